This is an optimization exercise on Yosys and OpenROAD, whose aim is small area, not a production implementation.
Where RTL was checked, it was by simulation tests only, not by an equivalence proof against the original.
The runs stand in the order in which they began. Some may have run side by side, so a run need not build on the results above it, and the first need not be the original design.
Not every run is shown, and edits may drop behaviour that the tests do not exercise.
Only the layout flow was run in runs 4 and 5; the RTL was not checked for function there.

`config.mk`:
```
export PLATFORM = sky130hd
export DESIGN_NAME = epd_ctrl
export DESIGN_NICKNAME = epd_ctrl
export VERILOG_FILES = /design/flow/design.v
export SDC_FILE = /design/flow/constraint.sdc
export NUM_CORES = 4
export LEC_CHECK = 0
export CAP_MARGIN = 20
export CORE_MARGIN = 2
export CORE_UTILIZATION = 40
export PLACE_DENSITY = 0.6
export SLEW_MARGIN = 20
```
`constraint.sdc`:
```
create_clock -name core_clock -period 10.0 [get_ports {clk}]
set_input_delay 2.0000 -clock core_clock [delete_from_list [all_inputs] [get_ports {clk}]]
set_output_delay 2.0000 -clock core_clock [all_outputs]
set_load 0.01 [all_outputs]
```
`design.v`:
```
module epd_scan (
    input  wire       clk,
    input  wire       rst,
    input  wire       start,       
    input  wire [3:0] op,
    input  wire [7:0] arg,         
    output reg        busy,
    output reg        vdd,
    output reg        vneg,
    output reg        vpos,
    output reg        le,
    output reg        oe,
    output reg        cl,
    output reg        sph,
    output reg  [7:0] d,
    output reg        ckv,
    output reg        gmode,
    output reg        spv
);
    localparam OP_SET    = 4'd0;
    localparam OP_WAIT   = 4'd1;
    localparam OP_QCLK   = 4'd2;
    localparam OP_VSTART = 4'd3;
    localparam OP_VSTOP  = 4'd4;
    localparam OP_VWRITE = 4'd5;
    localparam OP_VSKIP  = 4'd6;
    localparam OP_VBULK  = 4'd7;
    localparam OP_HSTART = 4'd8;
    localparam OP_HWRITE = 4'd9;
    localparam OP_HSTOP  = 4'd10;
    localparam OP_GROUND = 4'd11;
    localparam P_VDD = 4'd0, P_VNEG = 4'd1, P_VPOS = 4'd2, P_LE = 4'd3, P_OE = 4'd4;
    localparam P_CL = 4'd5, P_SPH = 4'd6, P_CKV = 4'd7, P_GMODE = 4'd8, P_SPV = 4'd9;
    localparam P_BUS = 4'd15;
    localparam W_CLK = 4'd0, W_QCLK = 4'd1, W_SW = 4'd2, W_SB = 4'd3, W_SS = 4'd4;
    localparam W_IDLE = 4'd5, W_IDLES = 4'd6, W_LATCH = 4'd7, W_VDD = 4'd8;
    localparam W_VNEG = 4'd9, W_DIS = 4'd10, W_SETTLE = 4'd11;
    localparam T_CLK           = 9'd1;
    localparam T_QCLK          = 9'd1;
    localparam T_STROBE_WRITE  = 9'd5;
    localparam T_STROBE_BULK   = 9'd8;
    localparam T_STROBE_SKIP   = 9'd1;
    localparam T_IDLE          = 9'd12;
    localparam T_IDLE_SKIP     = 9'd2;
    localparam T_LATCH         = 9'd1;
    localparam T_PWR_VDD       = 9'd40;
    localparam T_PWR_VNEG      = 9'd200;
    localparam T_PWR_DISCHARGE = 9'd400;
    localparam T_CLEAR_SETTLE  = 9'd20;
    reg [3:0]  cur_op;
    reg [7:0]  cur_arg;
    reg [4:0]  step;
    reg [8:0] tmr;
    reg        s_wait;      
    reg [3:0]  s_pin;       
    reg        s_val;       
    reg [7:0]  s_bus;       
    reg [3:0]  s_tsel;      
    reg        s_last;      
    reg [8:0] s_len;       
    task qclk_step(input [1:0] q);
        begin
            case (q)
                2'd0: begin s_pin = P_CKV; s_val = 1'b1; end
                2'd1: begin s_wait = 1'b1; s_tsel = W_QCLK; end
                2'd2: begin s_pin = P_CKV; s_val = 1'b0; end
                default: begin s_wait = 1'b1; s_tsel = W_QCLK; end
            endcase
        end
    endtask
    reg [4:0] sm1;
    always @(*) begin
        s_wait = 1'b0;
        s_pin  = P_CKV;
        s_val  = 1'b0;
        s_bus  = 8'h00;
        s_tsel = W_CLK;
        s_last = 1'b0;
        sm1    = step - 5'd1;
        case (cur_op)
            OP_SET: begin
                s_pin  = cur_arg[4:1];
                s_val  = cur_arg[0];
                s_last = 1'b1;
            end
            OP_WAIT: begin
                s_wait = 1'b1;
                s_tsel = cur_arg[3:0];
                s_last = 1'b1;
            end
            OP_QCLK: begin
                qclk_step(step[1:0]);
                s_last = (step == 5'd3);
            end
            OP_VSTART: begin
                case (step)
                    5'd0:  begin s_pin = P_GMODE; s_val = 1'b1; end
                    5'd5:  begin s_pin = P_SPV;   s_val = 1'b0; end
                    5'd10: begin s_pin = P_SPV;   s_val = 1'b1; end
                    5'd1, 5'd2, 5'd3, 5'd4:     qclk_step(sm1[1:0]);
                    5'd6, 5'd7, 5'd8, 5'd9:     qclk_step(step[1:0] - 2'd2);
                    default:                    qclk_step(step[1:0] - 2'd3);
                endcase
                s_last = (step == 5'd14);
            end
            OP_VSTOP: begin
                if (step == 5'd0) begin
                    s_pin = P_GMODE; s_val = 1'b0;
                end else begin
                    qclk_step(sm1[1:0]);
                end
                s_last = (step == 5'd20);
            end
            OP_VWRITE, OP_VSKIP: begin
                case (step)
                    5'd0: begin s_pin = P_CKV; s_val = 1'b1; end
                    5'd1: begin s_pin = P_OE;  s_val = 1'b1; end
                    5'd2: begin s_wait = 1'b1; s_tsel = (cur_op == OP_VWRITE) ? W_SW : W_SS; end
                    5'd3: begin s_pin = P_OE;  s_val = 1'b0; end
                    5'd4: begin s_pin = P_CKV; s_val = 1'b0; end
                    default: begin s_wait = 1'b1; s_tsel = (cur_op == OP_VWRITE) ? W_IDLE : W_IDLES; end
                endcase
                s_last = (step == 5'd5);
            end
            OP_VBULK: begin
                case (step)
                    5'd0: begin s_pin = P_CKV; s_val = 1'b1; end
                    5'd1: begin s_wait = 1'b1; s_tsel = W_SB; end
                    5'd2: begin s_pin = P_CKV; s_val = 1'b0; end
                    default: begin s_wait = 1'b1; s_tsel = W_IDLE; end
                endcase
                s_last = (step == 5'd3);
            end
            OP_HSTART: begin
                case (step)
                    5'd0: begin s_pin = P_LE;  s_val = 1'b0; end
                    5'd1: begin s_pin = P_OE;  s_val = 1'b0; end
                    default: begin s_pin = P_SPH; s_val = 1'b0; end
                endcase
                s_last = (step == 5'd2);
            end
            OP_HWRITE: begin
                case (step)
                    5'd0: begin s_pin = P_BUS; s_bus = cur_arg; end
                    5'd1: begin s_wait = 1'b1; s_tsel = W_CLK; end
                    5'd2: begin s_pin = P_CL; s_val = 1'b1; end
                    5'd3: begin s_wait = 1'b1; s_tsel = W_CLK; end
                    default: begin s_pin = P_CL; s_val = 1'b0; end
                endcase
                s_last = (step == 5'd4);
            end
            OP_HSTOP: begin
                case (step)
                    5'd0: begin s_pin = P_LE; s_val = 1'b1; end
                    5'd1: begin s_wait = 1'b1; s_tsel = W_LATCH; end
                    5'd2: begin s_pin = P_LE; s_val = 1'b0; end
                    default: begin s_pin = P_SPH; s_val = 1'b1; end
                endcase
                s_last = (step == 5'd3);
            end
            OP_GROUND: begin
                case (step)
                    5'd0: s_pin = P_LE;
                    5'd1: s_pin = P_OE;
                    5'd2: s_pin = P_CL;
                    5'd3: s_pin = P_SPH;
                    5'd4: begin s_pin = P_BUS; s_bus = 8'h00; end
                    5'd5: s_pin = P_CKV;
                    5'd6: s_pin = P_GMODE;
                    default: s_pin = P_SPV;
                endcase
                s_val  = 1'b0;
                s_last = (step == 5'd7);
            end
            default: s_last = 1'b1;
        endcase
        case (s_tsel)
            W_CLK:    s_len = T_CLK;
            W_QCLK:   s_len = T_QCLK;
            W_SW:     s_len = T_STROBE_WRITE;
            W_SB:     s_len = T_STROBE_BULK;
            W_SS:     s_len = T_STROBE_SKIP;
            W_IDLE:   s_len = T_IDLE;
            W_IDLES:  s_len = T_IDLE_SKIP;
            W_LATCH:  s_len = T_LATCH;
            W_VDD:    s_len = T_PWR_VDD;
            W_VNEG:   s_len = T_PWR_VNEG;
            W_DIS:    s_len = T_PWR_DISCHARGE;
            default:  s_len = T_CLEAR_SETTLE;
        endcase
    end
    wire step_done = !s_wait || (tmr + 9'd1 >= s_len);
    always @(posedge clk) begin
        if (rst) begin
            busy  <= 1'b0;
            step  <= 5'd0;
            tmr   <= 9'd0;
            cur_op  <= OP_SET;
            cur_arg <= 8'd0;
            vdd <= 1'b0; vneg <= 1'b0; vpos <= 1'b0; le <= 1'b0; oe <= 1'b0;
            cl <= 1'b0; sph <= 1'b0; d <= 8'h00; ckv <= 1'b0; gmode <= 1'b0; spv <= 1'b0;
        end else if (!busy) begin
            if (start) begin
                busy    <= 1'b1;
                cur_op  <= op;
                cur_arg <= arg;
                step    <= 5'd0;
                tmr     <= 9'd0;
            end
        end else begin
            if (!s_wait) begin
                case (s_pin)
                    P_VDD:   vdd   <= s_val;
                    P_VNEG:  vneg  <= s_val;
                    P_VPOS:  vpos  <= s_val;
                    P_LE:    le    <= s_val;
                    P_OE:    oe    <= s_val;
                    P_CL:    cl    <= s_val;
                    P_SPH:   sph   <= s_val;
                    P_CKV:   ckv   <= s_val;
                    P_GMODE: gmode <= s_val;
                    P_SPV:   spv   <= s_val;
                    P_BUS:   d     <= s_bus;
                    default: ;
                endcase
            end
            if (step_done) begin
                tmr <= 9'd0;
                if (s_last) busy <= 1'b0;
                else        step <= step + 5'd1;
            end else begin
                tmr <= tmr + 9'd1;
            end
        end
    end
endmodule
module epd_ctrl (
    input  wire        clk,
    input  wire        rst,
    input  wire        bus_valid,
    input  wire        bus_write,
    input  wire [2:0]  bus_addr,
    input  wire [31:0] bus_wdata,
    output wire        bus_ready,
    output reg  [31:0] bus_rdata,
    output wire        pin_drv_en,
    output wire        pin_vdd,
    output wire        pin_vneg,
    output wire        pin_vpos,
    output wire        pin_le,
    output wire        pin_oe,
    output wire        pin_cl,
    output wire        pin_sph,
    output wire [7:0]  pin_d,
    output wire        pin_ckv,
    output wire        pin_gmode,
    output wire        pin_spv
);
    localparam WIDTH      = 64;
    localparam HEIGHT     = 32;
    localparam BW         = 16;
    localparam BH         = 8;
    localparam N          = 6;
    localparam WRITECOUNT = 4;
    localparam CLEARCOUNT = 10;
    localparam BLINK      = 1;
    localparam ORIENT     = 0;
    localparam BLOCKS_X   = WIDTH / BW;         
    localparam BLOCKS_Y   = HEIGHT / BH;        
    localparam TBYTES     = BW / 4;             
    localparam BBYTES     = BH * TBYTES;        
    localparam LBYTES     = WIDTH / 4;          
    localparam NTILES     = BLOCKS_X * BLOCKS_Y;
    localparam [1:0] PWR_ON = 2'd3;
    localparam OP_SET    = 4'd0;
    localparam OP_WAIT   = 4'd1;
    localparam OP_QCLK   = 4'd2;
    localparam OP_VSTART = 4'd3;
    localparam OP_VSTOP  = 4'd4;
    localparam OP_VWRITE = 4'd5;
    localparam OP_VSKIP  = 4'd6;
    localparam OP_VBULK  = 4'd7;
    localparam OP_HSTART = 4'd8;
    localparam OP_HWRITE = 4'd9;
    localparam OP_HSTOP  = 4'd10;
    localparam OP_GROUND = 4'd11;
    localparam [7:0] A_VDD0 = {3'd0, 4'd0, 1'b0}, A_VDD1 = {3'd0, 4'd0, 1'b1};
    localparam [7:0] A_VNEG0 = {3'd0, 4'd1, 1'b0}, A_VNEG1 = {3'd0, 4'd1, 1'b1};
    localparam [7:0] A_VPOS0 = {3'd0, 4'd2, 1'b0}, A_VPOS1 = {3'd0, 4'd2, 1'b1};
    localparam [7:0] A_OE0 = {3'd0, 4'd4, 1'b0}, A_OE1 = {3'd0, 4'd4, 1'b1};
    localparam [7:0] A_W_VDD = 8'd8, A_W_VNEG = 8'd9, A_W_DIS = 8'd10, A_W_SETTLE = 8'd11;
    localparam S_IDLE     = 6'd0;
    localparam S_WAIT     = 6'd1;    
    localparam S_INIT     = 6'd2;
    localparam S_POFF0    = 6'd3;
    localparam S_POFF1    = 6'd4;
    localparam S_POFF2    = 6'd5;
    localparam S_POFF3    = 6'd6;
    localparam S_POFF4    = 6'd7;
    localparam S_POFF_RET = 6'd8;
    localparam S_BOARD    = 6'd9;
    localparam S_B1       = 6'd10;
    localparam S_B2       = 6'd11;
    localparam S_B3       = 6'd12;
    localparam S_B4       = 6'd13;
    localparam S_CMAP     = 6'd14;
    localparam S_CMAP_RET = 6'd15;
    localparam S_FL       = 6'd16;
    localparam S_FL_PASS  = 6'd17;
    localparam S_FL_ROW   = 6'd18;
    localparam S_FL_SKIP  = 6'd19;
    localparam S_FL_SKIP2 = 6'd20;
    localparam S_FL_LINE  = 6'd21;
    localparam S_FL_BYTE  = 6'd22;
    localparam S_FL_BYTE2 = 6'd23;
    localparam S_FL_HSTOP = 6'd24;
    localparam S_FL_VW    = 6'd25;
    localparam S_FL_LINE2 = 6'd26;
    localparam S_FL_NROW  = 6'd27;
    localparam S_FL_VSTOP = 6'd28;
    localparam S_FL_PASS2 = 6'd29;
    localparam S_DR       = 6'd30;
    localparam S_DR_ALLOC = 6'd31;
    localparam S_DR_ZF    = 6'd32;
    localparam S_DR_MAP   = 6'd33;
    localparam S_DR_RMW   = 6'd34;
    localparam S_SP       = 6'd35;
    localparam S_PON0     = 6'd36;
    localparam S_PON1     = 6'd37;
    localparam S_PON2     = 6'd38;
    localparam S_PON3     = 6'd39;
    localparam S_PON4     = 6'd40;
    localparam S_PON5     = 6'd41;
    localparam S_PON6     = 6'd42;
    localparam S_PON7     = 6'd43;
    localparam S_PON8     = 6'd44;
    localparam S_SP_DONE  = 6'd45;
    localparam S_SC       = 6'd46;
    localparam S_SC_B     = 6'd47;
    localparam S_SC_B2    = 6'd48;
    localparam S_SC_HSTOP = 6'd49;
    localparam S_SC_OE1   = 6'd50;
    localparam S_SC_VST   = 6'd51;
    localparam S_SC_BULK  = 6'd52;
    localparam S_SC_BULK2 = 6'd53;
    localparam S_SC_VSTOP = 6'd54;
    localparam S_SC_OE0   = 6'd55;
    localparam S_SC_WAIT  = 6'd56;
    localparam S_SC_NEXT  = 6'd57;
    localparam S_FL_RET   = 6'd58;
    reg [5:0]  state;
    reg [5:0]  ret;
    reg [31:0] cmd;
    reg        init_done;
    reg [1:0]  power;
    reg        err_illegal;
    reg        err_noinit;
    reg        drv_en;
    reg [7:0]  cursor;
    reg [7:0]  map [0:NTILES-1];
    reg [7:0]  bufm [0:N*BBYTES-1];
    reg [2:0]  wc;        
    reg [1:0]  by;        
    reg [2:0]  dy;        
    reg [3:0]  lb;        
    reg [5:0]  cnt;       
    reg [3:0]  sc;        
    reg [3:0]  cm_i;      
    reg [4:0]  zf_j;      
    reg [7:0]  slot;
    reg        eng_start;
    reg [3:0]  eng_op;
    reg [7:0]  eng_arg;
    wire       eng_busy;
    epd_scan u_scan (
        .clk(clk), .rst(rst),
        .start(eng_start), .op(eng_op), .arg(eng_arg), .busy(eng_busy),
        .vdd(pin_vdd), .vneg(pin_vneg), .vpos(pin_vpos), .le(pin_le), .oe(pin_oe),
        .cl(pin_cl), .sph(pin_sph), .d(pin_d), .ckv(pin_ckv), .gmode(pin_gmode),
        .spv(pin_spv)
    );
    assign pin_drv_en = drv_en;
    wire busy = (state != S_IDLE);
    wire cmd_wr = bus_valid && bus_write && (bus_addr == 3'd0);
    assign bus_ready = !(cmd_wr && busy);
    wire [31:0] status = {7'd0, drv_en, cursor, 6'd0, err_noinit, err_illegal,
                          2'd0, power, 2'd0, init_done, busy};
    always @(*) begin
        case (bus_addr)
            3'd1: bus_rdata = status;
            3'd2: bus_rdata = {16'd32, 16'd64};
            3'd3: bus_rdata = {16'd8, 16'd16};
            3'd4: bus_rdata = {4'd4, 1'b0, 2'd0, 1'b1, 8'd10, 8'd4, 8'd6};
            default: bus_rdata = 32'd0;
        endcase
    end
    wire [31:0] w = bus_wdata;
    wire w_legal = ((w[31:28] == 4'h1 || w[31:28] == 4'h4) && w[27:0] == 28'd0) ||
                   (w[31:28] == 4'h2 && w[26:24] == 3'd0) ||
                   (w[31:28] == 4'h3 && w[27:2] == 26'd0) ||
                   (w[31:28] == 4'h5 && w[26:0] == 27'd0);
    wire [3:0]  op     = cmd[31:28];
    wire [11:0] px     = cmd[11:0];
    wire [11:0] py     = cmd[23:12];
    wire        colour = cmd[27];
    wire [1:0]  mode   = cmd[1:0];
    wire [1:0] t_bx = px[5:4];
    wire [1:0] t_by = py[4:3];
    wire [3:0] tile = {t_by, t_bx};
    wire [7:0] tile_map = map[tile];
    wire row_resident = (map[{by, 2'd0}] != 8'd0) || (map[{by, 2'd1}] != 8'd0) ||
                        (map[{by, 2'd2}] != 8'd0) || (map[{by, 2'd3}] != 8'd0);
    wire [7:0] line_map  = map[{by, lb[3:2]}];
    wire [7:0] line_slot = line_map - 8'd1;
    wire [7:0] line_byte = (line_map == 8'd0) ? 8'h00
                         : bufm[line_slot * BBYTES + dy * TBYTES + lb[1:0]];
    wire [10:0] pix_addr = slot * BBYTES + py[2:0] * TBYTES + px[3:2];
    wire [7:0]  pix_old  = bufm[pix_addr];
    wire [2:0]  pix_sh   = 3'd6 - {px[1:0], 1'b0};
    wire [7:0]  pix_code = colour ? 8'h02 : 8'h01;
    wire [7:0]  pix_new  = (pix_old & ~(8'h03 << pix_sh)) | (pix_code << pix_sh);
    wire [7:0] clr_byte = (BLINK && sc == 4'd0) ? (colour ? 8'h55 : 8'hAA)
                                                : (colour ? 8'hAA : 8'h55);
    task issue(input [3:0] o, input [7:0] a, input [5:0] r);
        begin
            eng_start <= 1'b1;
            eng_op    <= o;
            eng_arg   <= a;
            ret       <= r;
            state     <= S_WAIT;
        end
    endtask
    integer i;
    always @(posedge clk) begin
        if (rst) begin
            state       <= S_IDLE;
            ret         <= S_IDLE;
            cmd         <= 32'd0;
            init_done   <= 1'b0;
            power       <= 2'd0;
            err_illegal <= 1'b0;
            err_noinit  <= 1'b0;
            drv_en      <= 1'b0;
            eng_start   <= 1'b0;
            eng_op      <= 4'd0;
            eng_arg     <= 8'd0;
        end else begin
            eng_start <= 1'b0;
            case (state)
                S_IDLE: begin
                    if (cmd_wr) begin
                        if (!w_legal)
                            err_illegal <= 1'b1;
                        else if (!init_done && w[31:28] != 4'h1)
                            err_noinit <= 1'b1;
                        else begin
                            cmd <= w;
                            case (w[31:28])
                                4'h1:    state <= S_INIT;
                                4'h2:    state <= S_DR;
                                4'h3:    state <= S_SP;
                                4'h4:    state <= S_FL;
                                default: begin cm_i <= 4'd0; state <= S_CMAP; end
                            endcase
                        end
                    end
                end
                S_WAIT: if (!eng_start && !eng_busy) state <= ret;
                S_INIT: begin
                    if (init_done && power == PWR_ON) state <= S_POFF0;
                    else                              state <= S_BOARD;
                end
                S_BOARD: begin
                    drv_en <= 1'b1;
                    state  <= S_B1;
                end
                S_B1: issue(OP_SET, A_VPOS0, S_B2);
                S_B2: issue(OP_SET, A_VNEG0, S_B3);
                S_B3: issue(OP_GROUND, 8'd0, S_B4);
                S_B4: begin
                    cm_i <= 4'd0;
                    issue(OP_SET, A_VDD0, S_CMAP);
                end
                S_POFF0: issue(OP_SET, A_VPOS0, S_POFF1);
                S_POFF1: issue(OP_SET, A_VNEG0, S_POFF2);
                S_POFF2: issue(OP_WAIT, A_W_DIS, S_POFF3);
                S_POFF3: issue(OP_GROUND, 8'd0, S_POFF4);
                S_POFF4: issue(OP_SET, A_VDD0, S_POFF_RET);
                S_POFF_RET: state <= (op == 4'h1) ? S_BOARD : S_SP_DONE;
                S_CMAP: begin
                    map[cm_i] <= 8'd0;
                    cm_i <= cm_i + 4'd1;
                    if (cm_i == NTILES - 1) begin
                        cursor <= 8'd0;
                        state  <= S_CMAP_RET;
                    end
                end
                S_CMAP_RET: begin
                    case (op)
                        4'h1: begin
                            power     <= 2'd0;
                            init_done <= 1'b1;
                            state     <= S_IDLE;
                        end
                        4'h5: begin
                            sc    <= 4'd0;
                            state <= S_SC;
                        end
                        default: state <= S_FL_RET;
                    endcase
                end
                S_FL: begin
                    wc    <= 3'd0;
                    state <= S_FL_PASS;
                end
                S_FL_PASS: begin
                    by <= 2'd0;
                    issue(OP_VSTART, 8'd0, S_FL_ROW);
                end
                S_FL_ROW: begin
                    cnt <= 6'd0;
                    dy  <= 3'd0;
                    state <= row_resident ? S_FL_LINE : S_FL_SKIP;
                end
                S_FL_SKIP: issue(OP_VSKIP, 8'd0, S_FL_SKIP2);
                S_FL_SKIP2: begin
                    cnt <= cnt + 6'd1;
                    state <= (cnt == BH - 1) ? S_FL_NROW : S_FL_SKIP;
                end
                S_FL_LINE: begin
                    lb <= 4'd0;
                    issue(OP_HSTART, 8'd0, S_FL_BYTE);
                end
                S_FL_BYTE: issue(OP_HWRITE, line_byte, S_FL_BYTE2);
                S_FL_BYTE2: begin
                    lb <= lb + 4'd1;
                    state <= (lb == LBYTES - 1) ? S_FL_HSTOP : S_FL_BYTE;
                end
                S_FL_HSTOP: issue(OP_HSTOP, 8'd0, S_FL_VW);
                S_FL_VW: issue(OP_VWRITE, 8'd0, S_FL_LINE2);
                S_FL_LINE2: begin
                    dy <= dy + 3'd1;
                    state <= (dy == BH - 1) ? S_FL_NROW : S_FL_LINE;
                end
                S_FL_NROW: begin
                    by <= by + 2'd1;
                    state <= (by == BLOCKS_Y - 1) ? S_FL_VSTOP : S_FL_ROW;
                end
                S_FL_VSTOP: issue(OP_VSTOP, 8'd0, S_FL_PASS2);
                S_FL_PASS2: begin
                    wc <= wc + 3'd1;
                    if (wc == WRITECOUNT - 1) begin
                        cm_i  <= 4'd0;
                        state <= S_CMAP;
                    end else begin
                        state <= S_FL_PASS;
                    end
                end
                S_FL_RET: begin
                    case (op)
                        4'h2:    state <= S_DR_ALLOC;
                        4'h3:    state <= S_POFF0;
                        default: state <= S_IDLE;
                    endcase
                end
                S_DR: begin
                    if (px >= WIDTH || py >= HEIGHT)
                        state <= S_IDLE;
                    else if (tile_map != 8'd0) begin
                        slot  <= tile_map - 8'd1;
                        state <= S_DR_RMW;
                    end else if (cursor == N)
                        state <= S_FL;
                    else
                        state <= S_DR_ALLOC;
                end
                S_DR_ALLOC: begin
                    slot  <= cursor;
                    zf_j  <= 5'd0;
                    state <= S_DR_ZF;
                end
                S_DR_ZF: begin
                    bufm[slot * BBYTES + zf_j] <= 8'h00;
                    zf_j <= zf_j + 5'd1;
                    if (zf_j == BBYTES - 1) state <= S_DR_MAP;
                end
                S_DR_MAP: begin
                    map[tile] <= slot + 8'd1;
                    cursor    <= slot + 8'd1;
                    state     <= S_DR_RMW;
                end
                S_DR_RMW: begin
                    bufm[pix_addr] <= pix_new;
                    state <= S_IDLE;
                end
                S_SP: begin
                    if (mode == power)
                        state <= S_IDLE;
                    else if (mode == PWR_ON)
                        state <= S_PON0;
                    else if (power == PWR_ON)
                        state <= S_FL;
                    else
                        state <= S_SP_DONE;
                end
                S_PON0: issue(OP_SET, A_VDD1, S_PON1);
                S_PON1: issue(OP_WAIT, A_W_VDD, S_PON2);
                S_PON2: issue(OP_SET, A_VNEG1, S_PON3);
                S_PON3: issue(OP_WAIT, A_W_VNEG, S_PON4);
                S_PON4: issue(OP_SET, A_VPOS1, S_PON5);
                S_PON5: begin
                    cnt <= 6'd0;
                    issue(OP_VSTART, 8'd0, S_PON6);
                end
                S_PON6: issue(OP_QCLK, 8'd0, S_PON7);
                S_PON7: begin
                    cnt <= cnt + 6'd1;
                    state <= (cnt == HEIGHT - 1) ? S_PON8 : S_PON6;
                end
                S_PON8: issue(OP_VSTOP, 8'd0, S_SP_DONE);
                S_SP_DONE: begin
                    power <= mode;
                    state <= S_IDLE;
                end
                S_SC: begin
                    lb <= 4'd0;
                    issue(OP_HSTART, 8'd0, S_SC_B);
                end
                S_SC_B: issue(OP_HWRITE, clr_byte, S_SC_B2);
                S_SC_B2: begin
                    lb <= lb + 4'd1;
                    state <= (lb == LBYTES - 1) ? S_SC_HSTOP : S_SC_B;
                end
                S_SC_HSTOP: issue(OP_HSTOP, 8'd0, S_SC_OE1);
                S_SC_OE1: issue(OP_SET, A_OE1, S_SC_VST);
                S_SC_VST: begin
                    cnt <= 6'd0;
                    issue(OP_VSTART, 8'd0, S_SC_BULK);
                end
                S_SC_BULK: issue(OP_VBULK, 8'd0, S_SC_BULK2);
                S_SC_BULK2: begin
                    cnt <= cnt + 6'd1;
                    state <= (cnt == HEIGHT - 1) ? S_SC_VSTOP : S_SC_BULK;
                end
                S_SC_VSTOP: issue(OP_VSTOP, 8'd0, S_SC_OE0);
                S_SC_OE0: issue(OP_SET, A_OE0, S_SC_WAIT);
                S_SC_WAIT: issue(OP_WAIT, A_W_SETTLE, S_SC_NEXT);
                S_SC_NEXT: begin
                    sc <= sc + 4'd1;
                    state <= (sc == BLINK + CLEARCOUNT - 1) ? S_IDLE : S_SC;
                end
                default: state <= S_IDLE;
            endcase
        end
    end
endmodule
```
`run.sh`:
```
#!/bin/bash
# synth_recipe.tcl (not shown) runs the flow's synth.tcl, then flattens the netlist and writes it again
# the make line also repeats each setting of config.mk as NAME=value (left out here)
make -C /OpenROAD-flow-scripts/flow DESIGN_CONFIG=/design/flow/config.mk WORK_HOME=/design/flow/orfs CLKGATE_MAP_FILE= SYNTH_SCRIPT=/design/flow/synth_recipe.tcl finish
```
==> impl_metrics.csv, run 1 <==
group,metric,value,unit
timing,setup_violations,0,
global_routing,grt_pass1_wl,400000,µm
clock_tree,cts_buffers,186,
synth,ys_types,90,
synth,synth-edff-count,1711,
clock_tree,post_cts_resized,0,
clock_tree,cts_tree,"done",
global_routing,grt-ovfl-total,0,
drt,wirelength,281000,µm
global_routing,grt_pass1_vias,53562,
clock_tree,cts_setup_buffers,0,
worst_hold_path,hold_path_depth,2,
clock_tree,path_clk_slew,60,ps
synth,yosysTopAreaCellShare,58.4,%
die,die_h,473,µm
timing,min_period,6080,ps
synth,yosysMostFrequentCell,"edfxtp_1",
synth,synth_warnings,2,
clock_tree,cts_buffer_depth,3,
die,design.core.area,219000,µm²
drt,final_antenna_net_count,0,
cells_and_area,drive_gt1_share,23.4,%
worst_setup_path,worstSetupStartpointType,"primary input",
worst_setup_path,reg2reg_depth,11,
drt,drt-wirelength-per-cell,33.6,µm
clock_tree,cts_root_buf,"clkbuf_16",
worst_hold_path,min_path_type,"flop to flop",
global_routing,grt_use_total,24.8,%
job,max_cap_violations,0,
timing,hold_violations,0,
clock_tree,htreeDepth,4,
timing,rsz0062_at_grt,"false",
worst_hold_path,hold_path_end,"u_scan.cur_arg[2]$_SDFFE_PP0P_",
die,pin_count,91,
worst_setup_path,crit_type,"primary input to output port",
drt,drt_iter0_markers,7783,
worst_setup_path,regToRegSetupSlack,4270,ps
worst_setup_path,reg2reg_from,"cmd[12]$_SDFFE_PP0P_",
worst_setup_path,cp_max_fo,7,
worst_setup_path,arrival,4080,ps
worst_setup_path,crit_path_end_kind,"output port",
clock_tree,cts.sinks,1822,
placement,dpl.hpwl,185000,µm
drt,vias_per_cell,6.53,
cells_and_area,nNetsFinal,5414,
synth,syn_avg_cell_area,16.5,µm²
drt,num_vias,54613,
synth,synth_top_area_cell,"edfxtp_1",
synth,ys_seq_elements,1822,
synth,synthFlopType,"edfxtp_1",
synth,synth_common_cells,"edfxtp_1 (1711), mux4_2 (807), nor2_1 (458)",
timing,finalCritPeriodShare,60.8,%
global_routing,antenna_found_initial,12,
drt,drc,0,
outcome,status,"complete, no violations",
worst_setup_path,timing.rr.end,"bufm[176][7]$_DFFE_PP_",
die,num_rows,172,
timing,finClkSkew,69.2,ps
worst_hold_path,hold_start,"eng_arg[2]$_SDFFE_PP0P_",
timing,max_slew_margin,15.1,%
synth,syn_area,88000,µm²
timing,max_freq,164,MHz
timing,whs,441,ps
timing,worstMarginPinSlew,1250,ps
placement,portBuffers,77,
die,dieArea,224000,µm²
timing,drv_slew,0,
synth,ys_async_sr_fraction,0,%
cells_and_area,fillers,18847,
synth,ys_top_cells_by_area,"edfxtp_1 (58%), mux4_2 (21%), mux2i_1 (2.6%), dfxtp_1 (2.5%), nor2_1 (2.0%)",
clock_tree,hold_buffers,0,
global_routing,grt_start_max_net_pins,161,
timing,fin_tns_setup,0,ps
drt,dr.pass1.iters,6,
die,fp.dieW,473,µm
die,start_util,40.1,%
synth,syn_inst,5346,
worst_setup_path,cp.required,8000,ps
clock_tree,clk_latency,850,ps
placement,finalWeightedCongestion,0.927,
cells_and_area,areaGrowthSynthToFinish,11.6,%
synth,yosysSeqAreaShare,60.9,%
==> state kept, by name, summed over array words and instances (netlist names), 8 cells and up, named ones only <==
signal,cells
bufm,1536
map,128
cmd,29
u_scan.tmr,9
cursor,8
eng_arg,8
slot,8
u_scan.cur_arg,8
u_scan.d,8
==> how the worst max path moves through the flow <==
| stage | from | end | cells past startpoint |
|---|---|---|---|
| after global placement | rst | bufm[102][5]$_DFFE_PP_ | 5 |
| after CTS | bus_addr[1] | bus_rdata[19] | 4 |
| final | bus_addr[1] | bus_rdata[19] | 4 |
| after floorplan | rst | bufm[0][5]$_DFFE_PP_ | 4 |
| after global routing | bus_addr[1] | bus_rdata[19] | 4 |
| after detailed placement | rst | bufm[97][5]$_DFFE_PP_ | 5 |
==> area by class of cell <==
cell class,instances,area (µm²),area share [%]
diodes,3,7.51,0.00765
clock buffers,226,4960,5.05
clock inverters,117,1250,1.27
inverters,56,215,0.219
multi-input cells,3063,32600,33.2
flip-flops and latches,1822,53600,54.6
well taps,2871,3590,3.66
repair buffers,208,1960,2.00
==> stage by stage <==
step / instances / cell area, µm² / setup WS (ps) / utilization (%)
finish: 8366 / 98200 / 3920 / 44.8
global route: 8363 / 98200 / 3780 / 44.8
CTS: 8360 / 98100 / 3940 / 44.7
detailed placement: 8017 / 91900 / 3890 / 41.9
global placement: 8016 / 91900 / 3960 / 41.9
floorplan: 5358 / 88000 / -2040 / -
==> worst max-delay path: stages <==
cell	delay (ps)
clkdlybuf4s50_1	530
nor3b_1	800
o21bai_1	210
clkdlybuf4s50_1	540
==> cells in the final DEF (no fill, tap or decap), types with 15 or more instances in the layout <==
| cell | Yosys | layout |
|---|---|---|
| edfxtp_1 | 1711 | 1711 |
| or3_1 | 19 | 19 |
| bufinv_16 | 0 | 19 |
| nand2b_1 | 44 | 44 |
| clkinv_2 | 0 | 38 |
| mux2i_1 | 227 | 226 |
| o22ai_1 | 90 | 90 |
| o211ai_1 | 18 | 18 |
| o21ai_0 | 55 | 55 |
| a21oi_1 | 150 | 150 |
| and2_1 | 31 | 31 |
| xor2_1 | 16 | 15 |
| clkinv_1 | 2 | 38 |
| clkdlybuf4s50_1 | 0 | 76 |
| nor3_1 | 59 | 57 |
| clkbuf_16 | 0 | 191 |
| a31oi_1 | 35 | 33 |
| o21ai_1 | 36 | 33 |
| mux4_2 | 807 | 807 |
| mux4_1 | 17 | 17 |
| a21o_1 | 17 | 17 |
| ha_1 | 38 | 38 |
| xnor2_1 | 23 | 22 |
| buf_4 | 38 | 115 |
| a22oi_1 | 135 | 135 |
| nor2_1 | 458 | 455 |
| dfxtp_1 | 111 | 105 |
| inv_1 | 48 | 48 |
| nand2_1 | 265 | 257 |
| a211oi_1 | 39 | 36 |
| nand4_1 | 22 | 22 |
| nand3_1 | 97 | 97 |
| nor2b_1 | 37 | 34 |
| buf_12 | 2 | 15 |
| o221ai_1 | 21 | 21 |
| clkbuf_1 | 239 | 30 |
| nor4_1 | 52 | 50 |
| or4_1 | 19 | 19 |
| a221oi_1 | 22 | 22 |
==> metal layers <==
layer	routed length, µm	global-route usage, %	vias to the layer above
met5	161	0	-
met4	11700	8.96	22
met3	32000	6.13	599
met2	128000	37.8	3416
met1	109000	34.6	28480
li1	-	-	22096
==> cells by family (layout without fill, tap and decap cells) <==
group	after synthesis	after routing	share of synthesized area, %
fa+ha+maj	38	38	0.540
mux	1065	1065	23.9
other cells	1	16	0.00426
compound gates	730	730	5.57
buf+inv	473	607	2.37
xor+xnor	39	39	0.388
flops	1822	1822	60.9
simple gates	1178	1178	6.30
Power of run 1 is not shown: the default activity estimate is doubtful for this run.
==> run 2, diff against run 1 <==
--- a/design.v
+++ b/design.v
@@ -5,3 +5,4 @@
     input  wire [3:0] op,
-    input  wire [7:0] arg,         
+    input  wire [4:0] arg,         
+    input  wire [7:0] hw_byte,     
     output reg        busy,
@@ -50,3 +51,3 @@
     reg [3:0]  cur_op;
-    reg [7:0]  cur_arg;
+    reg [4:0]  cur_arg;
     reg [4:0]  step;
@@ -143,3 +144,3 @@
                 case (step)
-                    5'd0: begin s_pin = P_BUS; s_bus = cur_arg; end
+                    5'd0: begin s_pin = P_BUS; s_bus = hw_byte; end
                     5'd1: begin s_wait = 1'b1; s_tsel = W_CLK; end
@@ -198,3 +199,3 @@
             cur_op  <= OP_SET;
-            cur_arg <= 8'd0;
+            cur_arg <= 5'd0;
             vdd <= 1'b0; vneg <= 1'b0; vpos <= 1'b0; le <= 1'b0; oe <= 1'b0;
@@ -258,6 +259,2 @@
 );
-    localparam WIDTH      = 64;
-    localparam HEIGHT     = 32;
-    localparam BW         = 16;
-    localparam BH         = 8;
     localparam N          = 6;
@@ -266,9 +263,6 @@
     localparam BLINK      = 1;
-    localparam ORIENT     = 0;
-    localparam BLOCKS_X   = WIDTH / BW;         
-    localparam BLOCKS_Y   = HEIGHT / BH;        
-    localparam TBYTES     = BW / 4;             
-    localparam BBYTES     = BH * TBYTES;        
-    localparam LBYTES     = WIDTH / 4;          
-    localparam NTILES     = BLOCKS_X * BLOCKS_Y;
+    localparam BH         = 8;
+    localparam HEIGHT     = 32;
+    localparam LBYTES     = 16;
+    localparam NTILES     = 16;
     localparam [1:0] PWR_ON = 2'd3;
@@ -286,7 +280,7 @@
     localparam OP_GROUND = 4'd11;
-    localparam [7:0] A_VDD0 = {3'd0, 4'd0, 1'b0}, A_VDD1 = {3'd0, 4'd0, 1'b1};
-    localparam [7:0] A_VNEG0 = {3'd0, 4'd1, 1'b0}, A_VNEG1 = {3'd0, 4'd1, 1'b1};
-    localparam [7:0] A_VPOS0 = {3'd0, 4'd2, 1'b0}, A_VPOS1 = {3'd0, 4'd2, 1'b1};
-    localparam [7:0] A_OE0 = {3'd0, 4'd4, 1'b0}, A_OE1 = {3'd0, 4'd4, 1'b1};
-    localparam [7:0] A_W_VDD = 8'd8, A_W_VNEG = 8'd9, A_W_DIS = 8'd10, A_W_SETTLE = 8'd11;
+    localparam [4:0] A_VDD0 = {4'd0, 1'b0}, A_VDD1 = {4'd0, 1'b1};
+    localparam [4:0] A_VNEG0 = {4'd1, 1'b0}, A_VNEG1 = {4'd1, 1'b1};
+    localparam [4:0] A_VPOS0 = {4'd2, 1'b0}, A_VPOS1 = {4'd2, 1'b1};
+    localparam [4:0] A_OE0 = {4'd4, 1'b0}, A_OE1 = {4'd4, 1'b1};
+    localparam [4:0] A_W_VDD = 5'd8, A_W_VNEG = 5'd9, A_W_DIS = 5'd10, A_W_SETTLE = 5'd11;
     localparam S_IDLE     = 6'd0;
@@ -352,3 +346,7 @@
     reg [5:0]  ret;
-    reg [31:0] cmd;
+    reg [2:0]  op;        
+    reg        colour;    
+    reg [5:0]  px;        
+    reg [4:0]  py;        
+    reg        inr;       
     reg        init_done;
@@ -358,21 +356,17 @@
     reg        drv_en;
-    reg [7:0]  cursor;
-    reg [7:0]  map [0:NTILES-1];
-    reg [7:0]  bufm [0:N*BBYTES-1];
-    reg [2:0]  wc;        
+    reg [2:0]  cursor;
+    reg [3:0]  ctile [0:N-1];
+    reg [1:0]  wc;        
     reg [1:0]  by;        
     reg [2:0]  dy;        
-    reg [3:0]  lb;        
-    reg [5:0]  cnt;       
+    reg [4:0]  cnt;       
     reg [3:0]  sc;        
-    reg [3:0]  cm_i;      
-    reg [4:0]  zf_j;      
-    reg [7:0]  slot;
     reg        eng_start;
     reg [3:0]  eng_op;
-    reg [7:0]  eng_arg;
+    reg [4:0]  eng_arg;
     wire       eng_busy;
+    wire [7:0] hw_byte;
     epd_scan u_scan (
         .clk(clk), .rst(rst),
-        .start(eng_start), .op(eng_op), .arg(eng_arg), .busy(eng_busy),
+        .start(eng_start), .op(eng_op), .arg(eng_arg), .hw_byte(hw_byte), .busy(eng_busy),
         .vdd(pin_vdd), .vneg(pin_vneg), .vpos(pin_vpos), .le(pin_le), .oe(pin_oe),
@@ -385,3 +379,3 @@
     assign bus_ready = !(cmd_wr && busy);
-    wire [31:0] status = {7'd0, drv_en, cursor, 6'd0, err_noinit, err_illegal,
+    wire [31:0] status = {7'd0, drv_en, 5'd0, cursor, 6'd0, err_noinit, err_illegal,
                           2'd0, power, 2'd0, init_done, busy};
@@ -401,19 +395,30 @@
                    (w[31:28] == 4'h5 && w[26:0] == 27'd0);
-    wire [3:0]  op     = cmd[31:28];
-    wire [11:0] px     = cmd[11:0];
-    wire [11:0] py     = cmd[23:12];
-    wire        colour = cmd[27];
-    wire [1:0]  mode   = cmd[1:0];
-    wire [1:0] t_bx = px[5:4];
-    wire [1:0] t_by = py[4:3];
-    wire [3:0] tile = {t_by, t_bx};
-    wire [7:0] tile_map = map[tile];
-    wire row_resident = (map[{by, 2'd0}] != 8'd0) || (map[{by, 2'd1}] != 8'd0) ||
-                        (map[{by, 2'd2}] != 8'd0) || (map[{by, 2'd3}] != 8'd0);
-    wire [7:0] line_map  = map[{by, lb[3:2]}];
-    wire [7:0] line_slot = line_map - 8'd1;
-    wire [7:0] line_byte = (line_map == 8'd0) ? 8'h00
-                         : bufm[line_slot * BBYTES + dy * TBYTES + lb[1:0]];
-    wire [10:0] pix_addr = slot * BBYTES + py[2:0] * TBYTES + px[3:2];
-    wire [7:0]  pix_old  = bufm[pix_addr];
+    wire [1:0] mode = px[1:0];
+    wire drawing;
+    reg        rmw_d;     
+    wire [3:0] lk_tile = drawing ? {py[4:3], px[5:4]} : {by, cnt[3:2]};
+    wire [5:0] hv;
+    genvar k;
+    generate
+        for (k = 0; k < N; k = k + 1) begin : g_cam
+            assign hv[k] = (k < cursor) && (ctile[k] == lk_tile);
+        end
+    endgenerate
+    wire       hit = |hv;
+    wire       h_hi = hv[1] | hv[3] | hv[5];
+    wire [1:0] h_lo = {hv[4] | hv[5], hv[2] | hv[3]};
+    wire row_resident = (cursor > 3'd0 && ctile[0][3:2] == by) ||
+                        (cursor > 3'd1 && ctile[1][3:2] == by) ||
+                        (cursor > 3'd2 && ctile[2][3:2] == by) ||
+                        (cursor > 3'd3 && ctile[3][3:2] == by) ||
+                        (cursor > 3'd4 && ctile[4][3:2] == by) ||
+                        (cursor > 3'd5 && ctile[5][3:2] == by);
+    reg  [1:0]    ph;
+    reg  [64*7-1:0] q0, q1, q2;
+    wire          t_hi = hit ? h_hi : cursor[0];
+    wire [1:0]    t_lo = hit ? h_lo : cursor[2:1];
+    wire [5:0]    ridx = drawing ? {t_hi, py[2:0], px[3:2]} : {t_hi, dy, cnt[1:0]};
+    wire [6:0]    tap  = q0[ridx*7 +: 7];
+    wire          at_tap = (ph == t_lo);
+    wire [7:0]  pix_old  = tdec(tap);
     wire [2:0]  pix_sh   = 3'd6 - {px[1:0], 1'b0};
@@ -421,5 +426,197 @@
     wire [7:0]  pix_new  = (pix_old & ~(8'h03 << pix_sh)) | (pix_code << pix_sh);
+    wire        rmw_en   = (((state == S_DR && inr) || state == S_DR_MAP) && (hit || state == S_DR_MAP))
+                           || state == S_DR_RMW || rmw_d;
+    wire        rmw_go   = rmw_en && at_tap;
+    wire        zf_go    = (state == S_DR_ZF) && (ph == cursor[2:1]);
+    wire [6:0]  wval     = zf_go ? 7'd0 : tenc(pix_new);
+    reg  [6:0]  sg;
+    wire [7:0]  line_byte = hit ? tdec(at_tap ? tap : sg) : 8'h00;
     wire [7:0] clr_byte = (BLINK && sc == 4'd0) ? (colour ? 8'h55 : 8'hAA)
                                                 : (colour ? 8'hAA : 8'h55);
-    task issue(input [3:0] o, input [7:0] a, input [5:0] r);
+    assign hw_byte = (op == 3'd5) ? clr_byte : line_byte;
+    integer r;
+    always @(posedge clk) begin
+        if (rst) ph <= 2'd0;
+        else     ph <= ph[1] ? 2'd0 : ph + 2'd1;
+        if (at_tap) sg <= tap;
+        q0 <= q1;
+        q1 <= q2;
+        for (r = 0; r < 64; r = r + 1)
+            q2[r*7 +: 7] <= ((rmw_go && ridx == r) || (zf_go && r[5] == cursor[0]))
+                            ? wval : q0[r*7 +: 7];
+    end
+    function [7:0] tdec(input [6:0] g);
+        case (g)
+            7'd0: tdec = 8'h00;
+            7'd1: tdec = 8'h01;
+            7'd2: tdec = 8'h02;
+            7'd3: tdec = 8'h04;
+            7'd4: tdec = 8'h05;
+            7'd5: tdec = 8'h06;
+            7'd6: tdec = 8'h08;
+            7'd7: tdec = 8'h09;
+            7'd8: tdec = 8'h0a;
+            7'd9: tdec = 8'h10;
+            7'd10: tdec = 8'h11;
+            7'd11: tdec = 8'h12;
+            7'd12: tdec = 8'h14;
+            7'd13: tdec = 8'h15;
+            7'd14: tdec = 8'h16;
+            7'd15: tdec = 8'h18;
+            7'd16: tdec = 8'h19;
+            7'd17: tdec = 8'h1a;
+            7'd18: tdec = 8'h20;
+            7'd19: tdec = 8'h21;
+            7'd20: tdec = 8'h22;
+            7'd21: tdec = 8'h24;
+            7'd22: tdec = 8'h25;
+            7'd23: tdec = 8'h26;
+            7'd24: tdec = 8'h28;
+            7'd25: tdec = 8'h29;
+            7'd26: tdec = 8'h2a;
+            7'd27: tdec = 8'h40;
+            7'd28: tdec = 8'h41;
+            7'd29: tdec = 8'h42;
+            7'd30: tdec = 8'h44;
+            7'd31: tdec = 8'h45;
+            7'd32: tdec = 8'h46;
+            7'd33: tdec = 8'h48;
+            7'd34: tdec = 8'h49;
+            7'd35: tdec = 8'h4a;
+            7'd36: tdec = 8'h50;
+            7'd37: tdec = 8'h51;
+            7'd38: tdec = 8'h52;
+            7'd39: tdec = 8'h54;
+            7'd40: tdec = 8'h55;
+            7'd41: tdec = 8'h56;
+            7'd42: tdec = 8'h58;
+            7'd43: tdec = 8'h59;
+            7'd44: tdec = 8'h5a;
+            7'd45: tdec = 8'h60;
+            7'd46: tdec = 8'h61;
+            7'd47: tdec = 8'h62;
+            7'd48: tdec = 8'h64;
+            7'd49: tdec = 8'h65;
+            7'd50: tdec = 8'h66;
+            7'd51: tdec = 8'h68;
+            7'd52: tdec = 8'h69;
+            7'd53: tdec = 8'h6a;
+            7'd54: tdec = 8'h80;
+            7'd55: tdec = 8'h81;
+            7'd56: tdec = 8'h82;
+            7'd57: tdec = 8'h84;
+            7'd58: tdec = 8'h85;
+            7'd59: tdec = 8'h86;
+            7'd60: tdec = 8'h88;
+            7'd61: tdec = 8'h89;
+            7'd62: tdec = 8'h8a;
+            7'd63: tdec = 8'h90;
+            7'd64: tdec = 8'h91;
+            7'd65: tdec = 8'h92;
+            7'd66: tdec = 8'h94;
+            7'd67: tdec = 8'h95;
+            7'd68: tdec = 8'h96;
+            7'd69: tdec = 8'h98;
+            7'd70: tdec = 8'h99;
+            7'd71: tdec = 8'h9a;
+            7'd72: tdec = 8'ha0;
+            7'd73: tdec = 8'ha1;
+            7'd74: tdec = 8'ha2;
+            7'd75: tdec = 8'ha4;
+            7'd76: tdec = 8'ha5;
+            7'd77: tdec = 8'ha6;
+            7'd78: tdec = 8'ha8;
+            7'd79: tdec = 8'ha9;
+            7'd80: tdec = 8'haa;
+            default: tdec = 8'h00;
+        endcase
+    endfunction
+    function [6:0] tenc(input [7:0] b);
+        case (b)
+            8'h00: tenc = 7'd0;
+            8'h01: tenc = 7'd1;
+            8'h02: tenc = 7'd2;
+            8'h04: tenc = 7'd3;
+            8'h05: tenc = 7'd4;
+            8'h06: tenc = 7'd5;
+            8'h08: tenc = 7'd6;
+            8'h09: tenc = 7'd7;
+            8'h0a: tenc = 7'd8;
+            8'h10: tenc = 7'd9;
+            8'h11: tenc = 7'd10;
+            8'h12: tenc = 7'd11;
+            8'h14: tenc = 7'd12;
+            8'h15: tenc = 7'd13;
+            8'h16: tenc = 7'd14;
+            8'h18: tenc = 7'd15;
+            8'h19: tenc = 7'd16;
+            8'h1a: tenc = 7'd17;
+            8'h20: tenc = 7'd18;
+            8'h21: tenc = 7'd19;
+            8'h22: tenc = 7'd20;
+            8'h24: tenc = 7'd21;
+            8'h25: tenc = 7'd22;
+            8'h26: tenc = 7'd23;
+            8'h28: tenc = 7'd24;
+            8'h29: tenc = 7'd25;
+            8'h2a: tenc = 7'd26;
+            8'h40: tenc = 7'd27;
+            8'h41: tenc = 7'd28;
+            8'h42: tenc = 7'd29;
+            8'h44: tenc = 7'd30;
+            8'h45: tenc = 7'd31;
+            8'h46: tenc = 7'd32;
+            8'h48: tenc = 7'd33;
+            8'h49: tenc = 7'd34;
+            8'h4a: tenc = 7'd35;
+            8'h50: tenc = 7'd36;
+            8'h51: tenc = 7'd37;
+            8'h52: tenc = 7'd38;
+            8'h54: tenc = 7'd39;
+            8'h55: tenc = 7'd40;
+            8'h56: tenc = 7'd41;
+            8'h58: tenc = 7'd42;
+            8'h59: tenc = 7'd43;
+            8'h5a: tenc = 7'd44;
+            8'h60: tenc = 7'd45;
+            8'h61: tenc = 7'd46;
+            8'h62: tenc = 7'd47;
+            8'h64: tenc = 7'd48;
+            8'h65: tenc = 7'd49;
+            8'h66: tenc = 7'd50;
+            8'h68: tenc = 7'd51;
+            8'h69: tenc = 7'd52;
+            8'h6a: tenc = 7'd53;
+            8'h80: tenc = 7'd54;
+            8'h81: tenc = 7'd55;
+            8'h82: tenc = 7'd56;
+            8'h84: tenc = 7'd57;
+            8'h85: tenc = 7'd58;
+            8'h86: tenc = 7'd59;
+            8'h88: tenc = 7'd60;
+            8'h89: tenc = 7'd61;
+            8'h8a: tenc = 7'd62;
+            8'h90: tenc = 7'd63;
+            8'h91: tenc = 7'd64;
+            8'h92: tenc = 7'd65;
+            8'h94: tenc = 7'd66;
+            8'h95: tenc = 7'd67;
+            8'h96: tenc = 7'd68;
+            8'h98: tenc = 7'd69;
+            8'h99: tenc = 7'd70;
+            8'h9a: tenc = 7'd71;
+            8'ha0: tenc = 7'd72;
+            8'ha1: tenc = 7'd73;
+            8'ha2: tenc = 7'd74;
+            8'ha4: tenc = 7'd75;
+            8'ha5: tenc = 7'd76;
+            8'ha6: tenc = 7'd77;
+            8'ha8: tenc = 7'd78;
+            8'ha9: tenc = 7'd79;
+            8'haa: tenc = 7'd80;
+            default: tenc = 7'd0;
+        endcase
+    endfunction
+    assign drawing = (state >= S_DR && state <= S_DR_RMW) || rmw_d;
+    task issue(input [3:0] o, input [4:0] a, input [5:0] rt);
         begin
@@ -428,3 +625,3 @@
             eng_arg   <= a;
-            ret       <= r;
+            ret       <= rt;
             state     <= S_WAIT;
@@ -432,3 +629,2 @@
     endtask
-    integer i;
     always @(posedge clk) begin
@@ -437,3 +633,3 @@
             ret         <= S_IDLE;
-            cmd         <= 32'd0;
+            op          <= 3'd0;
             init_done   <= 1'b0;
@@ -445,5 +641,7 @@
             eng_op      <= 4'd0;
-            eng_arg     <= 8'd0;
+            eng_arg     <= 5'd0;
+            rmw_d       <= 1'b0;
         end else begin
             eng_start <= 1'b0;
+            rmw_d     <= (state == S_DR_RMW);
             case (state)
@@ -456,3 +654,7 @@
                         else begin
-                            cmd <= w;
+                            op     <= w[30:28];
+                            colour <= w[27];
+                            px     <= w[5:0];
+                            py     <= w[16:12];
+                            inr    <= (w[11:6] == 6'd0) && (w[23:17] == 7'd0);
                             case (w[31:28])
@@ -462,3 +664,3 @@
                                 4'h4:    state <= S_FL;
-                                default: begin cm_i <= 4'd0; state <= S_CMAP; end
+                                default: begin cnt <= 5'd0; state <= S_CMAP; end
                             endcase
@@ -478,5 +680,5 @@
                 S_B2: issue(OP_SET, A_VNEG0, S_B3);
-                S_B3: issue(OP_GROUND, 8'd0, S_B4);
+                S_B3: issue(OP_GROUND, 5'd0, S_B4);
                 S_B4: begin
-                    cm_i <= 4'd0;
+                    cnt <= 5'd0;
                     issue(OP_SET, A_VDD0, S_CMAP);
@@ -486,10 +688,9 @@
                 S_POFF2: issue(OP_WAIT, A_W_DIS, S_POFF3);
-                S_POFF3: issue(OP_GROUND, 8'd0, S_POFF4);
+                S_POFF3: issue(OP_GROUND, 5'd0, S_POFF4);
                 S_POFF4: issue(OP_SET, A_VDD0, S_POFF_RET);
-                S_POFF_RET: state <= (op == 4'h1) ? S_BOARD : S_SP_DONE;
+                S_POFF_RET: state <= (op == 3'd1) ? S_BOARD : S_SP_DONE;
                 S_CMAP: begin
-                    map[cm_i] <= 8'd0;
-                    cm_i <= cm_i + 4'd1;
-                    if (cm_i == NTILES - 1) begin
-                        cursor <= 8'd0;
+                    cnt <= cnt + 5'd1;
+                    if (cnt == NTILES - 1) begin
+                        cursor <= 3'd0;
                         state  <= S_CMAP_RET;
@@ -499,3 +700,3 @@
                     case (op)
-                        4'h1: begin
+                        3'd1: begin
                             power     <= 2'd0;
@@ -504,3 +705,3 @@
                         end
-                        4'h5: begin
+                        3'd5: begin
                             sc    <= 4'd0;
@@ -512,3 +713,3 @@
                 S_FL: begin
-                    wc    <= 3'd0;
+                    wc    <= 2'd0;
                     state <= S_FL_PASS;
@@ -517,6 +718,6 @@
                     by <= 2'd0;
-                    issue(OP_VSTART, 8'd0, S_FL_ROW);
+                    issue(OP_VSTART, 5'd0, S_FL_ROW);
                 end
                 S_FL_ROW: begin
-                    cnt <= 6'd0;
+                    cnt <= 5'd0;
                     dy  <= 3'd0;
@@ -524,5 +725,5 @@
                 end
-                S_FL_SKIP: issue(OP_VSKIP, 8'd0, S_FL_SKIP2);
+                S_FL_SKIP: issue(OP_VSKIP, 5'd0, S_FL_SKIP2);
                 S_FL_SKIP2: begin
-                    cnt <= cnt + 6'd1;
+                    cnt <= cnt + 5'd1;
                     state <= (cnt == BH - 1) ? S_FL_NROW : S_FL_SKIP;
@@ -530,12 +731,12 @@
                 S_FL_LINE: begin
-                    lb <= 4'd0;
-                    issue(OP_HSTART, 8'd0, S_FL_BYTE);
+                    cnt <= 5'd0;
+                    issue(OP_HSTART, 5'd0, S_FL_BYTE);
                 end
-                S_FL_BYTE: issue(OP_HWRITE, line_byte, S_FL_BYTE2);
+                S_FL_BYTE: issue(OP_HWRITE, 5'd0, S_FL_BYTE2);
                 S_FL_BYTE2: begin
-                    lb <= lb + 4'd1;
-                    state <= (lb == LBYTES - 1) ? S_FL_HSTOP : S_FL_BYTE;
+                    cnt <= cnt + 5'd1;
+                    state <= (cnt == LBYTES - 1) ? S_FL_HSTOP : S_FL_BYTE;
                 end
-                S_FL_HSTOP: issue(OP_HSTOP, 8'd0, S_FL_VW);
-                S_FL_VW: issue(OP_VWRITE, 8'd0, S_FL_LINE2);
+                S_FL_HSTOP: issue(OP_HSTOP, 5'd0, S_FL_VW);
+                S_FL_VW: issue(OP_VWRITE, 5'd0, S_FL_LINE2);
                 S_FL_LINE2: begin
@@ -546,9 +747,9 @@
                     by <= by + 2'd1;
-                    state <= (by == BLOCKS_Y - 1) ? S_FL_VSTOP : S_FL_ROW;
+                    state <= (by == 2'd3) ? S_FL_VSTOP : S_FL_ROW;
                 end
-                S_FL_VSTOP: issue(OP_VSTOP, 8'd0, S_FL_PASS2);
+                S_FL_VSTOP: issue(OP_VSTOP, 5'd0, S_FL_PASS2);
                 S_FL_PASS2: begin
-                    wc <= wc + 3'd1;
+                    wc <= wc + 2'd1;
                     if (wc == WRITECOUNT - 1) begin
-                        cm_i  <= 4'd0;
+                        cnt   <= 5'd0;
                         state <= S_CMAP;
@@ -560,4 +761,4 @@
                     case (op)
-                        4'h2:    state <= S_DR_ALLOC;
-                        4'h3:    state <= S_POFF0;
+                        3'd2:    state <= S_DR_ALLOC;
+                        3'd3:    state <= S_POFF0;
                         default: state <= S_IDLE;
@@ -566,8 +767,7 @@
                 S_DR: begin
-                    if (px >= WIDTH || py >= HEIGHT)
+                    if (!inr)
                         state <= S_IDLE;
-                    else if (tile_map != 8'd0) begin
-                        slot  <= tile_map - 8'd1;
+                    else if (hit)
                         state <= S_DR_RMW;
-                    end else if (cursor == N)
+                    else if (cursor == N)
                         state <= S_FL;
@@ -577,4 +777,3 @@
                 S_DR_ALLOC: begin
-                    slot  <= cursor;
-                    zf_j  <= 5'd0;
+                    cnt   <= 5'd0;
                     state <= S_DR_ZF;
@@ -582,15 +781,11 @@
                 S_DR_ZF: begin
-                    bufm[slot * BBYTES + zf_j] <= 8'h00;
-                    zf_j <= zf_j + 5'd1;
-                    if (zf_j == BBYTES - 1) state <= S_DR_MAP;
+                    cnt <= cnt + 5'd1;
+                    if (cnt == 5'd31) state <= S_DR_MAP;
                 end
                 S_DR_MAP: begin
-                    map[tile] <= slot + 8'd1;
-                    cursor    <= slot + 8'd1;
-                    state     <= S_DR_RMW;
-                end
-                S_DR_RMW: begin
-                    bufm[pix_addr] <= pix_new;
-                    state <= S_IDLE;
+                    ctile[cursor] <= {py[4:3], px[5:4]};
+                    cursor        <= cursor + 3'd1;
+                    state         <= S_DR_RMW;
                 end
+                S_DR_RMW: state <= S_IDLE;
                 S_SP: begin
@@ -611,11 +806,11 @@
                 S_PON5: begin
-                    cnt <= 6'd0;
-                    issue(OP_VSTART, 8'd0, S_PON6);
+                    cnt <= 5'd0;
+                    issue(OP_VSTART, 5'd0, S_PON6);
                 end
-                S_PON6: issue(OP_QCLK, 8'd0, S_PON7);
+                S_PON6: issue(OP_QCLK, 5'd0, S_PON7);
                 S_PON7: begin
-                    cnt <= cnt + 6'd1;
+                    cnt <= cnt + 5'd1;
                     state <= (cnt == HEIGHT - 1) ? S_PON8 : S_PON6;
                 end
-                S_PON8: issue(OP_VSTOP, 8'd0, S_SP_DONE);
+                S_PON8: issue(OP_VSTOP, 5'd0, S_SP_DONE);
                 S_SP_DONE: begin
@@ -625,22 +820,22 @@
                 S_SC: begin
-                    lb <= 4'd0;
-                    issue(OP_HSTART, 8'd0, S_SC_B);
+                    cnt <= 5'd0;
+                    issue(OP_HSTART, 5'd0, S_SC_B);
                 end
-                S_SC_B: issue(OP_HWRITE, clr_byte, S_SC_B2);
+                S_SC_B: issue(OP_HWRITE, 5'd0, S_SC_B2);
                 S_SC_B2: begin
-                    lb <= lb + 4'd1;
-                    state <= (lb == LBYTES - 1) ? S_SC_HSTOP : S_SC_B;
+                    cnt <= cnt + 5'd1;
+                    state <= (cnt == LBYTES - 1) ? S_SC_HSTOP : S_SC_B;
                 end
-                S_SC_HSTOP: issue(OP_HSTOP, 8'd0, S_SC_OE1);
+                S_SC_HSTOP: issue(OP_HSTOP, 5'd0, S_SC_OE1);
                 S_SC_OE1: issue(OP_SET, A_OE1, S_SC_VST);
                 S_SC_VST: begin
-                    cnt <= 6'd0;
-                    issue(OP_VSTART, 8'd0, S_SC_BULK);
+                    cnt <= 5'd0;
+                    issue(OP_VSTART, 5'd0, S_SC_BULK);
                 end
-                S_SC_BULK: issue(OP_VBULK, 8'd0, S_SC_BULK2);
+                S_SC_BULK: issue(OP_VBULK, 5'd0, S_SC_BULK2);
                 S_SC_BULK2: begin
-                    cnt <= cnt + 6'd1;
+                    cnt <= cnt + 5'd1;
                     state <= (cnt == HEIGHT - 1) ? S_SC_VSTOP : S_SC_BULK;
                 end
-                S_SC_VSTOP: issue(OP_VSTOP, 8'd0, S_SC_OE0);
+                S_SC_VSTOP: issue(OP_VSTOP, 5'd0, S_SC_OE0);
                 S_SC_OE0: issue(OP_SET, A_OE0, S_SC_WAIT);
==> run 2 against run 1 <==
  * Clock skew fell by 37 ps
  * Still clean
  * Final cell count fell by 22%
  * Design area decreased by 41%
  * Count of clock-buffer cells in the layout decreased by 20
==> impl_metrics.csv, run 2 <==
group,metric,value,unit
outcome,status,"complete, no violations",
drt,drt-wirelength-per-cell,21.9,µm
timing,max_slew_margin,19.6,%
die,dieArea,128000,µm²
clock_tree,cts_buffer_depth,3,
timing,setup_violations,0,
worst_setup_path,cp_max_fo,64,
worst_setup_path,cp.required,10700,ps
worst_hold_path,hold_path_depth,0,
worst_setup_path,crit_top_cell,"buf_4",
die,num_rows,129,
drt,final_antenna_net_count,0,
synth,yosysTopAreaCellShare,57.0,%
worst_hold_path,min_path_type,"flop to flop",
worst_setup_path,reg2reg_depth,26,
placement,dpl.hpwl,95200,µm
drt,drc,0,
worst_setup_path,worstSetupStartpointType,"flop",
synth,syn_inst,4720,
global_routing,grt_busiest_layer,"met2",
timing,min_period,8660,ps
worst_hold_path,hold_start,"q1[231]$_DFF_P_",
timing,rsz0062_at_grt,"false",
die,fp.dieW,358,µm
worst_setup_path,regToRegSetupSlack,1340,ps
synth,synth_common_cells,"dfxtp_1 (1425), nand2_1 (620), o21ai_0 (230)",
synth,ys_top_cells_by_area,"dfxtp_1 (57%), nand2_1 (4.6%), mux2_2 (4.3%), edfxtp_1 (3.4%), mux2i_1 (3.0%)",
clock_tree,cts_buffers,147,
synth,synth-edff-count,56,
cells_and_area,drive_gt1_share,12.7,%
cells_and_area,fillers,11420,
clock_tree,htreeDepth,4,
cells_and_area,areaGrowthSynthToFinish,15.1,%
clock_tree,cts.sinks,1481,
synth,yosysSeqAreaShare,60.4,%
cells_and_area,nNetsFinal,4871,
worst_setup_path,arrival,9360,ps
cells_and_area,antennaDiodeCount,0,
synth,ys_async_sr_fraction,0,%
timing,drv_slew,0,
die,die_h,358,µm
drt,wirelength,143000,µm
clock_tree,cts_tree,"done",
synth,ys_seq_elements,1481,
worst_setup_path,cp_slowest_cell,"nor4b_4",
clock_tree,path_clk_slew,60,ps
global_routing,grt-ovfl-total,0,
global_routing,grt_pass1_wl,217000,µm
worst_hold_path,hold_path_end,"q0[231]$_DFF_P_",
placement,portBuffers,74,
drt,dr.pass1.iters,6,
global_routing,antenna_found_initial,1,
job,max_cap_violations,0,
timing,hold_violations,0,
die,pin_count,91,
worst_setup_path,path_delay_family,"compound AO/OA/AOI/OAI gates",
drt,vias_per_cell,5.43,
worst_setup_path,crit_path_end_kind,"flop",
clock_tree,hold_buffers,0,
synth,yosysMostFrequentCell,"dfxtp_1",
drt,drt_iter0_markers,3810,
clock_tree,cts_setup_buffers,0,
drt,num_vias,35510,
synth,synth_warnings,2,
cells_and_area,largestRegisters,"q0: 448 flops, q1: 448 flops, q2: 448 flops",
worst_setup_path,max_stage_delay,750,ps
clock_tree,post_cts_resized,0,
global_routing,grt_use_total,22.0,%
worst_setup_path,reg2reg_from,"state[2]$_SDFFE_PP0P_",
die,start_util,40.4,%
cells_and_area,layout_commonest_cell,"dfxtp_1",
placement,finalWeightedCongestion,0.915,
global_routing,grt_pass1_vias,34325,
clock_tree,clk_latency,770,ps
cells_and_area,final_cell_mix,"dfxtp_1 (1424), nand2_1 (619), o21ai_0 (230)",
timing,finalCritPeriodShare,86.6,%
global_routing,grt_util_met2,34.5,%
worst_setup_path,crit_type,"flop to flop",
synth,ys_types,108,
worst_setup_path,timing.rr.end,"q2[248]$_DFF_P_",
timing,max_freq,115,MHz
timing,worstMarginPinSlew,1200,ps
global_routing,grtUsageMet3,3.39,%
clock_tree,cts_root_buf,"clkbuf_16",
synth,synth_top_area_cell,"dfxtp_1",
global_routing,use_met1,30.9,%
timing,finClkSkew,32.6,ps
timing,fin_tns_setup,0,ps
global_routing,grt_start_max_net_pins,70,
worst_setup_path,crit_buf_inv,6,
synth,syn_area,50100,µm²
synth,synthFlopType,"dfxtp_1",
synth,syn_avg_cell_area,10.6,µm²
die,design.core.area,124000,µm²
-- run 2: cell types whose count changed in the layout (fill, tap and decap cells not counted), moves of 92 or more --
cell and change:
o21ai_0 +175, dfxtp_1 +1319, o31ai_1 +130, mux4_2 -807, a22oi_1 -106, mux2_2 +181, edfxtp_1 -1655, nand3_1 +92
nand2_1 +362, nor2_1 -243
-- run 2: final cells by class --
| class | instances | area [µm²] | area share [%] |
|---|---|---|---|
| Tap cell | 1637 | 2050 | 3.55 |
| Timing Repair Buffer | 199 | 1870 | 3.24 |
| Multi-Input combinational cell | 2846 | 18100 | 31.4 |
| Sequential cell | 1481 | 30200 | 52.4 |
| Inverter | 113 | 424 | 0.736 |
| Clock inverter | 55 | 722 | 1.25 |
| Clock buffer | 206 | 4250 | 7.37 |
-- run 2: through the flow --
stage | setup slack [ps] | util, % | hold WS [ps] | cell area (µm²) | instances
after floorplan | 3670 | - | 310 | 50100 | 4735
after global placement | 1310 | 42.4 | 310 | 52600 | 6275
after detailed placement | 1160 | 42.5 | 312 | 52600 | 6275
after CTS | 1120 | 46.5 | 307 | 57600 | 6536
after global routing | 844 | 46.5 | 312 | 57600 | 6537
final | 1340 | 46.5 | 308 | 57600 | 6537
-- run 2: how the worst max path moves through the flow --
stage / startpoint / end / slack [ps] / cells after the start
floorplan: state[1]$_SDFFE_PP0P_ / q2[381]$_DFF_P_ / 3670 / 28
global placement: state[2]$_SDFFE_PP0P_ / q2[269]$_DFF_P_ / 1310 / 24
detailed placement: state[2]$_SDFFE_PP0P_ / q2[381]$_DFF_P_ / 1160 / 24
CTS: state[2]$_SDFFE_PP0P_ / q2[409]$_DFF_P_ / 1120 / 24
global route: state[2]$_SDFFE_PP0P_ / q2[276]$_DFF_P_ / 840 / 27
finish: state[2]$_SDFFE_PP0P_ / q2[248]$_DFF_P_ / 1340 / 26
-- run 2: cells by family after synthesis --
logic type / synth area share [%]
AOI/OAI and AO/OA: 13.7
xor gates and xnor gates: 0.945
adders and majority gates: 1.10
buffers and inverters: 3.85
DFF: 60.4
muxes: 7.50
other: 0.00749
and+or+nand+nor: 12.5
-- run 2: per-layer routing --
metal  vias to the layer above  part of all wire [%]
met5                         -                0.0077
met1                     17142                    46
met2                      1241                    45
li1                      16856                     -
met4                         2                   3.0
met3                       269                   5.8
Power of run 2 is not shown: the default activity estimate is doubtful for this run.
==> run 3, diff against run 2 <==
==> design.v (replaced) <==
module epd_scan (
    input  wire       clk,
    input  wire       rst,
    input  wire [3:0] op,
    input  wire [4:0] arg,         
    input  wire [4:0] t,
    input  wire [7:0] hw_byte,     
    output reg        vdd,
    output reg        vneg,
    output reg        vpos,
    output reg        le,
    output reg        oe,
    output reg        cl,
    output reg        sph,
    output reg  [7:0] d,
    output reg        ckv,
    output reg        gmode,
    output reg        spv
);
    localparam OP_NONE   = 4'd15;
    localparam OP_SET    = 4'd0;
    localparam OP_QCLK   = 4'd2;
    localparam OP_VSTART = 4'd3;
    localparam OP_VSTOP  = 4'd4;
    localparam OP_VWRITE = 4'd5;
    localparam OP_VSKIP  = 4'd6;
    localparam OP_VBULK  = 4'd7;
    localparam OP_HSTART = 4'd8;
    localparam OP_HWRITE = 4'd9;
    localparam OP_HSTOP  = 4'd10;
    localparam OP_GROUND = 4'd11;
    always @(posedge clk) begin
        if (rst) begin
            vdd <= 1'b0; vneg <= 1'b0; vpos <= 1'b0; le <= 1'b0; oe <= 1'b0;
            cl <= 1'b0; sph <= 1'b0; d <= 8'h00; ckv <= 1'b0; gmode <= 1'b0; spv <= 1'b0;
        end else begin
            case (op)
                OP_SET: if (t == 5'd2) begin
                    case (arg[4:1])
                        4'd0: vdd  <= arg[0];
                        4'd1: vneg <= arg[0];
                        4'd2: vpos <= arg[0];
                        default: oe <= arg[0];
                    endcase
                end
                OP_GROUND: case (t)
                    5'd2: le    <= 1'b0;
                    5'd3: oe    <= 1'b0;
                    5'd4: cl    <= 1'b0;
                    5'd5: sph   <= 1'b0;
                    5'd6: d     <= 8'h00;
                    5'd7: ckv   <= 1'b0;
                    5'd8: gmode <= 1'b0;
                    5'd9: spv   <= 1'b0;
                    default: ;
                endcase
                OP_HSTART: case (t)
                    5'd2: le  <= 1'b0;
                    5'd3: oe  <= 1'b0;
                    5'd4: sph <= 1'b0;
                    default: ;
                endcase
                OP_HWRITE: case (t)
                    5'd2: d  <= hw_byte;
                    5'd4: cl <= 1'b1;
                    5'd6: cl <= 1'b0;
                    default: ;
                endcase
                OP_HSTOP: case (t)
                    5'd2: le  <= 1'b1;
                    5'd4: le  <= 1'b0;
                    5'd5: sph <= 1'b1;
                    default: ;
                endcase
                OP_VSTART: case (t)
                    5'd2: gmode <= 1'b1;
                    5'd3, 5'd8, 5'd13: ckv <= 1'b1;
                    5'd5, 5'd10, 5'd15: ckv <= 1'b0;
                    5'd7: spv <= 1'b0;
                    5'd12: spv <= 1'b1;
                    default: ;
                endcase
                OP_VSTOP: begin
                    if (t == 5'd2) gmode <= 1'b0;
                    else if (t[0] && t >= 5'd3 && t <= 5'd21) ckv <= t[1];
                end
                OP_QCLK: case (t)
                    5'd2: ckv <= 1'b1;
                    5'd4: ckv <= 1'b0;
                    default: ;
                endcase
                OP_VWRITE: case (t)
                    5'd2: ckv <= 1'b1;
                    5'd3: oe  <= 1'b1;
                    5'd9: oe  <= 1'b0;
                    5'd10: ckv <= 1'b0;
                    default: ;
                endcase
                OP_VSKIP: case (t)
                    5'd2: ckv <= 1'b1;
                    5'd3: oe  <= 1'b1;
                    5'd5: oe  <= 1'b0;
                    5'd6: ckv <= 1'b0;
                    default: ;
                endcase
                OP_VBULK: case (t)
                    5'd2: ckv <= 1'b1;
                    5'd11: ckv <= 1'b0;
                    default: ;
                endcase
                default: ;
            endcase
        end
    end
endmodule
module epd_ctrl (
    input  wire        clk,
    input  wire        rst,
    input  wire        bus_valid,
    input  wire        bus_write,
    input  wire [2:0]  bus_addr,
    input  wire [31:0] bus_wdata,
    output wire        bus_ready,
    output reg  [31:0] bus_rdata,
    output wire        pin_drv_en,
    output wire        pin_vdd,
    output wire        pin_vneg,
    output wire        pin_vpos,
    output wire        pin_le,
    output wire        pin_oe,
    output wire        pin_cl,
    output wire        pin_sph,
    output wire [7:0]  pin_d,
    output wire        pin_ckv,
    output wire        pin_gmode,
    output wire        pin_spv
);
    localparam N = 6;
    localparam [1:0] PWR_ON = 2'd3;
    localparam OP_NONE   = 4'd15;
    localparam OP_SET    = 4'd0;
    localparam OP_QCLK   = 4'd2;
    localparam OP_VSTART = 4'd3;
    localparam OP_VSTOP  = 4'd4;
    localparam OP_VWRITE = 4'd5;
    localparam OP_VSKIP  = 4'd6;
    localparam OP_VBULK  = 4'd7;
    localparam OP_HSTART = 4'd8;
    localparam OP_HWRITE = 4'd9;
    localparam OP_HSTOP  = 4'd10;
    localparam OP_GROUND = 4'd11;
    localparam [4:0] A_VDD0 = {4'd0, 1'b0}, A_VDD1 = {4'd0, 1'b1};
    localparam [4:0] A_VNEG0 = {4'd1, 1'b0}, A_VNEG1 = {4'd1, 1'b1};
    localparam [4:0] A_VPOS0 = {4'd2, 1'b0}, A_VPOS1 = {4'd2, 1'b1};
    localparam [4:0] A_OE0 = {4'd4, 1'b0}, A_OE1 = {4'd4, 1'b1};
    localparam S_IDLE      = 6'd0;
    localparam S_INIT      = 6'd1;
    localparam S_POFF0     = 6'd2;
    localparam S_POFF1     = 6'd3;
    localparam S_POFF2     = 6'd4;
    localparam S_POFF3     = 6'd5;
    localparam S_POFF4     = 6'd6;
    localparam S_BOARD     = 6'd7;
    localparam S_B1        = 6'd8;
    localparam S_B2        = 6'd9;
    localparam S_B3        = 6'd10;
    localparam S_B4        = 6'd11;
    localparam S_CMAP      = 6'd12;
    localparam S_FL_RET    = 6'd13;
    localparam S_FL        = 6'd14;
    localparam S_PASS      = 6'd15;
    localparam S_ROW       = 6'd16;
    localparam S_SKIP      = 6'd17;
    localparam S_LINE      = 6'd18;
    localparam S_BYTE      = 6'd19;
    localparam S_HSTOP     = 6'd20;
    localparam S_VW        = 6'd21;
    localparam S_NROW      = 6'd22;
    localparam S_VSTOP     = 6'd23;
    localparam S_DR        = 6'd24;
    localparam S_ALLOC     = 6'd25;
    localparam S_ZF        = 6'd26;
    localparam S_RMW       = 6'd27;
    localparam S_SP        = 6'd28;
    localparam S_PON0      = 6'd29;
    localparam S_PON1      = 6'd30;
    localparam S_PON2      = 6'd31;
    localparam S_PON3      = 6'd32;
    localparam S_PON4      = 6'd33;
    localparam S_PON5      = 6'd34;
    localparam S_PON6      = 6'd35;
    localparam S_PON8      = 6'd36;
    localparam S_SP_DONE   = 6'd37;
    localparam S_SC        = 6'd38;
    localparam S_SC_B      = 6'd39;
    localparam S_SC_HSTOP  = 6'd40;
    localparam S_SC_OE1    = 6'd41;
    localparam S_SC_VST    = 6'd42;
    localparam S_SC_BULK   = 6'd43;
    localparam S_SC_VSTOP  = 6'd44;
    localparam S_SC_OE0    = 6'd45;
    localparam S_SC_WAIT   = 6'd46;
    reg [5:0]  state;
    reg [8:0]  t;         
    reg [2:0]  op;        
    reg        colour;    
    reg [5:0]  px;        
    reg [4:0]  py;        
    reg        inr;       
    reg        init_done;
    reg [1:0]  power;
    reg        err_illegal;
    reg        err_noinit;
    reg        drv_en;
    reg [2:0]  cursor;
    reg [3:0]  ctile [0:N-1];
    reg [1:0]  wc;        
    reg [1:0]  by;        
    reg [2:0]  dy;        
    reg [4:0]  cnt;       
    reg [3:0]  sc;        
    reg [3:0]  s_op;
    reg [4:0]  s_arg;
    reg [8:0]  s_end;
    always @(*) begin
        s_op  = OP_NONE;
        s_arg = 5'd0;
        s_end = 9'd0;
        case (state)
            S_POFF0:    begin s_op = OP_SET; s_arg = A_VPOS0; s_end = 9'd3; end
            S_POFF1:    begin s_op = OP_SET; s_arg = A_VNEG0; s_end = 9'd3; end
            S_POFF2:    s_end = 9'd402;
            S_POFF3:    begin s_op = OP_GROUND; s_end = 9'd10; end
            S_POFF4:    begin s_op = OP_SET; s_arg = A_VDD0; s_end = 9'd4; end
            S_B1:       begin s_op = OP_SET; s_arg = A_VPOS0; s_end = 9'd3; end
            S_B2:       begin s_op = OP_SET; s_arg = A_VNEG0; s_end = 9'd3; end
            S_B3:       begin s_op = OP_GROUND; s_end = 9'd10; end
            S_B4:       begin s_op = OP_SET; s_arg = A_VDD0; s_end = 9'd3; end
            S_CMAP:     s_end = 9'd16;
            S_PASS:     begin s_op = OP_VSTART; s_end = 9'd17; end
            S_SKIP:     begin s_op = OP_VSKIP; s_end = 9'd10; end
            S_LINE:     begin s_op = OP_HSTART; s_end = 9'd5; end
            S_BYTE:     begin s_op = OP_HWRITE; s_end = 9'd8; end
            S_HSTOP:    begin s_op = OP_HSTOP; s_end = 9'd6; end
            S_VW:       begin s_op = OP_VWRITE; s_end = 9'd24; end
            S_VSTOP:    begin s_op = OP_VSTOP; s_end = 9'd24; end
            S_ZF:       s_end = 9'd33;
            S_PON0:     begin s_op = OP_SET; s_arg = A_VDD1; s_end = 9'd3; end
            S_PON1:     s_end = 9'd42;
            S_PON2:     begin s_op = OP_SET; s_arg = A_VNEG1; s_end = 9'd3; end
            S_PON3:     s_end = 9'd202;
            S_PON4:     begin s_op = OP_SET; s_arg = A_VPOS1; s_end = 9'd3; end
            S_PON5:     begin s_op = OP_VSTART; s_end = 9'd17; end
            S_PON6:     begin s_op = OP_QCLK; s_end = 9'd7; end
            S_PON8:     begin s_op = OP_VSTOP; s_end = 9'd24; end
            S_SC:       begin s_op = OP_HSTART; s_end = 9'd5; end
            S_SC_B:     begin s_op = OP_HWRITE; s_end = 9'd8; end
            S_SC_HSTOP: begin s_op = OP_HSTOP; s_end = 9'd6; end
            S_SC_OE1:   begin s_op = OP_SET; s_arg = A_OE1; s_end = 9'd3; end
            S_SC_VST:   begin s_op = OP_VSTART; s_end = 9'd17; end
            S_SC_BULK:  begin s_op = OP_VBULK; s_end = 9'd25; end
            S_SC_VSTOP: begin s_op = OP_VSTOP; s_end = 9'd23; end
            S_SC_OE0:   begin s_op = OP_SET; s_arg = A_OE0; s_end = 9'd3; end
            S_SC_WAIT:  s_end = 9'd23;
            default: ;
        endcase
    end
    wire last = (t == s_end);
    wire [7:0] hw_byte;
    epd_scan u_scan (
        .clk(clk), .rst(rst),
        .op(s_op), .arg(s_arg), .t(t[4:0]), .hw_byte(hw_byte),
        .vdd(pin_vdd), .vneg(pin_vneg), .vpos(pin_vpos), .le(pin_le), .oe(pin_oe),
        .cl(pin_cl), .sph(pin_sph), .d(pin_d), .ckv(pin_ckv), .gmode(pin_gmode),
        .spv(pin_spv)
    );
    assign pin_drv_en = drv_en;
    wire busy = (state != S_IDLE);
    wire cmd_wr = bus_valid && bus_write && (bus_addr == 3'd0);
    assign bus_ready = !(cmd_wr && busy);
    wire [31:0] status = {7'd0, drv_en, 5'd0, cursor, 6'd0, err_noinit, err_illegal,
                          2'd0, power, 2'd0, init_done, busy};
    always @(*) begin
        case (bus_addr)
            3'd1: bus_rdata = status;
            3'd2: bus_rdata = {16'd32, 16'd64};
            3'd3: bus_rdata = {16'd8, 16'd16};
            3'd4: bus_rdata = {4'd4, 1'b0, 2'd0, 1'b1, 8'd10, 8'd4, 8'd6};
            default: bus_rdata = 32'd0;
        endcase
    end
    wire [31:0] w = bus_wdata;
    wire w_legal = ((w[31:28] == 4'h1 || w[31:28] == 4'h4) && w[27:0] == 28'd0) ||
                   (w[31:28] == 4'h2 && w[26:24] == 3'd0) ||
                   (w[31:28] == 4'h3 && w[27:2] == 26'd0) ||
                   (w[31:28] == 4'h5 && w[26:0] == 27'd0);
    wire [1:0] mode = px[1:0];
    reg        rmw_d;     
    wire       drawing = state == S_DR || state == S_ALLOC || state == S_ZF || state == S_RMW || rmw_d;
    wire [3:0] lk_tile = drawing ? {py[4:3], px[5:4]} : {by, cnt[3:2]};
    wire [5:0] hv;
    genvar k;
    generate
        for (k = 0; k < N; k = k + 1) begin : g_cam
            assign hv[k] = (k < cursor) && (ctile[k] == lk_tile);
        end
    endgenerate
    wire       hit = |hv;
    wire       h_hi = hv[1] | hv[3] | hv[5];
    wire [1:0] h_lo = {hv[4] | hv[5], hv[2] | hv[3]};
    wire row_resident = (cursor > 3'd0 && ctile[0][3:2] == by) ||
                        (cursor > 3'd1 && ctile[1][3:2] == by) ||
                        (cursor > 3'd2 && ctile[2][3:2] == by) ||
                        (cursor > 3'd3 && ctile[3][3:2] == by) ||
                        (cursor > 3'd4 && ctile[4][3:2] == by) ||
                        (cursor > 3'd5 && ctile[5][3:2] == by);
    reg  [1:0]    ph;
    reg  [64*7-1:0] q0, q1, q2;
    wire          t_hi = hit ? h_hi : cursor[0];
    wire [1:0]    t_lo = hit ? h_lo : cursor[2:1];
    wire [5:0]    ridx = drawing ? {t_hi, py[2:0], px[3:2]} : {t_hi, dy, cnt[1:0]};
    wire [6:0]    tap  = q0[ridx*7 +: 7];
    wire          at_tap = (ph == t_lo);
    wire [7:0]  pix_old  = tdec(tap);
    wire [2:0]  pix_sh   = 3'd6 - {px[1:0], 1'b0};
    wire [7:0]  pix_code = colour ? 8'h02 : 8'h01;
    wire [7:0]  pix_new  = (pix_old & ~(8'h03 << pix_sh)) | (pix_code << pix_sh);
    wire        zf_fill  = (state == S_ZF) && !t[5];
    wire        rmw_en   = (state == S_DR && inr && hit) || (state == S_ZF && t[5])
                           || state == S_RMW || rmw_d;
    wire        rmw_go   = rmw_en && at_tap;
    wire        zf_go    = zf_fill && (ph == cursor[2:1]);
    wire [6:0]  wval     = zf_go ? 7'd0 : tenc(pix_new);
    reg  [6:0]  sg;
    wire [7:0]  line_byte = hit ? tdec(at_tap ? tap : sg) : 8'h00;
    wire [7:0] clr_byte = (sc == 4'd0) ? (colour ? 8'h55 : 8'hAA)
                                       : (colour ? 8'hAA : 8'h55);
    assign hw_byte = (op == 3'd5) ? clr_byte : line_byte;
    integer r;
    always @(posedge clk) begin
        if (rst) ph <= 2'd0;
        else     ph <= ph[1] ? 2'd0 : ph + 2'd1;
        if (at_tap) sg <= tap;
        q0 <= q1;
        q1 <= q2;
        for (r = 0; r < 64; r = r + 1)
            q2[r*7 +: 7] <= ((rmw_go && ridx == r) || (zf_go && r[5] == cursor[0]))
                            ? wval : q0[r*7 +: 7];
    end
    function [7:0] tdec(input [6:0] g);
        case (g)
            7'd0: tdec = 8'h00;
            7'd1: tdec = 8'h01;
            7'd2: tdec = 8'h02;
            7'd3: tdec = 8'h04;
            7'd4: tdec = 8'h05;
            7'd5: tdec = 8'h06;
            7'd6: tdec = 8'h08;
            7'd7: tdec = 8'h09;
            7'd8: tdec = 8'h0a;
            7'd9: tdec = 8'h10;
            7'd10: tdec = 8'h11;
            7'd11: tdec = 8'h12;
            7'd12: tdec = 8'h14;
            7'd13: tdec = 8'h15;
            7'd14: tdec = 8'h16;
            7'd15: tdec = 8'h18;
            7'd16: tdec = 8'h19;
            7'd17: tdec = 8'h1a;
            7'd18: tdec = 8'h20;
            7'd19: tdec = 8'h21;
            7'd20: tdec = 8'h22;
            7'd21: tdec = 8'h24;
            7'd22: tdec = 8'h25;
            7'd23: tdec = 8'h26;
            7'd24: tdec = 8'h28;
            7'd25: tdec = 8'h29;
            7'd26: tdec = 8'h2a;
            7'd27: tdec = 8'h40;
            7'd28: tdec = 8'h41;
            7'd29: tdec = 8'h42;
            7'd30: tdec = 8'h44;
            7'd31: tdec = 8'h45;
            7'd32: tdec = 8'h46;
            7'd33: tdec = 8'h48;
            7'd34: tdec = 8'h49;
            7'd35: tdec = 8'h4a;
            7'd36: tdec = 8'h50;
            7'd37: tdec = 8'h51;
            7'd38: tdec = 8'h52;
            7'd39: tdec = 8'h54;
            7'd40: tdec = 8'h55;
            7'd41: tdec = 8'h56;
            7'd42: tdec = 8'h58;
            7'd43: tdec = 8'h59;
            7'd44: tdec = 8'h5a;
            7'd45: tdec = 8'h60;
            7'd46: tdec = 8'h61;
            7'd47: tdec = 8'h62;
            7'd48: tdec = 8'h64;
            7'd49: tdec = 8'h65;
            7'd50: tdec = 8'h66;
            7'd51: tdec = 8'h68;
            7'd52: tdec = 8'h69;
            7'd53: tdec = 8'h6a;
            7'd54: tdec = 8'h80;
            7'd55: tdec = 8'h81;
            7'd56: tdec = 8'h82;
            7'd57: tdec = 8'h84;
            7'd58: tdec = 8'h85;
            7'd59: tdec = 8'h86;
            7'd60: tdec = 8'h88;
            7'd61: tdec = 8'h89;
            7'd62: tdec = 8'h8a;
            7'd63: tdec = 8'h90;
            7'd64: tdec = 8'h91;
            7'd65: tdec = 8'h92;
            7'd66: tdec = 8'h94;
            7'd67: tdec = 8'h95;
            7'd68: tdec = 8'h96;
            7'd69: tdec = 8'h98;
            7'd70: tdec = 8'h99;
            7'd71: tdec = 8'h9a;
            7'd72: tdec = 8'ha0;
            7'd73: tdec = 8'ha1;
            7'd74: tdec = 8'ha2;
            7'd75: tdec = 8'ha4;
            7'd76: tdec = 8'ha5;
            7'd77: tdec = 8'ha6;
            7'd78: tdec = 8'ha8;
            7'd79: tdec = 8'ha9;
            7'd80: tdec = 8'haa;
            default: tdec = 8'h00;
        endcase
    endfunction
    function [6:0] tenc(input [7:0] b);
        case (b)
            8'h00: tenc = 7'd0;
            8'h01: tenc = 7'd1;
            8'h02: tenc = 7'd2;
            8'h04: tenc = 7'd3;
            8'h05: tenc = 7'd4;
            8'h06: tenc = 7'd5;
            8'h08: tenc = 7'd6;
            8'h09: tenc = 7'd7;
            8'h0a: tenc = 7'd8;
            8'h10: tenc = 7'd9;
            8'h11: tenc = 7'd10;
            8'h12: tenc = 7'd11;
            8'h14: tenc = 7'd12;
            8'h15: tenc = 7'd13;
            8'h16: tenc = 7'd14;
            8'h18: tenc = 7'd15;
            8'h19: tenc = 7'd16;
            8'h1a: tenc = 7'd17;
            8'h20: tenc = 7'd18;
            8'h21: tenc = 7'd19;
            8'h22: tenc = 7'd20;
            8'h24: tenc = 7'd21;
            8'h25: tenc = 7'd22;
            8'h26: tenc = 7'd23;
            8'h28: tenc = 7'd24;
            8'h29: tenc = 7'd25;
            8'h2a: tenc = 7'd26;
            8'h40: tenc = 7'd27;
            8'h41: tenc = 7'd28;
            8'h42: tenc = 7'd29;
            8'h44: tenc = 7'd30;
            8'h45: tenc = 7'd31;
            8'h46: tenc = 7'd32;
            8'h48: tenc = 7'd33;
            8'h49: tenc = 7'd34;
            8'h4a: tenc = 7'd35;
            8'h50: tenc = 7'd36;
            8'h51: tenc = 7'd37;
            8'h52: tenc = 7'd38;
            8'h54: tenc = 7'd39;
            8'h55: tenc = 7'd40;
            8'h56: tenc = 7'd41;
            8'h58: tenc = 7'd42;
            8'h59: tenc = 7'd43;
            8'h5a: tenc = 7'd44;
            8'h60: tenc = 7'd45;
            8'h61: tenc = 7'd46;
            8'h62: tenc = 7'd47;
            8'h64: tenc = 7'd48;
            8'h65: tenc = 7'd49;
            8'h66: tenc = 7'd50;
            8'h68: tenc = 7'd51;
            8'h69: tenc = 7'd52;
            8'h6a: tenc = 7'd53;
            8'h80: tenc = 7'd54;
            8'h81: tenc = 7'd55;
            8'h82: tenc = 7'd56;
            8'h84: tenc = 7'd57;
            8'h85: tenc = 7'd58;
            8'h86: tenc = 7'd59;
            8'h88: tenc = 7'd60;
            8'h89: tenc = 7'd61;
            8'h8a: tenc = 7'd62;
            8'h90: tenc = 7'd63;
            8'h91: tenc = 7'd64;
            8'h92: tenc = 7'd65;
            8'h94: tenc = 7'd66;
            8'h95: tenc = 7'd67;
            8'h96: tenc = 7'd68;
            8'h98: tenc = 7'd69;
            8'h99: tenc = 7'd70;
            8'h9a: tenc = 7'd71;
            8'ha0: tenc = 7'd72;
            8'ha1: tenc = 7'd73;
            8'ha2: tenc = 7'd74;
            8'ha4: tenc = 7'd75;
            8'ha5: tenc = 7'd76;
            8'ha6: tenc = 7'd77;
            8'ha8: tenc = 7'd78;
            8'ha9: tenc = 7'd79;
            8'haa: tenc = 7'd80;
            default: tenc = 7'd0;
        endcase
    endfunction
    always @(posedge clk) begin
        if (rst) begin
            state       <= S_IDLE;
            t           <= 9'd0;
            init_done   <= 1'b0;
            power       <= 2'd0;
            err_illegal <= 1'b0;
            err_noinit  <= 1'b0;
            drv_en      <= 1'b0;
            rmw_d       <= 1'b0;
        end else begin
            rmw_d <= state == S_RMW || (state == S_ZF && last);
            t     <= last ? 9'd0 : t + 9'd1;
            if (state == S_ZF && t == 9'd32) begin
                ctile[cursor] <= {py[4:3], px[5:4]};
                cursor        <= cursor + 3'd1;
            end
            if (state == S_CMAP && t == 9'd15) cursor <= 3'd0;
            if (last) case (state)
                S_IDLE: begin
                    if (cmd_wr) begin
                        if (!w_legal)
                            err_illegal <= 1'b1;
                        else if (!init_done && w[31:28] != 4'h1)
                            err_noinit <= 1'b1;
                        else begin
                            op     <= w[30:28];
                            colour <= w[27];
                            px     <= w[5:0];
                            py     <= w[16:12];
                            inr    <= (w[11:6] == 6'd0) && (w[23:17] == 7'd0);
                            case (w[31:28])
                                4'h1:    state <= S_INIT;
                                4'h2:    state <= S_DR;
                                4'h3:    state <= S_SP;
                                4'h4:    state <= S_FL;
                                default: state <= S_CMAP;
                            endcase
                        end
                    end
                end
                S_INIT:  state <= (init_done && power == PWR_ON) ? S_POFF0 : S_BOARD;
                S_BOARD: begin drv_en <= 1'b1; state <= S_B1; end
                S_B1:    state <= S_B2;
                S_B2:    state <= S_B3;
                S_B3:    state <= S_B4;
                S_B4:    state <= S_CMAP;
                S_POFF0: state <= S_POFF1;
                S_POFF1: state <= S_POFF2;
                S_POFF2: state <= S_POFF3;
                S_POFF3: state <= S_POFF4;
                S_POFF4: state <= (op == 3'd1) ? S_BOARD : S_SP_DONE;
                S_CMAP: begin
                    case (op)
                        3'd1: begin
                            power     <= 2'd0;
                            init_done <= 1'b1;
                            state     <= S_IDLE;
                        end
                        3'd5: begin
                            sc    <= 4'd0;
                            state <= S_SC;
                        end
                        default: state <= S_FL_RET;
                    endcase
                end
                S_FL_RET: begin
                    case (op)
                        3'd2:    state <= S_ALLOC;
                        3'd3:    state <= S_POFF0;
                        default: state <= S_IDLE;
                    endcase
                end
                S_FL: begin
                    wc    <= 2'd0;
                    state <= S_PASS;
                end
                S_PASS: begin
                    by    <= 2'd0;
                    state <= S_ROW;
                end
                S_ROW: begin
                    cnt <= 5'd0;
                    dy  <= 3'd0;
                    state <= row_resident ? S_LINE : S_SKIP;
                end
                S_SKIP: begin
                    cnt <= cnt + 5'd1;
                    state <= (cnt == 5'd7) ? S_NROW : S_SKIP;
                end
                S_LINE: begin
                    cnt   <= 5'd0;
                    state <= S_BYTE;
                end
                S_BYTE: begin
                    cnt <= cnt + 5'd1;
                    state <= (cnt == 5'd15) ? S_HSTOP : S_BYTE;
                end
                S_HSTOP: state <= S_VW;
                S_VW: begin
                    dy <= dy + 3'd1;
                    state <= (dy == 3'd7) ? S_NROW : S_LINE;
                end
                S_NROW: begin
                    by <= by + 2'd1;
                    state <= (by == 2'd3) ? S_VSTOP : S_ROW;
                end
                S_VSTOP: begin
                    wc <= wc + 2'd1;
                    state <= (wc == 2'd3) ? S_CMAP : S_PASS;
                end
                S_DR: begin
                    if (!inr)
                        state <= S_IDLE;
                    else if (hit)
                        state <= S_RMW;
                    else if (cursor == N)
                        state <= S_FL;
                    else
                        state <= S_ALLOC;
                end
                S_ALLOC: state <= S_ZF;
                S_ZF:    state <= S_IDLE;
                S_RMW:   state <= S_IDLE;
                S_SP: begin
                    if (mode == power)
                        state <= S_IDLE;
                    else if (mode == PWR_ON)
                        state <= S_PON0;
                    else if (power == PWR_ON)
                        state <= S_FL;
                    else
                        state <= S_SP_DONE;
                end
                S_PON0: state <= S_PON1;
                S_PON1: state <= S_PON2;
                S_PON2: state <= S_PON3;
                S_PON3: state <= S_PON4;
                S_PON4: state <= S_PON5;
                S_PON5: begin
                    cnt   <= 5'd0;
                    state <= S_PON6;
                end
                S_PON6: begin
                    cnt <= cnt + 5'd1;
                    state <= (cnt == 5'd31) ? S_PON8 : S_PON6;
                end
                S_PON8, S_SP_DONE: begin
                    power <= mode;
                    state <= S_IDLE;
                end
                S_SC: begin
                    cnt   <= 5'd0;
                    state <= S_SC_B;
                end
                S_SC_B: begin
                    cnt <= cnt + 5'd1;
                    state <= (cnt == 5'd15) ? S_SC_HSTOP : S_SC_B;
                end
                S_SC_HSTOP: state <= S_SC_OE1;
                S_SC_OE1:   state <= S_SC_VST;
                S_SC_VST: begin
                    cnt   <= 5'd0;
                    state <= S_SC_BULK;
                end
                S_SC_BULK: begin
                    cnt <= cnt + 5'd1;
                    state <= (cnt == 5'd31) ? S_SC_VSTOP : S_SC_BULK;
                end
                S_SC_VSTOP: state <= S_SC_OE0;
                S_SC_OE0:   state <= S_SC_WAIT;
                S_SC_WAIT: begin
                    sc <= sc + 4'd1;
                    state <= (sc == 4'd10) ? S_IDLE : S_SC;
                end
                default: state <= S_IDLE;
            endcase
        end
    end
endmodule
==> run 3 against run 2 <==
  * Utilization barely moved
  * Design area fell by 5.0%
  * Via count fell by 8.5%
  * Largest cell class unchanged
==> impl_metrics.csv, run 3 <==
group,metric,value,unit
cells_and_area,nNetsFinal,4449,
drt,drt-wirelength-per-cell,21.5,µm
worst_setup_path,arrival,9160,ps
placement,finalWeightedCongestion,0.907,
die,start_util,40.3,%
synth,synth_warnings,2,
timing,rsz0062_at_grt,"false",
worst_setup_path,cp.required,10700,ps
worst_setup_path,startpoint,"state[3]$_SDFFE_PP0P_",
die,dieArea,121000,µm²
synth,syn_avg_cell_area,11.0,µm²
worst_setup_path,crit_path_end_kind,"flop",
timing,finClkSkew,33.7,ps
synth,synth_common_cells,"dfxtp_1 (1410), nand2_1 (486), o21ai_0 (363)",
drt,num_vias,32486,
timing,min_period,8460,ps
clock_tree,cts_tree,"done",
clock_tree,clk_latency,780,ps
cells_and_area,final_cell_mix,"dfxtp_1 (1410), nand2_1 (481), o21ai_0 (362)",
clock_tree,hold_buffers,0,
synth,yosysTopAreaCellShare,59.5,%
synth,yosysSeqAreaShare,63.2,%
clock_tree,cts_setup_buffers,0,
synth,ys_types,119,
global_routing,antenna_found_initial,1,
die,pin_count,91,
drt,drc,0,
synth,synth-edff-count,59,
placement,portBuffers,74,
timing,max_slew_margin,26.3,%
worst_hold_path,hold_start,"q2[274]$_DFF_P_",
drt,final_antenna_net_count,0,
synth,synth_top_area_cell,"dfxtp_1",
clock_tree,cts_buffers,144,
drt,wirelength,129000,µm
cells_and_area,drive_gt1_share,14.4,%
timing,hold_violations,0,
worst_setup_path,reg2reg_depth,27,
timing,setup_violations,0,
clock_tree,cts.sinks,1469,
die,num_rows,126,
timing,max_freq,118,MHz
global_routing,grt_pass1_wl,196000,µm
global_routing,grtUsageMet3,3.62,%
synth,synthFlopType,"dfxtp_1",
clock_tree,path_clk_slew,70,ps
worst_setup_path,regToRegSetupSlack,1540,ps
job,max_cap_violations,0,
clock_tree,htreeDepth,4,
synth,syn_inst,4300,
synth,ys_seq_elements,1469,
clock_tree,cts_root_buf,"clkbuf_16",
drt,drt_iter0_markers,3260,
worst_setup_path,crit_top_cell,"buf_4",
cells_and_area,layout_commonest_cell,"dfxtp_1",
timing,worstMarginPinSlew,1100,ps
timing,fin_tns_setup,0,ps
timing,drv_slew,0,
drt,dr.pass1.iters,6,
global_routing,grt_pass1_vias,31030,
worst_setup_path,cp_num_cells,27,
cells_and_area,areaGrowthSynthToFinish,15.3,%
cells_and_area,antennaDiodeCount,0,
global_routing,use_met1,29.4,%
worst_setup_path,timing.rr.end,"q2[423]$_DFF_P_",
synth,ys_top_cells_by_area,"dfxtp_1 (59%), mux2_2 (4.7%), nand2_1 (3.8%), o21ai_0 (3.8%), edfxtp_1 (3.7%)",
synth,yosysMostFrequentCell,"dfxtp_1",
worst_setup_path,crit_path_end,"q2[423]$_DFF_P_",
worst_setup_path,cp_slowest_cell,"a311oi_4",
die,design.core.area,118000,µm²
synth,syn_area,47500,µm²
worst_setup_path,crit_buf_inv,6,
drt,vias_per_cell,5.40,
clock_tree,post_cts_resized,0,
worst_setup_path,path_delay_family,"compound AO/OA/AOI/OAI gates",
global_routing,grt_busiest_layer,"met2",
global_routing,grt_use_total,20.9,%
worst_setup_path,crit_type,"flop to flop",
worst_setup_path,max_stage_delay,840,ps
global_routing,grt-ovfl-total,0,
die,fp.dieW,349,µm
global_routing,grt_util_met2,32.3,%
die,die_h,349,µm
worst_setup_path,cp_max_fo,24,
worst_setup_path,reg2reg_from,"state[3]$_SDFFE_PP0P_",
synth,ys_async_sr_fraction,0,%
cells_and_area,utilization,46.4,%
clock_tree,cts_buffer_depth,3,
placement,dpl.hpwl,85600,µm
worst_setup_path,worstSetupStartpointType,"flop",
global_routing,grt_start_max_net_pins,65,
outcome,status,"complete, no violations",
timing,finalCritPeriodShare,84.6,%
cells_and_area,largestRegisters,"q0: 448 flops, q1: 448 flops, q2: 448 flops",
worst_hold_path,min_path_type,"flop to flop",
run 3: cell type report:
cell class | count | area, µm²
clock buffer | 208 | 4240
clock inverter | 51 | 748
fill | 10756 | 63200
inverter | 61 | 229
multi-input combinational | 2508 | 16000
sequential | 1469 | 30000
tap | 1536 | 1920
timing repair buffer | 186 | 1650
run 3: worst min-delay path by stage:
| stage | depth (start not counted) | to |
|---|---|---|
| finish | 0 | q1[274]$_DFF_P_ |
| global placement | 0 | q1[196]$_DFF_P_ |
| CTS | 0 | q0[406]$_DFF_P_ |
| global route | 0 | q1[431]$_DFF_P_ |
| floorplan | 0 | q0[0]$_DFF_P_ |
| detailed placement | 0 | q0[116]$_DFF_P_ |
run 3: per-stage QoR:
stage | area, µm² | worst slack (ps) | instances | hold slack, ps
3_3_place_gp | 49800 | 1860 | 5760 | 309
2_1_floorplan | 47500 | 4280 | 4315 | 310
5_1_grt | 54800 | 1120 | 6019 | 315
4_1_cts | 54700 | 1680 | 6019 | 302
3_5_place_dp | 49800 | 1770 | 5760 | 312
6_report | 54800 | 1540 | 6019 | 307
run 3: cell families (layout without fill, tap and decap cells):
logic type                 count (synthesis)  in the layout  share of synthesized area (%)
and+or+nand+nor                         1087           1087                           10.7
muxes                                    253            253                           6.17
xor gates and xnor gates                  47             47                          0.883
other                                      1             16                        0.00790
adders and majority gates                 41             41                           1.08
buffers and inverters                    338            506                           3.62
DFF                                     1469           1469                           63.2
AOI/OAI and AO/OA                       1064           1064                           14.4
run 3: routing by layer:
metal  part of all wire (%)  wire length (µm)  vias to the layer above
met1                     46             60000                    15755
met5                  0.010                13                        -
met3                    6.5              8360                      226
met4                    2.9              3700                        2
met2                     44             57400                     1149
li1                       -                 -                    15354
Power of run 3 is not shown: the default activity estimate is doubtful for this run.
==> run 4, diff against run 3 <==
--- a/design.v
+++ b/design.v
@@ -323,3 +323,5 @@
     wire          at_tap = (ph == t_lo);
-    wire [7:0]  pix_old  = tdec(tap);
+    reg  [6:0]  sg;
+    wire [7:0]  rd_byte  = tdec(at_tap ? tap : sg);
+    wire [7:0]  pix_old  = rd_byte;
     wire [2:0]  pix_sh   = 3'd6 - {px[1:0], 1'b0};
@@ -333,4 +335,3 @@
     wire [6:0]  wval     = zf_go ? 7'd0 : tenc(pix_new);
-    reg  [6:0]  sg;
-    wire [7:0]  line_byte = hit ? tdec(at_tap ? tap : sg) : 8'h00;
+    wire [7:0]  line_byte = hit ? rd_byte : 8'h00;
     wire [7:0] clr_byte = (sc == 4'd0) ? (colour ? 8'h55 : 8'hAA)
@@ -349,173 +350,24 @@
     end
+    function [3:0] pdec(input [2:0] c);
+        pdec = (c[1] & c[0]) ? {2'b10, 1'b0, c[2]} : {1'b0, c[2], c[1:0]};
+    endfunction
+    function [2:0] penc(input [3:0] p);
+        penc = {p[3] ? p[0] : p[2], p[3] | p[1], p[3] | p[0]};
+    endfunction
     function [7:0] tdec(input [6:0] g);
-        case (g)
-            7'd0: tdec = 8'h00;
-            7'd1: tdec = 8'h01;
-            7'd2: tdec = 8'h02;
-            7'd3: tdec = 8'h04;
-            7'd4: tdec = 8'h05;
-            7'd5: tdec = 8'h06;
-            7'd6: tdec = 8'h08;
-            7'd7: tdec = 8'h09;
-            7'd8: tdec = 8'h0a;
-            7'd9: tdec = 8'h10;
-            7'd10: tdec = 8'h11;
-            7'd11: tdec = 8'h12;
-            7'd12: tdec = 8'h14;
-            7'd13: tdec = 8'h15;
-            7'd14: tdec = 8'h16;
-            7'd15: tdec = 8'h18;
-            7'd16: tdec = 8'h19;
-            7'd17: tdec = 8'h1a;
-            7'd18: tdec = 8'h20;
-            7'd19: tdec = 8'h21;
-            7'd20: tdec = 8'h22;
-            7'd21: tdec = 8'h24;
-            7'd22: tdec = 8'h25;
-            7'd23: tdec = 8'h26;
-            7'd24: tdec = 8'h28;
-            7'd25: tdec = 8'h29;
-            7'd26: tdec = 8'h2a;
-            7'd27: tdec = 8'h40;
-            7'd28: tdec = 8'h41;
-            7'd29: tdec = 8'h42;
-            7'd30: tdec = 8'h44;
-            7'd31: tdec = 8'h45;
-            7'd32: tdec = 8'h46;
-            7'd33: tdec = 8'h48;
-            7'd34: tdec = 8'h49;
-            7'd35: tdec = 8'h4a;
-            7'd36: tdec = 8'h50;
-            7'd37: tdec = 8'h51;
-            7'd38: tdec = 8'h52;
-            7'd39: tdec = 8'h54;
-            7'd40: tdec = 8'h55;
-            7'd41: tdec = 8'h56;
-            7'd42: tdec = 8'h58;
-            7'd43: tdec = 8'h59;
-            7'd44: tdec = 8'h5a;
-            7'd45: tdec = 8'h60;
-            7'd46: tdec = 8'h61;
-            7'd47: tdec = 8'h62;
-            7'd48: tdec = 8'h64;
-            7'd49: tdec = 8'h65;
-            7'd50: tdec = 8'h66;
-            7'd51: tdec = 8'h68;
-            7'd52: tdec = 8'h69;
-            7'd53: tdec = 8'h6a;
-            7'd54: tdec = 8'h80;
-            7'd55: tdec = 8'h81;
-            7'd56: tdec = 8'h82;
-            7'd57: tdec = 8'h84;
-            7'd58: tdec = 8'h85;
-            7'd59: tdec = 8'h86;
-            7'd60: tdec = 8'h88;
-            7'd61: tdec = 8'h89;
-            7'd62: tdec = 8'h8a;
-            7'd63: tdec = 8'h90;
-            7'd64: tdec = 8'h91;
-            7'd65: tdec = 8'h92;
-            7'd66: tdec = 8'h94;
-            7'd67: tdec = 8'h95;
-            7'd68: tdec = 8'h96;
-            7'd69: tdec = 8'h98;
-            7'd70: tdec = 8'h99;
-            7'd71: tdec = 8'h9a;
-            7'd72: tdec = 8'ha0;
-            7'd73: tdec = 8'ha1;
-            7'd74: tdec = 8'ha2;
-            7'd75: tdec = 8'ha4;
-            7'd76: tdec = 8'ha5;
-            7'd77: tdec = 8'ha6;
-            7'd78: tdec = 8'ha8;
-            7'd79: tdec = 8'ha9;
-            7'd80: tdec = 8'haa;
-            default: tdec = 8'h00;
-        endcase
+        reg [3:0] a, b;
+        begin
+            a = pdec(g[6] ? g[2:0] : g[5:3]);
+            b = pdec(g[2:0]);
+            tdec = {(g[6] & g[5]) ? 4'b1010 : a, (g[6] & g[4]) ? 4'b1010 : b};
+        end
     endfunction
-    function [6:0] tenc(input [7:0] b);
-        case (b)
-            8'h00: tenc = 7'd0;
-            8'h01: tenc = 7'd1;
-            8'h02: tenc = 7'd2;
-            8'h04: tenc = 7'd3;
-            8'h05: tenc = 7'd4;
-            8'h06: tenc = 7'd5;
-            8'h08: tenc = 7'd6;
-            8'h09: tenc = 7'd7;
-            8'h0a: tenc = 7'd8;
-            8'h10: tenc = 7'd9;
-            8'h11: tenc = 7'd10;
-            8'h12: tenc = 7'd11;
-            8'h14: tenc = 7'd12;
-            8'h15: tenc = 7'd13;
-            8'h16: tenc = 7'd14;
-            8'h18: tenc = 7'd15;
-            8'h19: tenc = 7'd16;
-            8'h1a: tenc = 7'd17;
-            8'h20: tenc = 7'd18;
-            8'h21: tenc = 7'd19;
-            8'h22: tenc = 7'd20;
-            8'h24: tenc = 7'd21;
-            8'h25: tenc = 7'd22;
-            8'h26: tenc = 7'd23;
-            8'h28: tenc = 7'd24;
-            8'h29: tenc = 7'd25;
-            8'h2a: tenc = 7'd26;
-            8'h40: tenc = 7'd27;
-            8'h41: tenc = 7'd28;
-            8'h42: tenc = 7'd29;
-            8'h44: tenc = 7'd30;
-            8'h45: tenc = 7'd31;
-            8'h46: tenc = 7'd32;
-            8'h48: tenc = 7'd33;
-            8'h49: tenc = 7'd34;
-            8'h4a: tenc = 7'd35;
-            8'h50: tenc = 7'd36;
-            8'h51: tenc = 7'd37;
-            8'h52: tenc = 7'd38;
-            8'h54: tenc = 7'd39;
-            8'h55: tenc = 7'd40;
-            8'h56: tenc = 7'd41;
-            8'h58: tenc = 7'd42;
-            8'h59: tenc = 7'd43;
-            8'h5a: tenc = 7'd44;
-            8'h60: tenc = 7'd45;
-            8'h61: tenc = 7'd46;
-            8'h62: tenc = 7'd47;
-            8'h64: tenc = 7'd48;
-            8'h65: tenc = 7'd49;
-            8'h66: tenc = 7'd50;
-            8'h68: tenc = 7'd51;
-            8'h69: tenc = 7'd52;
-            8'h6a: tenc = 7'd53;
-            8'h80: tenc = 7'd54;
-            8'h81: tenc = 7'd55;
-            8'h82: tenc = 7'd56;
-            8'h84: tenc = 7'd57;
-            8'h85: tenc = 7'd58;
-            8'h86: tenc = 7'd59;
-            8'h88: tenc = 7'd60;
-            8'h89: tenc = 7'd61;
-            8'h8a: tenc = 7'd62;
-            8'h90: tenc = 7'd63;
-            8'h91: tenc = 7'd64;
-            8'h92: tenc = 7'd65;
-            8'h94: tenc = 7'd66;
-            8'h95: tenc = 7'd67;
-            8'h96: tenc = 7'd68;
-            8'h98: tenc = 7'd69;
-            8'h99: tenc = 7'd70;
-            8'h9a: tenc = 7'd71;
-            8'ha0: tenc = 7'd72;
-            8'ha1: tenc = 7'd73;
-            8'ha2: tenc = 7'd74;
-            8'ha4: tenc = 7'd75;
-            8'ha5: tenc = 7'd76;
-            8'ha6: tenc = 7'd77;
-            8'ha8: tenc = 7'd78;
-            8'ha9: tenc = 7'd79;
-            8'haa: tenc = 7'd80;
-            default: tenc = 7'd0;
-        endcase
+    function [6:0] tenc(input [7:0] v);
+        reg e1, e2;
+        begin
+            e1 = v[7] & v[5];
+            e2 = v[3] & v[1];
+            tenc = (e1 | e2) ? {1'b1, e1, e2, 1'b0, penc(e1 ? v[3:0] : v[7:4])}
+                             : {1'b0, penc(v[7:4]), penc(v[3:0])};
+        end
     endfunction
--- a/config.mk
+++ b/config.mk
@@ -7,2 +7,3 @@
 export LEC_CHECK = 0
+export ABC_AREA = 1
 export CAP_MARGIN = 20
@@ -10,2 +11,3 @@
 export CORE_UTILIZATION = 40
+export CTS_BUF_LIST = sky130_fd_sc_hd__clkbuf_4 sky130_fd_sc_hd__clkbuf_8
 export PLACE_DENSITY = 0.6
==> run 4 against run 3 <==
  * Maximum frequency grew 22%
  * Utilization decreased by 0.78 points
  * Final cell count is 13% higher
  * Area after synthesis is 2.1% lower
  * Worst hold slack worse by 20 ps
  * Critical path depth rose by 5
  * Die area is 2.1% lower
  * Design area decreased by 3.5%
  * Sequential share of layout area rose by 2.0 points
  * Critical path type unchanged
  * Largest cell class unchanged
==> impl_metrics.csv, run 4 <==
group,metric,value,unit
job,max_cap_violations,0,
timing,worstMarginPinSlew,1080,ps
synth,yosysSeqAreaShare,64.6,%
clock_tree,cts_tree,"done",
timing,max_freq,144,MHz
clock_tree,cts_buffer_depth,3,
timing,rsz0062_at_grt,"false",
worst_hold_path,min_path_type,"flop to flop",
drt,drt_iter0_markers,2698,
drt,drt-wirelength-per-cell,17.7,µm
cells_and_area,final_cell_mix,"nand2_1 (1604), dfxtp_1 (1410), o21ai_1 (299)",
synth,ys_async_sr_fraction,0,%
worst_setup_path,startpoint,"state[4]$_SDFFE_PP0P_",
timing,hold_violations,0,
synth,syn_inst,5000,
synth,synth-edff-count,59,
drt,vias_per_cell,4.82,
timing,finClkSkew,71.9,ps
cells_and_area,drive_gt1_share,10.7,%
placement,dpl.hpwl,76400,µm
global_routing,grt_start_max_net_pins,65,
clock_tree,cts.sinks,1469,
synth,syn_area,46500,µm²
worst_setup_path,cp_max_fo,57,
worst_setup_path,worstSetupStartpointType,"flop",
worst_setup_path,cp.required,10720,ps
worst_setup_path,max_stage_delay,670,ps
timing,drv_slew,0,
placement,finalWeightedCongestion,0.901,
synth,yosysMostFrequentCell,"nand2_1",
worst_setup_path,cp_slowest_cell,"buf_4",
global_routing,grt_use_total,20.2,%
die,fp.dieW,345,µm
timing,finalCritPeriodShare,69.6,%
synth,yosysTopAreaCellShare,60.8,%
clock_tree,path_clk_slew,70,ps
die,start_util,40.1,%
die,design.core.area,116000,µm²
cells_and_area,nNetsFinal,5168,
outcome,status,"complete, no violations",
synth,syn_avg_cell_area,9.29,µm²
die,num_rows,125,
cells_and_area,final_cells,6810,
drt,num_vias,32807,
synth,synthFlopType,"dfxtp_1",
cells_and_area,layout_commonest_cell,"nand2_1",
clock_tree,htreeDepth,4,
die,dieArea,119000,µm²
placement,portBuffers,74,
clock_tree,post_cts_resized,0,
clock_tree,hold_buffers,0,
die,die_h,345,µm
worst_setup_path,arrival,7680,ps
drt,final_antenna_net_count,0,
clock_tree,cts_setup_buffers,0,
clock_tree,cts_root_buf,"clkbuf_8",
synth,synth_warnings,2,
worst_setup_path,reg2reg_from,"state[4]$_SDFFE_PP0P_",
timing,max_slew_margin,28.1,%
synth,ys_seq_elements,1469,
drt,drc,0,
worst_setup_path,crit_top_cell,"nand2_1",
synth,ys_types,58,
die,pin_count,91,
timing,fin_tns_setup,0,ps
worst_setup_path,crit_path_end_kind,"flop",
timing,min_period,6960,ps
cells_and_area,largestRegisters,"q0: 448 flops, q1: 448 flops, q2: 448 flops",
timing,setup_violations,0,
worst_setup_path,crit_type,"flop to flop",
cells_and_area,areaGrowthSynthToFinish,13.7,%
global_routing,grt_pass1_vias,32046,
global_routing,antenna_found_initial,1,
clock_tree,clk_latency,910,ps
drt,dr.pass1.iters,5,
synth,ys_top_cells_by_area,"dfxtp_1 (61%), nand2_1 (13%), edfxtp_1 (3.8%), o21ai_1 (3.2%), nand3_1 (3.2%)",
synth,synth_top_area_cell,"dfxtp_1",
global_routing,grt-ovfl-total,0,
drt,wirelength,120000,µm
placement,numPlacedInstances,6400,
global_routing,grt_pass1_wl,185000,µm
clock_tree,cts_buffers,222,
cells_and_area,utilization,45.7,%
worst_hold_path,hold_start,"q1[72]$_DFF_P_",
synth,synth_common_cells,"nand2_1 (1605), dfxtp_1 (1410), o21ai_1 (299)",
[run 4: area by class of cell]
class	count	area [µm²]
Multi-Input combinational cell	3031	13900
Tap cell	1524	1910
Timing Repair Buffer	106	998
Clock buffer	347	4390
Clock inverter	60	594
Sequential cell	1469	30000
Antenna cell	1	2.50
Fill cell	11195	62900
Inverter	272	1020
[run 4: through the flow]
stage	area, µm²	hold WS (ps)	worst slack, ps
after floorplan	46500	310	4790
after global placement	47800	310	3150
after detailed placement	47800	312	3150
after CTS	52800	285	3060
after global routing	52800	299	2630
final	52800	287	3040
[run 4: worst paths after layout]
check,to,slack [ps],cells after the start
max,q2[10]$_DFF_P_,3040,32
min,q0[72]$_DFF_P_,290,0
max reg2reg,q2[10]$_DFF_P_,3040,32
min reg2reg,q0[72]$_DFF_P_,290,0
[run 4: critical path: cells and delay by family (launching register included)]
kind,cells,cell delay (ps)
flip-flops,1,410
AO/OA/AOI/OAI,4,780
AND/OR/NAND/NOR,23,3440
buffers and inverters,5,1990
[run 4: logic make-up (layout without fill, tap and decap cells)]
kind of cell             Yosys count  count (layout)  synth area share, %
other                              1              17              0.00807
XOR/XNOR                          26              26                0.490
adder cells (fa/ha/maj)           27              27                0.727
AND/OR/NAND/NOR                 2325            2325                 20.7
flip-flops                      1469            1469                 64.6
buffers and inverters            515             785                 5.71
AO/OA/AOI/OAI                    637             637                 7.78
[run 4: routing by layer]
layer / part of all wire, % / global-route usage, % / vias to the layer above
li1: - / - / 16270
met1: 46 / 26.8 / 15298
met2: 45 / 31.8 / 1011
met3: 6.2 / 4.41 / 228
met4: 3.3 / 8.32 / 0
met5: 0 / 0 / -
Power of run 4 is not shown: the default activity estimate is doubtful for this run.
==> run 5, diff against run 4 <==
--- a/design.v
+++ b/design.v
@@ -329,3 +329,2 @@
     wire [7:0]  pix_new  = (pix_old & ~(8'h03 << pix_sh)) | (pix_code << pix_sh);
-    wire        zf_fill  = (state == S_ZF) && !t[5];
     wire        rmw_en   = (state == S_DR && inr && hit) || (state == S_ZF && t[5])
@@ -333,3 +332,3 @@
     wire        rmw_go   = rmw_en && at_tap;
-    wire        zf_go    = zf_fill && (ph == cursor[2:1]);
+    wire        zf_go    = (state == S_CMAP);
     wire [6:0]  wval     = zf_go ? 7'd0 : tenc(pix_new);
@@ -347,3 +346,3 @@
         for (r = 0; r < 64; r = r + 1)
-            q2[r*7 +: 7] <= ((rmw_go && ridx == r) || (zf_go && r[5] == cursor[0]))
+            q2[r*7 +: 7] <= ((rmw_go && ridx == r) || zf_go)
                             ? wval : q0[r*7 +: 7];
--- a/config.mk
+++ b/config.mk
@@ -12,2 +12,4 @@
 export CTS_BUF_LIST = sky130_fd_sc_hd__clkbuf_4 sky130_fd_sc_hd__clkbuf_8
+export CTS_CLUSTER_DIAMETER = 60
+export CTS_CLUSTER_SIZE = 16
 export PLACE_DENSITY = 0.6
==> run 5 against run 4 <==
  * Register-to-register slack lost 260 ps
  * Routed wire length shrank 1.1%
  * Synthesized cell count is 0.66% higher
  * Final cell count fell by 3.6%
  * Design area decreased by 5.7%
==> impl_metrics.csv, run 5 <==
group,metric,value,unit
clock_tree,post_cts_resized,0,
worst_setup_path,cp_max_fo,65,
clock_tree,clk_latency,830,ps
cells_and_area,largestRegisters,"q0: 448 flops, q1: 448 flops, q2: 448 flops",
synth,synth-edff-count,59,
synth,syn_area,46200,µm²
timing,finClkSkew,60.9,ps
synth,synth_common_cells,"nand2_1 (1650), dfxtp_1 (1410), nand3_1 (389)",
drt,vias_per_cell,4.92,
timing,max_slew_margin,28.5,%
clock_tree,cts_buffers,111,
worst_setup_path,startpoint,"state[3]$_SDFFE_PP0P_",
worst_hold_path,min_path_type,"flop to flop",
worst_setup_path,crit_path_end_kind,"flop",
outcome,status,"complete, no violations",
synth,ys_types,64,
clock_tree,path_clk_slew,90,ps
timing,worstMarginPinSlew,1060,ps
drt,drc,0,
drt,drt_iter0_markers,2745,
placement,finalWeightedCongestion,0.926,
worst_setup_path,reg2reg_from,"state[3]$_SDFFE_PP0P_",
placement,dpl.hpwl,75200,µm
die,fp.dieW,344,µm
worst_setup_path,crit_path_end,"q2[387]$_DFF_P_",
timing,worst_slack,2790,ps
die,design.core.area,115000,µm²
drt,wirelength,119000,µm
cells_and_area,final_cell_mix,"nand2_1 (1649), dfxtp_1 (1410), nand3_1 (389)",
worst_setup_path,cp.required,10720,ps
worst_setup_path,regToRegSetupSlack,2790,ps
die,num_rows,124,
timing,setup_violations,0,
die,start_util,40.3,%
worst_setup_path,crit_top_cell,"nand2_1",
global_routing,grt_start_max_net_pins,105,
die,die_h,344,µm
synth,synthFlopType,"dfxtp_1",
timing,min_period,7210,ps
synth,synth_warnings,2,
worst_setup_path,reg2reg_depth,33,
cells_and_area,areaGrowthSynthToFinish,7.90,%
clock_tree,cts_setup_buffers,0,
synth,ys_seq_elements,1469,
drt,num_vias,32296,
clock_tree,hold_buffers,0,
cells_and_area,layout_commonest_cell,"nand2_1",
timing,fin_tns_setup,0,ps
die,pin_count,91,
synth,syn_inst,5033,
synth,yosysSeqAreaShare,65.0,%
worst_setup_path,crit_type,"flop to flop",
global_routing,grt_pass1_vias,31120,
cells_and_area,drive_gt1_share,5.17,%
timing,rsz0062_at_grt,"false",
global_routing,antenna_found_initial,2,
timing,drv_slew,0,
clock_tree,cts_buffer_depth,3,
placement,portBuffers,74,
placement,place_worst_setup_slack,2940,ps
worst_setup_path,worstSetupStartpointType,"flop",
timing,max_freq,139,MHz
die,dieArea,118000,µm²
worst_setup_path,arrival,7930,ps
cells_and_area,nNetsFinal,5077,
clock_tree,cts_tree,"done",
global_routing,grt-ovfl-total,0,
drt,final_antenna_net_count,0,
synth,syn_avg_cell_area,9.18,µm²
synth,ys_top_cells_by_area,"dfxtp_1 (61%), nand2_1 (13%), nand3_1 (4.2%), edfxtp_1 (3.8%), o21ai_0 (3.2%)",
worst_setup_path,timing.rr.end,"q2[387]$_DFF_P_",
global_routing,grt_pass1_wl,184000,µm
clock_tree,cts.sinks,1469,
global_routing,grt_use_total,20.0,%
clock_tree,htreeDepth,3,
cells_and_area,utilization,43.5,%
placement,numPlacedInstances,6409,
job,max_cap_violations,0,
worst_setup_path,max_stage_delay,720,ps
worst_setup_path,cp_slowest_cell,"nor2_8",
cells_and_area,fillers,11310,
cells_and_area,final_cells,6564,
synth,synth_top_area_cell,"dfxtp_1",
timing,finalCritPeriodShare,72.1,%
synth,yosysMostFrequentCell,"nand2_1",
clock_tree,cts_root_buf,"clkbuf_8",
timing,hold_violations,0,
drt,dr.pass1.iters,6,
synth,yosysTopAreaCellShare,61.1,%
synth,ys_async_sr_fraction,0,%
drt,drt-wirelength-per-cell,18.1,µm
-- run 5: changes by cell type in the layout (fill, tap and decap cells not counted), moves of 29 or more --
| cell | delta |
|---|---|
| clkinv_2 | -29 |
| nand2_1 | +45 |
| o21ai_0 | +162 |
| clkbuf_4 | -54 |
| o21ai_1 | -160 |
| clkbuf_8 | -166 |
| nor2_1 | -43 |
| o21ai_2 | -63 |
| nand3_1 | +94 |
-- run 5: how the worst min path moves through the flow --
stage,cells past startpoint,endpoint,slack (ps),from
CTS,0,q0[327]$_DFF_P_,300,q1[327]$_DFF_P_
finish,0,q0[383]$_DFF_P_,310,q1[383]$_DFF_P_
global route,0,q0[379]$_DFF_P_,300,q1[379]$_DFF_P_
global placement,0,q1[211]$_DFF_P_,310,q2[211]$_DFF_P_
detailed placement,0,q0[9]$_DFF_P_,310,q1[9]$_DFF_P_
floorplan,0,q0[0]$_DFF_P_,310,q1[0]$_DFF_P_
-- run 5: metal layers --
layer	track usage [%]	share of wire, %	vias up
met3	3.03	5.9	180
met1	29.0	49	15205
met5	0	0.011	-
met4	5.75	2.3	2
met2	30.7	43	938
li1	-	-	15971
-- run 5: critical path: cells and delay by family (launching register included) --
family / cells / cell delay [ps]
simple gates: 25 / 3850
buf+inv: 5 / 2130
compound gates: 3 / 550
flops: 1 / 440
-- run 5: final cells by class --
class	instances	area (µm²)	share of cell area, %
tap	1512	1890	3.80
antenna	2	5.00	0.0100
sequential	1469	30000	60.2
clock inverter	25	352	0.706
timing repair buffer	104	1010	2.03
inverter	270	1020	2.04
multi-input combinational	3055	13800	27.8
clock buffer	127	1700	3.42
-- run 5: kinds of logic after synthesis --
group           count (synthesis)  synth area share (%)
other cells                     1               0.00812
xor+xnor                       27                 0.512
buf+inv                       524                  5.35
flops                        1469                  65.0
fa+ha+maj                      27                 0.732
compound gates                558                  6.53
simple gates                 2427                  21.9
-- run 5: per-stage QoR --
step / cell area, µm² / hold slack [ps]
floorplan: 46200 / 310
global route: 49800 / 300
CTS: 49800 / 303
global placement: 47700 / 310
detailed placement: 47700 / 312
finish: 49800 / 307
Power of run 5 is not shown: the default activity estimate is doubtful for this run.
==> run 6, diff against run 5 <==
--- a/design.v
+++ b/design.v
@@ -1,116 +1 @@
-module epd_scan (
-    input  wire       clk,
-    input  wire       rst,
-    input  wire [3:0] op,
-    input  wire [4:0] arg,         
-    input  wire [4:0] t,
-    input  wire [7:0] hw_byte,     
-    output reg        vdd,
-    output reg        vneg,
-    output reg        vpos,
-    output reg        le,
-    output reg        oe,
-    output reg        cl,
-    output reg        sph,
-    output reg  [7:0] d,
-    output reg        ckv,
-    output reg        gmode,
-    output reg        spv
-);
-    localparam OP_NONE   = 4'd15;
-    localparam OP_SET    = 4'd0;
-    localparam OP_QCLK   = 4'd2;
-    localparam OP_VSTART = 4'd3;
-    localparam OP_VSTOP  = 4'd4;
-    localparam OP_VWRITE = 4'd5;
-    localparam OP_VSKIP  = 4'd6;
-    localparam OP_VBULK  = 4'd7;
-    localparam OP_HSTART = 4'd8;
-    localparam OP_HWRITE = 4'd9;
-    localparam OP_HSTOP  = 4'd10;
-    localparam OP_GROUND = 4'd11;
-    always @(posedge clk) begin
-        if (rst) begin
-            vdd <= 1'b0; vneg <= 1'b0; vpos <= 1'b0; le <= 1'b0; oe <= 1'b0;
-            cl <= 1'b0; sph <= 1'b0; d <= 8'h00; ckv <= 1'b0; gmode <= 1'b0; spv <= 1'b0;
-        end else begin
-            case (op)
-                OP_SET: if (t == 5'd2) begin
-                    case (arg[4:1])
-                        4'd0: vdd  <= arg[0];
-                        4'd1: vneg <= arg[0];
-                        4'd2: vpos <= arg[0];
-                        default: oe <= arg[0];
-                    endcase
-                end
-                OP_GROUND: case (t)
-                    5'd2: le    <= 1'b0;
-                    5'd3: oe    <= 1'b0;
-                    5'd4: cl    <= 1'b0;
-                    5'd5: sph   <= 1'b0;
-                    5'd6: d     <= 8'h00;
-                    5'd7: ckv   <= 1'b0;
-                    5'd8: gmode <= 1'b0;
-                    5'd9: spv   <= 1'b0;
-                    default: ;
-                endcase
-                OP_HSTART: case (t)
-                    5'd2: le  <= 1'b0;
-                    5'd3: oe  <= 1'b0;
-                    5'd4: sph <= 1'b0;
-                    default: ;
-                endcase
-                OP_HWRITE: case (t)
-                    5'd2: d  <= hw_byte;
-                    5'd4: cl <= 1'b1;
-                    5'd6: cl <= 1'b0;
-                    default: ;
-                endcase
-                OP_HSTOP: case (t)
-                    5'd2: le  <= 1'b1;
-                    5'd4: le  <= 1'b0;
-                    5'd5: sph <= 1'b1;
-                    default: ;
-                endcase
-                OP_VSTART: case (t)
-                    5'd2: gmode <= 1'b1;
-                    5'd3, 5'd8, 5'd13: ckv <= 1'b1;
-                    5'd5, 5'd10, 5'd15: ckv <= 1'b0;
-                    5'd7: spv <= 1'b0;
-                    5'd12: spv <= 1'b1;
-                    default: ;
-                endcase
-                OP_VSTOP: begin
-                    if (t == 5'd2) gmode <= 1'b0;
-                    else if (t[0] && t >= 5'd3 && t <= 5'd21) ckv <= t[1];
-                end
-                OP_QCLK: case (t)
-                    5'd2: ckv <= 1'b1;
-                    5'd4: ckv <= 1'b0;
-                    default: ;
-                endcase
-                OP_VWRITE: case (t)
-                    5'd2: ckv <= 1'b1;
-                    5'd3: oe  <= 1'b1;
-                    5'd9: oe  <= 1'b0;
-                    5'd10: ckv <= 1'b0;
-                    default: ;
-                endcase
-                OP_VSKIP: case (t)
-                    5'd2: ckv <= 1'b1;
-                    5'd3: oe  <= 1'b1;
-                    5'd5: oe  <= 1'b0;
-                    5'd6: ckv <= 1'b0;
-                    default: ;
-                endcase
-                OP_VBULK: case (t)
-                    5'd2: ckv <= 1'b1;
-                    5'd11: ckv <= 1'b0;
-                    default: ;
-                endcase
-                default: ;
-            endcase
-        end
-    end
-endmodule
 module epd_ctrl (
@@ -269,9 +154,99 @@
     wire [7:0] hw_byte;
-    epd_scan u_scan (
-        .clk(clk), .rst(rst),
-        .op(s_op), .arg(s_arg), .t(t[4:0]), .hw_byte(hw_byte),
-        .vdd(pin_vdd), .vneg(pin_vneg), .vpos(pin_vpos), .le(pin_le), .oe(pin_oe),
-        .cl(pin_cl), .sph(pin_sph), .d(pin_d), .ckv(pin_ckv), .gmode(pin_gmode),
-        .spv(pin_spv)
-    );
+    wire [4:0] t5 = t[4:0];
+    reg vdd, vneg, vpos, le, oe, cl, sph, ckv, gmode, spv;
+    reg [7:0] d;
+    assign pin_vdd = vdd;
+    assign pin_vneg = vneg;
+    assign pin_vpos = vpos;
+    assign pin_le = le;
+    assign pin_oe = oe;
+    assign pin_cl = cl;
+    assign pin_sph = sph;
+    assign pin_d = d;
+    assign pin_ckv = ckv;
+    assign pin_gmode = gmode;
+    assign pin_spv = spv;
+    always @(posedge clk) begin
+        if (rst) begin
+            vdd <= 1'b0; vneg <= 1'b0; vpos <= 1'b0; le <= 1'b0; oe <= 1'b0;
+            cl <= 1'b0; sph <= 1'b0; d <= 8'h00; ckv <= 1'b0; gmode <= 1'b0; spv <= 1'b0;
+        end else begin
+            case (s_op)
+                OP_SET: if (t5 == 5'd2) begin
+                    case (s_arg[4:1])
+                        4'd0: vdd  <= s_arg[0];
+                        4'd1: vneg <= s_arg[0];
+                        4'd2: vpos <= s_arg[0];
+                        default: oe <= s_arg[0];
+                    endcase
+                end
+                OP_GROUND: case (t5)
+                    5'd2: le    <= 1'b0;
+                    5'd3: oe    <= 1'b0;
+                    5'd4: cl    <= 1'b0;
+                    5'd5: sph   <= 1'b0;
+                    5'd6: d     <= 8'h00;
+                    5'd7: ckv   <= 1'b0;
+                    5'd8: gmode <= 1'b0;
+                    5'd9: spv   <= 1'b0;
+                    default: ;
+                endcase
+                OP_HSTART: case (t5)
+                    5'd2: le  <= 1'b0;
+                    5'd3: oe  <= 1'b0;
+                    5'd4: sph <= 1'b0;
+                    default: ;
+                endcase
+                OP_HWRITE: case (t5)
+                    5'd2: d  <= hw_byte;
+                    5'd4: cl <= 1'b1;
+                    5'd6: cl <= 1'b0;
+                    default: ;
+                endcase
+                OP_HSTOP: case (t5)
+                    5'd2: le  <= 1'b1;
+                    5'd4: le  <= 1'b0;
+                    5'd5: sph <= 1'b1;
+                    default: ;
+                endcase
+                OP_VSTART: case (t5)
+                    5'd2: gmode <= 1'b1;
+                    5'd3, 5'd8, 5'd13: ckv <= 1'b1;
+                    5'd5, 5'd10, 5'd15: ckv <= 1'b0;
+                    5'd7: spv <= 1'b0;
+                    5'd12: spv <= 1'b1;
+                    default: ;
+                endcase
+                OP_VSTOP: begin
+                    if (t5 == 5'd2) gmode <= 1'b0;
+                    else if (t5[0] && t5 >= 5'd3 && t5 <= 5'd21) ckv <= t5[1];
+                end
+                OP_QCLK: case (t5)
+                    5'd2: ckv <= 1'b1;
+                    5'd4: ckv <= 1'b0;
+                    default: ;
+                endcase
+                OP_VWRITE: case (t5)
+                    5'd2: ckv <= 1'b1;
+                    5'd3: oe  <= 1'b1;
+                    5'd9: oe  <= 1'b0;
+                    5'd10: ckv <= 1'b0;
+                    default: ;
+                endcase
+                OP_VSKIP: case (t5)
+                    5'd2: ckv <= 1'b1;
+                    5'd3: oe  <= 1'b1;
+                    5'd5: oe  <= 1'b0;
+                    5'd6: ckv <= 1'b0;
+                    default: ;
+                endcase
+                OP_VBULK: case (t5)
+                    5'd2: ckv <= 1'b1;
+                    5'd11: ckv <= 1'b0;
+                    default: ;
+                endcase
+                default: ;
+            endcase
+        end
+    end
     assign pin_drv_en = drv_en;
==> run 6 against run 5 <==
  * Utilization up 0.35 points
  * Routed wire length up 0.18%
  * Largest cell class unchanged
  * Setup slack better by 290 ps
  * Die area down 1.1%
  * Critical endpoint is now q2[168]$_DFF_P_
  * Critical path depth down 3
  * Design area down 0.56%
  * Clock skew about the same
  * Global-route usage up 0.18 points
  * Count of clock-buffer cells in the layout down 15
  * Still clean on timing, DRC and antenna
  * Highest routed layer is now met4
==> impl_metrics.csv, run 6 <==
group,metric,value,unit
outcome,status,"complete, no violations",
die,dieArea,117000,µm²
worst_setup_path,regToRegSetupSlack,3070,ps
cells_and_area,fin_area,49500,µm²
worst_hold_path,hold_path_end,"q1[366]$_DFF_P_",
placement,place_worst_setup_slack,3140,ps
global_routing,grt_pass1_wl,183000,µm
synth,synthFlopType,"dfxtp_1",
cells_and_area,largestRegisters,"q0: 448 flops, q1: 448 flops, q2: 448 flops",
job,max_cap_violations,0,
synth,syn_avg_cell_area,9.15,µm²
timing,max_freq,144,MHz
clock_tree,htreeDepth,3,
synth,ys_types,55,
timing,hold_violations,0,
clock_tree,cts.sinks,1469,
timing,max_slew_margin,24.4,%
drt,drt_iter0_markers,2689,
worst_setup_path,cp_slowest_cell,"nor2_4",
die,die_h,342,µm
timing,worstMarginPinSlew,1130,ps
worst_setup_path,worstSetupStartpointType,"flop",
die,pin_count,91,
timing,worst_slack,3070,ps
cells_and_area,final_cell_mix,"nand2_1 (1595), dfxtp_1 (1410), inv_1 (297)",
worst_setup_path,crit_type,"flop to flop",
die,design.core.area,113000,µm²
clock_tree,cts_buffer_depth,3,
synth,synth_common_cells,"nand2_1 (1601), dfxtp_1 (1410), inv_1 (297)",
clock_tree,cts_root_buf,"clkbuf_8",
cells_and_area,nNetsFinal,5097,
synth,ys_top_cells_by_area,"dfxtp_1 (62%), nand2_1 (13%), edfxtp_1 (3.9%), o21ai_0 (3.0%), nand3_1 (2.8%)",
synth,yosysSeqAreaShare,65.7,%
worst_setup_path,cp.required,10700,ps
synth,syn_inst,4996,
synth,synth_warnings,1,
drt,wirelength,119000,µm
placement,dpl.hpwl,76200,µm
clock_tree,cts_buffers,107,
timing,finalCritPeriodShare,69.3,%
cells_and_area,drive_gt1_share,4.79,%
global_routing,antenna_found_initial,1,
worst_setup_path,arrival,7630,ps
worst_setup_path,crit_path_end_kind,"flop",
clock_tree,clk_latency,800,ps
synth,yosysMostFrequentCell,"nand2_1",
synth,syn_area,45700,µm²
worst_setup_path,timing.rr.end,"q2[168]$_DFF_P_",
drt,drt-wirelength-per-cell,18.2,µm
placement,finalWeightedCongestion,0.888,
timing,whs,298,ps
worst_hold_path,min_path_type,"flop to flop",
synth,ys_async_sr_fraction,0,%
synth,yosysTopAreaCellShare,61.8,%
timing,drv_slew,0,
die,fp.dieW,342,µm
worst_setup_path,reg2reg_from,"state[3]$_SDFFE_PP0P_",
die,start_util,40.4,%
timing,finClkSkew,61.2,ps
worst_setup_path,reg2reg_depth,30,
drt,dr.pass1.iters,5,
global_routing,grt_use_total,20.1,%
worst_hold_path,hold_start,"q2[366]$_DFF_P_",
cells_and_area,areaGrowthSynthToFinish,8.45,%
placement,placed_cell_area,47800,µm²
clock_tree,path_clk_slew,100,ps
worst_setup_path,startpoint,"state[3]$_SDFFE_PP0P_",
worst_hold_path,hold_path_depth,0,
drt,drc,0,
cells_and_area,layout_commonest_cell,"nand2_1",
synth,ys_seq_elements,1469,
placement,portBuffers,74,
timing,setup_violations,0,
global_routing,grt-ovfl-total,0,
drt,num_vias,31839,
global_routing,grt_pass1_vias,30872,
clock_tree,cts_tree,"done",
timing,fin_tns_setup,0,ps
clock_tree,post_cts_resized,0,
synth,synth_top_area_cell,"dfxtp_1",
worst_setup_path,cp_max_fo,42,
drt,final_antenna_net_count,0,
global_routing,grt_start_max_net_pins,65,
clock_tree,cts_setup_buffers,0,
worst_setup_path,max_stage_delay,940,ps
synth,synth-edff-count,59,
drt,vias_per_cell,4.86,
timing,rsz0062_at_grt,"false",
worst_setup_path,crit_top_cell,"nand2_1",
clock_tree,hold_buffers,0,
timing,min_period,6930,ps
die,num_rows,123,
[run 6: cell types whose count changed after synthesis, sizes merged, moves of 31 or more]
cell and change:
nand3 -130, clkbuf -38, nor2 +59, inv +39, o21ai +54, nand2 -57
clkinv +31, a21oi +50
[run 6: worst max path at each step]
stage                            end  slack (ps)  cells past startpoint
floorplan           s_end[4]$_DFF_P_        4740                     18
global placement     q2[322]$_DFF_P_        3120                     29
detailed placement   q2[280]$_DFF_P_        3140                     30
CTS                  q2[168]$_DFF_P_        3110                     30
global route         q2[266]$_DFF_P_        2610                     30
finish               q2[168]$_DFF_P_        3070                     30
[run 6: kinds of logic after synthesis]
| kind of cell | share of synthesized area, % |
|---|---|
| buf+inv | 5.04 |
| fa+ha+maj | 0.685 |
| flops | 65.7 |
| compound gates | 7.71 |
| xor+xnor | 0.537 |
| simple gates | 20.4 |
| other cells | 0.00821 |
[run 6: per-stage QoR]
| step | instances | util, % |
|---|---|---|
| finish | 6554 | 43.9 |
| global route | 6554 | 43.9 |
| CTS | 6553 | 43.9 |
| detailed placement | 6424 | 42.3 |
| global placement | 6421 | 42.2 |
| floorplan | 5011 | - |
[run 6: final cells by class]
class                      instances  area [µm²]
fill                           11118       63400
sequential                      1469       30000
multi-input combinational       3004       13600
tap                             1500        1880
clock buffer                     112        1520
inverter                         340        1280
timing repair buffer             111        1060
clock inverter                    17         255
antenna                            1        2.50
[run 6: per-layer routing]
metal / vias up / global-route usage (%) / part of all wire [%]
met5: - / 0 / 0
met4: 0 / 5.49 / 2.2
met3: 157 / 2.48 / 5.0
met2: 838 / 33.1 / 45
met1: 14980 / 28.0 / 47
li1: 15864 / - / -
[run 6: worst max-delay path: cells and delay by family, from the launching register on]
kind | cells | cell delay, ps
buf+inv | 4 | 1900
flops | 1 | 410
compound gates | 3 | 990
simple gates | 23 | 3460
Power of run 6 is not shown: the default activity estimate is doubtful for this run.
==> run 7, diff against run 6 <==
==> flow/run.sh (new file) <==
#!/bin/bash
# Own layout flow: the standard layout (standard.sh), with two changes in how
# the layout is made:
#  - synthesis is the standard synthesis (synth_recipe.tcl), except that ABC maps
#    the combinational logic with an area-oriented script (flow/area.abc);
#    registers, their names and cell types are those of the standard synthesis;
#  - clock tree synthesis runs without dummy loads and with small clock buffers.
# Each tool's full output goes to a log file in the work folder.
set -euo pipefail
W=$(pwd)
cat > "$W/own_synth.tcl" <<EOT
proc abc {args} {
  set i [lsearch \$args -script]
  if {\$i >= 0} { lset args [expr {\$i + 1}] {$W/flow/area.abc} }
  yosys abc {*}\$args
}
source {$W/synth_recipe.tcl}
EOT
sed "s#SYNTH_SCRIPT=[^ ]*synth_recipe.tcl#SYNTH_SCRIPT=$W/own_synth.tcl#" standard.sh > own_standard.sh
grep -q "SYNTH_SCRIPT=$W/own_synth.tcl" own_standard.sh
export CTS_ARGS="-sink_clustering_enable -repair_clock_nets -dont_use_dummy_load -sink_clustering_size 16 -sink_clustering_max_diameter 60 -buf_list {sky130_fd_sc_hd__clkbuf_4 sky130_fd_sc_hd__clkbuf_8}"
bash own_standard.sh synth > synth.log 2>&1
bash own_standard.sh > layout.log 2>&1
test -s out/final.def
==> flow/area.abc (new file) <==
strash
&get -n
&dch -f
&nf -a -R 1000
&put
topo
==> standard.sh (new file) <==
#!/bin/bash
# synth_recipe.tcl (not shown) runs the flow's synth.tcl, then flattens the netlist and writes it again
# the make line also repeats each setting of config.mk as NAME=value (left out here)
make -C /OpenROAD-flow-scripts/flow DESIGN_CONFIG=/design/flow/config.mk WORK_HOME=/design/flow/orfs CLKGATE_MAP_FILE= SYNTH_SCRIPT=/design/flow/synth_recipe.tcl "${@:-finish}"
--- a/config.mk
+++ b/config.mk
@@ -7,3 +7,2 @@
 export LEC_CHECK = 0
-export ABC_AREA = 1
 export CAP_MARGIN = 20
@@ -11,5 +10,2 @@
 export CORE_UTILIZATION = 40
-export CTS_BUF_LIST = sky130_fd_sc_hd__clkbuf_4 sky130_fd_sc_hd__clkbuf_8
-export CTS_CLUSTER_DIAMETER = 60
-export CTS_CLUSTER_SIZE = 16
 export PLACE_DENSITY = 0.6
removed: run.sh
==> run 7 against run 6 <==
  * Setup slack lost 1600 ps
  * Via count fell by 16%
  * Still clean on timing, DRC and antenna
  * Worst hold slack got worse by 65 ps
  * Critical endpoint is now q2[0]$_DFF_P_
  * First-iteration DRC count decreased by 23%
==> impl_metrics.csv, run 7 <==
group,metric,value,unit
worst_setup_path,crit_top_cell,"nor2_1",
placement,portBuffers,74,
clock_tree,htreeDepth,3,
synth,synth_comb_area_leader,"compound AO/OA/AOI/OAI gates",
die,die_h,327,µm
worst_setup_path,worstSetupStartpointType,"flop",
cells_and_area,areaGrowthSynthToFinish,11.2,%
drt,final_antenna_net_count,0,
synth,synth_common_cells,"dfxtp_1 (1410), nand2_1 (581), o21ai_0 (511)",
drt,wirelength,99100,µm
synth,yosysTopAreaCellShare,67.5,%
synth,synth_top_area_cell,"dfxtp_1",
timing,fin_tns_setup,0,ps
cells_and_area,multi_input_area,11800,µm²
worst_setup_path,crit_type,"flop to flop",
clock_tree,post_cts_resized,0,
cells_and_area,seq_area,30000,µm²
synth,ys_async_sr_fraction,0,%
timing,drv_slew,0,
drt,dr.pass1.iters,5,
worst_setup_path,crit_path_end_kind,"flop",
worst_setup_path,cp_slowest_cell,"mux2i_1",
drt,drt_iter0_markers,2081,
cells_and_area,drive_gt1_share,5.22,%
timing,worstMarginPinSlew,1110,ps
global_routing,grt-ovfl-total,0,
drt,num_vias,26874,
worst_setup_path,max_stage_delay,760,ps
clock_tree,cts_buffers,107,
worst_setup_path,cp.required,10590,ps
timing,finClkSkew,105,ps
cells_and_area,final_cell_mix,"dfxtp_1 (1410), nand2_1 (580), o21ai_0 (507)",
timing,min_period,8510,ps
worst_setup_path,cp_max_fo,64,
worst_setup_path,crit_buf_inv,2,
synth,syn_inst,3701,
placement,finalWeightedCongestion,0.894,
clock_tree,cts.sinks,1469,
synth,syn_area,41800,µm²
synth,synth-edff-count,59,
drt,drt-wirelength-per-cell,18.6,µm
synth,yosysMostFrequentCell,"dfxtp_1",
clock_tree,clk_latency,780,ps
synth,ys_seq_elements,1469,
clock_tree,cts_setup_buffers,0,
clock_tree,cts_root_buf,"clkbuf_8",
synth,synth_warnings,1,
clock_tree,cts_buffer_depth,3,
die,pin_count,91,
job,max_cap_violations,0,
synth,ys_types,58,
clock_tree,hold_buffers,0,
die,design.core.area,104000,µm²
cells_and_area,fillers,9778,
synth,synthFlopType,"dfxtp_1",
global_routing,grt_use_total,18.2,%
synth,synth_xor_area_share,0.963,%
synth,synth.area.mux_share,0.670,%
die,fp.dieW,327,µm
worst_setup_path,path_delay_family,"simple AND/OR/NAND/NOR gates",
worst_setup_path,arrival,9100,ps
global_routing,antenna_found_initial,2,
synth,yosysSeqAreaShare,71.7,%
cells_and_area,nNetsFinal,4012,
timing,max_freq,117,MHz
drt,vias_per_cell,5.04,
timing,whs,233,ps
timing,max_slew_margin,25.1,%
cells_and_area,largestRegisters,"q0: 448 flops, q1: 448 flops, q2: 448 flops",
die,dieArea,107000,µm²
drt,drc,0,
synth,yosys.area_share.simple,10.6,%
outcome,status,"complete, no violations",
global_routing,grt_pass1_vias,25691,
clock_tree,cts_tree,"done",
worst_hold_path,min_path_type,"flop to flop",
placement,dpl.hpwl,63300,µm
die,num_rows,118,
timing,rsz0062_at_grt,"false",
synth,ys_top_cells_by_area,"dfxtp_1 (67%), o21ai_0 (6.1%), nand2_1 (5.2%), a22oi_1 (4.2%), edfxtp_1 (4.2%)",
cells_and_area,layout_commonest_cell,"dfxtp_1",
global_routing,grt_pass1_wl,153000,µm
clock_tree,path_clk_slew,90,ps
synth,synth-adder-area-share,0.748,%
timing,finalCritPeriodShare,85.1,%
synth,synth_compound_area_share,14.7,%
timing,setup_violations,0,
synth,syn_avg_cell_area,11.3,µm²
die,start_util,40.3,%
timing,hold_violations,0,
global_routing,grt_start_max_net_pins,72,
## run 7: cell count changes after synthesis, sizes merged, moves of 60 or more
cell	previous run	this run
a21oi	111	171
buf	144	19
inv	303	0
a22oi	2	236
nand2	1625	581
nand3	265	40
## run 7: worst register-to-register path, delay by kind of cell (launching register included)
kind | cells | cell delay (ps)
buffers and inverters | 2 | 860
AND/OR/NAND/NOR | 13 | 3220
XOR/XNOR | 1 | 200
AO/OA/AOI/OAI | 8 | 2570
flip-flops | 1 | 360
multiplexers | 2 | 1190
## run 7: kinds of logic after synthesis
group,after synthesis
multiplexers,26
XOR/XNOR,46
AND/OR/NAND/NOR,1039
AO/OA/AOI/OAI,1049
flip-flops,1469
buffers and inverters,46
adder cells (fa/ha/maj),25
other,1
## run 7: path summary, 6_finish.rpt
kind,startpoint,end,slack [ps],cells past startpoint
worst min-delay path,q1[440]$_DFF_P_,q0[440]$_DFF_P_,230,0
worst max register to register,state[4]$_SDFFE_PP0P_,q2[0]$_DFF_P_,1490,26
worst max-delay path,state[4]$_SDFFE_PP0P_,q2[0]$_DFF_P_,1490,26
worst min register to register,q1[440]$_DFF_P_,q0[440]$_DFF_P_,230,0
## run 7: per-stage QoR
stage                     instance area, µm²  cells  utilization [%]  setup WS (ps)
after floorplan                        41900   3716                -            226
after global placement                 44900   5218             43.3           1880
after detailed placement               45000   5218             43.4           1570
after CTS                              46400   5325             44.8           1580
after global routing                   46500   5328             44.9            692
final                                  46500   5328             44.9           1490
## run 7: per-layer routing
| metal | share of wire [%] | GRT usage [%] | routed length [µm] |
|---|---|---|---|
| met1 | 50 | 26.6 | 49500 |
| met2 | 44 | 28.0 | 43200 |
| met5 | 0 | 0 | 0 |
| met4 | 2.3 | 5.05 | 2300 |
| met3 | 4.1 | 2.45 | 4100 |
## run 7: area by class of cell
cell class	count	area share, %
sequential	1469	64.5
multi-input combinational	2201	25.5
tap	1380	3.71
clock buffer	107	3.17
timing repair buffer	142	2.88
inverter	27	0.218
antenna	2	0.0108
Power of run 7 is not shown: the default activity estimate is doubtful for this run.
==> run 8, diff against run 7 <==
--- a/design.v
+++ b/design.v
@@ -292,14 +292,13 @@
     reg  [1:0]    ph;
-    reg  [64*7-1:0] q0, q1, q2;
+    reg  [32*13-1:0] q0, q1, q2;
     wire          t_hi = hit ? h_hi : cursor[0];
     wire [1:0]    t_lo = hit ? h_lo : cursor[2:1];
-    wire [5:0]    ridx = drawing ? {t_hi, py[2:0], px[3:2]} : {t_hi, dy, cnt[1:0]};
-    wire [6:0]    tap  = q0[ridx*7 +: 7];
+    wire [4:0]    ridx = drawing ? {t_hi, py[2:0], px[3]} : {t_hi, dy, cnt[1]};
+    wire [12:0]   tap  = q0[ridx*13 +: 13];
     wire          at_tap = (ph == t_lo);
-    reg  [6:0]  sg;
-    wire [7:0]  rd_byte  = tdec(at_tap ? tap : sg);
-    wire [7:0]  pix_old  = rd_byte;
-    wire [2:0]  pix_sh   = 3'd6 - {px[1:0], 1'b0};
-    wire [7:0]  pix_code = colour ? 8'h02 : 8'h01;
-    wire [7:0]  pix_new  = (pix_old & ~(8'h03 << pix_sh)) | (pix_code << pix_sh);
+    reg  [12:0] sg;
+    wire [15:0] rd_pair  = gdec(at_tap ? tap : sg);
+    wire [3:0]  pix_sh   = 4'd14 - {px[2:0], 1'b0};
+    wire [15:0] pix_code = colour ? 16'h02 : 16'h01;
+    wire [15:0] pix_new  = (rd_pair & ~(16'h03 << pix_sh)) | (pix_code << pix_sh);
     wire        rmw_en   = (state == S_DR && inr && hit) || (state == S_ZF && t[5])
@@ -308,4 +307,4 @@
     wire        zf_go    = (state == S_CMAP);
-    wire [6:0]  wval     = zf_go ? 7'd0 : tenc(pix_new);
-    wire [7:0]  line_byte = hit ? rd_byte : 8'h00;
+    wire [12:0] wval     = zf_go ? 13'd0 : genc(pix_new);
+    wire [7:0]  line_byte = !hit ? 8'h00 : cnt[0] ? rd_pair[7:0] : rd_pair[15:8];
     wire [7:0] clr_byte = (sc == 4'd0) ? (colour ? 8'h55 : 8'hAA)
@@ -320,5 +319,5 @@
         q1 <= q2;
-        for (r = 0; r < 64; r = r + 1)
-            q2[r*7 +: 7] <= ((rmw_go && ridx == r) || zf_go)
-                            ? wval : q0[r*7 +: 7];
+        for (r = 0; r < 32; r = r + 1)
+            q2[r*13 +: 13] <= ((rmw_go && ridx == r) || zf_go)
+                              ? wval : q0[r*13 +: 13];
     end
@@ -330,17 +329,48 @@
     endfunction
-    function [7:0] tdec(input [6:0] g);
-        reg [3:0] a, b;
+    function [15:0] gdec(input [12:0] g);
+        reg [2:0] c [0:3];
+        reg [3:0] m;
+        integer i;
         begin
-            a = pdec(g[6] ? g[2:0] : g[5:3]);
-            b = pdec(g[2:0]);
-            tdec = {(g[6] & g[5]) ? 4'b1010 : a, (g[6] & g[4]) ? 4'b1010 : b};
+            m = 4'd0;
+            if (!g[12]) begin
+                c[0] = g[11:9]; c[1] = g[8:6]; c[2] = g[5:3]; c[3] = g[2:0];
+            end else if (!g[11]) begin
+                m[g[10:9]] = 1'b1;
+                c[0] = g[8:6];
+                c[1] = (g[10:9] == 2'd0) ? g[8:6] : g[5:3];
+                c[2] = (g[10:9] == 2'd3) ? g[2:0] : g[5:3];
+                c[3] = g[2:0];
+            end else begin
+                m = g[10:7];
+                c[0] = g[5:3];
+                c[1] = m[0] ? g[5:3] : g[2:0];
+                c[2] = (m[0] & m[1]) ? g[5:3] : g[2:0];
+                c[3] = (m[0] & m[1] & m[2]) ? g[5:3] : g[2:0];
+            end
+            for (i = 0; i < 4; i = i + 1)
+                gdec[15-4*i -: 4] = m[i] ? 4'b1010 : pdec(c[i]);
         end
     endfunction
-    function [6:0] tenc(input [7:0] v);
-        reg e1, e2;
+    function [12:0] genc(input [15:0] v);
+        reg [3:0] e;
+        reg [2:0] c [0:3];
+        reg [2:0] u, w;
+        integer i;
         begin
-            e1 = v[7] & v[5];
-            e2 = v[3] & v[1];
-            tenc = (e1 | e2) ? {1'b1, e1, e2, 1'b0, penc(e1 ? v[3:0] : v[7:4])}
-                             : {1'b0, penc(v[7:4]), penc(v[3:0])};
+            for (i = 0; i < 4; i = i + 1) begin
+                e[i] = v[15-4*i] & v[13-4*i];
+                c[i] = penc(v[15-4*i -: 4]);
+            end
+            u = !e[0] ? c[0] : !e[1] ? c[1] : !e[2] ? c[2] : c[3];
+            w = (!e[0] & !e[1]) ? c[1] : ((!e[0] | !e[1]) & !e[2]) ? c[2] : c[3];
+            if (e == 4'd0)
+                genc = {1'b0, c[0], c[1], c[2], c[3]};
+            else if (e == 4'b0001) genc = {2'b10, 2'd0, c[1], c[2], c[3]};
+            else if (e == 4'b0010) genc = {2'b10, 2'd1, c[0], c[2], c[3]};
+            else if (e == 4'b0100) genc = {2'b10, 2'd2, c[0], c[1], c[3]};
+            else if (e == 4'b1000) genc = {2'b10, 2'd3, c[0], c[1], c[2]};
+            else
+                genc = {2'b11, e, 1'b0, (e[0] + e[1] + e[2] + e[3] >= 3) ? (e == 4'b1111 ? 3'd0 : u) : u,
+                        (e[0] + e[1] + e[2] + e[3] >= 3) ? 3'd0 : w};
         end
==> run 8 against run 7 <==
  * Still clean on timing, DRC and antenna
  * Final cell count is 2.0% lower
  * Area after synthesis is 3.3% lower
  * Routed wire length is 2.1% higher
  * Count of clock-buffer cells in the layout is 7 lower
  * First-iteration DRC count is 1.5% higher
  * Register-to-register slack worse by 600 ps
  * Sequential share of layout area is 2.0 points lower
  * Setup slack worse by 600 ps
  * Flip-flop and latch count is 90 lower
  * Non-clock buffer count is 23 higher
  * Critical path type unchanged
  * Critical endpoint is now q2[356]$_DFF_P_
==> impl_metrics.csv, run 8 <==
group,metric,value,unit
worst_setup_path,crit_top_cell,"o211ai_1",
timing,finClkSkew,150,ps
clock_tree,cts.sinks,1379,
timing,max_slew_margin,27.3,%
cells_and_area,nNetsFinal,4002,
synth,ys_types,60,
global_routing,grt_pass1_vias,25990,
clock_tree,clk_latency,770,ps
timing,finalCritPeriodShare,91.2,%
timing,worstMarginPinSlew,1090,ps
worst_setup_path,cp_slowest_cell,"mux2i_1",
synth,synth-edff-count,59,
worst_setup_path,arrival,9600,ps
clock_tree,path_clk_slew,100,ps
die,dieArea,104000,µm²
drt,drt-wirelength-per-cell,19.4,µm
die,pin_count,91,
clock_tree,cts_buffers,100,
synth,synth_common_cells,"dfxtp_1 (1320), nand2_1 (566), o21ai_0 (503)",
global_routing,grt_start_max_net_pins,50,
clock_tree,hold_buffers,0,
die,fp.dieW,322,µm
synth,ys_seq_elements,1379,
drt,dr.pass1.iters,5,
cells_and_area,layout_commonest_cell,"dfxtp_1",
die,design.core.area,100000,µm²
cells_and_area,final_cell_mix,"dfxtp_1 (1320), nand2_1 (566), o21ai_0 (499)",
timing,whs,232,ps
cells_and_area,largestRegisters,"q0: 416 flops, q1: 416 flops, q2: 416 flops",
worst_setup_path,crit_type,"flop to flop",
drt,drc,0,
drt,vias_per_cell,5.15,
timing,rsz0062_at_grt,"false",
cells_and_area,drive_gt1_share,5.64,%
placement,numPlacedInstances,5118,
synth,synth_warnings,3,
global_routing,antenna_found_initial,2,
timing,min_period,9120,ps
placement,finalWeightedCongestion,0.902,
global_routing,grt_use_total,19.4,%
drt,drt_iter0_markers,2113,
synth,synthFlopType,"dfxtp_1",
worst_setup_path,cp_max_fo,32,
clock_tree,htreeDepth,3,
cells_and_area,final_cells,5222,
global_routing,grt_pass1_wl,156000,µm
worst_setup_path,max_stage_delay,700,ps
worst_setup_path,worstSetupStartpointType,"flop",
worst_hold_path,min_path_type,"flop to flop",
die,num_rows,116,
cells_and_area,areaGrowthSynthToFinish,11.5,%
synth,yosysTopAreaCellShare,65.4,%
drt,final_antenna_net_count,0,
global_routing,grt-ovfl-total,0,
outcome,status,"complete, no violations",
drt,num_vias,26870,
worst_setup_path,crit_path_end_kind,"flop",
die,die_h,322,µm
clock_tree,cts_root_buf,"clkbuf_8",
synth,yosysMostFrequentCell,"dfxtp_1",
placement,dpl.hpwl,66300,µm
timing,hold_violations,0,
clock_tree,cts_setup_buffers,0,
placement,portBuffers,74,
cells_and_area,fillers,9501,
synth,synth_top_area_cell,"dfxtp_1",
synth,syn_inst,3660,
job,max_cap_violations,0,
timing,drv_slew,0,
clock_tree,cts_buffer_depth,3,
synth,yosysSeqAreaShare,69.8,%
die,start_util,40.4,%
synth,syn_avg_cell_area,11.0,µm²
synth,ys_async_sr_fraction,0,%
clock_tree,cts_tree,"done",
timing,max_freq,110,MHz
timing,setup_violations,0,
clock_tree,post_cts_resized,0,
drt,wirelength,101000,µm
worst_setup_path,cp.required,10490,ps
synth,ys_top_cells_by_area,"dfxtp_1 (65%), o21ai_0 (6.2%), nand2_1 (5.3%), edfxtp_1 (4.4%), a22oi_1 (4.1%)",
timing,fin_tns_setup,0,ps
synth,syn_area,40400,µm²
## run 8: cell types whose count changed after synthesis, moves of 17 or more
cell | before | now
dfxtp_1 | 1410 | 1320
mux2i_1 | 19 | 36
clkinv_1 | 27 | 49
a31oi_1 | 52 | 24
nor2_1 | 224 | 243
## run 8: final timing paths
kind                                            start              end  slack [ps]  cells after the start
worst min-delay path                  q2[354]$_DFF_P_  q1[354]$_DFF_P_         230                      0
worst max-delay path            state[2]$_SDFFE_PP0P_  q2[356]$_DFF_P_         880                     35
worst min register to register        q2[354]$_DFF_P_  q1[354]$_DFF_P_         230                      0
worst max register to register  state[2]$_SDFFE_PP0P_  q2[356]$_DFF_P_         880                     35
## run 8: logic make-up after synthesis
logic type      synth area share [%]
compound gates                  14.8
xor+xnor                        1.06
fa+ha+maj                       1.26
buf+inv                        0.808
flops                           69.8
mux                             1.09
other cells                  0.00928
simple gates                    11.2
## run 8: per-layer routing
metal  global-route usage [%]  wire length [µm]  up-vias
met5                        0                 0        -
met4                     5.19              2370        0
met3                     2.74              4550      143
met2                     30.8             45400      644
met1                     27.7             48900    12824
li1                         -                 -    13259
## run 8: layout make-up
type                    count  area (µm²)  area share (%)
clock buffers             100        1380            3.05
repair buffers            165        1570            3.47
diodes                      3        7.51          0.0167
inverters                  49         184           0.408
flip-flops and latches   1379       28200            62.6
well taps                1298        1620            3.60
multi-input cells        2228       12100            26.9
## run 8: metrics by stage
| step | cell area [µm²] | setup WS [ps] | utilization [%] |
|---|---|---|---|
| 6_report | 45100 | 884 | 45.0 |
| 5_1_grt | 45100 | 74.2 | 45.0 |
| 4_1_cts | 45000 | 842 | 45.0 |
| 3_5_place_dp | 43600 | 912 | 43.6 |
| 3_3_place_gp | 43600 | 1040 | 43.6 |
| 2_1_floorplan | 40500 | 237 | - |
## run 8: worst max-delay path: cells and delay by family (launching register included)
family | cells | cell delay, ps
AND/OR/NAND/NOR | 11 | 2390
AO/OA/AOI/OAI | 13 | 2320
multiplexers | 3 | 1230
buffers and inverters | 5 | 1210
adder cells (fa/ha/maj) | 3 | 1000
flip-flops | 1 | 680
Power of run 8 is not shown: the default activity estimate is doubtful for this run.
==> run 9, diff against run 8 <==
--- a/flow/run.sh
+++ b/flow/run.sh
@@ -6,3 +6,4 @@
 #    registers, their names and cell types are those of the standard synthesis;
-#  - clock tree synthesis runs without dummy loads and with small clock buffers.
+#  - clock tree synthesis runs without dummy loads and with small clock buffers;
+#  - the port buffers are the smallest buffer cell.
 # Each tool's full output goes to a log file in the work folder.
@@ -21,2 +22,3 @@
 export CTS_ARGS="-sink_clustering_enable -repair_clock_nets -dont_use_dummy_load -sink_clustering_size 16 -sink_clustering_max_diameter 60 -buf_list {sky130_fd_sc_hd__clkbuf_4 sky130_fd_sc_hd__clkbuf_8}"
+export BUFFER_PORTS_ARGS="-inputs -outputs -buffer_cell sky130_fd_sc_hd__buf_1"
 bash own_standard.sh synth > synth.log 2>&1
--- a/config.mk
+++ b/config.mk
@@ -9,4 +9,4 @@
 export CORE_MARGIN = 2
-export CORE_UTILIZATION = 40
-export PLACE_DENSITY = 0.6
+export CORE_UTILIZATION = 55
+export PLACE_DENSITY = 0.7
 export SLEW_MARGIN = 20
==> run 9 against run 8 <==
  * Still clean
  * Utilization up 16 points
  * Maximum frequency down 0.14%
  * Count of clock-buffer cells in the layout unchanged
  * Worst hold slack better by 40 ps
  * Area after synthesis unchanged
  * Clock skew down 42 ps
  * Largest cell class unchanged
==> impl_metrics.csv, run 9 <==
group,metric,value,unit
outcome,status,"complete, no violations",
die,design.core.area,72800,µm²
timing,hold_violations,0,
timing,finClkSkew,108,ps
worst_setup_path,crit_path_end_kind,"flop",
synth,ys_types,60,
synth,synth_common_cells,"dfxtp_1 (1320), nand2_1 (566), o21ai_0 (503)",
cells_and_area,layout_commonest_cell,"dfxtp_1",
worst_setup_path,crit_top_cell,"a21oi_1",
timing,setup_violations,0,
synth,yosysSeqAreaShare,69.8,%
synth,syn_area,40400,µm²
drt,route.met2.wl,43900,µm
clock_tree,cts_buffer_depth,3,
worst_hold_path,min_path_type,"flop to flop",
cells_and_area,fillers,6099,
worst_setup_path,worstSetupStartpointType,"flop",
worst_setup_path,timing.rr.end,"q2[356]$_DFF_P_",
drt,vias_per_cell,5.56,
drt,routed-wl-met3,5560,µm
synth,syn_avg_cell_area,11.0,µm²
synth,yosysTopAreaCellShare,65.4,%
clock_tree,cts.sinks,1379,
cells_and_area,largestRegisters,"q0: 416 flops, q1: 416 flops, q2: 416 flops",
placement,dpl.hpwl,64200,µm
global_routing,grt_pass1_wl,153000,µm
die,die_h,275,µm
drt,top_layer_used,"met4",
worst_setup_path,max_stage_delay,710,ps
worst_setup_path,arrival,9650,ps
synth,synth-edff-count,59,
worst_setup_path,regToRegSetupSlack,870,ps
synth,syn_inst,3660,
drt,final_antenna_net_count,0,
cells_and_area,utilization,60.6,%
clock_tree,cts_buffers,100,
drt,dr.pass1.iters,9,
worst_setup_path,cp.required,10520,ps
worst_setup_path,reg2reg_from,"state[2]$_SDFFE_PP0P_",
synth,yosysMostFrequentCell,"dfxtp_1",
global_routing,grt-ovfl-total,0,
cells_and_area,drive_gt1_share,5.58,%
timing,worstMarginPinSlew,1210,ps
global_routing,grt_use_total,26.2,%
cells_and_area,final_cell_mix,"dfxtp_1 (1320), nand2_1 (566), o21ai_0 (500)",
clock_tree,cts_tree,"done",
placement,portBuffers,74,
clock_tree,post_cts_resized,0,
worst_setup_path,cp_slowest_cell,"mux2i_1",
synth,synth_compound_area_share,14.8,%
clock_tree,cts_root_buf,"clkbuf_8",
drt,drt-met1-wl,46300,µm
synth,synth_xor_area_share,1.06,%
die,num_rows,99,
worst_setup_path,crit_type,"flop to flop",
synth,synth_warnings,3,
die,start_util,55.5,%
clock_tree,htreeDepth,3,
clock_tree,clk_latency,740,ps
timing,min_period,9130,ps
die,pin_count,91,
worst_setup_path,reg2reg_depth,36,
drt,wirelength,98800,µm
cells_and_area,areaGrowthSynthToFinish,9.19,%
synth,synth_comb_area_leader,"compound AO/OA/AOI/OAI gates",
job,max_cap_violations,0,
worst_setup_path,cp_max_fo,32,
cells_and_area,nNetsFinal,4005,
clock_tree,path_clk_slew,100,ps
synth,synthFlopType,"dfxtp_1",
drt,drt_iter0_markers,2531,
clock_tree,hold_buffers,0,
synth,synth-adder-area-share,1.26,%
timing,fin_tns_setup,0,ps
global_routing,grt_start_max_net_pins,60,
timing,max_slew_margin,17.5,%
worst_setup_path,startpoint,"state[2]$_SDFFE_PP0P_",
timing,rsz0062_at_grt,"false",
worst_hold_path,hold_path_depth,0,
placement,finalWeightedCongestion,0.992,
timing,finalCritPeriodShare,91.3,%
synth,ys_async_sr_fraction,0,%
synth,synth_top_area_cell,"dfxtp_1",
drt,num_vias,27158,
timing,max_freq,110,MHz
global_routing,antenna_found_initial,1,
synth,yosys.area_share.simple,11.2,%
clock_tree,cts_setup_buffers,0,
drt,drc,0,
die,fp.dieW,275,µm
drt,drt-wirelength-per-cell,20.2,µm
synth,ys_top_cells_by_area,"dfxtp_1 (65%), o21ai_0 (6.2%), nand2_1 (5.3%), edfxtp_1 (4.4%), a22oi_1 (4.1%)",
worst_setup_path,crit_path_end,"q2[356]$_DFF_P_",
global_routing,grt_pass1_vias,26011,
synth,synth.area.mux_share,1.09,%
timing,drv_slew,0,
synth,ys_seq_elements,1379,
die,dieArea,75700,µm²
run 9: cell counts after synthesis:
Identical to the previous run, type by type.
run 9: critical path: cells and delay by family (launching register included):
kind	cells	cell delay, ps
AO/OA/AOI/OAI	17	2890
AND/OR/NAND/NOR	10	2330
multiplexers	2	1100
adder cells (fa/ha/maj)	3	1040
buffers and inverters	4	960
flip-flops	1	650
run 9: kinds of logic (layout without fill, tap and decap cells):
logic type | Yosys count | after routing
AO/OA/AOI/OAI | 1020 | 1020
XOR/XNOR | 49 | 49
adder cells (fa/ha/maj) | 40 | 40
buffers and inverters | 68 | 317
flip-flops | 1379 | 1379
multiplexers | 43 | 43
other | 1 | 17
AND/OR/NAND/NOR | 1060 | 1060
run 9: per-stage QoR:
stage	worst slack [ps]	instance area, µm²	cells	hold WS (ps)
floorplan	237	40500	3675	310
global placement	1180	42700	4782	310
detailed placement	1040	42700	4783	312
CTS	995	44100	4883	255
global route	59.9	44100	4884	270
finish	871	44100	4884	272
run 9: area by class of cell:
class	count	area (µm²)	area share (%)
Antenna cell	1	2.50	0.00567
Clock buffer	100	1380	3.12
Inverter	49	184	0.417
Multi-Input combinational cell	2228	12100	27.4
Sequential cell	1379	28200	63.9
Tap cell	959	1200	2.72
Timing Repair Buffer	168	1090	2.47
run 9: worst min-delay path by stage:
stage | start | end | slack (ps)
after floorplan | q1[0]$_DFF_P_ | q0[0]$_DFF_P_ | 310
final | q1[204]$_DFF_P_ | q0[204]$_DFF_P_ | 270
after CTS | q1[165]$_DFF_P_ | q0[165]$_DFF_P_ | 260
after global placement | q1[219]$_DFF_P_ | q0[219]$_DFF_P_ | 310
after detailed placement | q1[202]$_DFF_P_ | q0[202]$_DFF_P_ | 310
after global routing | q1[204]$_DFF_P_ | q0[204]$_DFF_P_ | 270
run 9: metal layers:
layer	up-vias	global-route usage [%]
met5	-	0
met4	0	9.17
met3	169	3.62
met2	809	41.0
met1	12906	37.4
li1	13274	-
Power of run 9 is not shown: the default activity estimate is doubtful for this run.
==> run 10, diff against run 9 <==
--- a/design.v
+++ b/design.v
@@ -298,4 +298,3 @@
     wire          at_tap = (ph == t_lo);
-    reg  [12:0] sg;
-    wire [15:0] rd_pair  = gdec(at_tap ? tap : sg);
+    wire [15:0] rd_pair  = gdec(tap);
     wire [3:0]  pix_sh   = 4'd14 - {px[2:0], 1'b0};
@@ -308,3 +307,5 @@
     wire [12:0] wval     = zf_go ? 13'd0 : genc(pix_new);
-    wire [7:0]  line_byte = !hit ? 8'h00 : cnt[0] ? rd_pair[7:0] : rd_pair[15:8];
+    reg  [7:0]  sg;
+    wire [7:0]  tap_byte  = cnt[0] ? rd_pair[7:0] : rd_pair[15:8];
+    wire [7:0]  line_byte = !hit ? 8'h00 : at_tap ? tap_byte : sg;
     wire [7:0] clr_byte = (sc == 4'd0) ? (colour ? 8'h55 : 8'hAA)
@@ -316,3 +317,3 @@
         else     ph <= ph[1] ? 2'd0 : ph + 2'd1;
-        if (at_tap) sg <= tap;
+        if (at_tap) sg <= tap_byte;
         q0 <= q1;
--- a/flow/run.sh
+++ b/flow/run.sh
@@ -1,3 +1,3 @@
 #!/bin/bash
-# Own layout flow: the standard layout (standard.sh), with two changes in how
+# Own layout flow: the standard layout (standard.sh), with these changes in how
 # the layout is made:
==> run 10 against run 9 <==
  * Area after synthesis down 0.83%
  * Sequential share of layout area is 0.25 points higher
  * Design area shrank 0.75%
  * Setup slack lost 27 ps
  * Final cell count is 0.47% lower
  * Clock skew rose by 1.4 ps
==> impl_metrics.csv, run 10 <==
group,metric,value,unit
drt,drc,0,
clock_tree,cts_buffer_depth,3,
clock_tree,htreeDepth,3,
worst_setup_path,worstSetupStartpointType,"flop",
outcome,status,"complete, no violations",
synth,synthFlopType,"dfxtp_1",
synth,synth_compound_area_share,14.5,%
global_routing,grt_pass1_vias,26466,
timing,setup_violations,0,
clock_tree,cts_root_buf,"clkbuf_8",
synth,ys_async_sr_fraction,0,%
die,dieArea,75100,µm²
synth,syn_inst,3640,
synth,syn_avg_cell_area,11.0,µm²
clock_tree,cts_buffers,102,
global_routing,grt-ovfl-total,0,
die,design.core.area,71900,µm²
worst_setup_path,cp_max_fo,26,
synth,synth-edff-count,59,
timing,finClkSkew,109,ps
drt,wirelength,99800,µm
global_routing,grt_pass1_wl,154000,µm
synth,synth_top_area_cell,"dfxtp_1",
timing,fin_tns_setup,0,ps
synth,synth_warnings,3,
clock_tree,clk_latency,750,ps
cells_and_area,nNetsFinal,3990,
synth,ys_top_cells_by_area,"dfxtp_1 (66%), o21ai_0 (7.2%), nand2_1 (5.3%), edfxtp_1 (4.4%), o22ai_1 (2.5%)",
worst_setup_path,crit_type,"flop to flop",
synth,synth.area.mux_share,1.10,%
synth,yosysTopAreaCellShare,65.7,%
cells_and_area,drive_gt1_share,5.99,%
synth,synth_xor_area_share,1.05,%
drt,dr.pass1.iters,5,
worst_setup_path,crit_top_cell,"nand2_1",
timing,max_slew_margin,30.4,%
worst_setup_path,arrival,9780,ps
synth,yosysSeqAreaShare,70.1,%
drt,drt-wirelength-per-cell,20.5,µm
worst_setup_path,crit_path_end_kind,"flop",
die,die_h,274,µm
job,max_cap_violations,0,
worst_setup_path,cp_slowest_cell,"a21oi_1",
synth,yosys.area_share.simple,11.1,%
drt,final_antenna_net_count,0,
placement,numPlacedInstances,4757,
worst_hold_path,min_path_type,"flop to flop",
timing,max_freq,109,MHz
cells_and_area,layout_commonest_cell,"dfxtp_1",
timing,hold_violations,0,
timing,worstMarginPinSlew,1030,ps
timing,drv_slew,0,
drt,drt_iter0_markers,2219,
synth,synth_common_cells,"dfxtp_1 (1315), o21ai_0 (580), nand2_1 (567)",
timing,min_period,9160,ps
synth,ys_seq_elements,1374,
global_routing,grt_use_total,26.6,%
cells_and_area,utilization,61.0,%
cells_and_area,final_cells,4861,
clock_tree,cts.sinks,1374,
placement,finalWeightedCongestion,0.953,
clock_tree,path_clk_slew,100,ps
cells_and_area,areaGrowthSynthToFinish,9.29,%
die,num_rows,98,
synth,syn_area,40100,µm²
die,start_util,55.8,%
global_routing,antenna_found_initial,1,
clock_tree,cts_tree,"done",
die,fp.dieW,274,µm
cells_and_area,largestRegisters,"q0: 416 flops, q1: 416 flops, q2: 416 flops",
placement,dpl.hpwl,65600,µm
global_routing,grt_start_max_net_pins,41,
timing,finalCritPeriodShare,91.6,%
placement,portBuffers,74,
drt,vias_per_cell,5.62,
timing,rsz0062_at_grt,"false",
synth,yosysMostFrequentCell,"dfxtp_1",
synth,synth_comb_area_leader,"compound AO/OA/AOI/OAI gates",
timing,whs,287,ps
synth,synth-adder-area-share,1.27,%
worst_setup_path,max_stage_delay,740,ps
clock_tree,hold_buffers,0,
cells_and_area,final_cell_mix,"dfxtp_1 (1315), o21ai_0 (577), nand2_1 (562)",
drt,num_vias,27337,
die,pin_count,91,
synth,ys_types,60,
worst_setup_path,cp.required,10630,ps
## run 10: final cells by class
cell class	instances	area [µm²]
Timing Repair Buffer	171	1080
Clock buffer	102	1400
Multi-Input combinational cell	2214	11900
Antenna cell	2	5.00
Inverter	48	180
Sequential cell	1374	28100
Tap cell	950	1190
Fill cell	6032	28000
## run 10: worst paths after layout
kind | startpoint | to | slack [ps] | cells after the start
max | state[2]$_SDFFE_PP0P_ | q2[174]$_DFF_P_ | 840 | 34
min | q2[5]$_DFF_P_ | q1[5]$_DFF_P_ | 290 | 0
max reg2reg | state[2]$_SDFFE_PP0P_ | q2[174]$_DFF_P_ | 840 | 34
min reg2reg | q2[5]$_DFF_P_ | q1[5]$_DFF_P_ | 290 | 0
## run 10: repair_timing
| action | 4_1_cts | 5_1_grt |
|---|---|---|
| setup buffers | 0 | 0 |
| endpoints found under the setup margin | 0 | 4 |
| gates resized for setup | 0 | 1 |
## run 10: stage by stage
step	area, µm²	setup slack (ps)
after detailed placement	42400	611
after global placement	42400	730
final	43800	844
after global routing	43800	48.5
after CTS	43800	520
after floorplan	40100	349
## run 10: cells by family (layout without fill, tap and decap cells)
| logic type | Yosys count | after routing |
|---|---|---|
| adders and majority gates | 40 | 40 |
| AOI/OAI and AO/OA | 1027 | 1027 |
| xor gates and xnor gates | 48 | 48 |
| DFF | 1374 | 1374 |
| buffers and inverters | 67 | 321 |
| other | 1 | 18 |
| muxes | 43 | 43 |
| and+or+nand+nor | 1040 | 1040 |
## run 10: per-layer routing
metal  wire length [µm]  GRT usage, %  share of wire, %  vias up
li1                   -             -                 -    13266
met1              45300          36.5                45    12922
met2              45100          42.9                45      924
met3               5620          3.62               5.6      225
met4               3680          9.81               3.7        0
met5                  0             0                 0        -
## run 10: worst max-delay path, delay by kind of cell, from the launching register on
kind	cells	cell delay, ps
compound gates	14	3530
fa+ha+maj	3	1030
mux	2	840
flops	1	570
buf+inv	4	1010
simple gates	11	2040
Power of run 10 is not shown: the default activity estimate is doubtful for this run.
==> run 11, diff against run 10 <==
--- a/design.v
+++ b/design.v
@@ -113,40 +113,37 @@
         s_end = 9'd0;
-        case (state)
-            S_POFF0:    begin s_op = OP_SET; s_arg = A_VPOS0; s_end = 9'd3; end
-            S_POFF1:    begin s_op = OP_SET; s_arg = A_VNEG0; s_end = 9'd3; end
-            S_POFF2:    s_end = 9'd402;
-            S_POFF3:    begin s_op = OP_GROUND; s_end = 9'd10; end
-            S_POFF4:    begin s_op = OP_SET; s_arg = A_VDD0; s_end = 9'd4; end
-            S_B1:       begin s_op = OP_SET; s_arg = A_VPOS0; s_end = 9'd3; end
-            S_B2:       begin s_op = OP_SET; s_arg = A_VNEG0; s_end = 9'd3; end
-            S_B3:       begin s_op = OP_GROUND; s_end = 9'd10; end
-            S_B4:       begin s_op = OP_SET; s_arg = A_VDD0; s_end = 9'd3; end
-            S_CMAP:     s_end = 9'd16;
-            S_PASS:     begin s_op = OP_VSTART; s_end = 9'd17; end
-            S_SKIP:     begin s_op = OP_VSKIP; s_end = 9'd10; end
-            S_LINE:     begin s_op = OP_HSTART; s_end = 9'd5; end
-            S_BYTE:     begin s_op = OP_HWRITE; s_end = 9'd8; end
-            S_HSTOP:    begin s_op = OP_HSTOP; s_end = 9'd6; end
-            S_VW:       begin s_op = OP_VWRITE; s_end = 9'd24; end
-            S_VSTOP:    begin s_op = OP_VSTOP; s_end = 9'd24; end
-            S_ZF:       s_end = 9'd33;
-            S_PON0:     begin s_op = OP_SET; s_arg = A_VDD1; s_end = 9'd3; end
-            S_PON1:     s_end = 9'd42;
-            S_PON2:     begin s_op = OP_SET; s_arg = A_VNEG1; s_end = 9'd3; end
-            S_PON3:     s_end = 9'd202;
-            S_PON4:     begin s_op = OP_SET; s_arg = A_VPOS1; s_end = 9'd3; end
-            S_PON5:     begin s_op = OP_VSTART; s_end = 9'd17; end
-            S_PON6:     begin s_op = OP_QCLK; s_end = 9'd7; end
-            S_PON8:     begin s_op = OP_VSTOP; s_end = 9'd24; end
-            S_SC:       begin s_op = OP_HSTART; s_end = 9'd5; end
-            S_SC_B:     begin s_op = OP_HWRITE; s_end = 9'd8; end
-            S_SC_HSTOP: begin s_op = OP_HSTOP; s_end = 9'd6; end
-            S_SC_OE1:   begin s_op = OP_SET; s_arg = A_OE1; s_end = 9'd3; end
-            S_SC_VST:   begin s_op = OP_VSTART; s_end = 9'd17; end
-            S_SC_BULK:  begin s_op = OP_VBULK; s_end = 9'd25; end
-            S_SC_VSTOP: begin s_op = OP_VSTOP; s_end = 9'd23; end
-            S_SC_OE0:   begin s_op = OP_SET; s_arg = A_OE0; s_end = 9'd3; end
-            S_SC_WAIT:  s_end = 9'd23;
-            default: ;
-        endcase
+        if (state == S_POFF0) begin s_op = OP_SET; s_arg = A_VPOS0; s_end = 9'd3; end
+        else if (state == S_POFF1) begin s_op = OP_SET; s_arg = A_VNEG0; s_end = 9'd3; end
+        else if (state == S_POFF2) begin s_end = 9'd402; end
+        else if (state == S_POFF3) begin s_op = OP_GROUND; s_end = 9'd10; end
+        else if (state == S_POFF4) begin s_op = OP_SET; s_arg = A_VDD0; s_end = 9'd4; end
+        else if (state == S_B1) begin s_op = OP_SET; s_arg = A_VPOS0; s_end = 9'd3; end
+        else if (state == S_B2) begin s_op = OP_SET; s_arg = A_VNEG0; s_end = 9'd3; end
+        else if (state == S_B3) begin s_op = OP_GROUND; s_end = 9'd10; end
+        else if (state == S_B4) begin s_op = OP_SET; s_arg = A_VDD0; s_end = 9'd3; end
+        else if (state == S_CMAP) begin s_end = 9'd16; end
+        else if (state == S_PASS) begin s_op = OP_VSTART; s_end = 9'd17; end
+        else if (state == S_SKIP) begin s_op = OP_VSKIP; s_end = 9'd10; end
+        else if (state == S_LINE) begin s_op = OP_HSTART; s_end = 9'd5; end
+        else if (state == S_BYTE) begin s_op = OP_HWRITE; s_end = 9'd8; end
+        else if (state == S_HSTOP) begin s_op = OP_HSTOP; s_end = 9'd6; end
+        else if (state == S_VW) begin s_op = OP_VWRITE; s_end = 9'd24; end
+        else if (state == S_VSTOP) begin s_op = OP_VSTOP; s_end = 9'd24; end
+        else if (state == S_ZF) begin s_end = 9'd33; end
+        else if (state == S_PON0) begin s_op = OP_SET; s_arg = A_VDD1; s_end = 9'd3; end
+        else if (state == S_PON1) begin s_end = 9'd42; end
+        else if (state == S_PON2) begin s_op = OP_SET; s_arg = A_VNEG1; s_end = 9'd3; end
+        else if (state == S_PON3) begin s_end = 9'd202; end
+        else if (state == S_PON4) begin s_op = OP_SET; s_arg = A_VPOS1; s_end = 9'd3; end
+        else if (state == S_PON5) begin s_op = OP_VSTART; s_end = 9'd17; end
+        else if (state == S_PON6) begin s_op = OP_QCLK; s_end = 9'd7; end
+        else if (state == S_PON8) begin s_op = OP_VSTOP; s_end = 9'd24; end
+        else if (state == S_SC) begin s_op = OP_HSTART; s_end = 9'd5; end
+        else if (state == S_SC_B) begin s_op = OP_HWRITE; s_end = 9'd8; end
+        else if (state == S_SC_HSTOP) begin s_op = OP_HSTOP; s_end = 9'd6; end
+        else if (state == S_SC_OE1) begin s_op = OP_SET; s_arg = A_OE1; s_end = 9'd3; end
+        else if (state == S_SC_VST) begin s_op = OP_VSTART; s_end = 9'd17; end
+        else if (state == S_SC_BULK) begin s_op = OP_VBULK; s_end = 9'd25; end
+        else if (state == S_SC_VSTOP) begin s_op = OP_VSTOP; s_end = 9'd23; end
+        else if (state == S_SC_OE0) begin s_op = OP_SET; s_arg = A_OE0; s_end = 9'd3; end
+        else if (state == S_SC_WAIT) begin s_end = 9'd23; end
     end
--- a/flow/run.sh
+++ b/flow/run.sh
@@ -21,3 +21,3 @@
 grep -q "SYNTH_SCRIPT=$W/own_synth.tcl" own_standard.sh
-export CTS_ARGS="-sink_clustering_enable -repair_clock_nets -dont_use_dummy_load -sink_clustering_size 16 -sink_clustering_max_diameter 60 -buf_list {sky130_fd_sc_hd__clkbuf_4 sky130_fd_sc_hd__clkbuf_8}"
+export CTS_ARGS="-sink_clustering_enable -repair_clock_nets -dont_use_dummy_load -sink_clustering_size 10 -sink_clustering_max_diameter 45 -buf_list {sky130_fd_sc_hd__clkbuf_4}"
 export BUFFER_PORTS_ARGS="-inputs -outputs -buffer_cell sky130_fd_sc_hd__buf_1"
==> run 11 against run 10 <==
  * Count of clock-buffer cells in the layout grew 58
  * Largest cell class unchanged
  * Maximum frequency increased by 0.37%
  * Global-route usage rose by 0.53 points
  * Still clean on timing, DRC and antenna
  * Highest routed layer is now met5
==> impl_metrics.csv, run 11 <==
group,metric,value,unit
synth,yosysMostFrequentCell,"dfxtp_1",
worst_setup_path,reg2reg_depth,34,
cells_and_area,layout_commonest_cell,"dfxtp_1",
drt,drc,0,
timing,setup_violations,0,
worst_setup_path,arrival,10010,ps
cells_and_area,nNetsFinal,3967,
synth,ys_async_sr_fraction,0,%
cells_and_area,areaGrowthSynthToFinish,8.88,%
worst_setup_path,crit_type,"flop to flop",
synth,synth_top_area_cell,"dfxtp_1",
placement,finalWeightedCongestion,0.966,
cells_and_area,fillers,6045,
timing,hold_violations,0,
timing,finalCritPeriodShare,91.2,%
global_routing,grt_start_max_net_pins,57,
clock_tree,cts_buffer_depth,3,
clock_tree,cts_root_buf,"clkbuf_4",
die,fp.dieW,271,µm
cells_and_area,drive_gt1_share,7.51,%
clock_tree,cts_buffers,160,
timing,fin_tns_setup,0,ps
synth,synthFlopType,"dfxtp_1",
synth,synth_common_cells,"dfxtp_1 (1298), nand2_1 (567), o21ai_0 (539)",
drt,drt_iter0_markers,2154,
global_routing,grt_use_total,27.1,%
die,num_rows,98,
synth,syn_area,39400,µm²
synth,synth_warnings,3,
synth,yosysSeqAreaShare,70.5,%
timing,finClkSkew,117,ps
worst_setup_path,max_stage_delay,900,ps
timing,rsz0062_at_grt,"false",
worst_setup_path,cp.required,10890,ps
synth,synth-edff-count,59,
worst_setup_path,worstSetupStartpointType,"flop",
timing,min_period,9120,ps
die,design.core.area,71100,µm²
clock_tree,hold_buffers,0,
clock_tree,path_clk_slew,110,ps
die,die_h,271,µm
drt,num_vias,27148,
die,pin_count,91,
timing,worstMarginPinSlew,1120,ps
die,dieArea,73700,µm²
drt,drt-wirelength-per-cell,20.6,µm
worst_setup_path,cp_max_fo,33,
clock_tree,clk_latency,1060,ps
timing,max_slew_margin,25.2,%
worst_setup_path,crit_path_end_kind,"flop",
timing,drv_slew,0,
drt,vias_per_cell,5.59,
worst_setup_path,crit_top_cell,"a21oi_1",
die,start_util,55.3,%
cells_and_area,largestRegisters,"q0: 416 flops, q1: 416 flops, q2: 416 flops",
global_routing,grt-ovfl-total,0,
global_routing,grt_pass1_vias,25997,
timing,max_freq,110,MHz
placement,portBuffers,74,
placement,dpl.hpwl,66400,µm
synth,ys_top_cells_by_area,"dfxtp_1 (66%), o21ai_0 (6.9%), nand2_1 (5.4%), edfxtp_1 (4.5%), a22oi_1 (2.4%)",
job,max_cap_violations,0,
synth,syn_avg_cell_area,11.0,µm²
global_routing,antenna_found_initial,6,
synth,ys_seq_elements,1357,
clock_tree,htreeDepth,4,
drt,dr.pass1.iters,5,
synth,syn_inst,3574,
drt,wirelength,100000,µm
worst_hold_path,min_path_type,"flop to flop",
synth,ys_types,52,
global_routing,grt_pass1_wl,154000,µm
worst_setup_path,cp_slowest_cell,"nor4_1",
outcome,status,"complete, no violations",
synth,yosysTopAreaCellShare,66.0,%
clock_tree,cts.sinks,1357,
cells_and_area,final_cell_mix,"dfxtp_1 (1298), nand2_1 (563), o21ai_0 (531)",
worst_hold_path,hold_path_depth,0,
clock_tree,cts_tree,"done",
drt,final_antenna_net_count,0,
-- run 11: cell type report --
cell class                      count  area (µm²)  share of cell area [%]
Sequential cell                  1357       27800                    64.8
Multi-Input combinational cell   2175       11500                    26.8
Clock buffer                      160        1200                    2.80
Tap cell                          950        1190                    2.77
Timing Repair Buffer              172        1040                    2.43
Inverter                           38         143                   0.333
Antenna cell                        6        15.0                  0.0350
-- run 11: metal layers --
| metal | track usage, % | vias to the layer above | part of all wire (%) |
|---|---|---|---|
| li1 | - | 13182 | - |
| met2 | 42.0 | 858 | 45 |
| met3 | 4.48 | 180 | 6.2 |
| met5 | 0 | - | 0.013 |
| met1 | 38.6 | 12926 | 46 |
| met4 | 9.36 | 2 | 2.5 |
-- run 11: repair_timing --
action / in CTS / in global routing
setup endpoints to repair: 0 / 103
resized for setup: 0 / 1
setup buffers: 0 / 0
-- run 11: metrics by stage --
step | utilization, % | instance area, µm² | worst slack (ps) | instances | hold WS, ps
after floorplan | - | 39400 | 153 | 3589 | 310
after global placement | 58.5 | 41600 | 1030 | 4691 | 310
after detailed placement | 58.5 | 41600 | 895 | 4692 | 312
after CTS | 60.2 | 42800 | 854 | 4852 | 257
after global routing | 60.2 | 42800 | 66.6 | 4858 | 272
final | 60.2 | 42800 | 878 | 4858 | 270
-- run 11: kinds of logic after synthesis --
logic type	after synthesis	synth area share, %
AO/OA/AOI/OAI	967	14.0
XOR/XNOR	45	1.00
other	1	0.00953
AND/OR/NAND/NOR	1088	12.0
adder cells (fa/ha/maj)	24	0.782
multiplexers	35	0.916
buffers and inverters	57	0.725
flip-flops	1357	70.5
-- run 11: final timing paths --
check	start	to	slack (ps)
worst max-delay path	state[3]$_SDFFE_PP0P_	q2[303]$_DFF_P_	880
worst min-delay path	q1[159]$_DFF_P_	q0[159]$_DFF_P_	270
worst max register to register	state[3]$_SDFFE_PP0P_	q2[303]$_DFF_P_	880
worst min register to register	q1[159]$_DFF_P_	q0[159]$_DFF_P_	270
-- run 11: worst max-delay path, delay by kind of cell, from the launching register on --
kind	cells	cell delay [ps]
muxes	1	660
buffers and inverters	6	1280
AOI/OAI and AO/OA	14	2710
DFF	1	580
adders and majority gates	3	1030
and+or+nand+nor	10	2720
Power of run 11 is not shown: the default activity estimate is doubtful for this run.
==> run 12, diff against run 11 <==
--- a/flow/run.sh
+++ b/flow/run.sh
@@ -21,3 +21,3 @@
 grep -q "SYNTH_SCRIPT=$W/own_synth.tcl" own_standard.sh
-export CTS_ARGS="-sink_clustering_enable -repair_clock_nets -dont_use_dummy_load -sink_clustering_size 10 -sink_clustering_max_diameter 45 -buf_list {sky130_fd_sc_hd__clkbuf_4}"
+export CTS_ARGS="-sink_clustering_enable -repair_clock_nets -dont_use_dummy_load -sink_clustering_size 16 -sink_clustering_max_diameter 60 -buf_list {sky130_fd_sc_hd__clkbuf_4 sky130_fd_sc_hd__clkbuf_8}"
 export BUFFER_PORTS_ARGS="-inputs -outputs -buffer_cell sky130_fd_sc_hd__buf_1"
--- a/config.mk
+++ b/config.mk
@@ -9,4 +9,5 @@
 export CORE_MARGIN = 2
-export CORE_UTILIZATION = 55
-export PLACE_DENSITY = 0.7
+export CORE_UTILIZATION = 65
+export GPL_TIMING_DRIVEN = 0
+export PLACE_DENSITY = 0.8
 export SLEW_MARGIN = 20
==> run 12 against run 11 <==
  * Critical path depth fell by 1
  * Final cell count fell by 5.0%
  * Worst hold slack improved by 21 ps
  * Die area fell by 15%
  * Utilization rose by 12 points
  * Flip-flop and latch count did not move
  * Non-clock buffer count fell by 8
  * Synthesized cell count did not move
  * Via count barely moved
  * Setup slack got worse by 420 ps
  * Largest cell class unchanged
==> impl_metrics.csv, run 12 <==
group,metric,value,unit
outcome,status,"complete, no violations",
synth,syn_avg_cell_area,11.0,µm²
die,dieArea,62500,µm²
clock_tree,clk_latency,740,ps
drt,num_vias,27163,
global_routing,grt-ovfl-total,0,
worst_setup_path,cp_max_fo,26,
timing,worstMarginPinSlew,1260,ps
cells_and_area,utilization,72.1,%
clock_tree,cts_buffer_depth,3,
clock_tree,cts_buffers,97,
timing,whs,292,ps
timing,hold_violations,0,
job,max_cap_violations,0,
synth,synth_warnings,3,
die,fp.dieW,250,µm
placement,dpl.hpwl,64800,µm
cells_and_area,largestRegisters,"q0: 416 flops, q1: 416 flops, q2: 416 flops",
drt,dr.pass1.iters,6,
die,num_rows,90,
cells_and_area,final_cells,4616,
timing,max_slew_margin,15.0,%
timing,finClkSkew,102,ps
placement,numPlacedInstances,4516,
synth,ys_types,52,
worst_setup_path,path_delay_family,"compound AO/OA/AOI/OAI gates",
worst_hold_path,min_path_type,"flop to flop",
placement,place_worst_setup_slack,-473,ps
timing,drv_slew,0,
synth,ys_seq_elements,1357,
clock_tree,cts_root_buf,"clkbuf_8",
worst_setup_path,max_stage_delay,810,ps
die,pin_count,91,
clock_tree,cts_tree,"done",
timing,rsz0062_at_grt,"false",
die,die_h,250,µm
timing,max_freq,105,MHz
drt,drc,0,
synth,syn_area,39400,µm²
worst_setup_path,arrival,10100,ps
drt,final_antenna_net_count,0,
cells_and_area,drive_gt1_share,6.79,%
synth,synthFlopType,"dfxtp_1",
global_routing,antenna_found_initial,2,
synth,ys_async_sr_fraction,0,%
cells_and_area,layout_commonest_cell,"dfxtp_1",
drt,wirelength,96200,µm
worst_setup_path,crit_type,"flop to flop",
synth,ys_top_cells_by_area,"dfxtp_1 (66%), o21ai_0 (6.9%), nand2_1 (5.4%), edfxtp_1 (4.5%), a22oi_1 (2.4%)",
worst_setup_path,worstSetupStartpointType,"flop",
worst_setup_path,crit_top_cell,"a21oi_1",
worst_setup_path,cp.required,10550,ps
die,start_util,65.4,%
timing,finalCritPeriodShare,95.4,%
synth,syn_inst,3574,
drt,drt-wirelength-per-cell,20.8,µm
clock_tree,htreeDepth,3,
drt,vias_per_cell,5.88,
synth,yosysMostFrequentCell,"dfxtp_1",
cells_and_area,nNetsFinal,3896,
global_routing,grt_use_total,30.5,%
timing,min_period,9540,ps
global_routing,grt_pass1_wl,149000,µm
drt,drt_iter0_markers,2510,
worst_setup_path,crit_buf_inv,6,
global_routing,grt_pass1_vias,26710,
worst_setup_path,cp_slowest_cell,"nor4_1",
synth,yosysSeqAreaShare,70.5,%
cells_and_area,areaGrowthSynthToFinish,10.2,%
die,design.core.area,60100,µm²
synth,synth_common_cells,"dfxtp_1 (1298), nand2_1 (567), o21ai_0 (539)",
placement,portBuffers,74,
clock_tree,path_clk_slew,100,ps
timing,worst_slack,455,ps
cells_and_area,fillers,4247,
placement,finalWeightedCongestion,0.989,
global_routing,grt_start_max_net_pins,38,
synth,synth_top_area_cell,"dfxtp_1",
cells_and_area,final_cell_mix,"dfxtp_1 (1298), nand2_1 (559), o21ai_0 (530)",
worst_setup_path,crit_path_end_kind,"flop",
clock_tree,hold_buffers,0,
synth,yosysTopAreaCellShare,66.0,%
synth,synth-edff-count,59,
clock_tree,cts.sinks,1357,
timing,setup_violations,0,
==> run 12: cell counts after synthesis <==
No cell type changed its count.
==> run 12: cells by family (layout without fill, tap and decap cells) <==
logic type,count (synthesis),in the layout,synth area share (%)
AOI/OAI and AO/OA,967,967,14.0
xor gates and xnor gates,45,45,1.00
adders and majority gates,24,24,0.782
buffers and inverters,57,299,0.725
DFF,1357,1357,70.5
muxes,35,35,0.916
other,1,19,0.00953
and+or+nand+nor,1088,1088,12.0
==> run 12: final timing paths <==
check / startpoint / endpoint / slack (ps) / cells after the start
worst min register to register: q2[223]$_DFF_P_ / q1[223]$_DFF_P_ / 290 / 0
worst min-delay path: q2[223]$_DFF_P_ / q1[223]$_DFF_P_ / 290 / 0
worst max-delay path: state[3]$_SDFFE_PP0P_ / q2[120]$_DFF_P_ / 460 / 33
worst max register to register: state[3]$_SDFFE_PP0P_ / q2[120]$_DFF_P_ / 460 / 33
==> run 12: metrics by stage <==
| step | instance area [µm²] | setup TNS [ps] |
|---|---|---|
| 2_1_floorplan | 39400 | 0 |
| 3_3_place_gp | 40700 | -1943610 |
| 3_5_place_dp | 42000 | -12470 |
| 4_1_cts | 43300 | 0 |
| 5_1_grt | 43400 | 0 |
| 6_report | 43400 | 0 |
==> run 12: area by class of cell <==
class | instances | area, µm² | share of cell area [%]
Sequential cell | 1357 | 27800 | 64.0
Multi-Input combinational cell | 2175 | 11700 | 27.0
Clock buffer | 97 | 1340 | 3.08
Timing Repair Buffer | 145 | 1300 | 2.99
Tap cell | 782 | 978 | 2.26
Buffer | 19 | 143 | 0.329
Inverter | 38 | 143 | 0.329
Antenna cell | 3 | 7.51 | 0.0173
==> run 12: timing repair <==
| item | 4_1_cts | 5_1_grt |
|---|---|---|
| resized for setup | 5 | 7 |
| setup endpoints to repair | 40 | 314 |
| cloned | 0 | 0 |
| setup buffers | 0 | 0 |
==> run 12: layer usage <==
| metal | track usage [%] | routed length (µm) | up-vias |
|---|---|---|---|
| met5 | 0 | 0 | - |
| met4 | 12.9 | 3800 | 0 |
| met3 | 4.72 | 6980 | 229 |
| li1 | - | - | 12988 |
| met2 | 48.3 | 43300 | 1033 |
| met1 | 42.1 | 42100 | 12913 |
Power of run 12 is not shown: the default activity estimate is doubtful for this run.
==> run 13, diff against run 12 <==
--- a/flow/run.sh
+++ b/flow/run.sh
@@ -21,3 +21,3 @@
 grep -q "SYNTH_SCRIPT=$W/own_synth.tcl" own_standard.sh
-export CTS_ARGS="-sink_clustering_enable -repair_clock_nets -dont_use_dummy_load -sink_clustering_size 16 -sink_clustering_max_diameter 60 -buf_list {sky130_fd_sc_hd__clkbuf_4 sky130_fd_sc_hd__clkbuf_8}"
+export CTS_ARGS="-sink_clustering_enable -repair_clock_nets -dont_use_dummy_load -sink_clustering_size 10 -sink_clustering_max_diameter 45 -buf_list {sky130_fd_sc_hd__clkbuf_4}"
 export BUFFER_PORTS_ARGS="-inputs -outputs -buffer_cell sky130_fd_sc_hd__buf_1"
==> flow/area.abc (replaced) <==
strash
&get -n
&dch -f
&nf -a -R 1000
&put
strash
&get -n
&dch -f
&nf -a -R 1000
&put
topo
--- a/config.mk
+++ b/config.mk
@@ -9,5 +9,4 @@
 export CORE_MARGIN = 2
-export CORE_UTILIZATION = 65
-export GPL_TIMING_DRIVEN = 0
-export PLACE_DENSITY = 0.8
+export CORE_UTILIZATION = 55
+export PLACE_DENSITY = 0.7
 export SLEW_MARGIN = 20
==> run 13 against run 12 <==
  * Clock skew increased by 34 ps
  * Die area increased by 17%
  * Area after synthesis decreased by 0.43%
  * Count of clock-buffer cells in the layout increased by 63
  * Critical path depth decreased by 2
  * Worst hold slack got worse by 46 ps
  * Largest cell class unchanged
==> impl_metrics.csv, run 13 <==
group,metric,value,unit
timing,hold_violations,0,
die,fp.dieW,271,µm
drt,num_vias,27278,
timing,rsz0062_at_grt,"false",
cells_and_area,drive_gt1_share,7.47,%
clock_tree,cts_setup_buffers,0,
global_routing,grt_start_max_net_pins,41,
die,num_rows,97,
synth,ys_top_cells_by_area,"dfxtp_1 (66%), o21ai_0 (6.9%), nand2_1 (5.1%), edfxtp_1 (4.5%), a22oi_1 (2.4%)",
timing,max_freq,109,MHz
cells_and_area,final_cell_mix,"dfxtp_1 (1298), nand2_1 (536), o21ai_0 (530)",
worst_hold_path,min_path_type,"flop to flop",
die,pin_count,91,
clock_tree,htreeDepth,4,
worst_setup_path,max_stage_delay,900,ps
drt,vias_per_cell,5.67,
synth,syn_area,39200,µm²
drt,drt-wirelength-per-cell,21.7,µm
global_routing,grt_pass1_wl,160000,µm
cells_and_area,largestRegisters,"q0: 416 flops, q1: 416 flops, q2: 416 flops",
die,start_util,55.8,%
drt,drc,0,
cells_and_area,fillers,5890,
synth,syn_inst,3533,
clock_tree,cts_tree,"done",
synth,synth_top_area_cell,"dfxtp_1",
worst_setup_path,cp_max_fo,32,
timing,finClkSkew,135,ps
timing,setup_violations,0,
drt,final_antenna_net_count,0,
clock_tree,cts.sinks,1357,
synth,yosysSeqAreaShare,70.8,%
worst_setup_path,cp.required,10890,ps
clock_tree,cts_buffer_depth,3,
die,die_h,271,µm
worst_setup_path,crit_top_cell,"o21ai_0",
die,design.core.area,70300,µm²
drt,wirelength,104000,µm
synth,synth_warnings,3,
synth,ys_types,60,
placement,portBuffers,74,
clock_tree,path_clk_slew,110,ps
timing,fin_tns_setup,0,ps
timing,finalCritPeriodShare,91.6,%
worst_setup_path,worstSetupStartpointType,"flop",
placement,dpl.hpwl,69700,µm
worst_setup_path,crit_path_end_kind,"flop",
cells_and_area,nNetsFinal,3934,
timing,max_slew_margin,28.7,%
drt,drt_iter0_markers,2739,
drt,dr.pass1.iters,8,
synth,yosysTopAreaCellShare,66.3,%
clock_tree,cts_buffers,160,
worst_setup_path,crit_type,"flop to flop",
synth,yosysMostFrequentCell,"dfxtp_1",
synth,ys_async_sr_fraction,0,%
synth,syn_avg_cell_area,11.1,µm²
synth,synthFlopType,"dfxtp_1",
outcome,status,"complete, no violations",
global_routing,grt_pass1_vias,26545,
global_routing,antenna_found_initial,4,
placement,finalWeightedCongestion,0.985,
timing,drv_slew,0,
timing,worstMarginPinSlew,1070,ps
cells_and_area,areaGrowthSynthToFinish,8.95,%
die,dieArea,73400,µm²
worst_setup_path,cp_slowest_cell,"nor4_1",
timing,min_period,9160,ps
cells_and_area,layout_commonest_cell,"dfxtp_1",
clock_tree,cts_root_buf,"clkbuf_4",
synth,ys_seq_elements,1357,
clock_tree,clk_latency,1060,ps
global_routing,grt-ovfl-total,0,
global_routing,grt_use_total,28.5,%
synth,synth-edff-count,59,
synth,synth_common_cells,"dfxtp_1 (1298), nand2_1 (537), o21ai_0 (537)",
worst_setup_path,arrival,10050,ps
job,max_cap_violations,0,
## run 13: metal layers
| layer | routed length [µm] | track usage (%) | part of all wire (%) | vias to the layer above |
|---|---|---|---|---|
| met2 | 47600 | 45.2 | 46 | 1067 |
| met1 | 46100 | 38.3 | 44 | 12886 |
| met3 | 6640 | 4.82 | 6.4 | 242 |
| met4 | 4180 | 12.7 | 4.0 | 0 |
| met5 | 0 | 0 | 0 | - |
| li1 | - | - | - | 13083 |
## run 13: logic make-up after synthesis
family | after synthesis | share of synthesized area (%)
muxes | 30 | 0.789
buffers and inverters | 59 | 0.747
DFF | 1357 | 70.8
other | 1 | 0.00957
AOI/OAI and AO/OA | 984 | 14.3
and+or+nand+nor | 1036 | 11.5
xor gates and xnor gates | 42 | 0.939
adders and majority gates | 24 | 0.786
## run 13: worst paths after layout
kind	startpoint	end	slack [ps]	cells past startpoint
setup / recovery	state[5]$_SDFFE_PP0P_	q2[79]$_DFF_P_	840	31
setup reg to reg	state[5]$_SDFFE_PP0P_	q2[79]$_DFF_P_	840	31
hold reg to reg	q2[276]$_DFF_P_	q1[276]$_DFF_P_	250	0
hold / removal	q2[276]$_DFF_P_	q1[276]$_DFF_P_	250	0
## run 13: area by class of cell
class | instances | area, µm² | area share (%)
clock buffer | 160 | 1200 | 2.81
multi-input combinational | 2132 | 11300 | 26.5
inverter | 40 | 150 | 0.352
sequential | 1357 | 27800 | 65.0
timing repair buffer | 180 | 1100 | 2.57
antenna | 3 | 7.51 | 0.0176
tap | 940 | 1180 | 2.76
## run 13: per-stage QoR
step	setup WS (ps)	utilization (%)	cell area, µm²	hold WS (ps)	std cells
2_1_floorplan	210	-	39200	310	3548
3_3_place_gp	519	59.0	41500	309	4649
5_1_grt	58.9	60.7	42700	242	4811
4_1_cts	351	60.7	42700	251	4809
6_report	844	60.7	42700	245	4812
3_5_place_dp	333	59.0	41500	312	4649
## run 13: critical path: cells and delay by family, from the launching register on
family                   cells  cell delay (ps)
AO/OA/AOI/OAI               11             2170
adder cells (fa/ha/maj)      3              960
buffers and inverters        5              980
flip-flops                   1              460
multiplexers                 1              820
AND/OR/NAND/NOR             11             3600
## run 13: timing repair
action,4_1_cts,5_1_grt
setup endpoints to repair,0,277
hold buffers,0,0
gates resized for setup,0,5
Power of run 13 is not shown: the default activity estimate is doubtful for this run.
==> run 14, diff against run 13 <==
--- a/config.mk
+++ b/config.mk
@@ -7,3 +7,3 @@
 export LEC_CHECK = 0
-export CAP_MARGIN = 20
+export CAP_MARGIN = 0
 export CORE_MARGIN = 2
@@ -11,2 +11,2 @@
 export PLACE_DENSITY = 0.7
-export SLEW_MARGIN = 20
+export SLEW_MARGIN = 0
==> run 14 against run 13 <==
  * Clock skew fell by 24 ps
  * Design area barely moved
  * Count of clock-buffer cells in the layout did not move
  * Sequential share of layout area barely moved
  * Non-clock buffer count did not move
  * Critical path type unchanged
  * Largest cell class unchanged
==> impl_metrics.csv, run 14 <==
group,metric,value,unit
outcome,status,"complete, no violations",
cells_and_area,fillers,5841,
synth,ys_seq_elements,1357,
timing,drv_slew,0,
placement,dpl.hpwl,69700,µm
die,dieArea,73400,µm²
synth,synth_warnings,3,
clock_tree,cts.sinks,1357,
placement,finalWeightedCongestion,0.985,
clock_tree,path_clk_slew,100,ps
drt,dr.pass1.iters,6,
drt,drt_iter0_markers,2520,
drt,drc,0,
drt,drt-wirelength-per-cell,21.6,µm
clock_tree,hold_buffers,0,
clock_tree,cts_setup_buffers,0,
die,fp.dieW,271,µm
worst_hold_path,min_path_type,"flop to flop",
placement,portBuffers,74,
timing,max_freq,109,MHz
cells_and_area,layout_commonest_cell,"dfxtp_1",
placement,place_worst_setup_slack,346,ps
job,max_cap_violations,0,
die,die_h,271,µm
timing,finalCritPeriodShare,91.5,%
worst_setup_path,crit_path_end_kind,"flop",
worst_setup_path,crit_top_cell,"o21ai_0",
global_routing,antenna_found_initial,3,
cells_and_area,areaGrowthSynthToFinish,8.94,%
synth,ys_top_cells_by_area,"dfxtp_1 (66%), o21ai_0 (6.9%), nand2_1 (5.1%), edfxtp_1 (4.5%), a22oi_1 (2.4%)",
timing,fin_tns_setup,0,ps
global_routing,grt_pass1_vias,26547,
timing,min_period,9150,ps
drt,wirelength,104000,µm
synth,synthFlopType,"dfxtp_1",
worst_setup_path,arrival,9950,ps
cells_and_area,multi_input_area,11300,µm²
cells_and_area,final_cell_mix,"dfxtp_1 (1298), nand2_1 (536), o21ai_0 (530)",
synth,synth_common_cells,"dfxtp_1 (1298), nand2_1 (537), o21ai_0 (537)",
timing,worst_slack,846,ps
timing,setup_violations,0,
worst_setup_path,cp_max_fo,32,
worst_setup_path,cp.required,10800,ps
global_routing,grt_use_total,28.4,%
synth,synth-edff-count,59,
synth,yosysMostFrequentCell,"dfxtp_1",
clock_tree,cts_buffers,160,
drt,final_antenna_net_count,0,
synth,syn_area,39200,µm²
worst_setup_path,cp_slowest_cell,"nor4_1",
synth,yosysSeqAreaShare,70.8,%
cells_and_area,nNetsFinal,3934,
worst_setup_path,crit_type,"flop to flop",
clock_tree,cts_tree,"done",
drt,num_vias,27229,
die,pin_count,91,
global_routing,grt-ovfl-total,0,
clock_tree,cts_root_buf,"clkbuf_4",
synth,ys_async_sr_fraction,0,%
clock_tree,htreeDepth,4,
worst_setup_path,max_stage_delay,960,ps
worst_setup_path,worstSetupStartpointType,"flop",
timing,finClkSkew,111,ps
drt,vias_per_cell,5.66,
timing,hold_violations,0,
die,design.core.area,70300,µm²
die,start_util,55.8,%
global_routing,grt_pass1_wl,159000,µm
cells_and_area,seq_area,27800,µm²
synth,ys_types,60,
synth,syn_avg_cell_area,11.1,µm²
synth,syn_inst,3533,
cells_and_area,largestRegisters,"q0: 416 flops, q1: 416 flops, q2: 416 flops",
synth,synth_top_area_cell,"dfxtp_1",
timing,rsz0062_at_grt,"false",
timing,worstMarginPinSlew,1140,ps
cells_and_area,drive_gt1_share,7.47,%
synth,yosysTopAreaCellShare,66.3,%
clock_tree,clk_latency,1050,ps
die,num_rows,97,
timing,max_slew_margin,24.0,%
global_routing,grt_start_max_net_pins,41,
clock_tree,cts_buffer_depth,3,
==> run 14: cell types whose count changed in the layout (fill, tap and decap cells not counted), sizes merged <==
cell and change:
diode +1
==> run 14: logic make-up after synthesis <==
| logic type | Yosys count | share of synthesized area (%) |
|---|---|---|
| compound gates | 984 | 14.3 |
| other cells | 1 | 0.00957 |
| buf+inv | 59 | 0.747 |
| flops | 1357 | 70.8 |
| mux | 30 | 0.789 |
| xor+xnor | 42 | 0.939 |
| simple gates | 1036 | 11.5 |
| fa+ha+maj | 24 | 0.786 |
==> run 14: stage by stage <==
step,hold WS (ps),instance area (µm²),util [%],cells
detailed placement,312,41500,59.0,4649
floorplan,310,39200,-,3548
global route,271,42700,60.7,4811
CTS,259,42700,60.7,4809
finish,276,42700,60.7,4813
global placement,309,41500,59.0,4649
==> run 14: final cells by class <==
cell class	count	area share (%)
sequential	1357	65.0
multi-input combinational	2132	26.5
clock buffer	160	2.81
tap	940	2.76
timing repair buffer	180	2.57
inverter	40	0.352
antenna	4	0.0235
==> run 14: path summary, 6_finish.rpt <==
check                        startpoint  slack, ps  depth (start not counted)              end
setup reg to reg  state[2]$_SDFFE_PP0P_        850                         30  q2[235]$_DFF_P_
setup / recovery  state[2]$_SDFFE_PP0P_        850                         30  q2[235]$_DFF_P_
hold reg to reg         q1[405]$_DFF_P_        280                          0  q0[405]$_DFF_P_
hold / removal          q1[405]$_DFF_P_        280                          0  q0[405]$_DFF_P_
==> run 14: per-layer routing <==
layer / up-vias / wire length [µm] / track usage [%]
met5: - / 0 / 0
met1: 12746 / 45400 / 37.9
met4: 0 / 4470 / 13.3
li1: 13079 / - / -
met2: 1121 / 47300 / 45.0
met3: 283 / 6990 / 5.17
==> run 14: what timing repair did <==
item                                    in CTS  in global routing
endpoints found under the setup margin       0                277
endpoints found under the hold margin        0                  0
gates resized for setup                      0                  5
==> run 14: worst max-delay path, delay by kind of cell, from the launching register on <==
family | cells | cell delay [ps]
AND/OR/NAND/NOR | 11 | 3690
buffers and inverters | 4 | 950
AO/OA/AOI/OAI | 11 | 1940
multiplexers | 1 | 840
adder cells (fa/ha/maj) | 3 | 970
flip-flops | 1 | 580
Power of run 14 is not shown: the default activity estimate is doubtful for this run.
==> run 15, diff against run 14 <==
--- a/design.v
+++ b/design.v
@@ -78,5 +78,2 @@
     localparam S_SP_DONE   = 6'd37;
-    localparam S_SC        = 6'd38;
-    localparam S_SC_B      = 6'd39;
-    localparam S_SC_HSTOP  = 6'd40;
     localparam S_SC_OE1    = 6'd41;
@@ -139,5 +136,2 @@
         else if (state == S_PON8) begin s_op = OP_VSTOP; s_end = 9'd24; end
-        else if (state == S_SC) begin s_op = OP_HSTART; s_end = 9'd5; end
-        else if (state == S_SC_B) begin s_op = OP_HWRITE; s_end = 9'd8; end
-        else if (state == S_SC_HSTOP) begin s_op = OP_HSTOP; s_end = 9'd6; end
         else if (state == S_SC_OE1) begin s_op = OP_SET; s_arg = A_OE1; s_end = 9'd3; end
@@ -152,3 +146,23 @@
     wire [4:0] t5 = t[4:0];
-    reg vdd, vneg, vpos, le, oe, cl, sph, ckv, gmode, spv;
+    reg vdd, vneg, vpos, sph, gmode, spv;
+    reg le, oe, cl, ckv;
+    always @(*) begin
+        le  = (s_op == OP_HSTOP) && (t5 == 5'd3 || t5 == 5'd4);
+        cl  = (s_op == OP_HWRITE) && (t5 == 5'd5 || t5 == 5'd6);
+        case (s_op)
+            OP_QCLK:   ckv = (t5 == 5'd3 || t5 == 5'd4);
+            OP_VSTART: ckv = (t5 == 5'd4 || t5 == 5'd5 || t5 == 5'd9 || t5 == 5'd10 ||
+                              t5 == 5'd14 || t5 == 5'd15);
+            OP_VSTOP:  ckv = (t5 >= 5'd4 && t5 <= 5'd21 && !t5[1]);
+            OP_VWRITE: ckv = (t5 >= 5'd3 && t5 <= 5'd10);
+            OP_VSKIP:  ckv = (t5 >= 5'd3 && t5 <= 5'd6);
+            OP_VBULK:  ckv = (t5 >= 5'd3 && t5 <= 5'd11);
+            default:   ckv = 1'b0;
+        endcase
+        oe  = (state == S_VW && t5 >= 5'd4 && t5 <= 5'd9) ||
+              (state == S_SKIP && (t5 == 5'd4 || t5 == 5'd5)) ||
+              (state == S_SC_OE1 && t5 == 5'd3) ||
+              state == S_SC_VST || state == S_SC_BULK || state == S_SC_VSTOP ||
+              (state == S_SC_OE0 && t5 <= 5'd2);
+    end
     reg [7:0] d;
@@ -167,4 +181,4 @@
         if (rst) begin
-            vdd <= 1'b0; vneg <= 1'b0; vpos <= 1'b0; le <= 1'b0; oe <= 1'b0;
-            cl <= 1'b0; sph <= 1'b0; d <= 8'h00; ckv <= 1'b0; gmode <= 1'b0; spv <= 1'b0;
+            vdd <= 1'b0; vneg <= 1'b0; vpos <= 1'b0;
+            sph <= 1'b0; d <= 8'h00; gmode <= 1'b0; spv <= 1'b0;
         end else begin
@@ -176,3 +190,3 @@
                         4'd2: vpos <= s_arg[0];
-                        default: oe <= s_arg[0];
+                        default: ;
                     endcase
@@ -180,8 +194,4 @@
                 OP_GROUND: case (t5)
-                    5'd2: le    <= 1'b0;
-                    5'd3: oe    <= 1'b0;
-                    5'd4: cl    <= 1'b0;
                     5'd5: sph   <= 1'b0;
                     5'd6: d     <= 8'h00;
-                    5'd7: ckv   <= 1'b0;
                     5'd8: gmode <= 1'b0;
@@ -191,4 +201,2 @@
                 OP_HSTART: case (t5)
-                    5'd2: le  <= 1'b0;
-                    5'd3: oe  <= 1'b0;
                     5'd4: sph <= 1'b0;
@@ -198,4 +206,2 @@
                     5'd2: d  <= hw_byte;
-                    5'd4: cl <= 1'b1;
-                    5'd6: cl <= 1'b0;
                     default: ;
@@ -203,4 +209,2 @@
                 OP_HSTOP: case (t5)
-                    5'd2: le  <= 1'b1;
-                    5'd4: le  <= 1'b0;
                     5'd5: sph <= 1'b1;
@@ -210,4 +214,2 @@
                     5'd2: gmode <= 1'b1;
-                    5'd3, 5'd8, 5'd13: ckv <= 1'b1;
-                    5'd5, 5'd10, 5'd15: ckv <= 1'b0;
                     5'd7: spv <= 1'b0;
@@ -218,7 +220,4 @@
                     if (t5 == 5'd2) gmode <= 1'b0;
-                    else if (t5[0] && t5 >= 5'd3 && t5 <= 5'd21) ckv <= t5[1];
                 end
                 OP_QCLK: case (t5)
-                    5'd2: ckv <= 1'b1;
-                    5'd4: ckv <= 1'b0;
                     default: ;
@@ -226,6 +225,2 @@
                 OP_VWRITE: case (t5)
-                    5'd2: ckv <= 1'b1;
-                    5'd3: oe  <= 1'b1;
-                    5'd9: oe  <= 1'b0;
-                    5'd10: ckv <= 1'b0;
                     default: ;
@@ -233,6 +228,2 @@
                 OP_VSKIP: case (t5)
-                    5'd2: ckv <= 1'b1;
-                    5'd3: oe  <= 1'b1;
-                    5'd5: oe  <= 1'b0;
-                    5'd6: ckv <= 1'b0;
                     default: ;
@@ -240,4 +231,2 @@
                 OP_VBULK: case (t5)
-                    5'd2: ckv <= 1'b1;
-                    5'd11: ckv <= 1'b0;
                     default: ;
@@ -436,3 +425,3 @@
                             sc    <= 4'd0;
-                            state <= S_SC;
+                            state <= S_LINE;
                         end
@@ -473,3 +462,3 @@
                 end
-                S_HSTOP: state <= S_VW;
+                S_HSTOP: state <= (op == 3'd5) ? S_SC_OE1 : S_VW;
                 S_VW: begin
@@ -526,11 +515,2 @@
                 end
-                S_SC: begin
-                    cnt   <= 5'd0;
-                    state <= S_SC_B;
-                end
-                S_SC_B: begin
-                    cnt <= cnt + 5'd1;
-                    state <= (cnt == 5'd15) ? S_SC_HSTOP : S_SC_B;
-                end
-                S_SC_HSTOP: state <= S_SC_OE1;
                 S_SC_OE1:   state <= S_SC_VST;
@@ -548,3 +528,3 @@
                     sc <= sc + 4'd1;
-                    state <= (sc == 4'd10) ? S_IDLE : S_SC;
+                    state <= (sc == 4'd10) ? S_IDLE : S_LINE;
                 end
--- a/config.mk
+++ b/config.mk
@@ -7,3 +7,3 @@
 export LEC_CHECK = 0
-export CAP_MARGIN = 0
+export CAP_MARGIN = 20
 export CORE_MARGIN = 2
@@ -11,2 +11,2 @@
 export PLACE_DENSITY = 0.7
-export SLEW_MARGIN = 0
+export SLEW_MARGIN = 20
==> run 15 against run 14 <==
  * Count of clock-buffer cells in the layout unchanged
  * Clock skew increased by 18 ps
  * Register-to-register slack improved by 80 ps
  * Final cell count decreased by 0.83%
  * Maximum frequency increased by 0.87%
  * Still clean on timing, DRC and antenna
==> impl_metrics.csv, run 15 <==
group,metric,value,unit
outcome,status,"complete, no violations",
timing,whs,263,ps
worst_setup_path,reg2reg_depth,34,
cells_and_area,nNetsFinal,3896,
drt,drc,0,
clock_tree,htreeDepth,4,
worst_setup_path,max_stage_delay,660,ps
worst_setup_path,reg2reg_from,"state[2]$_SDFFE_PP0P_",
die,fp.dieW,270,µm
drt,drt_iter0_markers,2228,
drt,vias_per_cell,5.64,
synth,syn_inst,3492,
cells_and_area,final_cells,4773,
global_routing,antenna_found_initial,1,
worst_hold_path,hold_path_depth,0,
synth,ys_top_cells_by_area,"dfxtp_1 (67%), o21ai_0 (6.7%), nand2_1 (5.1%), edfxtp_1 (4.5%), a22oi_1 (2.4%)",
synth,synth_top_area_cell,"dfxtp_1",
placement,placed_cell_area,41300,µm²
worst_setup_path,cp_slowest_cell,"mux2i_2",
job,max_cap_violations,0,
cells_and_area,drive_gt1_share,8.07,%
timing,hold_violations,0,
drt,drt-wirelength-per-cell,20.6,µm
placement,numPlacedInstances,4611,
worst_setup_path,cp_max_fo,32,
drt,routed-wl-met3,6210,µm
cells_and_area,areaGrowthSynthToFinish,9.34,%
drt,dr.pass1.iters,6,
clock_tree,cts_buffers,160,
synth,syn_area,38900,µm²
drt,drt-met1-wl,47100,µm
worst_setup_path,cp.required,10820,ps
clock_tree,clk_latency,1030,ps
timing,max_freq,110,MHz
timing,rsz0062_at_grt,"false",
die,start_util,55.6,%
synth,synth-edff-count,59,
synth,yosysMostFrequentCell,"dfxtp_1",
die,num_rows,97,
global_routing,grt_pass1_wl,151000,µm
synth,synth_common_cells,"dfxtp_1 (1294), nand2_1 (531), o21ai_0 (519)",
cells_and_area,final_cell_mix,"dfxtp_1 (1294), nand2_1 (530), o21ai_0 (515)",
clock_tree,hold_buffers,0,
worst_hold_path,hold_path_end,"q0[16]$_DFF_P_",
timing,max_slew_margin,28.1,%
worst_setup_path,arrival,9900,ps
synth,syn_avg_cell_area,11.2,µm²
worst_setup_path,crit_path_end_kind,"flop",
placement,portBuffers,74,
clock_tree,cts_tree,"done",
synth,ys_types,59,
placement,dpl.hpwl,65800,µm
timing,min_period,9080,ps
worst_setup_path,crit_type,"flop to flop",
timing,drv_slew,0,
worst_setup_path,regToRegSetupSlack,920,ps
synth,yosysSeqAreaShare,71.1,%
clock_tree,cts.sinks,1353,
die,design.core.area,70000,µm²
placement,finalWeightedCongestion,1.04,
drt,num_vias,26908,
synth,ys_async_sr_fraction,0,%
cells_and_area,layout_commonest_cell,"dfxtp_1",
timing,worstMarginPinSlew,1080,ps
die,pin_count,91,
cells_and_area,fin_area,42600,µm²
global_routing,grt_use_total,26.7,%
timing,setup_violations,0,
worst_hold_path,min_path_type,"flop to flop",
cells_and_area,largestRegisters,"q0: 416 flops, q1: 416 flops, q2: 416 flops",
worst_setup_path,worstSetupStartpointType,"flop",
worst_hold_path,hold_start,"q1[16]$_DFF_P_",
clock_tree,post_cts_resized,0,
worst_setup_path,timing.rr.end,"q2[172]$_DFF_P_",
timing,finClkSkew,129,ps
timing,fin_tns_setup,0,ps
global_routing,grt_pass1_vias,25729,
clock_tree,cts_buffer_depth,3,
clock_tree,cts_root_buf,"clkbuf_4",
global_routing,grt_start_max_net_pins,41,
die,dieArea,72900,µm²
synth,synth_warnings,3,
clock_tree,cts_setup_buffers,0,
clock_tree,path_clk_slew,100,ps
drt,wirelength,98400,µm
synth,synthFlopType,"dfxtp_1",
drt,top_layer_used,"met4",
drt,route.met2.wl,43000,µm
timing,finalCritPeriodShare,90.8,%
synth,ys_seq_elements,1353,
drt,final_antenna_net_count,0,
die,die_h,270,µm
global_routing,grt-ovfl-total,0,
synth,yosysTopAreaCellShare,66.5,%
-- run 15: worst max path at each step --
stage	startpoint	end	slack, ps	depth (start not counted)
6_report	state[2]$_SDFFE_PP0P_	q2[172]$_DFF_P_	920	34
5_1_grt	state[2]$_SDFFE_PP0P_	q2[172]$_DFF_P_	100	34
4_1_cts	state[2]$_SDFFE_PP0P_	q2[68]$_DFF_P_	410	34
3_5_place_dp	state[2]$_SDFFE_PP0P_	q2[68]$_DFF_P_	440	34
3_3_place_gp	state[2]$_SDFFE_PP0P_	q2[354]$_DFF_P_	630	33
2_1_floorplan	state[2]$_SDFFE_PP0P_	q2[107]$_DFF_P_	540	28
-- run 15: logic make-up (layout without fill, tap and decap cells) --
family                   count (synthesis)  count (layout)  synth area share (%)
AO/OA/AOI/OAI                          981             981                  14.6
XOR/XNOR                                37              37                 0.832
adder cells (fa/ha/maj)                 24              24                 0.790
buffers and inverters                   55             379                 0.713
flip-flops                            1353            1353                  71.1
multiplexers                            26              26                 0.675
other                                    1              18               0.00963
AND/OR/NAND/NOR                       1015            1015                  11.3
-- run 15: worst max-delay path: cells and delay by family, from the launching register on --
kind / cells / cell delay, ps
AOI/OAI and AO/OA: 14 / 2890
and+or+nand+nor: 12 / 2880
adders and majority gates: 3 / 1020
buffers and inverters: 4 / 910
muxes: 1 / 660
DFF: 1 / 560
-- run 15: routing by layer --
layer / GRT usage [%] / up-vias
li1: - / 12973
met5: 0 / -
met3: 4.61 / 159
met4: 8.33 / 0
met2: 40.3 / 874
met1: 39.2 / 12902
-- run 15: area by class of cell --
| cell class | instances | area (µm²) |
|---|---|---|
| inverters | 36 | 135 |
| multi-input cells | 2099 | 11200 |
| repair buffers | 183 | 1160 |
| flip-flops and latches | 1353 | 27700 |
| clock buffers | 160 | 1200 |
| fillers | 5788 | 27500 |
| well taps | 940 | 1180 |
| diodes | 2 | 5.00 |
-- run 15: metrics by stage --
| stage | util [%] | worst slack [ps] |
|---|---|---|
| after floorplan | - | 536 |
| after global placement | 59.0 | 633 |
| after detailed placement | 59.0 | 442 |
| after CTS | 60.8 | 410 |
| after global routing | 60.8 | 99.0 |
| final | 60.8 | 925 |
Power of run 15 is not shown: the default activity estimate is doubtful for this run.
==> run 16, diff against run 15 <==
--- a/config.mk
+++ b/config.mk
@@ -9,4 +9,4 @@
 export CORE_MARGIN = 2
-export CORE_UTILIZATION = 55
-export PLACE_DENSITY = 0.7
+export CORE_UTILIZATION = 60
+export PLACE_DENSITY = 0.75
 export SLEW_MARGIN = 20
==> run 16 against run 15 <==
  * Still clean
  * Setup slack worse by 52 ps
  * Maximum frequency is 0.57% lower
  * Die area decreased by 8.2%
  * Non-clock buffer count down 20
  * Flip-flop and latch count unchanged
  * Critical endpoint is now q2[161]$_DFF_P_
  * Highest routed layer unchanged
==> impl_metrics.csv, run 16 <==
group,metric,value,unit
clock_tree,htreeDepth,4,
cells_and_area,largestRegisters,"q0: 416 flops, q1: 416 flops, q2: 416 flops",
timing,drv_slew,0,
die,pin_count,91,
clock_tree,cts.sinks,1353,
worst_setup_path,worstSetupStartpointType,"flop",
worst_setup_path,cp_max_fo,32,
global_routing,grt_start_max_net_pins,57,
cells_and_area,nNetsFinal,3875,
clock_tree,cts_buffer_depth,3,
clock_tree,cts_buffers,159,
synth,syn_avg_cell_area,11.2,µm²
clock_tree,cts_setup_buffers,0,
clock_tree,path_clk_slew,100,ps
timing,setup_violations,0,
drt,final_antenna_net_count,0,
timing,finalCritPeriodShare,91.3,%
timing,rsz0062_at_grt,"false",
worst_setup_path,cp.required,10840,ps
worst_setup_path,crit_type,"flop to flop",
worst_hold_path,hold_start,"q2[403]$_DFF_P_",
clock_tree,clk_latency,1060,ps
die,num_rows,93,
synth,synthFlopType,"dfxtp_1",
synth,yosysSeqAreaShare,71.1,%
die,start_util,60.5,%
synth,synth_common_cells,"dfxtp_1 (1294), nand2_1 (531), o21ai_0 (519)",
drt,wirelength,96900,µm
synth,syn_area,38900,µm²
clock_tree,cts_root_buf,"clkbuf_4",
global_routing,grt_busiest_layer,"met2",
worst_setup_path,reg2reg_from,"state[3]$_SDFFE_PP0P_",
die,fp.dieW,259,µm
global_routing,antenna_found_initial,4,
die,die_h,259,µm
drt,vias_per_cell,5.74,
drt,num_vias,26806,
synth,ys_async_sr_fraction,0,%
outcome,status,"complete, no violations",
drt,drt-wirelength-per-cell,20.8,µm
synth,ys_seq_elements,1353,
timing,fin_tns_setup,0,ps
clock_tree,cts_tree,"done",
worst_hold_path,min_path_type,"flop to flop",
global_routing,grt_util_met2,44.3,%
global_routing,grt_pass1_vias,26155,
clock_tree,hold_buffers,0,
global_routing,grtUsageMet3,4.97,%
job,max_cap_violations,0,
drt,drc,0,
synth,yosysTopAreaCellShare,66.5,%
global_routing,grt-ovfl-total,0,
worst_setup_path,arrival,9970,ps
global_routing,use_met1,41.6,%
synth,synth-edff-count,59,
cells_and_area,final_cell_mix,"dfxtp_1 (1294), nand2_1 (530), o21ai_0 (515)",
synth,ys_types,59,
timing,worstMarginPinSlew,1020,ps
timing,max_slew_margin,31.8,%
cells_and_area,areaGrowthSynthToFinish,8.68,%
timing,max_freq,110,MHz
die,dieArea,67000,µm²
worst_setup_path,max_stage_delay,610,ps
placement,dpl.hpwl,63800,µm
drt,dr.pass1.iters,6,
timing,whs,272,ps
timing,hold_violations,0,
global_routing,grt_use_total,29.0,%
drt,drt_iter0_markers,2307,
global_routing,grt_pass1_wl,149000,µm
synth,yosysMostFrequentCell,"dfxtp_1",
cells_and_area,drive_gt1_share,7.53,%
synth,syn_inst,3492,
synth,synth_warnings,3,
cells_and_area,layout_commonest_cell,"dfxtp_1",
worst_setup_path,startpoint,"state[3]$_SDFFE_PP0P_",
placement,portBuffers,74,
die,design.core.area,64300,µm²
worst_setup_path,cp_slowest_cell,"dfxtp_1",
timing,min_period,9130,ps
placement,finalWeightedCongestion,1.02,
synth,ys_top_cells_by_area,"dfxtp_1 (67%), o21ai_0 (6.7%), nand2_1 (5.1%), edfxtp_1 (4.5%), a22oi_1 (2.4%)",
worst_setup_path,crit_path_end_kind,"flop",
timing,finClkSkew,126,ps
synth,synth_top_area_cell,"dfxtp_1",
==> run 16: final cells by class <==
class,count,area (µm²)
Antenna cell,1,2.50
Sequential cell,1353,27700
Inverter,36,135
Multi-Input combinational cell,2099,11200
Fill cell,5092,22000
Timing Repair Buffer,163,1010
Tap cell,855,1070
Clock buffer,159,1190
==> run 16: worst max-delay path: cells and delay by family, from the launching register on <==
family                     cells  cell delay [ps]
and+or+nand+nor               12             3130
AOI/OAI and AO/OA             13             2870
adders and majority gates      3             1020
buffers and inverters          3              750
DFF                            1              610
muxes                          1              590
==> run 16: what timing repair did <==
item	4_1_cts	5_1_grt
setup endpoints to repair	0	327
hold endpoints to repair	0	0
gates resized for setup	0	6
==> run 16: per-layer routing <==
layer  wire length, µm  vias to the layer above  part of all wire, %
met5                 0                        -                    0
met4              2520                        0                  2.6
met3              6710                      182                  6.9
met2             42900                      967                   44
met1             44700                    12744                   46
li1                  -                    12913                    -
==> run 16: path summary, 6_finish.rpt <==
path	end	slack (ps)	cells after the start
setup / recovery	q2[161]$_DFF_P_	870	32
hold / removal	q1[403]$_DFF_P_	270	0
setup reg to reg	q2[161]$_DFF_P_	870	32
hold reg to reg	q1[403]$_DFF_P_	270	0
==> run 16: logic make-up after synthesis <==
logic type      share of synthesized area (%)
xor+xnor                                0.832
simple gates                             11.3
compound gates                           14.6
buf+inv                                 0.713
other cells                           0.00963
mux                                     0.675
fa+ha+maj                               0.790
flops                                    71.1
==> run 16: stage by stage <==
step / area (µm²) / util, % / setup WS, ps / std cells
after global routing: 42300 / 65.8 / 22.6 / 4666
after global placement: 41000 / 63.8 / 485 / 4504
after floorplan: 39000 / - / 536 / 3507
after CTS: 42300 / 65.7 / 346 / 4665
after detailed placement: 41100 / 63.8 / 305 / 4506
final: 42300 / 65.8 / 873 / 4666
Power of run 16 is not shown: the default activity estimate is doubtful for this run.
==> run 17, diff against run 16 <==
--- a/config.mk
+++ b/config.mk
@@ -9,4 +9,4 @@
 export CORE_MARGIN = 2
-export CORE_UTILIZATION = 60
-export PLACE_DENSITY = 0.75
+export CORE_UTILIZATION = 50
+export PLACE_DENSITY = 0.65
 export SLEW_MARGIN = 20
==> run 17 against run 16 <==
  * Flip-flop and latch count did not move
  * Design area rose by 1.0%
  * Die area rose by 20%
  * Worst hold slack got worse by 14 ps
  * Setup slack improved by 230 ps
  * Via count fell by 0.37%
  * Register-to-register slack improved by 230 ps
  * Maximum frequency rose by 2.6%
  * Critical path depth rose by 4
  * Clock skew rose by 3.0 ps
  * Area after synthesis did not move
==> impl_metrics.csv, run 17 <==
group,metric,value,unit
timing,min_period,8900,ps
synth,ys_types,59,
cells_and_area,seq_area,27700,µm²
placement,portBuffers,74,
timing,max_freq,112,MHz
die,num_rows,102,
synth,synth_top_area_cell,"dfxtp_1",
cells_and_area,final_cell_mix,"dfxtp_1 (1294), nand2_1 (530), o21ai_0 (515)",
global_routing,grtUsageMet3,4.42,%
drt,dr.pass1.iters,5,
drt,drt-wirelength-per-cell,20.6,µm
global_routing,antenna_found_initial,3,
worst_setup_path,path_delay_family,"compound AO/OA/AOI/OAI gates",
worst_setup_path,timing.rr.end,"q2[182]$_DFF_P_",
global_routing,use_met1,36.1,%
global_routing,grt_pass1_vias,25614,
clock_tree,cts_setup_buffers,0,
timing,finClkSkew,129,ps
drt,vias_per_cell,5.47,
die,start_util,50.4,%
clock_tree,path_clk_slew,100,ps
timing,setup_violations,0,
synth,synth_common_cells,"dfxtp_1 (1294), nand2_1 (531), o21ai_0 (519)",
timing,rsz0062_at_grt,"false",
cells_and_area,drive_gt1_share,8.28,%
clock_tree,cts_tree,"done",
worst_setup_path,crit_buf_inv,5,
clock_tree,cts_buffer_depth,3,
synth,syn_area,38900,µm²
die,dieArea,80100,µm²
worst_setup_path,crit_type,"flop to flop",
job,max_cap_violations,0,
worst_hold_path,hold_start,"q1[98]$_DFF_P_",
synth,syn_avg_cell_area,11.2,µm²
timing,worstMarginPinSlew,1070,ps
worst_setup_path,max_stage_delay,620,ps
synth,syn_inst,3492,
global_routing,grt_pass1_wl,154000,µm
worst_hold_path,min_path_type,"flop to flop",
worst_setup_path,reg2reg_from,"state[2]$_SDFFE_PP0P_",
worst_hold_path,hold_path_depth,0,
worst_setup_path,cp_slowest_cell,"a221o_2",
outcome,status,"complete, no violations",
timing,max_slew_margin,28.3,%
synth,ys_async_sr_fraction,0,%
cells_and_area,nNetsFinal,3904,
clock_tree,cts_buffers,161,
global_routing,grt_util_met2,37.7,%
cells_and_area,layout_commonest_cell,"dfxtp_1",
timing,finalCritPeriodShare,89.0,%
worst_setup_path,arrival,9770,ps
synth,synth_warnings,3,
clock_tree,cts_root_buf,"clkbuf_4",
worst_setup_path,crit_path_end_kind,"flop",
drt,wirelength,100000,µm
worst_setup_path,regToRegSetupSlack,1100,ps
die,pin_count,91,
cells_and_area,areaGrowthSynthToFinish,9.81,%
worst_setup_path,reg2reg_depth,36,
synth,synthFlopType,"dfxtp_1",
die,die_h,283,µm
synth,synth-edff-count,59,
worst_setup_path,worstSetupStartpointType,"flop",
cells_and_area,largestRegisters,"q0: 416 flops, q1: 416 flops, q2: 416 flops",
synth,yosysTopAreaCellShare,66.5,%
global_routing,grt-ovfl-total,0,
cells_and_area,multi_input_area,11200,µm²
worst_setup_path,cp.required,10870,ps
global_routing,grt_use_total,24.9,%
synth,yosysSeqAreaShare,71.1,%
clock_tree,clk_latency,1040,ps
global_routing,grt_start_max_net_pins,45,
drt,final_antenna_net_count,0,
cells_and_area,fillers,6885,
placement,finalWeightedCongestion,0.953,
placement,dpl.hpwl,66100,µm
worst_setup_path,cp_max_fo,32,
timing,hold_violations,0,
drt,drt_iter0_markers,2122,
timing,fin_tns_setup,0,ps
drt,drc,0,
timing,drv_slew,0,
global_routing,grt_busiest_layer,"met2",
clock_tree,cts.sinks,1353,
synth,ys_seq_elements,1353,
die,fp.dieW,283,µm
synth,yosysMostFrequentCell,"dfxtp_1",
drt,num_vias,26707,
worst_hold_path,hold_path_end,"q0[98]$_DFF_P_",
synth,ys_top_cells_by_area,"dfxtp_1 (67%), o21ai_0 (6.7%), nand2_1 (5.1%), edfxtp_1 (4.5%), a22oi_1 (2.4%)",
clock_tree,htreeDepth,4,
die,design.core.area,77300,µm²
[run 17: cell counts after synthesis]
Identical to the previous run, type by type.
[run 17: metrics by stage]
step | instances | hold WS (ps) | worst slack, ps | utilization, % | instance area [µm²]
after floorplan | 3507 | 310 | 536 | - | 39000
after global placement | 4718 | 310 | 475 | 53.7 | 41500
after detailed placement | 4718 | 312 | 534 | 53.7 | 41500
after CTS | 4879 | 253 | 571 | 55.2 | 42700
after global routing | 4880 | 245 | 182 | 55.3 | 42800
final | 4880 | 258 | 1100 | 55.3 | 42800
[run 17: layout make-up]
class / instances / area share [%]
antenna: 1 / 0.00585
clock buffer: 161 / 2.83
inverter: 36 / 0.316
multi-input combinational: 2099 / 26.3
sequential: 1353 / 64.7
tap: 1040 / 3.04
timing repair buffer: 190 / 2.80
[run 17: worst reg2reg max path: cells and delay by family (launching register included)]
kind | cells | cell delay [ps]
AO/OA/AOI/OAI | 13 | 3130
AND/OR/NAND/NOR | 14 | 2510
buffers and inverters | 5 | 1100
multiplexers | 2 | 1000
flip-flops | 1 | 570
adder cells (fa/ha/maj) | 2 | 550
[run 17: cells by family (layout without fill, tap and decap cells)]
logic type / count (synthesis) / in the layout / synth area share [%]
AO/OA/AOI/OAI: 981 / 981 / 14.6
AND/OR/NAND/NOR: 1015 / 1015 / 11.3
flip-flops: 1353 / 1353 / 71.1
XOR/XNOR: 37 / 37 / 0.832
other: 1 / 17 / 0.00963
adder cells (fa/ha/maj): 24 / 24 / 0.790
buffers and inverters: 55 / 387 / 0.713
multiplexers: 26 / 26 / 0.675
[run 17: how the worst max path moves through the flow]
| stage | slack (ps) | cells after the start | from | endpoint |
|---|---|---|---|---|
| 2_1_floorplan | 540 | 28 | state[2]$_SDFFE_PP0P_ | q2[107]$_DFF_P_ |
| 3_3_place_gp | 480 | 35 | state[2]$_SDFFE_PP0P_ | q2[156]$_DFF_P_ |
| 3_5_place_dp | 530 | 35 | state[2]$_SDFFE_PP0P_ | q2[325]$_DFF_P_ |
| 4_1_cts | 570 | 35 | state[2]$_SDFFE_PP0P_ | q2[182]$_DFF_P_ |
| 5_1_grt | 180 | 36 | state[2]$_SDFFE_PP0P_ | q2[182]$_DFF_P_ |
| 6_report | 1100 | 36 | state[2]$_SDFFE_PP0P_ | q2[182]$_DFF_P_ |
[run 17: layer usage]
metal | vias to the layer above | wire, µm
met5 | - | 0
met3 | 190 | 5980
met2 | 826 | 43800
met4 | 0 | 2530
met1 | 12707 | 48000
li1 | 12984 | -
[run 17: what timing repair did]
| item | 4_1_cts | 5_1_grt |
|---|---|---|
| endpoints found under the setup margin | 0 | 371 |
| hold buffers | 0 | 0 |
| gates resized for setup | 0 | 7 |
Power of run 17 is not shown: the default activity estimate is doubtful for this run.
==> run 18, diff against run 17 <==
--- a/config.mk
+++ b/config.mk
@@ -9,4 +9,4 @@
 export CORE_MARGIN = 2
-export CORE_UTILIZATION = 50
-export PLACE_DENSITY = 0.65
+export CORE_UTILIZATION = 65
+export PLACE_DENSITY = 0.8
 export SLEW_MARGIN = 20
==> run 18 against run 17 <==
  * Sequential share of layout area up 0.80 points
  * Routed wire length down 2.2%
  * Critical endpoint is now q2[264]$_DFF_P_
  * Clock skew down 2.6 ps
  * Global-route usage up 6.8 points
  * Utilization up 16 points
  * Die area down 23%
  * Largest cell class unchanged
  * Via count up 1.9%
==> impl_metrics.csv, run 18 <==
group,metric,value,unit
outcome,status,"complete, no violations",
worst_setup_path,arrival,9940,ps
clock_tree,cts_buffers,157,
drt,wirelength,98200,µm
timing,finClkSkew,126,ps
synth,yosysSeqAreaShare,71.1,%
clock_tree,cts.sinks,1353,
drt,vias_per_cell,5.93,
clock_tree,htreeDepth,4,
worst_setup_path,reg2reg_depth,36,
die,design.core.area,59100,µm²
die,fp.dieW,249,µm
cells_and_area,areaGrowthSynthToFinish,8.46,%
synth,ys_async_sr_fraction,0,%
cells_and_area,drive_gt1_share,7.47,%
synth,ys_seq_elements,1353,
clock_tree,path_clk_slew,100,ps
placement,finalWeightedCongestion,1.04,
worst_setup_path,cp_slowest_cell,"mux2i_2",
worst_hold_path,hold_start,"q2[51]$_DFF_P_",
clock_tree,cts_tree,"done",
synth,ys_top_cells_by_area,"dfxtp_1 (67%), o21ai_0 (6.7%), nand2_1 (5.1%), edfxtp_1 (4.5%), a22oi_1 (2.4%)",
placement,portBuffers,74,
worst_hold_path,min_path_type,"flop to flop",
die,num_rows,89,
placement,dpl.hpwl,63500,µm
timing,max_freq,110,MHz
clock_tree,cts_setup_buffers,0,
timing,hold_violations,0,
synth,synth_warnings,3,
die,dieArea,61900,µm²
die,start_util,65.9,%
drt,drt-wirelength-per-cell,21.4,µm
worst_setup_path,crit_buf_inv,5,
timing,worstMarginPinSlew,1030,ps
cells_and_area,utilization,71.4,%
drt,num_vias,27218,
worst_setup_path,crit_type,"flop to flop",
worst_setup_path,path_delay_family,"simple AND/OR/NAND/NOR gates",
cells_and_area,fillers,4247,
global_routing,grt_pass1_vias,26921,
drt,drc,0,
cells_and_area,multi_input_area,11200,µm²
synth,syn_avg_cell_area,11.2,µm²
timing,drv_slew,0,
job,max_cap_violations,0,
synth,yosysMostFrequentCell,"dfxtp_1",
timing,rsz0062_at_grt,"false",
worst_hold_path,hold_path_end,"q1[51]$_DFF_P_",
synth,synth-edff-count,59,
timing,min_period,9080,ps
timing,setup_violations,0,
synth,synth_top_area_cell,"dfxtp_1",
worst_setup_path,worstSetupStartpointType,"flop",
drt,final_antenna_net_count,0,
worst_setup_path,reg2reg_from,"state[5]$_SDFFE_PP0P_",
worst_hold_path,hold_path_depth,0,
clock_tree,cts_root_buf,"clkbuf_4",
die,pin_count,91,
worst_setup_path,max_stage_delay,600,ps
synth,syn_area,38900,µm²
cells_and_area,nNetsFinal,3879,
placement,numPlacedInstances,4430,
cells_and_area,seq_area,27700,µm²
drt,drt_iter0_markers,2488,
synth,yosysTopAreaCellShare,66.5,%
cells_and_area,final_cells,4591,
synth,syn_inst,3492,
global_routing,grt_pass1_wl,153000,µm
worst_setup_path,crit_path_end_kind,"flop",
timing,finalCritPeriodShare,90.8,%
cells_and_area,largestRegisters,"q0: 416 flops, q1: 416 flops, q2: 416 flops",
clock_tree,clk_latency,1050,ps
synth,ys_types,59,
cells_and_area,final_cell_mix,"dfxtp_1 (1294), nand2_1 (530), o21ai_0 (515)",
timing,fin_tns_setup,0,ps
worst_setup_path,timing.rr.end,"q2[264]$_DFF_P_",
synth,synthFlopType,"dfxtp_1",
synth,synth_common_cells,"dfxtp_1 (1294), nand2_1 (531), o21ai_0 (519)",
timing,max_slew_margin,31.1,%
global_routing,grt-ovfl-total,0,
global_routing,grt_use_total,31.7,%
clock_tree,cts_buffer_depth,3,
worst_setup_path,cp.required,10860,ps
global_routing,antenna_found_initial,3,
cells_and_area,layout_commonest_cell,"dfxtp_1",
drt,dr.pass1.iters,6,
clock_tree,hold_buffers,0,
worst_setup_path,regToRegSetupSlack,920,ps
global_routing,grt_start_max_net_pins,57,
worst_setup_path,cp_max_fo,32,
die,die_h,249,µm
[run 18: cell counts after synthesis]
Identical to the previous run, type by type.
[run 18: cell families after synthesis]
kind of cell	after synthesis	share of synthesized area [%]
AO/OA/AOI/OAI	981	14.6
adder cells (fa/ha/maj)	24	0.790
AND/OR/NAND/NOR	1015	11.3
multiplexers	26	0.675
flip-flops	1353	71.1
other	1	0.00963
XOR/XNOR	37	0.832
buffers and inverters	55	0.713
[run 18: metal layers]
layer | track usage (%) | part of all wire, % | up-vias
li1 | - | - | 12941
met1 | 43.8 | 45 | 12885
met2 | 48.7 | 44 | 1131
met3 | 6.22 | 7.4 | 259
met4 | 14.1 | 4.0 | 2
met5 | 0 | 0.016 | -
[run 18: worst max-delay path by stage]
stage | from | endpoint | slack [ps] | cells after the start
after floorplan | state[2]$_SDFFE_PP0P_ | q2[107]$_DFF_P_ | 540 | 28
after global placement | state[5]$_SDFFE_PP0P_ | q2[381]$_DFF_P_ | 620 | 34
after global routing | state[5]$_SDFFE_PP0P_ | q2[312]$_DFF_P_ | 200 | 35
after detailed placement | state[5]$_SDFFE_PP0P_ | q2[109]$_DFF_P_ | 390 | 34
after CTS | state[5]$_SDFFE_PP0P_ | q2[109]$_DFF_P_ | 380 | 34
final | state[5]$_SDFFE_PP0P_ | q2[264]$_DFF_P_ | 920 | 36
[run 18: metrics by stage]
stage	area [µm²]	hold WS [ps]	setup slack (ps)
2_1_floorplan	39000	310	536
3_3_place_gp	41000	310	625
3_5_place_dp	41000	312	395
4_1_cts	42200	280	382
5_1_grt	42200	288	198
6_report	42200	285	918
[run 18: final cells by class]
cell class / instances / share of cell area [%]
Tap cell: 773 / 2.29
Multi-Input combinational cell: 2099 / 26.5
Sequential cell: 1353 / 65.5
Antenna cell: 4 / 0.0237
Inverter: 36 / 0.320
Clock buffer: 157 / 2.79
Timing Repair Buffer: 169 / 2.55
[run 18: timing repair]
item | 4_1_cts | 5_1_grt
resized for setup | 0 | 7
hold endpoints to repair | 0 | 0
setup endpoints to repair | 0 | 415
Power of run 18 is not shown: the default activity estimate is doubtful for this run.
==> run 19, diff against run 18 <==
--- a/design.v
+++ b/design.v
@@ -74,10 +74,6 @@
     localparam S_PON4      = 6'd33;
-    localparam S_PON5      = 6'd34;
     localparam S_PON6      = 6'd35;
-    localparam S_PON8      = 6'd36;
     localparam S_SP_DONE   = 6'd37;
     localparam S_SC_OE1    = 6'd41;
-    localparam S_SC_VST    = 6'd42;
     localparam S_SC_BULK   = 6'd43;
-    localparam S_SC_VSTOP  = 6'd44;
     localparam S_SC_OE0    = 6'd45;
@@ -126,3 +122,3 @@
         else if (state == S_VW) begin s_op = OP_VWRITE; s_end = 9'd24; end
-        else if (state == S_VSTOP) begin s_op = OP_VSTOP; s_end = 9'd24; end
+        else if (state == S_VSTOP) begin s_op = OP_VSTOP; s_end = (op == 3'd5) ? 9'd23 : 9'd24; end
         else if (state == S_ZF) begin s_end = 9'd33; end
@@ -133,9 +129,5 @@
         else if (state == S_PON4) begin s_op = OP_SET; s_arg = A_VPOS1; s_end = 9'd3; end
-        else if (state == S_PON5) begin s_op = OP_VSTART; s_end = 9'd17; end
         else if (state == S_PON6) begin s_op = OP_QCLK; s_end = 9'd7; end
-        else if (state == S_PON8) begin s_op = OP_VSTOP; s_end = 9'd24; end
         else if (state == S_SC_OE1) begin s_op = OP_SET; s_arg = A_OE1; s_end = 9'd3; end
-        else if (state == S_SC_VST) begin s_op = OP_VSTART; s_end = 9'd17; end
         else if (state == S_SC_BULK) begin s_op = OP_VBULK; s_end = 9'd25; end
-        else if (state == S_SC_VSTOP) begin s_op = OP_VSTOP; s_end = 9'd23; end
         else if (state == S_SC_OE0) begin s_op = OP_SET; s_arg = A_OE0; s_end = 9'd3; end
@@ -164,3 +156,3 @@
               (state == S_SC_OE1 && t5 == 5'd3) ||
-              state == S_SC_VST || state == S_SC_BULK || state == S_SC_VSTOP ||
+              (op == 3'd5 && (state == S_PASS || state == S_VSTOP)) || state == S_SC_BULK ||
               (state == S_SC_OE0 && t5 <= 5'd2);
@@ -258,2 +250,3 @@
     wire [1:0] mode = px[1:0];
+    wire       pon  = (op == 3'd3) && (mode == PWR_ON);    
     reg        rmw_d;     
@@ -443,3 +436,4 @@
                     by    <= 2'd0;
-                    state <= S_ROW;
+                    cnt   <= 5'd0;
+                    state <= (op == 3'd5) ? S_SC_BULK : pon ? S_PON6 : S_ROW;
                 end
@@ -473,3 +467,9 @@
                     wc <= wc + 2'd1;
-                    state <= (wc == 2'd3) ? S_CMAP : S_PASS;
+                    if (op == 3'd5)
+                        state <= S_SC_OE0;
+                    else if (pon) begin
+                        power <= mode;
+                        state <= S_IDLE;
+                    end else
+                        state <= (wc == 2'd3) ? S_CMAP : S_PASS;
                 end
@@ -502,12 +502,8 @@
                 S_PON3: state <= S_PON4;
-                S_PON4: state <= S_PON5;
-                S_PON5: begin
-                    cnt   <= 5'd0;
-                    state <= S_PON6;
-                end
+                S_PON4: state <= S_PASS;
                 S_PON6: begin
                     cnt <= cnt + 5'd1;
-                    state <= (cnt == 5'd31) ? S_PON8 : S_PON6;
+                    state <= (cnt == 5'd31) ? S_VSTOP : S_PON6;
                 end
-                S_PON8, S_SP_DONE: begin
+                S_SP_DONE: begin
                     power <= mode;
@@ -515,12 +511,7 @@
                 end
-                S_SC_OE1:   state <= S_SC_VST;
-                S_SC_VST: begin
-                    cnt   <= 5'd0;
-                    state <= S_SC_BULK;
-                end
+                S_SC_OE1:   state <= S_PASS;
                 S_SC_BULK: begin
                     cnt <= cnt + 5'd1;
-                    state <= (cnt == 5'd31) ? S_SC_VSTOP : S_SC_BULK;
+                    state <= (cnt == 5'd31) ? S_VSTOP : S_SC_BULK;
                 end
-                S_SC_VSTOP: state <= S_SC_OE0;
                 S_SC_OE0:   state <= S_SC_WAIT;
--- a/config.mk
+++ b/config.mk
@@ -9,4 +9,4 @@
 export CORE_MARGIN = 2
-export CORE_UTILIZATION = 65
-export PLACE_DENSITY = 0.8
+export CORE_UTILIZATION = 60
+export PLACE_DENSITY = 0.75
 export SLEW_MARGIN = 20
==> run 19 against run 18 <==
  * Flip-flop and latch count unchanged
  * Die area up 8.0%
  * Critical path depth down 3
  * Count of clock-buffer cells in the layout up 1
  * Sequential share of layout area down 0.14 points
  * Final cell count up 2.2%
  * Utilization down 5.5 points
  * Synthesized cell count up 0.20%
  * Largest cell class unchanged
  * Via count down 0.26%
==> impl_metrics.csv, run 19 <==
group,metric,value,unit
timing,min_period,8830,ps
clock_tree,htreeDepth,4,
worst_setup_path,max_stage_delay,810,ps
cells_and_area,utilization,65.9,%
drt,drt-wirelength-per-cell,20.8,µm
die,fp.dieW,259,µm
worst_setup_path,crit_path_end_kind,"flop",
drt,drt-met1-wl,44300,µm
global_routing,antenna_found_initial,3,
synth,synth-edff-count,59,
global_routing,grt_start_max_net_pins,43,
synth,ys_seq_elements,1353,
worst_setup_path,crit_buf_inv,8,
worst_setup_path,path_delay_family,"simple AND/OR/NAND/NOR gates",
worst_setup_path,crit_type,"flop to flop",
clock_tree,cts_root_buf,"clkbuf_4",
timing,hold_violations,0,
synth,yosysSeqAreaShare,71.2,%
synth,syn_inst,3499,
synth,ys_top_cells_by_area,"dfxtp_1 (67%), o21ai_0 (7.0%), nand2_1 (5.3%), edfxtp_1 (4.6%), o22ai_1 (2.5%)",
die,dieArea,66900,µm²
outcome,status,"complete, no violations",
timing,worstMarginPinSlew,949,ps
cells_and_area,drive_gt1_share,8.09,%
worst_setup_path,cp_slowest_cell,"mux2i_1",
global_routing,grt-ovfl-total,0,
drt,wirelength,97700,µm
timing,fin_tns_setup,0,ps
clock_tree,hold_buffers,0,
drt,routed-wl-met3,6820,µm
timing,setup_violations,0,
synth,ys_types,59,
timing,max_slew_margin,35.0,%
drt,drc,0,
synth,syn_area,38900,µm²
placement,portBuffers,74,
global_routing,grt_pass1_wl,150000,µm
synth,yosysTopAreaCellShare,66.6,%
worst_setup_path,worstSetupStartpointType,"flop",
synth,ys_async_sr_fraction,0,%
worst_hold_path,min_path_type,"flop to flop",
drt,vias_per_cell,5.79,
die,start_util,60.5,%
worst_setup_path,cp_num_cells,33,
clock_tree,cts_buffer_depth,3,
placement,dpl.hpwl,62600,µm
placement,finalWeightedCongestion,0.985,
timing,finClkSkew,161,ps
timing,rsz0062_at_grt,"false",
worst_setup_path,cp.required,10840,ps
synth,yosysMostFrequentCell,"dfxtp_1",
clock_tree,cts_tree,"done",
cells_and_area,fillers,5090,
cells_and_area,layout_commonest_cell,"dfxtp_1",
worst_setup_path,arrival,9670,ps
drt,route.met2.wl,43500,µm
timing,finalCritPeriodShare,88.3,%
synth,syn_avg_cell_area,11.1,µm²
drt,final_antenna_net_count,0,
clock_tree,clk_latency,1050,ps
worst_setup_path,reg2reg_depth,33,
global_routing,grt_use_total,29.1,%
worst_setup_path,cp_max_fo,32,
cells_and_area,largestRegisters,"q0: 416 flops, q1: 416 flops, q2: 416 flops",
clock_tree,path_clk_slew,100,ps
global_routing,grt_pass1_vias,26079,
clock_tree,post_cts_resized,0,
cells_and_area,areaGrowthSynthToFinish,8.86,%
die,num_rows,93,
drt,dr.pass1.iters,7,
cells_and_area,final_cell_mix,"dfxtp_1 (1294), nand2_1 (544), o21ai_0 (543)",
drt,num_vias,27147,
worst_setup_path,crit_top_cell,"nor2_1",
clock_tree,cts_buffers,158,
cells_and_area,final_cells,4692,
synth,synth_warnings,3,
die,die_h,259,µm
clock_tree,cts_setup_buffers,0,
cells_and_area,nNetsFinal,3899,
cells_and_area,fin_area,42300,µm²
worst_hold_path,hold_path_depth,0,
timing,max_freq,113,MHz
clock_tree,cts.sinks,1353,
synth,synth_common_cells,"dfxtp_1 (1294), o21ai_0 (547), nand2_1 (545)",
drt,top_layer_used,"met5",
synth,synth_top_area_cell,"dfxtp_1",
drt,drt_iter0_markers,2323,
die,pin_count,91,
placement,placed_cell_area,41100,µm²
timing,drv_slew,0,
placement,numPlacedInstances,4531,
job,max_cap_violations,0,
die,design.core.area,64200,µm²
synth,synthFlopType,"dfxtp_1",
-- run 19: cell count changes after synthesis, moves of 16 or more --
cell	delta
a21oi_1	-19
a22oi_1	-50
nand3_1	-16
o21ai_0	+28
o22ai_1	+53
-- run 19: per-stage QoR --
step | setup slack, ps | hold WS [ps]
floorplan | 468 | 310
global placement | 1010 | 310
detailed placement | 1300 | 312
CTS | 1210 | 236
global route | 443 | 238
finish | 1170 | 244
-- run 19: logic make-up (layout without fill, tap and decap cells) --
family | Yosys count | count (layout) | share of synthesized area (%)
DFF | 1353 | 1353 | 71.2
and+or+nand+nor | 1005 | 1005 | 11.1
AOI/OAI and AO/OA | 985 | 985 | 14.4
buffers and inverters | 61 | 381 | 0.772
xor gates and xnor gates | 44 | 44 | 0.991
muxes | 26 | 26 | 0.685
adders and majority gates | 24 | 24 | 0.792
other | 1 | 19 | 0.00965
-- run 19: final cells by class --
class,instances,area (µm²),share of cell area (%)
clock buffer,158,1190,2.80
sequential,1353,27700,65.4
antenna,3,7.51,0.0177
timing repair buffer,181,1100,2.61
inverter,42,158,0.372
tap,855,1070,2.53
multi-input combinational,2100,11100,26.3
-- run 19: final timing paths --
path,from,endpoint,slack (ps)
max,state[2]$_SDFFE_PP0P_,q2[212]$_DFF_P_,1170
min,q2[209]$_DFF_P_,q1[209]$_DFF_P_,240
max reg2reg,state[2]$_SDFFE_PP0P_,q2[212]$_DFF_P_,1170
min reg2reg,q2[209]$_DFF_P_,q1[209]$_DFF_P_,240
-- run 19: worst reg2reg max path: cells and delay by family (launching register included) --
family	cells	cell delay, ps
multiplexers	1	820
AO/OA/AOI/OAI	10	2290
flip-flops	1	650
buffers and inverters	8	1640
adder cells (fa/ha/maj)	3	1000
AND/OR/NAND/NOR	11	2350
-- run 19: layer usage --
layer	track usage (%)	up-vias
met5	0	-
met4	11.4	2
met3	5.48	221
met2	44.9	1025
met1	41.0	12938
li1	-	12961
Power of run 19 is not shown: the default activity estimate is doubtful for this run.
==> run 20, diff against run 19 <==
--- a/design.v
+++ b/design.v
@@ -98,3 +98,3 @@
     reg [4:0]  cnt;       
-    reg [3:0]  sc;        
+    wire [3:0] sc = {wc, by};    
     reg [3:0]  s_op;
@@ -417,3 +417,3 @@
                         3'd5: begin
-                            sc    <= 4'd0;
+                            {wc, by} <= 4'd0;
                             state <= S_LINE;
@@ -435,3 +435,3 @@
                 S_PASS: begin
-                    by    <= 2'd0;
+                    if (op != 3'd5) by <= 2'd0;
                     cnt   <= 5'd0;
@@ -466,3 +466,3 @@
                 S_VSTOP: begin
-                    wc <= wc + 2'd1;
+                    if (op != 3'd5) wc <= wc + 2'd1;
                     if (op == 3'd5)
@@ -518,3 +518,3 @@
                 S_SC_WAIT: begin
-                    sc <= sc + 4'd1;
+                    {wc, by} <= sc + 4'd1;
                     state <= (sc == 4'd10) ? S_IDLE : S_LINE;
==> run 20 against run 19 <==
  * Still clean on timing, DRC and antenna
  * Via count is 0.44% lower
  * Utilization fell by 0.18 points
  * Setup slack worse by 380 ps
  * Non-clock buffer count fell by 7
  * Sequential share of layout area barely moved
  * Critical path depth grew 3
  * Design area down 0.45%
  * Final cell count fell by 0.15%
  * Register-to-register slack worse by 380 ps
  * Critical path type unchanged
  * Critical endpoint is now q2[276]$_DFF_P_
  * Largest cell class unchanged
==> impl_metrics.csv, run 20 <==
group,metric,value,unit
cells_and_area,drive_gt1_share,7.50,%
global_routing,grt_start_max_net_pins,44,
synth,syn_area,38700,µm²
worst_setup_path,max_stage_delay,630,ps
cells_and_area,layout_commonest_cell,"dfxtp_1",
placement,portBuffers,74,
timing,rsz0062_at_grt,"false",
cells_and_area,nNetsFinal,3892,
outcome,status,"complete, no violations",
drt,drt-wirelength-per-cell,21.4,µm
clock_tree,clk_latency,1060,ps
die,fp.dieW,258,µm
worst_setup_path,timing.rr.end,"q2[276]$_DFF_P_",
synth,ys_types,56,
synth,synth_common_cells,"dfxtp_1 (1294), o21ai_0 (564), nand2_1 (550)",
job,max_cap_violations,0,
clock_tree,htreeDepth,4,
timing,finClkSkew,128,ps
synth,synth_warnings,3,
die,die_h,258,µm
drt,final_antenna_net_count,0,
synth,synth_top_area_cell,"dfxtp_1",
synth,ys_seq_elements,1349,
worst_setup_path,reg2reg_depth,36,
clock_tree,cts_root_buf,"clkbuf_4",
timing,min_period,9210,ps
timing,fin_tns_setup,0,ps
clock_tree,cts_tree,"done",
worst_setup_path,reg2reg_from,"state[2]$_SDFFE_PP0P_",
die,start_util,60.4,%
synth,syn_inst,3498,
clock_tree,cts_buffer_depth,3,
drt,vias_per_cell,5.77,
synth,yosysMostFrequentCell,"dfxtp_1",
drt,wirelength,100000,µm
worst_hold_path,min_path_type,"flop to flop",
timing,max_freq,109,MHz
drt,dr.pass1.iters,5,
global_routing,grt_pass1_wl,154000,µm
cells_and_area,final_cell_mix,"dfxtp_1 (1294), o21ai_0 (560), nand2_1 (549)",
drt,drc,0,
cells_and_area,areaGrowthSynthToFinish,8.75,%
global_routing,grt_pass1_vias,26068,
global_routing,grt_use_total,30.1,%
clock_tree,path_clk_slew,100,ps
synth,synthFlopType,"dfxtp_1",
synth,syn_avg_cell_area,11.1,µm²
placement,finalWeightedCongestion,0.976,
global_routing,grt-ovfl-total,0,
timing,drv_slew,0,
cells_and_area,largestRegisters,"q0: 416 flops, q1: 416 flops, q2: 416 flops",
timing,finalCritPeriodShare,92.1,%
global_routing,antenna_found_initial,4,
clock_tree,cts.sinks,1349,
clock_tree,cts_buffers,158,
synth,yosysSeqAreaShare,71.1,%
timing,max_slew_margin,23.0,%
die,dieArea,66600,µm²
worst_setup_path,cp_max_fo,32,
worst_setup_path,cp_slowest_cell,"nor4_1",
worst_setup_path,regToRegSetupSlack,790,ps
drt,num_vias,27027,
worst_setup_path,crit_path_end_kind,"flop",
worst_setup_path,crit_path_end,"q2[276]$_DFF_P_",
worst_setup_path,worstSetupStartpointType,"flop",
worst_setup_path,crit_type,"flop to flop",
worst_hold_path,hold_start,"q2[50]$_DFF_P_",
drt,drt_iter0_markers,2361,
synth,ys_top_cells_by_area,"dfxtp_1 (67%), o21ai_0 (7.3%), nand2_1 (5.3%), edfxtp_1 (4.3%), o22ai_1 (2.6%)",
synth,yosysTopAreaCellShare,66.9,%
worst_setup_path,cp.required,10870,ps
die,design.core.area,64100,µm²
timing,worstMarginPinSlew,1150,ps
timing,setup_violations,0,
timing,hold_violations,0,
die,pin_count,91,
worst_setup_path,startpoint,"state[2]$_SDFFE_PP0P_",
clock_tree,cts_setup_buffers,0,
die,num_rows,93,
synth,ys_async_sr_fraction,0,%
placement,dpl.hpwl,65700,µm
worst_setup_path,arrival,10070,ps
synth,synth-edff-count,55,
==> run 20: final cells by class <==
type	instances	area (µm²)
Sequential cell	1349	27600
Timing Repair Buffer	174	1080
Multi-Input combinational cell	2106	11100
Antenna cell	4	10.0
Inverter	39	146
Tap cell	855	1070
Clock buffer	158	1190
Fill cell	5038	22000
==> run 20: what timing repair did <==
action | 4_1_cts | 5_1_grt
setup endpoints to repair | 0 | 136
gates resized for setup | 0 | 2
hold buffers | 0 | 0
==> run 20: cell families (layout without fill, tap and decap cells) <==
kind of cell,after synthesis,count (layout),synth area share (%)
AO/OA/AOI/OAI,981,981,14.3
XOR/XNOR,45,45,1.02
adder cells (fa/ha/maj),25,25,0.827
buffers and inverters,58,371,0.746
flip-flops,1349,1349,71.1
multiplexers,19,19,0.501
other,1,20,0.00968
AND/OR/NAND/NOR,1020,1020,11.4
==> run 20: layer usage <==
metal	routed length (µm)	up-vias	track usage (%)
met3	6730	227	5.62
met1	45500	12811	42.5
met2	43800	1050	45.1
met5	0	-	0
li1	-	12939	-
met4	4280	0	13.9
==> run 20: how the worst min path moves through the flow <==
stage,end,slack (ps),cells after the start
global route,q1[50]$_DFF_P_,250,0
global placement,q1[385]$_DFF_P_,310,0
CTS,q0[161]$_DFF_P_,260,0
floorplan,q0[0]$_DFF_P_,310,0
detailed placement,q0[255]$_DFF_P_,310,0
finish,q1[50]$_DFF_P_,270,0
==> run 20: through the flow <==
step                      cell area [µm²]  utilization (%)  std cells  hold slack (ps)  setup WS, ps
after floorplan                     38800                -       3513              310          64.2
after CTS                           42100             65.7       4681              257           614
after detailed placement            40900             63.8       4523              312           590
after global placement              40900             63.8       4523              309           668
final                               42100             65.7       4685              267           791
after global routing                42100             65.7       4683              254          53.5
==> run 20: critical path: cells and delay by family, from the launching register on <==
kind	cells	cell delay (ps)
simple gates	11	3320
buf+inv	6	1300
xor+xnor	1	70
fa+ha+maj	3	970
compound gates	12	2070
flops	1	510
mux	3	840
Power of run 20 is not shown: the default activity estimate is doubtful for this run.
==> run 21, diff against run 20 <==
--- a/flow/run.sh
+++ b/flow/run.sh
@@ -21,3 +21,3 @@
 grep -q "SYNTH_SCRIPT=$W/own_synth.tcl" own_standard.sh
-export CTS_ARGS="-sink_clustering_enable -repair_clock_nets -dont_use_dummy_load -sink_clustering_size 10 -sink_clustering_max_diameter 45 -buf_list {sky130_fd_sc_hd__clkbuf_4}"
+export CTS_ARGS="-sink_clustering_enable -repair_clock_nets -dont_use_dummy_load -sink_clustering_size 11 -sink_clustering_max_diameter 45 -buf_list {sky130_fd_sc_hd__clkbuf_4}"
 export BUFFER_PORTS_ARGS="-inputs -outputs -buffer_cell sky130_fd_sc_hd__buf_1"
==> run 21 against run 20 <==
  * Worst hold slack worse by 9.6 ps
  * Area after synthesis stayed put
  * Clock skew is 24 ps higher
  * Utilization is 0.14 points lower
  * Final cell count is 0.28% lower
  * Critical path depth stayed put
  * Via count is 0.41% lower
  * Synthesized cell count stayed put
  * Die area stayed put
  * Sequential share of layout area is 0.14 points higher
  * Global-route usage is 0.23 points lower
==> impl_metrics.csv, run 21 <==
group,metric,value,unit
die,pin_count,91,
clock_tree,cts_root_buf,"clkbuf_4",
worst_hold_path,hold_start,"q2[274]$_DFF_P_",
cells_and_area,fillers,5029,
synth,yosysSeqAreaShare,71.1,%
timing,fin_tns_setup,0,ps
global_routing,grt_pass1_vias,25853,
drt,vias_per_cell,5.76,
global_routing,grt_pass1_wl,153000,µm
synth,syn_area,38700,µm²
cells_and_area,seq_area,27600,µm²
die,dieArea,66600,µm²
timing,worstMarginPinSlew,1090,ps
cells_and_area,multi_input_area,11100,µm²
clock_tree,cts_buffers,146,
cells_and_area,areaGrowthSynthToFinish,8.51,%
synth,syn_inst,3498,
clock_tree,cts.sinks,1349,
drt,route.met2.wl,43500,µm
outcome,status,"complete, no violations",
timing,max_slew_margin,26.9,%
timing,max_freq,108,MHz
synth,yosysTopAreaCellShare,66.9,%
timing,setup_violations,0,
die,num_rows,93,
drt,drc,0,
synth,ys_top_cells_by_area,"dfxtp_1 (67%), o21ai_0 (7.3%), nand2_1 (5.3%), edfxtp_1 (4.3%), o22ai_1 (2.6%)",
synth,yosysMostFrequentCell,"dfxtp_1",
worst_setup_path,crit_type,"flop to flop",
drt,routed-wl-met3,6680,µm
timing,whs,258,ps
cells_and_area,drive_gt1_share,7.21,%
worst_hold_path,hold_path_depth,0,
synth,syn_avg_cell_area,11.1,µm²
drt,drt-wirelength-per-cell,21.4,µm
worst_setup_path,max_stage_delay,630,ps
synth,synthFlopType,"dfxtp_1",
worst_setup_path,cp_max_fo,32,
worst_setup_path,cp.required,10850,ps
die,die_h,258,µm
synth,synth_warnings,3,
cells_and_area,nNetsFinal,3880,
placement,portBuffers,74,
timing,hold_violations,0,
worst_hold_path,hold_path_end,"q1[274]$_DFF_P_",
drt,num_vias,26916,
clock_tree,cts_buffer_depth,3,
worst_setup_path,crit_path_end_kind,"flop",
synth,ys_seq_elements,1349,
timing,finClkSkew,152,ps
drt,dr.pass1.iters,7,
worst_setup_path,regToRegSetupSlack,740,ps
worst_setup_path,reg2reg_from,"state[2]$_SDFFE_PP0P_",
synth,ys_types,56,
cells_and_area,layout_commonest_cell,"dfxtp_1",
timing,min_period,9260,ps
placement,numPlacedInstances,4523,
drt,top_layer_used,"met4",
timing,finalCritPeriodShare,92.6,%
synth,synth_common_cells,"dfxtp_1 (1294), o21ai_0 (564), nand2_1 (550)",
global_routing,antenna_found_initial,4,
drt,drt_iter0_markers,2444,
synth,ys_async_sr_fraction,0,%
drt,wirelength,99800,µm
cells_and_area,largestRegisters,"q0: 416 flops, q1: 416 flops, q2: 416 flops",
synth,synth_top_area_cell,"dfxtp_1",
worst_setup_path,worstSetupStartpointType,"flop",
cells_and_area,final_cell_mix,"dfxtp_1 (1294), o21ai_0 (560), nand2_1 (549)",
timing,rsz0062_at_grt,"false",
die,fp.dieW,258,µm
cells_and_area,final_cells,4672,
timing,drv_slew,0,
worst_setup_path,crit_buf_inv,6,
clock_tree,path_clk_slew,120,ps
worst_setup_path,path_delay_family,"simple AND/OR/NAND/NOR gates",
global_routing,grt_start_max_net_pins,44,
clock_tree,clk_latency,1020,ps
global_routing,grt_use_total,29.9,%
worst_setup_path,cp_slowest_cell,"nor4_1",
placement,finalWeightedCongestion,0.976,
placement,dpl.hpwl,65700,µm
synth,synth-edff-count,55,
job,max_cap_violations,0,
global_routing,grt-ovfl-total,0,
drt,drt-met1-wl,45700,µm
die,start_util,60.4,%
worst_setup_path,arrival,10120,ps
clock_tree,cts_tree,"done",
die,design.core.area,64100,µm²
drt,final_antenna_net_count,0,
worst_setup_path,reg2reg_depth,36,
clock_tree,hold_buffers,0,
worst_hold_path,min_path_type,"flop to flop",
worst_setup_path,timing.rr.end,"q2[42]$_DFF_P_",
clock_tree,htreeDepth,4,
-- run 21: cell counts after synthesis --
No cell type changed its count.
-- run 21: area by class of cell --
class / count / area share (%)
diodes: 3 / 0.0179
inverters: 39 / 0.348
repair buffers: 174 / 2.57
clock buffers: 146 / 2.61
well taps: 855 / 2.54
flip-flops and latches: 1349 / 65.5
multi-input cells: 2106 / 26.4
-- run 21: how the worst max path moves through the flow --
stage	from	end	slack, ps	cells after the start
after detailed placement	state[2]$_SDFFE_PP0P_	q2[393]$_DFF_P_	590	34
after CTS	state[2]$_SDFFE_PP0P_	q2[198]$_DFF_P_	600	34
after global routing	state[2]$_SDFFE_PP0P_	q2[274]$_DFF_P_	30	33
after floorplan	state[2]$_SDFFE_PP0P_	q2[109]$_DFF_P_	60	26
after global placement	state[2]$_SDFFE_PP0P_	q2[367]$_DFF_P_	670	33
final	state[2]$_SDFFE_PP0P_	q2[42]$_DFF_P_	740	36
-- run 21: logic make-up after synthesis --
family          count (synthesis)  synth area share, %
other cells                     1              0.00968
flops                        1349                 71.1
compound gates                981                 14.3
fa+ha+maj                      25                0.827
xor+xnor                       45                 1.02
buf+inv                        58                0.746
simple gates                 1020                 11.4
mux                            19                0.501
-- run 21: per-stage QoR --
stage                     cell area (µm²)  utilization, %  setup WS [ps]
after CTS                           42000            65.5            596
after detailed placement            40900            63.8            590
after global routing                42000            65.6           28.0
after global placement              40900            63.8            668
after floorplan                     38800               -           64.2
final                               42000            65.6            737
-- run 21: repair_timing --
item | CTS | global route
gates resized for setup | 0 | 2
setup buffers | 0 | 0
hold endpoints to repair | 0 | 0
endpoints found under the setup margin | 0 | 136
-- run 21: routing by layer --
layer	vias up	track usage, %
li1	12900	-
met1	12763	42.7
met2	1029	45.0
met3	224	5.18
met4	0	12.7
met5	-	0
Power of run 21 is not shown: the default activity estimate is doubtful for this run.

==> re-timing with driven ports <==
The flow's constraints put no driver on any port. The routed layouts listed below were extracted and timed again, unchanged, in two steps. Step 1, drivers: a clkbuf_16 drives clk and a buf_2 each remaining input, both assumed. Step 2 also shifts input and output timing later by t, the mid clock arrival at the registers, as if the neighbouring blocks saw the same clock. Slacks: ideal ports / drivers / drivers and shift; pairs: ideal ports / drivers.
run | shift t [ns] | setup WS [ns] | worst setup path at the end | worst register clock-pin slew, ns | worst slew at a driven data input, ns
run 1 | 0.905 | 3.915 / 3.891 / 3.891 | input to output | 0.07 / 0.07 | 0.06
run 2 | 0.828 | 1.341 / 1.341 / 1.341 | register to register | 0.06 / 0.06 | 0.05
run 3 | 0.836 | 1.536 / 1.536 / 1.536 | register to register | 0.07 / 0.07 | 0.07
run 4 | 0.943 | 3.043 / 3.043 / 3.043 | register to register | 0.07 / 0.07 | 0.04
run 5 | 0.867 | 2.785 / 2.785 / 2.785 | register to register | 0.10 / 0.10 | 0.04
run 6 | 0.833 | 3.073 / 3.073 / 3.073 | register to register | 0.10 / 0.10 | 0.04
run 7 | 0.800 | 1.487 / 1.487 / 1.487 | register to register | 0.10 / 0.10 | 0.04
run 8 | 0.761 | 0.884 / 0.884 / 0.884 | register to register | 0.11 / 0.11 | 0.06
run 9 | 0.752 | 0.871 / 0.871 / 0.871 | register to register | 0.10 / 0.10 | 0.03
run 10 | 0.754 | 0.844 / 0.844 / 0.844 | register to register | 0.10 / 0.10 | 0.04
run 11 | 1.069 | 0.878 / 0.878 / 0.878 | register to register | 0.11 / 0.11 | 0.03
run 12 | 0.748 | 0.455 / 0.455 / 0.455 | register to register | 0.10 / 0.10 | 0.03
run 13 | 1.049 | 0.844 / 0.844 / 0.844 | register to register | 0.11 / 0.11 | 0.03
run 14 | 1.054 | 0.846 / 0.846 / 0.846 | register to register | 0.11 / 0.11 | 0.03
run 15 | 1.024 | 0.925 / 0.925 / 0.925 | register to register | 0.11 / 0.11 | 0.03
run 16 | 1.050 | 0.873 / 0.873 / 0.873 | register to register | 0.11 / 0.11 | 0.04
run 17 | 1.040 | 1.104 / 1.104 / 1.104 | register to register | 0.11 / 0.11 | 0.03
run 18 | 1.045 | 0.918 / 0.918 / 0.918 | register to register | 0.11 / 0.11 | 0.04
run 19 | 1.034 | 1.171 / 1.171 / 1.171 | register to register | 0.11 / 0.11 | 0.03
run 20 | 1.057 | 0.791 / 0.791 / 0.791 | register to register | 0.11 / 0.11 | 0.04
run 21 | 1.000 | 0.737 / 0.737 / 0.737 | register to register | 0.12 / 0.12 | 0.04
After both steps setup and hold are still met in every run listed. For run 1, which loses most, drivers alone change the setup slack by -0.024 ns; drivers and shift together by -0.024 ns.
